Background: an optimization exercise with open tools, aiming at small area. Do not read the settings as production practice. At most, simulation tests tie the RTL to the original design; equivalence was not proved. Order is by start time. A run may have started before the one above it ended, and the first run may already hold edits. Some runs may be left out. An edit can pass the tests and still lose a function that they never use. Only the layout flow was run in runs 6 and 7; the RTL was not checked for function there.

===== flow/design.v =====
module hb_i2c_eeprom (
    input  wire         clk,
    input  wire         rst,
    input  wire         step,        
    input  wire         scl,         
    input  wire         sda,         
    input  wire         prev_scl,
    input  wire         prev_sda,
    input  wire [31:0]  board_id,    
    input  wire [143:0] serial_id,   
    output reg          sda_drv
);
    localparam [6:0] SLAVE_ADDR = 7'h50;
    reg       idle;
    reg       pre;
    reg [3:0] bitpos;
    reg [1:0] group;
    reg [7:0] sr;
    reg       dir;       
    reg [7:0] ee_cur;
    function [7:0] ee_byte;
        input [7:0] a;
        begin
            if (a == 8'd0)       ee_byte = 8'h4A;
            else if (a == 8'd1)  ee_byte = 8'h37;
            else if (a == 8'd2)  ee_byte = 8'h57;
            else if (a == 8'd3)  ee_byte = 8'h02;
            else if (a < 8'd8)   ee_byte = board_id[8*(7-a) +: 8];
            else if (a < 8'd26)  ee_byte = serial_id[8*(25-a) +: 8];
            else                 ee_byte = 8'hFF;
        end
    endfunction
    wire rise  = step && (scl != prev_scl) && scl;
    wire fall  = step && (scl != prev_scl) && !scl;
    wire start = step && (scl == prev_scl) && scl && (sda != prev_sda) && !sda;
    wire stop  = step && (scl == prev_scl) && scl && (sda != prev_sda) && sda;
    reg [3:0] nbitpos;
    reg [1:0] ngroup;
    always @(*) begin
        if (pre) begin
            nbitpos = 4'd0;
            ngroup  = 2'd0;
        end else if (bitpos == 4'd8) begin
            nbitpos = 4'd0;
            ngroup  = (group == 2'd2) ? 2'd2 : group + 2'd1;
        end else begin
            nbitpos = bitpos + 4'd1;
            ngroup  = group;
        end
    end
    wire [7:0] cur_byte = ee_byte(ee_cur);
    always @(posedge clk) begin
        if (rst) begin
            idle    <= 1'b1;
            pre     <= 1'b0;
            bitpos  <= 4'd0;
            group   <= 2'd0;
            sr      <= 8'd0;
            dir     <= 1'b0;
            ee_cur  <= 8'd0;
            sda_drv <= 1'b1;
        end else if (rise) begin
            sr <= {sr[6:0], sda};
        end else if (fall) begin
            if (idle) begin
                sda_drv <= 1'b1;
            end else begin
                pre    <= 1'b0;
                bitpos <= nbitpos;
                group  <= ngroup;
                if (ngroup == 2'd0) begin
                    if (nbitpos != 4'd8) begin
                        sda_drv <= 1'b1;
                    end else if (sr[7:1] == SLAVE_ADDR) begin
                        sda_drv <= 1'b0;
                        dir     <= sr[0];
                    end else begin
                        sda_drv <= 1'b1;
                        idle    <= 1'b1;
                    end
                end else if (!dir) begin
                    if (nbitpos == 4'd8) begin
                        if (ngroup == 2'd1)
                            ee_cur <= sr;
                        sda_drv <= 1'b0;
                    end else begin
                        sda_drv <= 1'b1;
                    end
                end else begin
                    if (nbitpos == 4'd8) begin
                        ee_cur  <= ee_cur + 8'd1;
                        sda_drv <= 1'b1;
                    end else begin
                        sda_drv <= cur_byte[3'd7 - nbitpos[2:0]];
                    end
                end
            end
        end else if (start) begin
            idle <= 1'b0;
            pre  <= 1'b1;
            sr   <= 8'd0;
        end else if (stop) begin
            idle <= 1'b1;
        end
    end
endmodule
module hb_deframer (
    input  wire       clk,
    input  wire       rst,
    input  wire       step,
    input  wire [7:0] e,
    output reg        ev_valid,
    output reg        ev_sop,
    output reg        ev_last,
    output reg  [7:0] ev_chan,
    output reg  [7:0] ev_byte
);
    localparam [7:0] PKT_SOP     = 8'h7A;
    localparam [7:0] PKT_EOP     = 8'h7B;
    localparam [7:0] PKT_CHANNEL = 8'h7C;
    localparam [7:0] PKT_ESC     = 8'h7D;
    localparam [7:0] ESC_XOR     = 8'h20;
    reg         await_chan;
    reg         inner_esc;
    reg [7:0]   chan;
    reg [255:0] open;
    reg [255:0] eop_pending;
    wire       is_append = !await_chan && (e != PKT_ESC) &&
                           (inner_esc || ((e != PKT_CHANNEL) && (e != PKT_SOP) && (e != PKT_EOP)));
    wire [7:0] d         = inner_esc ? (e ^ ESC_XOR) : e;
    always @(posedge clk) begin
        if (rst) begin
            await_chan  <= 1'b0;
            inner_esc   <= 1'b0;
            chan        <= 8'd0;
            open        <= 256'd0;
            eop_pending <= 256'd0;
            ev_valid    <= 1'b0;
            ev_sop      <= 1'b0;
            ev_last     <= 1'b0;
            ev_chan     <= 8'd0;
            ev_byte     <= 8'd0;
        end else begin
            ev_valid <= 1'b0;
            if (step) begin
                if (await_chan) begin
                    chan       <= e;
                    await_chan <= 1'b0;
                end else if (e == PKT_ESC) begin
                    inner_esc <= 1'b1;
                end else if (is_append) begin
                    inner_esc <= 1'b0;
                    if (open[chan]) begin
                        ev_valid <= 1'b1;
                        ev_sop   <= 1'b0;
                        ev_last  <= eop_pending[chan];
                        ev_chan  <= chan;
                        ev_byte  <= d;
                        if (eop_pending[chan]) begin
                            open[chan]        <= 1'b0;
                            eop_pending[chan] <= 1'b0;
                        end
                    end
                end else if (e == PKT_CHANNEL) begin
                    await_chan <= 1'b1;
                end else if (e == PKT_SOP) begin
                    open[chan]        <= 1'b1;
                    eop_pending[chan] <= 1'b0;
                    ev_valid <= 1'b1;
                    ev_sop   <= 1'b1;
                    ev_last  <= 1'b0;
                    ev_chan  <= chan;
                    ev_byte  <= 8'd0;
                end else begin
                    if (open[chan])
                        eop_pending[chan] <= 1'b1;
                end
            end
        end
    end
endmodule
module hb_front (
    input  wire         clk,
    input  wire         rst,
    input  wire         in_valid,
    input  wire [7:0]   in_byte,
    input  wire [31:0]  board_id,
    input  wire [143:0] serial_id,
    output reg          resp_valid,
    output reg  [7:0]   resp_byte,
    output wire         pkt_valid,
    output wire         pkt_sop,
    output wire         pkt_last,
    output wire [7:0]   pkt_chan,
    output wire [7:0]   pkt_byte,
    output reg          halted
);
    localparam [7:0] CMD_PREFIX = 8'h3A;
    localparam [7:0] OUTER_ESC  = 8'h3D;
    localparam [7:0] ESC_XOR    = 8'h20;
    localparam [7:0] RESP_FIXED = 8'h07;
    reg cfg_armed;
    reg outer_esc;
    reg prev_scl;
    reg prev_sda;
    wire sda_drv;
    wire       take     = in_valid && !halted;
    wire       is_pfx   = (in_byte == CMD_PREFIX);
    wire       is_esc   = (in_byte == OUTER_ESC);
    wire       is_data  = take && !is_pfx && !is_esc;
    wire [7:0] eff      = outer_esc ? (in_byte ^ ESC_XOR) : in_byte;
    wire       cmd      = is_data && cfg_armed;
    wire       cmd_ok   = cmd && eff[0];
    wire       i2c_step = cmd_ok && !eff[7];
    wire       pkt_step = is_data && !cfg_armed;
    hb_i2c_eeprom u_i2c (
        .clk       (clk),
        .rst       (rst),
        .step      (i2c_step),
        .scl       (eff[4]),
        .sda       (eff[5]),
        .prev_scl  (prev_scl),
        .prev_sda  (prev_sda),
        .board_id  (board_id),
        .serial_id (serial_id),
        .sda_drv   (sda_drv)
    );
    hb_deframer u_deframer (
        .clk      (clk),
        .rst      (rst),
        .step     (pkt_step),
        .e        (eff),
        .ev_valid (pkt_valid),
        .ev_sop   (pkt_sop),
        .ev_last  (pkt_last),
        .ev_chan  (pkt_chan),
        .ev_byte  (pkt_byte)
    );
    always @(posedge clk) begin
        if (rst) begin
            cfg_armed  <= 1'b0;
            outer_esc  <= 1'b0;
            prev_scl   <= 1'b1;
            prev_sda   <= 1'b1;
            halted     <= 1'b0;
            resp_valid <= 1'b0;
            resp_byte  <= 8'd0;
        end else begin
            resp_valid <= 1'b0;
            if (take) begin
                if (is_pfx) begin
                    cfg_armed <= 1'b1;
                end else if (is_esc) begin
                    outer_esc <= 1'b1;
                end else begin
                    outer_esc <= 1'b0;
                    if (cfg_armed) begin
                        cfg_armed <= 1'b0;
                        if (!eff[0]) begin
                            halted <= 1'b1;
                        end else begin
                            resp_valid <= 1'b1;
                            resp_byte  <= RESP_FIXED | {2'b00, prev_sda & sda_drv, prev_scl, 4'b0000};
                            prev_scl   <= eff[4];
                            prev_sda   <= eff[5];
                        end
                    end
                end
            end
        end
    end
endmodule

===== flow/run.sh =====
#!/bin/bash
# synth_recipe.tcl (not shown) runs the flow's synth.tcl, then flattens the netlist and writes it again
# the make line also repeats each setting of config.mk as NAME=value (left out here)
make -C /OpenROAD-flow-scripts/flow DESIGN_CONFIG=/design/flow/config.mk WORK_HOME=/design/flow/orfs CLKGATE_MAP_FILE= SYNTH_SCRIPT=/design/flow/synth_recipe.tcl finish

===== flow/config.mk =====
export PLATFORM = sky130hd
export DESIGN_NAME = hb_front
export DESIGN_NICKNAME = hb_front
export VERILOG_FILES = /design/flow/design.v
export SDC_FILE = /design/flow/constraint.sdc
export NUM_CORES = 4
export LEC_CHECK = 0
export CAP_MARGIN = 20
export CORE_MARGIN = 2
export CORE_UTILIZATION = 40
export SLEW_MARGIN = 20

===== flow/constraint.sdc =====
create_clock -name core_clock -period 10.0 [get_ports {clk}]
set_input_delay 2.0000 -clock core_clock [delete_from_list [all_inputs] [get_ports {clk}]]
set_output_delay 2.0000 -clock core_clock [all_outputs]
set_load 0.01 [all_outputs]

==> results of run 1 <==
## worst max path at each step
stage | endpoint | slack, ns | cells past startpoint
global route | register | 3.13 | 11
detailed placement | register | 3.02 | 11
CTS | register | 3.68 | 11
global placement | register | 3.13 | 11
finish | register | 3.44 | 11
floorplan | register | 5.29 | 13
## synthesized netlist by cell type, types with 4 or more instances
cell / n / area, um2
sky130_fd_sc_hd__clkbuf_1: 211 / 792
sky130_fd_sc_hd__or2_2: 4 / 25.0
sky130_fd_sc_hd__inv_1: 281 / 1050
sky130_fd_sc_hd__o21ai_1: 6 / 30.0
sky130_fd_sc_hd__o311ai_0: 92 / 806
sky130_fd_sc_hd__a221oi_1: 6 / 52.6
sky130_fd_sc_hd__mux2_2: 13 / 146
sky130_fd_sc_hd__o22ai_1: 60 / 375
sky130_fd_sc_hd__dfxtp_1: 576 / 11500
sky130_fd_sc_hd__a21o_1: 4 / 30.0
sky130_fd_sc_hd__mux4_2: 163 / 3670
sky130_fd_sc_hd__a32o_1: 25 / 250
sky130_fd_sc_hd__o21ai_0: 305 / 1530
sky130_fd_sc_hd__nor2b_1: 17 / 106
sky130_fd_sc_hd__nand2_1: 488 / 1830
sky130_fd_sc_hd__nor2_1: 228 / 856
sky130_fd_sc_hd__buf_1: 19 / 71.3
sky130_fd_sc_hd__o31ai_1: 96 / 721
sky130_fd_sc_hd__a21boi_0: 9 / 67.6
sky130_fd_sc_hd__o211ai_1: 5 / 37.5
sky130_fd_sc_hd__xnor2_1: 8 / 70.1
sky130_fd_sc_hd__buf_6: 13 / 146
sky130_fd_sc_hd__nor3b_1: 5 / 37.5
sky130_fd_sc_hd__a31o_2: 7 / 61.3
sky130_fd_sc_hd__o2111ai_1: 4 / 35.0
sky130_fd_sc_hd__buf_4: 24 / 180
sky130_fd_sc_hd__ha_1: 13 / 163
sky130_fd_sc_hd__a22oi_1: 45 / 338
sky130_fd_sc_hd__buf_2: 68 / 340
sky130_fd_sc_hd__mux2i_1: 33 / 330
sky130_fd_sc_hd__a2111oi_1: 10 / 100
sky130_fd_sc_hd__nand3_1: 78 / 390
sky130_fd_sc_hd__a2111oi_2: 54 / 811
sky130_fd_sc_hd__nor3_1: 80 / 400
sky130_fd_sc_hd__and3_1: 94 / 588
sky130_fd_sc_hd__and2_1: 34 / 213
sky130_fd_sc_hd__a31oi_1: 27 / 169
sky130_fd_sc_hd__nand2b_1: 10 / 62.6
sky130_fd_sc_hd__nor4_1: 5 / 31.3
sky130_fd_sc_hd__a21boi_1: 5 / 37.5
sky130_fd_sc_hd__or3_1: 8 / 50.1
sky130_fd_sc_hd__a21oi_1: 321 / 1610
sky130_fd_sc_hd__a211oi_1: 83 / 623
sky130_fd_sc_hd__nand4_1: 8 / 50.1
## worst max-delay path, cell delays in order (launching register included)
cell and delay, ns:
sky130_fd_sc_hd__dfxtp_2 0.76, sky130_fd_sc_hd__buf_4 0.59, sky130_fd_sc_hd__inv_1 0.34, sky130_fd_sc_hd__or3_1 0.50, sky130_fd_sc_hd__nor2_1 0.12, sky130_fd_sc_hd__nor4_1 0.08, sky130_fd_sc_hd__a22oi_1 0.77, sky130_fd_sc_hd__nand4_1 0.93
sky130_fd_sc_hd__nand2_4 0.94, sky130_fd_sc_hd__buf_4 0.74, sky130_fd_sc_hd__nand3_1 0.16, sky130_fd_sc_hd__a32o_1 0.30
## routing by layer
| layer | share of wire | wire, um |
|---|---|---|
| met5 | 0.00024 | 26 |
| met4 | 0.030 | 3300 |
| met3 | 0.079 | 8610 |
| met2 | 0.44 | 48000 |
| met1 | 0.45 | 48900 |
## area by class of cell
| class | instances | area, um2 |
|---|---|---|
| fillers | 7569 | 41800 |
| multi-input cells | 2505 | 17200 |
| flip-flops and latches | 576 | 11500 |
| repair buffers | 259 | 2550 |
| clock buffers | 96 | 1860 |
| well taps | 1040 | 1300 |
| inverters | 281 | 1060 |
| clock inverters | 12 | 189 |
## cells by family after synthesis
kind of cell               synth area share
AOI/OAI and AO/OA                     0.254
and+or+nand+nor                       0.153
buffers and inverters                0.0831
DFF                                   0.369
muxes                                 0.133
adders and majority gates           0.00520
xor gates and xnor gates            0.00308
other                              0.000120
## per-stage QoR
step	utilization	worst slack (ns)	std cells
floorplan	-	5.29	3698
global placement	0.434	3.13	4660
detailed placement	0.434	3.02	4661
CTS	0.461	3.68	4769
global route	0.461	3.13	4769
finish	0.461	3.44	4769
==> run notes, run 1 <==
* Highest-count cells in the layout ignoring fill and taps: sky130_fd_sc_hd__dfxtp_1 (570), sky130_fd_sc_hd__nand2_1 (486), sky130_fd_sc_hd__a21oi_1 (321)
- In this run the critical register-to-register path is launched from u_deframer.chan[1]$_SDFFE_PP0P_.
- Sort of element at the start of the critical path: register
- Maximum number of pins on one net before global-route repair: between 200 and 250
- For hold timing, the worst endpoint is u_deframer.ev_chan[1]$_SDFFE_PP0P_.
* Overall die height: around 280 um
- For this run, the total global-route usage over all layers was measured as 0.261.
* Number of antenna-violating nets in the routed design: 0
- Final Slew Violations: 0
- Number of antenna cells inserted: 0
* Unrepaired setup endpoints after global routing: no
- Post-cts resize count: 0
- The routed layout has about 29,000 vias.
- Fraction of layout instances using a drive strength above 1: 0.108
- After detailed routing, the average wire length per cell comes to roughly 23 um.
* HPWL after detailed placement: slightly below 70 mm
- The first global-routing pass estimated around 170 mm of wire.
- Counting flops with an async set or reset pin after synthesis yields a share of 0.
* Floorplan row count: just over 100
- Buffers placed on the I/O ports in this run total about 210.
* Clock root buffer: sky130_fd_sc_hd__clkbuf_16
- Number of buffers added for setup after CTS: 0
- For the worst setup path, the data required time is 10.52 ns.
* Post-Synthesis Cells: 3,696
* Proportion of synthesized chip area in sequential cells: 0.369
- CTS built an H-tree with a depth of 2.
- Count of final setup violators: 0
- In this run the tightest slew margin relative to its limit is 0.207.
* Critical Path Sink Type: register
* Post-route design area: approximately 36,000 um2
- GR met1 Demand/Resource: 0.381
- For the final routed database, the setup TNS stands at 0 ns.
- Clock skew on the completed layout was measured at 0.0174 ns.
- Of all nets on the critical path, the largest fanout is approximately 70.
* TritonCTS clock tree: built
- Core box area: slightly below 80,000 um2
* Hold path start: u_deframer.ev_chan[1]$_SDFFE_PP0P_
- Grt total ovfl: 0
* #FFs+latches synth: roughly 580
- Crit path from: u_deframer.chan[1]$_SDFFE_PP0P_
- Across the run, the number of max-cap violations was 0.
- Met2 usage: 0.390
- Final worst path period need: around 6.6 ns
* Die width: between 200 and 300 um
- The final layout contains routed wiring with a total length of between 100 and 150 mm.
- The number of failing hold endpoints at the final stage was 0.
- CTS Hold Bufs: 0
* Outcome: no timing/DRC/antenna violations
- The number of different library cells used by synthesis comes to 76.
* Slew at the pin with the worst max-slew slack: ~1.2 ns
- The first detailed-routing pass ran for 5 iterations.
- Critical path start-end classification: register to register
* Clock sink total: ~580
- The placed instances occupy a cell area of 33,700 um2.
* Post-route clock period utilization: 0.656
- On the final layout, the worst hold slack is approximately 0.45 ns.
- In the final design database the tool counted just under 4,000 nets.
- For met3 alone, demand over resource in global routing was 0.0436.
- Average cell area after synthesis: approximately 8.5 um2
- Using the TritonRoute via totals, the vias-per-cell ratio works out to about 6.
* Clock network latency to the later pin of the worst-skew pair: approximately 0.64 ns
- Min-Delay Path Depth: 2
- CTS Buf Count: 60
- Number of design rule violations left after detail routing: 0
- Achievable Freq: between 0.15 and 0.2 GHz
* Vias in the first global route: 26,900
- Data arrives at the worst endpoint at between 7 and 8 ns.
- Number of synthesized flops with an enable pin: 0
- Most common cell after layout, fill and taps aside: sky130_fd_sc_hd__dfxtp_1
* Die area: roughly 80,000 um2
* Starting density of the core: 0.404
- For the worst flop-to-flop path, the logic depth is 11.
* Total of warnings raised by yosys: 3
- The area growth from synthesis to layout is 14.2%.
* Placer congestion estimate: roughly 0.9
- The clock passes through at most 3 buffers.
* I/O pin cnt: 216
- Clock-pin slew was measured on the worst setup and hold paths at ~0.060 ns.
* Most common flop cell mapped by yosys: sky130_fd_sc_hd__dfxtp_1
- DRC marker count from the first detailed-route iteration: ~2,900
* Worst R2R Setup Slack: approximately 3.4 ns
- Most crowded layer after global routing: met2
- The initial antenna violation count was 2.
- The cell area that synthesis handed to floorplanning was about 31,000 um2.
- Hold WC Path Type: register to register
Power of run 1 is not shown: the default activity estimate is doubtful for this run.
==> run 2, diff against run 1 <==
--- a/flow/design.v
+++ b/flow/design.v
@@ -112,68 +112,450 @@
     output reg        ev_valid,
     output reg        ev_sop,
     output reg        ev_last,
-    output reg  [7:0] ev_chan,
-    output reg  [7:0] ev_byte
+    output wire [7:0] ev_chan,
+    output wire [7:0] ev_data    
 );
     localparam [7:0] PKT_SOP     = 8'h7A;
     localparam [7:0] PKT_EOP     = 8'h7B;
     localparam [7:0] PKT_CHANNEL = 8'h7C;
     localparam [7:0] PKT_ESC     = 8'h7D;
     localparam [7:0] ESC_XOR     = 8'h20;
-    reg         await_chan;
-    reg         inner_esc;
-    reg [7:0]   chan;
-    reg [255:0] open;
-    reg [255:0] eop_pending;
-    wire       is_append = !await_chan && (e != PKT_ESC) &&
-                           (inner_esc || ((e != PKT_CHANNEL) && (e != PKT_SOP) && (e != PKT_EOP)));
-    wire [7:0] d         = inner_esc ? (e ^ ESC_XOR) : e;
+    reg        await_chan;
+    reg        inner_esc;
+    reg [7:0]  chan;
+    reg [12:0] word [0:31];
+    assign ev_chan = chan;
+    assign ev_data = inner_esc ? (e ^ ESC_XOR) : e;
+    wire [4:0] h = chan[7:3];
+    wire [2:0] l = chan[2:0];
+    wire [31:0] sel;
+    genvar gi;
+    generate
+        for (gi = 0; gi < 32; gi = gi + 1) begin : g_sel
+            assign sel[gi] = (h == gi);
+        end
+    endgenerate
+    reg [12:0] rw;
+    integer k;
+    always @(*) begin
+        rw = 13'd0;
+        for (k = 0; k < 32; k = k + 1)
+            rw = rw | (word[k] & {13{sel[k]}});
+    end
+    wire [7:0] wa = rw[12:5];
+    wire [4:0] wb = rw[4:0];
+    reg [9:0] da;
+    reg [5:0] db;
+    always @(*) begin
+        case (wa)
+            8'd0: da = 10'b0000000000;
+            8'd1: da = 10'b0000000001;
+            8'd2: da = 10'b0000000010;
+            8'd3: da = 10'b0000000100;
+            8'd4: da = 10'b0000000101;
+            8'd5: da = 10'b0000000110;
+            8'd6: da = 10'b0000001000;
+            8'd7: da = 10'b0000001001;
+            8'd8: da = 10'b0000001010;
+            8'd9: da = 10'b0000010000;
+            8'd10: da = 10'b0000010001;
+            8'd11: da = 10'b0000010010;
+            8'd12: da = 10'b0000010100;
+            8'd13: da = 10'b0000010101;
+            8'd14: da = 10'b0000010110;
+            8'd15: da = 10'b0000011000;
+            8'd16: da = 10'b0000011001;
+            8'd17: da = 10'b0000011010;
+            8'd18: da = 10'b0000100000;
+            8'd19: da = 10'b0000100001;
+            8'd20: da = 10'b0000100010;
+            8'd21: da = 10'b0000100100;
+            8'd22: da = 10'b0000100101;
+            8'd23: da = 10'b0000100110;
+            8'd24: da = 10'b0000101000;
+            8'd25: da = 10'b0000101001;
+            8'd26: da = 10'b0000101010;
+            8'd27: da = 10'b0001000000;
+            8'd28: da = 10'b0001000001;
+            8'd29: da = 10'b0001000010;
+            8'd30: da = 10'b0001000100;
+            8'd31: da = 10'b0001000101;
+            8'd32: da = 10'b0001000110;
+            8'd33: da = 10'b0001001000;
+            8'd34: da = 10'b0001001001;
+            8'd35: da = 10'b0001001010;
+            8'd36: da = 10'b0001010000;
+            8'd37: da = 10'b0001010001;
+            8'd38: da = 10'b0001010010;
+            8'd39: da = 10'b0001010100;
+            8'd40: da = 10'b0001010101;
+            8'd41: da = 10'b0001010110;
+            8'd42: da = 10'b0001011000;
+            8'd43: da = 10'b0001011001;
+            8'd44: da = 10'b0001011010;
+            8'd45: da = 10'b0001100000;
+            8'd46: da = 10'b0001100001;
+            8'd47: da = 10'b0001100010;
+            8'd48: da = 10'b0001100100;
+            8'd49: da = 10'b0001100101;
+            8'd50: da = 10'b0001100110;
+            8'd51: da = 10'b0001101000;
+            8'd52: da = 10'b0001101001;
+            8'd53: da = 10'b0001101010;
+            8'd54: da = 10'b0010000000;
+            8'd55: da = 10'b0010000001;
+            8'd56: da = 10'b0010000010;
+            8'd57: da = 10'b0010000100;
+            8'd58: da = 10'b0010000101;
+            8'd59: da = 10'b0010000110;
+            8'd60: da = 10'b0010001000;
+            8'd61: da = 10'b0010001001;
+            8'd62: da = 10'b0010001010;
+            8'd63: da = 10'b0010010000;
+            8'd64: da = 10'b0010010001;
+            8'd65: da = 10'b0010010010;
+            8'd66: da = 10'b0010010100;
+            8'd67: da = 10'b0010010101;
+            8'd68: da = 10'b0010010110;
+            8'd69: da = 10'b0010011000;
+            8'd70: da = 10'b0010011001;
+            8'd71: da = 10'b0010011010;
+            8'd72: da = 10'b0010100000;
+            8'd73: da = 10'b0010100001;
+            8'd74: da = 10'b0010100010;
+            8'd75: da = 10'b0010100100;
+            8'd76: da = 10'b0010100101;
+            8'd77: da = 10'b0010100110;
+            8'd78: da = 10'b0010101000;
+            8'd79: da = 10'b0010101001;
+            8'd80: da = 10'b0010101010;
+            8'd81: da = 10'b0100000000;
+            8'd82: da = 10'b0100000001;
+            8'd83: da = 10'b0100000010;
+            8'd84: da = 10'b0100000100;
+            8'd85: da = 10'b0100000101;
+            8'd86: da = 10'b0100000110;
+            8'd87: da = 10'b0100001000;
+            8'd88: da = 10'b0100001001;
+            8'd89: da = 10'b0100001010;
+            8'd90: da = 10'b0100010000;
+            8'd91: da = 10'b0100010001;
+            8'd92: da = 10'b0100010010;
+            8'd93: da = 10'b0100010100;
+            8'd94: da = 10'b0100010101;
+            8'd95: da = 10'b0100010110;
+            8'd96: da = 10'b0100011000;
+            8'd97: da = 10'b0100011001;
+            8'd98: da = 10'b0100011010;
+            8'd99: da = 10'b0100100000;
+            8'd100: da = 10'b0100100001;
+            8'd101: da = 10'b0100100010;
+            8'd102: da = 10'b0100100100;
+            8'd103: da = 10'b0100100101;
+            8'd104: da = 10'b0100100110;
+            8'd105: da = 10'b0100101000;
+            8'd106: da = 10'b0100101001;
+            8'd107: da = 10'b0100101010;
+            8'd108: da = 10'b0101000000;
+            8'd109: da = 10'b0101000001;
+            8'd110: da = 10'b0101000010;
+            8'd111: da = 10'b0101000100;
+            8'd112: da = 10'b0101000101;
+            8'd113: da = 10'b0101000110;
+            8'd114: da = 10'b0101001000;
+            8'd115: da = 10'b0101001001;
+            8'd116: da = 10'b0101001010;
+            8'd117: da = 10'b0101010000;
+            8'd118: da = 10'b0101010001;
+            8'd119: da = 10'b0101010010;
+            8'd120: da = 10'b0101010100;
+            8'd121: da = 10'b0101010101;
+            8'd122: da = 10'b0101010110;
+            8'd123: da = 10'b0101011000;
+            8'd124: da = 10'b0101011001;
+            8'd125: da = 10'b0101011010;
+            8'd126: da = 10'b0101100000;
+            8'd127: da = 10'b0101100001;
+            8'd128: da = 10'b0101100010;
+            8'd129: da = 10'b0101100100;
+            8'd130: da = 10'b0101100101;
+            8'd131: da = 10'b0101100110;
+            8'd132: da = 10'b0101101000;
+            8'd133: da = 10'b0101101001;
+            8'd134: da = 10'b0101101010;
+            8'd135: da = 10'b0110000000;
+            8'd136: da = 10'b0110000001;
+            8'd137: da = 10'b0110000010;
+            8'd138: da = 10'b0110000100;
+            8'd139: da = 10'b0110000101;
+            8'd140: da = 10'b0110000110;
+            8'd141: da = 10'b0110001000;
+            8'd142: da = 10'b0110001001;
+            8'd143: da = 10'b0110001010;
+            8'd144: da = 10'b0110010000;
+            8'd145: da = 10'b0110010001;
+            8'd146: da = 10'b0110010010;
+            8'd147: da = 10'b0110010100;
+            8'd148: da = 10'b0110010101;
+            8'd149: da = 10'b0110010110;
+            8'd150: da = 10'b0110011000;
+            8'd151: da = 10'b0110011001;
+            8'd152: da = 10'b0110011010;
+            8'd153: da = 10'b0110100000;
+            8'd154: da = 10'b0110100001;
+            8'd155: da = 10'b0110100010;
+            8'd156: da = 10'b0110100100;
+            8'd157: da = 10'b0110100101;
+            8'd158: da = 10'b0110100110;
+            8'd159: da = 10'b0110101000;
+            8'd160: da = 10'b0110101001;
+            8'd161: da = 10'b0110101010;
+            8'd162: da = 10'b1000000000;
+            8'd163: da = 10'b1000000001;
+            8'd164: da = 10'b1000000010;
+            8'd165: da = 10'b1000000100;
+            8'd166: da = 10'b1000000101;
+            8'd167: da = 10'b1000000110;
+            8'd168: da = 10'b1000001000;
+            8'd169: da = 10'b1000001001;
+            8'd170: da = 10'b1000001010;
+            8'd171: da = 10'b1000010000;
+            8'd172: da = 10'b1000010001;
+            8'd173: da = 10'b1000010010;
+            8'd174: da = 10'b1000010100;
+            8'd175: da = 10'b1000010101;
+            8'd176: da = 10'b1000010110;
+            8'd177: da = 10'b1000011000;
+            8'd178: da = 10'b1000011001;
+            8'd179: da = 10'b1000011010;
+            8'd180: da = 10'b1000100000;
+            8'd181: da = 10'b1000100001;
+            8'd182: da = 10'b1000100010;
+            8'd183: da = 10'b1000100100;
+            8'd184: da = 10'b1000100101;
+            8'd185: da = 10'b1000100110;
+            8'd186: da = 10'b1000101000;
+            8'd187: da = 10'b1000101001;
+            8'd188: da = 10'b1000101010;
+            8'd189: da = 10'b1001000000;
+            8'd190: da = 10'b1001000001;
+            8'd191: da = 10'b1001000010;
+            8'd192: da = 10'b1001000100;
+            8'd193: da = 10'b1001000101;
+            8'd194: da = 10'b1001000110;
+            8'd195: da = 10'b1001001000;
+            8'd196: da = 10'b1001001001;
+            8'd197: da = 10'b1001001010;
+            8'd198: da = 10'b1001010000;
+            8'd199: da = 10'b1001010001;
+            8'd200: da = 10'b1001010010;
+            8'd201: da = 10'b1001010100;
+            8'd202: da = 10'b1001010101;
+            8'd203: da = 10'b1001010110;
+            8'd204: da = 10'b1001011000;
+            8'd205: da = 10'b1001011001;
+            8'd206: da = 10'b1001011010;
+            8'd207: da = 10'b1001100000;
+            8'd208: da = 10'b1001100001;
+            8'd209: da = 10'b1001100010;
+            8'd210: da = 10'b1001100100;
+            8'd211: da = 10'b1001100101;
+            8'd212: da = 10'b1001100110;
+            8'd213: da = 10'b1001101000;
+            8'd214: da = 10'b1001101001;
+            8'd215: da = 10'b1001101010;
+            8'd216: da = 10'b1010000000;
+            8'd217: da = 10'b1010000001;
+            8'd218: da = 10'b1010000010;
+            8'd219: da = 10'b1010000100;
+            8'd220: da = 10'b1010000101;
+            8'd221: da = 10'b1010000110;
+            8'd222: da = 10'b1010001000;
+            8'd223: da = 10'b1010001001;
+            8'd224: da = 10'b1010001010;
+            8'd225: da = 10'b1010010000;
+            8'd226: da = 10'b1010010001;
+            8'd227: da = 10'b1010010010;
+            8'd228: da = 10'b1010010100;
+            8'd229: da = 10'b1010010101;
+            8'd230: da = 10'b1010010110;
+            8'd231: da = 10'b1010011000;
+            8'd232: da = 10'b1010011001;
+            8'd233: da = 10'b1010011010;
+            8'd234: da = 10'b1010100000;
+            8'd235: da = 10'b1010100001;
+            8'd236: da = 10'b1010100010;
+            8'd237: da = 10'b1010100100;
+            8'd238: da = 10'b1010100101;
+            8'd239: da = 10'b1010100110;
+            8'd240: da = 10'b1010101000;
+            8'd241: da = 10'b1010101001;
+            8'd242: da = 10'b1010101010;
+            default: da = 10'b0000000000;
+        endcase
+    end
+    always @(*) begin
+        case (wb)
+            5'd0: db = 6'b000000;
+            5'd1: db = 6'b000001;
+            5'd2: db = 6'b000010;
+            5'd3: db = 6'b000100;
+            5'd4: db = 6'b000101;
+            5'd5: db = 6'b000110;
+            5'd6: db = 6'b001000;
+            5'd7: db = 6'b001001;
+            5'd8: db = 6'b001010;
+            5'd9: db = 6'b010000;
+            5'd10: db = 6'b010001;
+            5'd11: db = 6'b010010;
+            5'd12: db = 6'b010100;
+            5'd13: db = 6'b010101;
+            5'd14: db = 6'b010110;
+            5'd15: db = 6'b011000;
+            5'd16: db = 6'b011001;
+            5'd17: db = 6'b011010;
+            5'd18: db = 6'b100000;
+            5'd19: db = 6'b100001;
+            5'd20: db = 6'b100010;
+            5'd21: db = 6'b100100;
+            5'd22: db = 6'b100101;
+            5'd23: db = 6'b100110;
+            5'd24: db = 6'b101000;
+            5'd25: db = 6'b101001;
+            5'd26: db = 6'b101010;
+            default: db = 6'b000000;
+        endcase
+    end
+    wire [15:0] dall = {db, da};
+    wire [1:0]  t    = dall[2*l +: 2];
+    wire is_esc  = (e == PKT_ESC);
+    wire is_chn  = (e == PKT_CHANNEL);
+    wire is_sop  = (e == PKT_SOP);
+    wire is_eop  = (e == PKT_EOP);
+    wire plain   = !await_chan && !is_esc;
+    wire op_app  = plain && (inner_esc || (!is_chn && !is_sop && !is_eop));
+    wire op_sop  = plain && !inner_esc && is_sop;
+    wire op_eop  = plain && !inner_esc && is_eop;
+    reg [1:0] tn;
+    always @(*) begin
+        tn = t;
+        if (step) begin
+            if (op_sop)
+                tn = 2'd1;
+            else if (op_eop && t != 2'd0)
+                tn = 2'd2;
+            else if (op_app && t == 2'd2)
+                tn = 2'd0;
+        end
+    end
+    reg [7:0] delta;
+    always @(*) begin
+        case ({l, t, tn})
+            {3'd0, 2'd0, 2'd0}: delta = 8'd0;
+            {3'd0, 2'd0, 2'd1}: delta = 8'd1;
+            {3'd0, 2'd0, 2'd2}: delta = 8'd2;
+            {3'd0, 2'd1, 2'd0}: delta = 8'd255;
+            {3'd0, 2'd1, 2'd1}: delta = 8'd0;
+            {3'd0, 2'd1, 2'd2}: delta = 8'd1;
+            {3'd0, 2'd2, 2'd0}: delta = 8'd254;
+            {3'd0, 2'd2, 2'd1}: delta = 8'd255;
+            {3'd0, 2'd2, 2'd2}: delta = 8'd0;
+            {3'd1, 2'd0, 2'd0}: delta = 8'd0;
+            {3'd1, 2'd0, 2'd1}: delta = 8'd3;
+            {3'd1, 2'd0, 2'd2}: delta = 8'd6;
+            {3'd1, 2'd1, 2'd0}: delta = 8'd253;
+            {3'd1, 2'd1, 2'd1}: delta = 8'd0;
+            {3'd1, 2'd1, 2'd2}: delta = 8'd3;
+            {3'd1, 2'd2, 2'd0}: delta = 8'd250;
+            {3'd1, 2'd2, 2'd1}: delta = 8'd253;
+            {3'd1, 2'd2, 2'd2}: delta = 8'd0;
+            {3'd2, 2'd0, 2'd0}: delta = 8'd0;
+            {3'd2, 2'd0, 2'd1}: delta = 8'd9;
+            {3'd2, 2'd0, 2'd2}: delta = 8'd18;
+            {3'd2, 2'd1, 2'd0}: delta = 8'd247;
+            {3'd2, 2'd1, 2'd1}: delta = 8'd0;
+            {3'd2, 2'd1, 2'd2}: delta = 8'd9;
+            {3'd2, 2'd2, 2'd0}: delta = 8'd238;
+            {3'd2, 2'd2, 2'd1}: delta = 8'd247;
+            {3'd2, 2'd2, 2'd2}: delta = 8'd0;
+            {3'd3, 2'd0, 2'd0}: delta = 8'd0;
+            {3'd3, 2'd0, 2'd1}: delta = 8'd27;
+            {3'd3, 2'd0, 2'd2}: delta = 8'd54;
+            {3'd3, 2'd1, 2'd0}: delta = 8'd229;
+            {3'd3, 2'd1, 2'd1}: delta = 8'd0;
+            {3'd3, 2'd1, 2'd2}: delta = 8'd27;
+            {3'd3, 2'd2, 2'd0}: delta = 8'd202;
+            {3'd3, 2'd2, 2'd1}: delta = 8'd229;
+            {3'd3, 2'd2, 2'd2}: delta = 8'd0;
+            {3'd4, 2'd0, 2'd0}: delta = 8'd0;
+            {3'd4, 2'd0, 2'd1}: delta = 8'd81;
+            {3'd4, 2'd0, 2'd2}: delta = 8'd162;
+            {3'd4, 2'd1, 2'd0}: delta = 8'd175;
+            {3'd4, 2'd1, 2'd1}: delta = 8'd0;
+            {3'd4, 2'd1, 2'd2}: delta = 8'd81;
+            {3'd4, 2'd2, 2'd0}: delta = 8'd94;
+            {3'd4, 2'd2, 2'd1}: delta = 8'd175;
+            {3'd4, 2'd2, 2'd2}: delta = 8'd0;
+            {3'd5, 2'd0, 2'd0}: delta = 8'd0;
+            {3'd5, 2'd0, 2'd1}: delta = 8'd1;
+            {3'd5, 2'd0, 2'd2}: delta = 8'd2;
+            {3'd5, 2'd1, 2'd0}: delta = 8'd255;
+            {3'd5, 2'd1, 2'd1}: delta = 8'd0;
+            {3'd5, 2'd1, 2'd2}: delta = 8'd1;
+            {3'd5, 2'd2, 2'd0}: delta = 8'd254;
+            {3'd5, 2'd2, 2'd1}: delta = 8'd255;
+            {3'd5, 2'd2, 2'd2}: delta = 8'd0;
+            {3'd6, 2'd0, 2'd0}: delta = 8'd0;
+            {3'd6, 2'd0, 2'd1}: delta = 8'd3;
+            {3'd6, 2'd0, 2'd2}: delta = 8'd6;
+            {3'd6, 2'd1, 2'd0}: delta = 8'd253;
+            {3'd6, 2'd1, 2'd1}: delta = 8'd0;
+            {3'd6, 2'd1, 2'd2}: delta = 8'd3;
+            {3'd6, 2'd2, 2'd0}: delta = 8'd250;
+            {3'd6, 2'd2, 2'd1}: delta = 8'd253;
+            {3'd6, 2'd2, 2'd2}: delta = 8'd0;
+            {3'd7, 2'd0, 2'd0}: delta = 8'd0;
+            {3'd7, 2'd0, 2'd1}: delta = 8'd9;
+            {3'd7, 2'd0, 2'd2}: delta = 8'd18;
+            {3'd7, 2'd1, 2'd0}: delta = 8'd247;
+            {3'd7, 2'd1, 2'd1}: delta = 8'd0;
+            {3'd7, 2'd1, 2'd2}: delta = 8'd9;
+            {3'd7, 2'd2, 2'd0}: delta = 8'd238;
+            {3'd7, 2'd2, 2'd1}: delta = 8'd247;
+            {3'd7, 2'd2, 2'd2}: delta = 8'd0;
+            default: delta = 8'd0;
+        endcase
+    end
+    wire       in_b = l[2] && (l[1] || l[0]);
+    wire [7:0] na   = in_b ? wa : wa + delta;
+    wire [4:0] nb   = in_b ? wb + delta[4:0] : wb;
+    wire [12:0] nw = rst ? 13'd0 : {na, nb};
+    integer j;
     always @(posedge clk) begin
+        for (j = 0; j < 32; j = j + 1)
+            if (sel[j] || rst)
+                word[j] <= nw;
+    end
+    always @(posedge clk) begin
+        ev_sop  <= op_sop;
+        ev_last <= (t == 2'd2);
         if (rst) begin
-            await_chan  <= 1'b0;
-            inner_esc   <= 1'b0;
-            chan        <= 8'd0;
-            open        <= 256'd0;
-            eop_pending <= 256'd0;
-            ev_valid    <= 1'b0;
-            ev_sop      <= 1'b0;
-            ev_last     <= 1'b0;
-            ev_chan     <= 8'd0;
-            ev_byte     <= 8'd0;
+            await_chan <= 1'b0;
+            inner_esc  <= 1'b0;
+            chan       <= 8'd0;
+            ev_valid   <= 1'b0;
         end else begin
-            ev_valid <= 1'b0;
+            ev_valid <= step && (op_sop || (op_app && t != 2'd0));
             if (step) begin
                 if (await_chan) begin
                     chan       <= e;
                     await_chan <= 1'b0;
-                end else if (e == PKT_ESC) begin
+                end else if (is_esc) begin
                     inner_esc <= 1'b1;
-                end else if (is_append) begin
+                end else if (op_app) begin
                     inner_esc <= 1'b0;
-                    if (open[chan]) begin
-                        ev_valid <= 1'b1;
-                        ev_sop   <= 1'b0;
-                        ev_last  <= eop_pending[chan];
-                        ev_chan  <= chan;
-                        ev_byte  <= d;
-                        if (eop_pending[chan]) begin
-                            open[chan]        <= 1'b0;
-                            eop_pending[chan] <= 1'b0;
-                        end
-                    end
-                end else if (e == PKT_CHANNEL) begin
+                end else if (is_chn) begin
                     await_chan <= 1'b1;
-                end else if (e == PKT_SOP) begin
-                    open[chan]        <= 1'b1;
-                    eop_pending[chan] <= 1'b0;
-                    ev_valid <= 1'b1;
-                    ev_sop   <= 1'b1;
-                    ev_last  <= 1'b0;
-                    ev_chan  <= chan;
-                    ev_byte  <= 8'd0;
-                end else begin
-                    if (open[chan])
-                        eop_pending[chan] <= 1'b1;
                 end
             end
         end
@@ -187,7 +569,7 @@
     input  wire [31:0]  board_id,
     input  wire [143:0] serial_id,
     output reg          resp_valid,
-    output reg  [7:0]   resp_byte,
+    output wire [7:0]   resp_byte,
     output wire         pkt_valid,
     output wire         pkt_sop,
     output wire         pkt_last,
@@ -198,12 +580,13 @@
     localparam [7:0] CMD_PREFIX = 8'h3A;
     localparam [7:0] OUTER_ESC  = 8'h3D;
     localparam [7:0] ESC_XOR    = 8'h20;
-    localparam [7:0] RESP_FIXED = 8'h07;
-    reg cfg_armed;
-    reg outer_esc;
-    reg prev_scl;
-    reg prev_sda;
-    wire sda_drv;
+    reg       cfg_armed;
+    reg       outer_esc;
+    reg       prev_scl;
+    reg       prev_sda;
+    reg [7:0] byte_q;
+    wire       sda_drv;
+    wire [7:0] pkt_data;
     wire       take     = in_valid && !halted;
     wire       is_pfx   = (in_byte == CMD_PREFIX);
     wire       is_esc   = (in_byte == OUTER_ESC);
@@ -234,9 +617,13 @@
         .ev_sop   (pkt_sop),
         .ev_last  (pkt_last),
         .ev_chan  (pkt_chan),
-        .ev_byte  (pkt_byte)
+        .ev_data  (pkt_data)
     );
+    assign pkt_byte  = byte_q;
+    assign resp_byte = {2'b00, byte_q[5:4], 4'b0111};
     always @(posedge clk) begin
+        byte_q <= cfg_armed ? {pkt_data[7:6], prev_sda & sda_drv, prev_scl, pkt_data[3:0]}
+                            : pkt_data;
         if (rst) begin
             cfg_armed  <= 1'b0;
             outer_esc  <= 1'b0;
@@ -244,9 +631,8 @@
             prev_sda   <= 1'b1;
             halted     <= 1'b0;
             resp_valid <= 1'b0;
-            resp_byte  <= 8'd0;
         end else begin
-            resp_valid <= 1'b0;
+            resp_valid <= cmd_ok;
             if (take) begin
                 if (is_pfx) begin
                     cfg_armed <= 1'b1;
@@ -259,10 +645,8 @@
                         if (!eff[0]) begin
                             halted <= 1'b1;
                         end else begin
-                            resp_valid <= 1'b1;
-                            resp_byte  <= RESP_FIXED | {2'b00, prev_sda & sda_drv, prev_scl, 4'b0000};
-                            prev_scl   <= eff[4];
-                            prev_sda   <= eff[5];
+                            prev_scl <= eff[4];
+                            prev_sda <= eff[5];
                         end
                     end
                 end
==> flow/flow/run.sh (new file) <==
#!/bin/bash
# Standard layout, with the smallest buffer on the ports.
bash standard.sh "BUFFER_PORTS_ARGS=-buffer_cell sky130_fd_sc_hd__buf_1" > standard.log 2>&1
==> flow/standard.sh (new file) <==
#!/bin/bash
# synth_recipe.tcl (not shown) runs the flow's synth.tcl, then flattens the netlist and writes it again
# the make line also repeats each setting of config.mk as NAME=value (left out here)
make -C /OpenROAD-flow-scripts/flow DESIGN_CONFIG=/design/flow/config.mk WORK_HOME=/design/flow/orfs CLKGATE_MAP_FILE= SYNTH_SCRIPT=/design/flow/synth_recipe.tcl "${@:-finish}"
--- a/flow/config.mk
+++ b/flow/config.mk
@@ -8,4 +8,6 @@
 export CAP_MARGIN = 20
 export CORE_MARGIN = 2
 export CORE_UTILIZATION = 40
+export CTS_BUF_LIST = sky130_fd_sc_hd__clkbuf_4 sky130_fd_sc_hd__clkbuf_8
+export CTS_CLUSTER_SIZE = 20
 export SLEW_MARGIN = 20
removed: flow/run.sh
==> run 2 against run 1 <==
Compared with the run above: core utilization grew 0.13 points; routed wire length shrank 20%; setup slack lost 2.6 ns; non-clock buffer count grew 45; clock skew grew 0.039 ns; worst hold slack gained 0.053 ns; design area shrank 24%; sequential cell count shrank 107.
==> run notes, run 2 <==
* Outcome: no timing/DRC/antenna violations (unchanged)
- CTS Buf Count: 78 (was 60)
- Core box area: 58,900 um2 (was 77,500 um2)
- The share of synthesized cell area in full adder, half adder and majority cells came to 0.0201 (was 0.00520).
* Floorplan row count: 89 (was 102)
- Sort of element at the start of the critical path: register (unchanged)
* Slew at the pin with the worst max-slew slack: 1.27 ns (was 1.19 ns)
* Clock sink total: 469 (was 576)
- Cell at the slowest stage of the critical path: sky130_fd_sc_hd__dfxtp_2 (was sky130_fd_sc_hd__nand2_4)
- Met2 Wirelength: 39.3 mm (was 48.0 mm)
- Maxcap violations: 0 (unchanged)
* Ranking of synthesized cells by area: sky130_fd_sc_hd__edfxtp_1 (53%), sky130_fd_sc_hd__dfxtp_1 (4.5%), sky130_fd_sc_hd__mux4_2 (4.5%) (was sky130_fd_sc_hd__dfxtp_1 (37%), sky130_fd_sc_hd__mux4_2 (12%), sky130_fd_sc_hd__nand2_1 (5.9%))
* I/O pin cnt: 216 (unchanged)
- Count of TritonRoute iterations in the first routing pass: 6 (was 5)
- Unrepaired setup endpoints after global routing: no (unchanged).
- Register with the highest flop count: u_deframer.word
- Area growth syn-to-layout: 14.5% (was 14.2%)
- Clock root buffer: sky130_fd_sc_hd__clkbuf_8 (was sky130_fd_sc_hd__clkbuf_16)
- Number of flip-flops in the largest register: around 420
* Most common cell after layout, fill and taps aside: sky130_fd_sc_hd__edfxtp_1 (was sky130_fd_sc_hd__dfxtp_1)
- The area share of the largest cell type after synthesis came to 0.525 (was 0.369).
- Final Slew Violations: 0 (unchanged)
- Maximum number of pins on one net before global-route repair: 60 (was 212)
* Final hold vios: 0 (unchanged)
* Number of antenna-violating nets in the routed design: 0 (unchanged)
- Worst hold slack after final layout: 0.504 ns (was 0.451 ns)
- The routed wire length was 86.5 mm (was 109 mm).
* Async S/R FF share, synth: 0 (unchanged)
* Top cells by instance count after synthesis: sky130_fd_sc_hd__edfxtp_1 (416), sky130_fd_sc_hd__nand2_1 (122), sky130_fd_sc_hd__nor2_1 (122) (was sky130_fd_sc_hd__dfxtp_1 (576), sky130_fd_sc_hd__nand2_1 (488), sky130_fd_sc_hd__a21oi_1 (321))
- Combinational family with the most area after synthesis: simple AND/OR/NAND/NOR gates (was compound AO/OA/AOI/OAI gates)
* Area fraction in compound gates after synthesis: 0.145 (was 0.254)
- The time the worst path needs with I/O delays and setup came to 9.18 ns (was 6.56 ns).
- Maximum net fanout on the critical path: 47 (was 72)
- The final setup violation count was 0 (unchanged).
* Most common cell in the synthesized netlist: sky130_fd_sc_hd__edfxtp_1 (was sky130_fd_sc_hd__dfxtp_1)
- End-of-flow core utilization: 0.462 (was 0.461)
* CP arrival: 9.66 ns (was 7.08 ns)
- R2R cell count: 31 (was 11)
- The maximum clock rate was 0.109 GHz (was 0.152 GHz).
- Met3 WL post-DR: 9.45 mm (was 8.61 mm)
- The period utilization came to 0.918 (was 0.656).
- Highest-count cells in the layout ignoring fill and taps: sky130_fd_sc_hd__edfxtp_1 (416), sky130_fd_sc_hd__buf_1 (208), sky130_fd_sc_hd__nand2_1 (122) (was sky130_fd_sc_hd__dfxtp_1 (570), sky130_fd_sc_hd__nand2_1 (486), sky130_fd_sc_hd__a21oi_1 (321))
- Wirelength per Cell: 28.6 um (was 22.8 um)
- The chip height came to 248 um (was 284 um).
- The clock skew after layout is 0.0567 ns (was 0.0174 ns).
- The number of filler instances in the final layout is 5,336 (was 7,569).
- Number of antenna cells inserted: 0 (unchanged)
- Fraction of layout instances using a drive strength above 1: 0.159 (was 0.108)
- The post-CTS setup buffer count is 0 (unchanged).
* Grt total ovfl: 0 (unchanged)
* Most common flop cell mapped by yosys: sky130_fd_sc_hd__edfxtp_1 (was sky130_fd_sc_hd__dfxtp_1)
* Average cell area after synthesis: 12.2 um2 (was 8.46 um2)
* Placer congestion estimate: 0.965 (was 0.916)
- Initial antenna violation count: 2 (unchanged)
* Min-Delay Path Depth: 2 (unchanged)
- Clock network latency to the later pin of the worst-skew pair: 0.69 ns (was 0.64 ns)
- The top cell type by total area after synthesis was sky130_fd_sc_hd__edfxtp_1 (was sky130_fd_sc_hd__dfxtp_1).
* Uppermost signal routing layer after detailed routing: met4 (was met5)
- Xor and xnor area share after synthesis: 0.00700 (was 0.00308)
- The clock tree from TritonCTS is built (unchanged).
- The total number of H-tree levels is 3 (was 2).
- Starting density of the core: 0.404 (about the same)
- Basic-gate share of the synthesized area counting and, or, nand and nor cells: 0.147 (was 0.153)
- The synthesized flop and latch total was 469 (was 576).
- Worst R2R Setup Slack: 0.82 ns (was 3.44 ns)
- Post-Route M1 WL: 33.9 mm (was 48.9 mm)
- The global-route wire length before repair was 124 mm (was 167 mm).
* Critical path start-end classification: register to register (unchanged)
- Count of buffers inserted at the top-level ports: 209 (was 212)
* Routed vias: 19,000 (was 28,900)
* Number of synthesized flops with an enable pin: 416 (was 0)
- The number of distinct library cell variants in the gate-level netlist after synthesis came to 101 (was 76).
- The detailed-route vias per instance came to 6.27 (was 6.07).
* Worst rel slew slack: 0.152 (was 0.207)
- Buffer levels on the longest clock path: 3 (unchanged)
- Critical path's largest stage delay: 0.95 ns (was 0.94 ns)
- The multiplexer share of the synthesized area came to 0.0724 (was 0.133).
- The path category of the worst min-delay check is register to register (unchanged).
- HPWL after detailed placement: 57.6 mm (was 68.9 mm)
- Post-Synthesis Cells: 1,949 (was 3,696)
* Number of design rule violations left after detail routing: 0 (unchanged)
- The total global-route track usage was 0.277 (was 0.261).
- The post-cts resize count was 0 (unchanged).
- The combined area of all synthesized cells was 23,800 um2 (was 31,300 um2).
- DRC marker count from the first detailed-route iteration: 2,668 (was 2,903)
- The area of the die was 61,400 um2 (was 80,400 um2).
- Vias in the first global route: 18,300 (was 26,900)
- The hold buffer count at cts was 0 (unchanged).
- The critical path endpoint category was a register (unchanged).
- The final net count was 2,417 (was 3,883).
- Required arrival time at the worst endpoint: 10.48 ns (was 10.52 ns)
* Final TNS setup: 0 ns (unchanged)
- The yosys synthesis warning count is 4 (was 3).
- Proportion of synthesized chip area in sequential cells: 0.570 (was 0.369)
- Die width: 248 um (was 284 um)
- Clock slew at the register clock pins of the worst setup and hold paths: 0.06 ns (about the same)
run 2: cell types whose count changed after synthesis, sizes merged, moves of 148 or more:
| cell | change |
|---|---|
| dfxtp | -523 |
| edfxtp | +416 |
| nand2 | -365 |
| o21ai | -266 |
| a21oi | -243 |
| inv | -239 |
| clkbuf | -148 |
run 2: cell type report:
cell class / instances / area [um2] / share of cell area
clock buffer: 99 / 1240 / 0.0454
clock inverter: 38 / 267 / 0.00979
inverter: 44 / 169 / 0.00620
multi-input combinational: 1296 / 9480 / 0.348
sequential: 469 / 13600 / 0.498
tap: 773 / 967 / 0.0355
timing repair buffer: 304 / 1550 / 0.0568
run 2: path summary, 6_finish.rpt:
path,from,endpoint
hold reg to reg,outer_esc$_SDFFE_PP0P_,outer_esc$_SDFFE_PP0P_
hold / removal,outer_esc$_SDFFE_PP0P_,outer_esc$_SDFFE_PP0P_
setup reg to reg,u_deframer.chan[5]$_SDFFE_PP0P_,u_deframer.word[29][12]$_DFFE_PP_
setup / recovery,u_deframer.chan[5]$_SDFFE_PP0P_,u_deframer.word[29][12]$_DFFE_PP_
run 2: cells by family (layout without fill, tap and decap cells):
| kind of cell | after synthesis | count (layout) |
|---|---|---|
| AOI/OAI and AO/OA | 474 | 474 |
| adders and majority gates | 37 | 37 |
| DFF | 469 | 469 |
| other | 2 | 6 |
| muxes | 112 | 112 |
| and+or+nand+nor | 648 | 648 |
| xor gates and xnor gates | 19 | 19 |
| buffers and inverters | 188 | 485 |
run 2: metal layers:
layer	GRT usage	vias to the layer above
met2	0.438	1275
li1	-	8182
met4	0.118	0
met5	0	-
met1	0.368	9268
met3	0.0602	228
run 2: critical path, delay by kind of cell (launching register included):
family | cells | cell delay (ns)
AO/OA/AOI/OAI | 12 | 2.28
buffers and inverters | 4 | 1.46
AND/OR/NAND/NOR | 12 | 3.21
adder cells (fa/ha/maj) | 3 | 1.06
flip-flops | 1 | 0.95
run 2: stage by stage:
step                cells  setup slack, ns  instance area (um2)
floorplan            1953             1.85                23800
global placement     2884            0.716                25700
detailed placement   2884            0.584                25700
CTS                  3021            0.558                27200
global route         3023            0.410                27200
finish               3023            0.818                27200
Power of run 2 is not shown: the default activity estimate is doubtful for this run.
==> run 3, diff against run 2 <==
==> flow/run.sh (new file) <==
#!/bin/bash
# synth_recipe.tcl (not shown) runs the flow's synth.tcl, then flattens the netlist and writes it again
# the make line also repeats each setting of config.mk as NAME=value (left out here)
make -C /OpenROAD-flow-scripts/flow DESIGN_CONFIG=/design/flow/config.mk WORK_HOME=/design/flow/orfs CLKGATE_MAP_FILE= SYNTH_SCRIPT=/design/flow/synth_recipe.tcl finish
--- a/flow/config.mk
+++ b/flow/config.mk
@@ -8,6 +8,4 @@
 export CAP_MARGIN = 20
 export CORE_MARGIN = 2
 export CORE_UTILIZATION = 40
-export CTS_BUF_LIST = sky130_fd_sc_hd__clkbuf_4 sky130_fd_sc_hd__clkbuf_8
-export CTS_CLUSTER_SIZE = 20
 export SLEW_MARGIN = 20
removed: flow/flow/run.sh
removed: flow/standard.sh
==> run 3 against run 2 <==
Compared with the run above: still clean on timing, DRC and antenna; global-route usage barely moved; clock skew fell by 0.022 ns; critical path depth fell by 1; final cell count fell by 2.2%; routed wire length barely moved; register-to-register slack got worse by 0.19 ns; non-clock buffer count fell by 19; fmax fell by 2.0%.
==> run notes, run 3 <==
- Final hold vios: 0 (unchanged)
- Top cell type by total area after synthesis: sky130_fd_sc_hd__edfxtp_1 (unchanged)
- Ranking of synthesized cells by area: sky130_fd_sc_hd__edfxtp_1 (53%), sky130_fd_sc_hd__dfxtp_1 (4.5%), sky130_fd_sc_hd__mux4_2 (4.5%) (unchanged)
* I/O pin cnt: 216 (unchanged)
* Worst hold slack after final layout: 0.502 ns (was 0.504 ns)
* Yosys cell types: 101 (unchanged)
- Grt total ovfl: 0 (unchanged)
- Total detailed-routing wirelength: 86.5 mm (about the same)
- Overall die height: 248 um (unchanged)
* Vias in the first global route: 18,100 (was 18,300)
* Hold WC Path Type: register to register (unchanged)
- Starting density of the core: 0.404 (unchanged)
- The post-cts resize count was 0 (unchanged).
- Required arrival time at the worst endpoint: 10.29 ns (was 10.48 ns)
- The family with the most delay on the worst path was compound AO/OA/AOI/OAI gates (was simple AND/OR/NAND/NOR gates).
- The total number of vias was 18,800 (was 19,000).
* DRC marker count from the first detailed-route iteration: 2,638 (was 2,668)
- The number of buffers on the longest clock path came to 3 (unchanged).
- Critical path start-end classification: register to register (unchanged)
- Final worst path period need: 9.37 ns (was 9.18 ns)
* Post-Synthesis Cells: 1,949 (unchanged)
- Achievable Freq: 0.107 GHz (was 0.109 GHz)
- The mean cell area of the mapped netlist is 12.2 um2 (unchanged).
* Number of antenna-violating nets in the routed design: 0 (unchanged)
* Maximum net fanout on the critical path: 42 (was 47)
- Total of warnings raised by yosys: 4 (unchanged)
- The number of flip-flops under the largest register name was 416 (unchanged).
* CP arrival: 9.66 ns (about the same)
* HPWL after detailed placement: 58.2 mm (was 57.6 mm)
* Cell at the slowest stage of the critical path: sky130_fd_sc_hd__dfxtp_2 (unchanged)
- Bufs and invs on worst path: 2 (was 4)
- The most flop-heavy register was u_deframer.word (unchanged).
- The global-route wire length before repair is 125 mm (was 124 mm).
* Most common cell in the synthesized netlist: sky130_fd_sc_hd__edfxtp_1 (unchanged)
- The worst reg-to-reg setup slack is 0.63 ns (was 0.82 ns).
- Number of buffers added for setup after CTS: 0 (unchanged)
- The iteration count of the initial detailed-routing pass is 6 (unchanged).
* Most common flop cell mapped by yosys: sky130_fd_sc_hd__edfxtp_1 (unchanged)
- The synthesized flop and latch total is 469 (unchanged).
- The area of the core region came to 58,900 um2 (unchanged).
* Post-route clock period utilization: 0.937 (was 0.918)
* Clock network latency to the later pin of the worst-skew pair: 0.61 ns (was 0.69 ns)
* Via density per instance: 6.35 (was 6.27)
* Placer congestion estimate: 0.938 (was 0.965)
- The maximum number of pins on one net before global-route repair came to 64 (was 60).
- The number of placement rows was 89 (unchanged).
- Unrepaired setup endpoints after global routing: no (unchanged).
- Clock sink total: 469 (unchanged)
* H-tree depth: 2 (was 3)
* Number of synthesized flops with an enable pin: 416 (unchanged)
- The number of violations of the max-capacitance limit came to 0 (unchanged).
- Number of nets in the final layout: 2,368 (was 2,417)
- The share of post-route cells with drive strength above 1 was 0.129 (was 0.159).
- Clock slew at the register clock pins of the worst setup and hold paths: 0.06 ns (about the same)
* Number of fillers in the final layout: 5,187 (was 5,336)
- Highest-count cells in the layout ignoring fill and taps: sky130_fd_sc_hd__edfxtp_1 (416), sky130_fd_sc_hd__clkdlybuf4s50_1 (208), sky130_fd_sc_hd__nor2_1 (122), sky130_fd_sc_hd__nand2_1 (122), sky130_fd_sc_hd__a22oi_1 (107) (was sky130_fd_sc_hd__edfxtp_1 (416), sky130_fd_sc_hd__buf_1 (208), sky130_fd_sc_hd__nand2_1 (122)).
- TritonCTS clock tree: built (unchanged)
* Die width: 248 um (unchanged)
- Count of buffers inserted at the top-level ports: 209 (unchanged)
- GRT Util Overall: 0.277 (about the same)
- Outcome: no timing/DRC/antenna violations (unchanged).
* Clock skew: 0.0349 ns (was 0.0567 ns)
- Critical path's largest stage delay: 0.90 ns (was 0.95 ns)
- The final setup violation count was 0 (unchanged).
* Fraction of synthesized cell area taken by the top area cell type: 0.525 (unchanged)
- Critical Path Sink Type: register (unchanged)
- Synthesized cell area: 23,800 um2 (unchanged)
* Final Slew Violations: 0 (unchanged)
* Proportion of synthesized chip area in sequential cells: 0.570 (unchanged)
* Async S/R FF share, synth: 0 (unchanged)
- The area of the die is 61,400 um2 (unchanged).
- The cell chosen for the clock root is sky130_fd_sc_hd__clkbuf_16 (was sky130_fd_sc_hd__clkbuf_8).
* Initial antenna violation count: 2 (unchanged)
* Number of design rule violations left after detail routing: 0 (unchanged)
- Worst rel slew slack: 0.246 (was 0.152)
* Slew at the pin with the worst max-slew slack: 1.13 ns (was 1.27 ns)
- Sort of element at the start of the critical path: register (unchanged)
- Top cells by instance count after synthesis: sky130_fd_sc_hd__edfxtp_1 (416), sky130_fd_sc_hd__nand2_1 (122), sky130_fd_sc_hd__nor2_1 (122) (unchanged)
- Most common cell after layout, fill and taps aside: sky130_fd_sc_hd__edfxtp_1 (unchanged)
* CTS Hold Bufs: 0 (unchanged)
- The growth of design area from synthesis to finish was 19.2% (was 14.5%).
* Wirelength per Cell: 29.3 um (was 28.6 um)
* Final TNS setup: 0 ns (unchanged)
- The number of clock buffers inserted by TritonCTS came to 48 (was 78).
[run 3: cell types whose count changed in the layout (fill, tap and decap cells not counted), sizes merged]
cell	delta
clkinvlp	-3
clkbuf	-34
clkinv	-16
bufinv	+1
clkdlybuf4s50	+208
buf	-226
diode	+1
inv	+2
[run 3: cells by family after synthesis]
logic type      share of synthesized area
simple gates                        0.147
compound gates                      0.145
flops                               0.570
buf+inv                            0.0386
mux                                0.0724
fa+ha+maj                          0.0201
xor+xnor                          0.00700
other cells                      0.000316
[run 3: final timing paths]
check / start / end / cells after the start
setup / recovery: u_deframer.chan[6]$_SDFFE_PP0P_ / u_deframer.word[16][12]$_DFFE_PP_ / 30
hold / removal: u_i2c.bitpos[1]$_SDFFE_PP0P_ / u_i2c.bitpos[1]$_SDFFE_PP0P_ / 2
hold reg to reg: u_i2c.bitpos[1]$_SDFFE_PP0P_ / u_i2c.bitpos[1]$_SDFFE_PP0P_ / 2
setup reg to reg: u_deframer.chan[6]$_SDFFE_PP0P_ / u_deframer.word[16][12]$_DFFE_PP_ / 30
[run 3: cell type report]
| cell class | count | area, um2 | share of cell area |
|---|---|---|---|
| multi-input combinational | 1296 | 9460 | 0.334 |
| tap | 773 | 967 | 0.0341 |
| sequential | 469 | 13600 | 0.479 |
| clock buffer | 66 | 1270 | 0.0448 |
| antenna | 1 | 2.50 | 0.0000883 |
| timing repair buffer | 285 | 2670 | 0.0940 |
| clock inverter | 22 | 241 | 0.00852 |
| inverter | 44 | 169 | 0.00596 |
[run 3: metal layers]
metal	wire (um)	GRT usage
met3	8790	0.0501
met1	34200	0.373
met2	40100	0.450
met5	43	0
met4	3330	0.0977
[run 3: stage by stage]
step                utilization  std cells  worst slack [ns]  cell area (um2)
global placement          0.455       2865             0.865            26800
CTS                       0.481       2953             0.809            28300
finish                    0.481       2956             0.629            28300
detailed placement        0.455       2865             0.873            26800
global route              0.481       2955            0.0184            28300
floorplan                     -       1953              1.85            23800
[run 3: tightest hold or removal path, delay by kind of cell (launching register included)]
kind / cells / cell delay, ns
DFF: 1 / 0.34
and+or+nand+nor: 1 / 0.06
AOI/OAI and AO/OA: 1 / 0.05
Power of run 3 is not shown: the default activity estimate is doubtful for this run.
==> run 4, diff against run 3 <==
==> flow/design.v (replaced) <==
module hb_i2c_eeprom (
    input  wire         clk,
    input  wire         rst,
    input  wire         step,        
    input  wire         scl,         
    input  wire         sda,         
    input  wire         prev_scl,
    input  wire         prev_sda,
    input  wire [31:0]  board_id,    
    input  wire [143:0] serial_id,   
    output reg          sda_drv
);
    localparam [6:0] SLAVE_ADDR = 7'h50;
    reg       idle;
    reg [1:0] g;
    reg [3:0] q;
    reg [7:0] sr;
    reg       dir;       
    reg [7:0] ee_cur;
    wire [207:0] img = {8'h4A, 8'h37, 8'h57, 8'h02, board_id, serial_id};
    wire [2:0]   bi  = ~q[2:0];    
    wire         hi  = (ee_cur >= 8'd26);
    wire [255:0] imgx = {img, 48'hFFFF_FFFF_FFFF};
    wire ee_bit = hi | imgx[255 - {ee_cur[4:0], ~bi}];
    wire rise  = step && (scl != prev_scl) && scl;
    wire fall  = step && (scl != prev_scl) && !scl;
    wire start = step && (scl == prev_scl) && scl && (sda != prev_sda) && !sda;
    wire stop  = step && (scl == prev_scl) && scl && (sda != prev_sda) && sda;
    wire q8 = (q == 4'd8);
    always @(posedge clk) begin
        if (rst) begin
            idle    <= 1'b1;
            g       <= 2'd0;
            q       <= 4'd0;
            sr      <= 8'd0;
            dir     <= 1'b0;
            ee_cur  <= 8'd0;
            sda_drv <= 1'b1;
        end else if (rise) begin
            sr <= {sr[6:0], sda};
        end else if (fall) begin
            if (idle) begin
                sda_drv <= 1'b1;
            end else begin
                q <= q8 ? 4'd0 : q + 4'd1;
                if (q8 && g != 2'd2)
                    g <= g + 2'd1;
                if (g == 2'd0) begin
                    if (!q8) begin
                        sda_drv <= 1'b1;
                    end else if (sr[7:1] == SLAVE_ADDR) begin
                        sda_drv <= 1'b0;
                        dir     <= sr[0];
                    end else begin
                        sda_drv <= 1'b1;
                        idle    <= 1'b1;
                    end
                end else if (!dir) begin
                    if (q8) begin
                        if (g == 2'd1)
                            ee_cur <= sr;
                        sda_drv <= 1'b0;
                    end else begin
                        sda_drv <= 1'b1;
                    end
                end else begin
                    if (q8) begin
                        ee_cur  <= ee_cur + 8'd1;
                        sda_drv <= 1'b1;
                    end else begin
                        sda_drv <= ee_bit;
                    end
                end
            end
        end else if (start) begin
            idle <= 1'b0;
            g    <= 2'd0;
            q    <= 4'd0;
            sr   <= 8'd0;
        end else if (stop) begin
            idle <= 1'b1;
        end
    end
endmodule
module hb_deframer (
    input  wire       clk,
    input  wire       rst,
    input  wire       step,
    input  wire [7:0] e,
    output reg        ev_valid,
    output reg        ev_sop,
    output reg        ev_last,
    output wire [7:0] ev_chan,
    output wire [7:0] ev_data    
);
    localparam [7:0] PKT_SOP     = 8'h7A;
    localparam [7:0] PKT_EOP     = 8'h7B;
    localparam [7:0] PKT_CHANNEL = 8'h7C;
    localparam [7:0] PKT_ESC     = 8'h7D;
    localparam [7:0] ESC_XOR     = 8'h20;
    reg        await_chan;
    reg        inner_esc;
    reg [7:0]  chan;
    reg [4:0]  grp [0:84];
    reg [1:0]  last_ch;          
    assign ev_chan = chan;
    assign ev_data = inner_esc ? (e ^ ESC_XOR) : e;
    wire [7:0] c  = chan;
    wire       l0 = (c[1:0] != 2'd3);
    wire       l1 = !l0 && (c[3:2] != 2'd3);
    wire       l2 = !l0 && !l1 && (c[5:4] != 2'd3);
    wire       l3 = (c[5:0] == 6'h3F) && (c[7:6] != 2'd3);
    wire       l4 = (c == 8'hFF);
    wire [1:0] p  = l0 ? c[1:0] : l1 ? c[3:2] : l2 ? c[5:4] : l3 ? c[7:6] : 2'd0;
    wire [85:0] sel;
    genvar gi;
    generate
        for (gi = 0; gi < 64; gi = gi + 1) begin : g_l0
            assign sel[gi] = rst || (l0 && c[7:2] == gi);
        end
        for (gi = 0; gi < 16; gi = gi + 1) begin : g_l1
            assign sel[64 + gi] = rst || (l1 && c[7:4] == gi);
        end
        for (gi = 0; gi < 4; gi = gi + 1) begin : g_l2
            assign sel[80 + gi] = rst || (l2 && c[7:6] == gi);
        end
    endgenerate
    assign sel[84] = rst || l3;
    assign sel[85] = rst || l4;
    reg [4:0] w;
    integer k;
    always @(*) begin
        w = {3'd0, last_ch & {2{sel[85]}}};
        for (k = 0; k < 85; k = k + 1)
            w = w | (grp[k] & {5{sel[k]}});
    end
    wire is_esc  = (e == PKT_ESC);
    wire is_chn  = (e == PKT_CHANNEL);
    wire is_sop  = (e == PKT_SOP);
    wire is_eop  = (e == PKT_EOP);
    wire plain   = !await_chan && !is_esc;
    wire op_app  = plain && (inner_esc || (!is_chn && !is_sop && !is_eop));
    wire op_sop  = plain && !inner_esc && is_sop;
    wire op_eop  = plain && !inner_esc && is_eop;
    wire [1:0] t;
    wire [4:0] nwc;
    hb_trit3 u_codec (
        .w   (w),
        .p   (p),
        .sop (step && op_sop),
        .eop (step && op_eop),
        .app (step && op_app),
        .t   (t),
        .nw  (nwc)
    );
    wire [4:0] nw = rst ? 5'd0 : nwc;
    integer j;
    always @(posedge clk) begin
        for (j = 0; j < 85; j = j + 1)
            if (sel[j])
                grp[j] <= nw;
        if (sel[85])
            last_ch <= nw[1:0];
    end
    always @(posedge clk) begin
        ev_sop  <= op_sop;
        ev_last <= (t == 2'd2);
        if (rst) begin
            await_chan <= 1'b0;
            inner_esc  <= 1'b0;
            chan       <= 8'd0;
            ev_valid   <= 1'b0;
        end else begin
            ev_valid <= step && (op_sop || (op_app && t != 2'd0));
            if (step) begin
                if (await_chan) begin
                    chan       <= e;
                    await_chan <= 1'b0;
                end else if (is_esc) begin
                    inner_esc <= 1'b1;
                end else if (op_app) begin
                    inner_esc <= 1'b0;
                end else if (is_chn) begin
                    await_chan <= 1'b1;
                end
            end
        end
    end
endmodule
module hb_trit3(w, p, sop, eop, app, t, nw);
  input [4:0] w;
  wire [4:0] w;
  input [1:0] p;
  wire [1:0] p;
  input sop;
  wire sop;
  input eop;
  wire eop;
  input app;
  wire app;
  output [1:0] t;
  wire [1:0] t;
  output [4:0] nw;
  wire [4:0] nw;
  wire _000_;
  wire _001_;
  wire _002_;
  wire _003_;
  wire _004_;
  wire _005_;
  wire _006_;
  wire _007_;
  wire _008_;
  wire _009_;
  wire _010_;
  wire _011_;
  wire _012_;
  wire _013_;
  wire _014_;
  wire _015_;
  wire _016_;
  wire _017_;
  wire _018_;
  wire _019_;
  wire _020_;
  wire _021_;
  wire _022_;
  wire _023_;
  wire _024_;
  wire _025_;
  wire _026_;
  wire _027_;
  wire _028_;
  wire _029_;
  wire _030_;
  wire _031_;
  wire _032_;
  wire _033_;
  wire _034_;
  wire _035_;
  wire _036_;
  wire _037_;
  wire _038_;
  wire _039_;
  wire _040_;
  wire _041_;
  wire _042_;
  wire _043_;
  wire _044_;
  wire _045_;
  wire _046_;
  wire _047_;
  wire _048_;
  wire _049_;
  wire _050_;
  wire _051_;
  wire _052_;
  wire _053_;
  wire _054_;
  wire _055_;
  wire _056_;
  wire _057_;
  wire _058_;
  wire _059_;
  wire _060_;
  wire _061_;
  wire _062_;
  wire _063_;
  wire _064_;
  wire _065_;
  wire _066_;
  wire _067_;
  wire _068_;
  wire _069_;
  wire _070_;
  wire _071_;
  wire _072_;
  wire _073_;
  wire _074_;
  wire _075_;
  wire _076_;
  wire _077_;
  assign _000_ = ~w[3];
  assign _001_ = ~w[2];
  assign _002_ = ~p[0];
  assign _003_ = w[1] | ~(w[0]);
  assign _004_ = w[2] | _003_;
  assign _005_ = w[3] & ~(_004_);
  assign _006_ = w[0] | ~(w[1]);
  assign _007_ = w[0] | w[1];
  assign _008_ = w[0] & w[1];
  assign _009_ = _001_ & ~(_008_);
  assign _010_ = w[0] ^ w[1];
  assign _011_ = _001_ ? _010_ : _006_;
  assign _012_ = ~(p[0] | p[1]);
  assign _013_ = _001_ ? _006_ : _003_;
  assign _014_ = ~((_001_ | _010_) & _000_);
  assign _015_ = _004_ & ~(_014_);
  assign _016_ = ~((w[3] & _013_) | _015_);
  assign _017_ = ~((w[3] | _011_) & w[4]);
  assign _018_ = ~((w[4] | _016_) & (_017_ | _005_));
  assign _019_ = w[3] | w[2];
  assign _020_ = w[2] & w[1];
  assign _021_ = _000_ ? _020_ : _008_;
  assign _022_ = ~(_009_ | _021_);
  assign _023_ = w[2] & ~(w[3]);
  assign _024_ = _007_ & _023_;
  assign _025_ = w[4] ? _024_ : _022_;
  assign _026_ = ~((w[2] | _007_) & w[3]);
  assign _027_ = w[1] | _019_;
  assign _028_ = ~((w[1] | _019_) & w[4]);
  assign _029_ = w[4] ? _027_ : _026_;
  assign _030_ = ~(p[0] & p[1]);
  assign _031_ = ~((p[0] | _029_) & p[1]);
  assign _032_ = ~((_002_ | _025_) & _031_);
  assign t[0] = ~((_012_ & _018_) | _032_);
  assign _033_ = ~t[0];
  assign _034_ = ~((w[2] | _006_) & w[3]);
  assign _035_ = ~(w[4] & _034_);
  assign _036_ = _000_ ? _013_ : _011_;
  assign _037_ = ~((_015_ | _035_) & (_036_ | w[4]));
  assign _038_ = ~(_002_ & _037_);
  assign _039_ = w[2] & _008_;
  assign _040_ = ~((w[3] | _020_) & (_026_ | _039_));
  assign _041_ = w[4] | ~(_040_);
  assign _042_ = ~((w[3] & _009_) | _028_);
  assign _043_ = p[0] & ~(_042_);
  assign _044_ = ~((_041_ & _043_) | p[1]);
  assign _045_ = w[3] & ~(_009_);
  assign _046_ = ~((_028_ | _045_) & p[1]);
  assign _047_ = ~(_030_ & _046_);
  assign t[1] = ~((_038_ & _044_) | _047_);
  assign _048_ = app & ~(eop);
  assign _049_ = sop | _048_;
  assign _050_ = ~(t[1] & _049_);
  assign _051_ = p[1] ? p[0] : _050_;
  assign _052_ = ~(sop & t[1]);
  assign _053_ = ~((p[1] & _052_) | _051_);
  assign _054_ = w[4] ^ _053_;
  assign _055_ = eop | t[1];
  assign _056_ = t[0] & ~(_049_);
  assign _057_ = ~((sop & _033_) | (_055_ & _056_));
  assign _058_ = sop | ~(_048_);
  assign _059_ = t[1] ? _058_ : _057_;
  assign _060_ = ~((p[1] & _059_) | _051_);
  assign _061_ = w[3] & _060_;
  assign _062_ = w[3] | _060_;
  assign _063_ = _002_ & _050_;
  assign _064_ = ~((p[0] & _052_) | _063_);
  assign _065_ = ~(w[2] & _064_);
  assign _066_ = ~(w[2] ^ _064_);
  assign _067_ = _002_ ? _050_ : p[1];
  assign _068_ = ~((p[0] & _059_) | _067_);
  assign _069_ = w[1] & _068_;
  assign _070_ = _030_ & ~(_057_);
  assign _071_ = w[0] & _070_;
  assign _072_ = w[1] | _068_;
  assign _073_ = _069_ | ~(_072_);
  assign _074_ = ~((_071_ & _072_) | _069_);
  assign _075_ = ~((_066_ | _074_) & _065_);
  assign _076_ = ~((_061_ | _075_) & _062_);
  assign nw[4] = ~(_054_ ^ _076_);
  assign nw[1] = ~(_071_ ^ _073_);
  assign _077_ = _061_ | ~(_062_);
  assign nw[3] = ~(_075_ ^ _077_);
  assign nw[0] = w[0] ^ _070_;
  assign nw[2] = _066_ ^ _074_;
endmodule
module hb_front (
    input  wire         clk,
    input  wire         rst,
    input  wire         in_valid,
    input  wire [7:0]   in_byte,
    input  wire [31:0]  board_id,
    input  wire [143:0] serial_id,
    output reg          resp_valid,
    output wire [7:0]   resp_byte,
    output wire         pkt_valid,
    output wire         pkt_sop,
    output wire         pkt_last,
    output wire [7:0]   pkt_chan,
    output wire [7:0]   pkt_byte,
    output reg          halted
);
    localparam [7:0] CMD_PREFIX = 8'h3A;
    localparam [7:0] OUTER_ESC  = 8'h3D;
    localparam [7:0] ESC_XOR    = 8'h20;
    reg       cfg_armed;
    reg       outer_esc;
    reg       prev_scl;
    reg       prev_sda;
    reg [7:0] byte_q;
    wire       sda_drv;
    wire [7:0] pkt_data;
    wire       take     = in_valid && !halted;
    wire       is_pfx   = (in_byte == CMD_PREFIX);
    wire       is_esc   = (in_byte == OUTER_ESC);
    wire       is_data  = take && !is_pfx && !is_esc;
    wire [7:0] eff      = outer_esc ? (in_byte ^ ESC_XOR) : in_byte;
    wire       cmd      = is_data && cfg_armed;
    wire       cmd_ok   = cmd && eff[0];
    wire       i2c_step = cmd_ok && !eff[7];
    wire       pkt_step = is_data && !cfg_armed;
    hb_i2c_eeprom u_i2c (
        .clk       (clk),
        .rst       (rst),
        .step      (i2c_step),
        .scl       (eff[4]),
        .sda       (eff[5]),
        .prev_scl  (prev_scl),
        .prev_sda  (prev_sda),
        .board_id  (board_id),
        .serial_id (serial_id),
        .sda_drv   (sda_drv)
    );
    hb_deframer u_deframer (
        .clk      (clk),
        .rst      (rst),
        .step     (pkt_step),
        .e        (eff),
        .ev_valid (pkt_valid),
        .ev_sop   (pkt_sop),
        .ev_last  (pkt_last),
        .ev_chan  (pkt_chan),
        .ev_data  (pkt_data)
    );
    assign pkt_byte  = byte_q;
    assign resp_byte = {2'b00, byte_q[5:4], 4'b0111};
    always @(posedge clk) begin
        byte_q <= cfg_armed ? {pkt_data[7:6], prev_sda & sda_drv, prev_scl, pkt_data[3:0]}
                            : pkt_data;
        if (rst) begin
            cfg_armed  <= 1'b0;
            outer_esc  <= 1'b0;
            prev_scl   <= 1'b1;
            prev_sda   <= 1'b1;
            halted     <= 1'b0;
            resp_valid <= 1'b0;
        end else begin
            resp_valid <= cmd_ok;
            if (take) begin
                if (is_pfx) begin
                    cfg_armed <= 1'b1;
                end else if (is_esc) begin
                    outer_esc <= 1'b1;
                end else begin
                    outer_esc <= 1'b0;
                    if (cfg_armed) begin
                        cfg_armed <= 1'b0;
                        if (!eff[0]) begin
                            halted <= 1'b1;
                        end else begin
                            prev_scl <= eff[4];
                            prev_sda <= eff[5];
                        end
                    end
                end
            end
        end
    end
endmodule
==> flow/flow/run.sh (new file) <==
#!/bin/bash
# The standard layout, with the smallest buffer (buf_1) on the ports
# instead of the default clkdlybuf4s50_1. Each ORFS step keeps its own log
# under orfs/logs/; make's own output goes to standard.log.
bash standard.sh "BUFFER_PORTS_ARGS=-buffer_cell sky130_fd_sc_hd__buf_1" > standard.log 2>&1
==> flow/standard.sh (new file) <==
#!/bin/bash
# synth_recipe.tcl (not shown) runs the flow's synth.tcl, then flattens the netlist and writes it again
# the make line also repeats each setting of config.mk as NAME=value (left out here)
make -C /OpenROAD-flow-scripts/flow DESIGN_CONFIG=/design/flow/config.mk WORK_HOME=/design/flow/orfs CLKGATE_MAP_FILE= SYNTH_SCRIPT=/design/flow/synth_recipe.tcl "${@:-finish}"
--- a/flow/config.mk
+++ b/flow/config.mk
@@ -5,7 +5,11 @@
 export SDC_FILE = /design/flow/constraint.sdc
 export NUM_CORES = 4
 export LEC_CHECK = 0
+export ABC_AREA = 0
 export CAP_MARGIN = 20
 export CORE_MARGIN = 2
 export CORE_UTILIZATION = 40
+export CTS_BUF_LIST = sky130_fd_sc_hd__clkbuf_8
+export CTS_CLUSTER_DIAMETER = 100
+export CTS_CLUSTER_SIZE = 12
 export SLEW_MARGIN = 20
removed: flow/run.sh
==> run 4 against run 3 <==
Compared with the run above: die area down 12%; synthesized area decreased by 12%; register-to-register slack improved by 1.4 ns; clock-buffer cell count fell by 19; first-iteration DRC count fell by 35%; global-route usage is 5.2 points lower; fmax up 9.8%; via count decreased by 26%; synthesized cell count decreased by 30%; setup slack gained 0.84 ns; still clean; sequential cell count grew 10.
==> run notes, run 4 <==
- Unrepaired setup endpoints after global routing: no (unchanged).
- The synthesized flop and latch total came to 479 (was 469).
- The most frequently used flop master after synthesis is sky130_fd_sc_hd__edfxtp_1 (unchanged).
- The number of violations of the max-capacitance limit was 0 (unchanged).
- Number of fillers in the final layout: 4,596 (was 5,187)
* Placement Setup Slack: 0.994 ns (was 0.873 ns)
* Via density per instance: 6.20 (was 6.35)
* Number of buffers added for setup after CTS: 0 (unchanged)
* Post-route clock period utilization: 0.853 (was 0.937)
* CP cell instances: clkbuf_4 > buf_4 > a31o_2 > a22oi_1 > nand4_1 > or4_1 > nor2_8 > inv_1 > ha_1 > nor4_1 > a311o_1 > o211ai_1 > or2_1 > o41ai_2 > ha_1 > fa_1 > inv_1 > fa_1 > inv_1 > fa_1 > nor2b_4 > buf_4 > buf_4
* Sort of element at the start of the critical path: input pin (was register)
- Maximum net fanout on the critical path: 64 (was 42)
* CTS Buf Count: 45 (was 48)
- Number of synthesized flops with an enable pin: 427 (was 416)
* Clock skew: 0.0530 ns (was 0.0349 ns)
* Overall die height: 233 um (was 248 um)
* Area growth syn-to-layout: 10.2% (was 19.2%)
- Cell at the slowest stage of the critical path: sky130_fd_sc_hd__or4_1 (was sky130_fd_sc_hd__dfxtp_2)
* Most common cell in the synthesized netlist: sky130_fd_sc_hd__edfxtp_1 (unchanged)
- The post-detailed-route DRC marker count came to 0 (unchanged).
- Top cells by instance count after synthesis: sky130_fd_sc_hd__edfxtp_1 (427), sky130_fd_sc_hd__a22oi_1 (90), sky130_fd_sc_hd__nor2_1 (59) (was sky130_fd_sc_hd__edfxtp_1 (416), sky130_fd_sc_hd__nand2_1 (122), sky130_fd_sc_hd__nor2_1 (122))
- The most flop-heavy register is u_deframer.grp (was u_deframer.word).
- Register Area: 13,900 um2 (was 13,600 um2)
- The share of post-route cells with drive strength above 1 came to 0.136 (was 0.129).
- The DRC marker count from the first detailed-route iteration came to 1,706 (was 2,638).
- Average cell area after synthesis: 15.4 um2 (was 12.2 um2)
- The area of the core region was 51,500 um2 (was 58,900 um2).
- Fraction of synthesized cell area taken by the top area cell type: 0.613 (was 0.525)
- The most frequent standard cell in the layout excluding fill and tap cells is sky130_fd_sc_hd__edfxtp_1 (unchanged).
* Post-cts resize count: 0 (unchanged)
- The sequential share of the synthesized area is 0.663 (was 0.570).
* Buffer levels on the longest clock path: 3 (unchanged)
- The proportion of synthesized flip-flops having asynchronous set or reset came to 0 (unchanged).
* Top cell type by total area after synthesis: sky130_fd_sc_hd__edfxtp_1 (unchanged)
- The worst setup slack after layout was 1.47 ns (was 0.629 ns).
* Number of flip-flops in the largest register: 425 (was 416)
- The number of ports placed on the die boundary was 216 (unchanged).
* Maximum number of pins on one net before global-route repair: 87 (was 64)
- The iteration count of the initial detailed-routing pass was 5 (was 6).
- The initial antenna violation count is 3 (was 2).
- CP arrival: 8.87 ns (was 9.66 ns)
* HPWL after detailed placement: 41.3 mm (was 58.2 mm)
* Wirelength per Cell: 27.3 um (was 29.3 um)
- Clock sink total: 479 (was 469)
- Synthesized cell area: 20,900 um2 (was 23,800 um2)
- The insertion delay of the later-clocked pin in the worst-skew pair came to 0.66 ns (was 0.61 ns).
- The clock tree from TritonCTS is built (unchanged).
- Ranking of synthesized cells by area: sky130_fd_sc_hd__edfxtp_1 (61%), sky130_fd_sc_hd__mux4_2 (6.2%), sky130_fd_sc_hd__dfxtp_1 (5.0%) (was sky130_fd_sc_hd__edfxtp_1 (53%), sky130_fd_sc_hd__dfxtp_1 (4.5%), sky130_fd_sc_hd__mux4_2 (4.5%)).
- The area of combinational cells with multiple inputs came to 6510 um2 (was 9460 um2).
* Count of final setup violators: 0 (unchanged)
- Required arrival time at the worst endpoint: 10.33 ns (was 10.29 ns)
* Worst rel slew slack: 0.284 (was 0.246)
- Total of warnings raised by yosys: 4 (unchanged)
- The sum of negative setup slack is 0 ns (unchanged).
* Floorplan row count: 83 (was 89)
- Clock root buffer: sky130_fd_sc_hd__clkbuf_8 (was sky130_fd_sc_hd__clkbuf_16)
- Final worst path period need: 8.53 ns (was 9.37 ns)
- Outcome: no timing/DRC/antenna violations (unchanged).
- Critical path start-end classification: input pin to register (was register to register)
- The via count of the first global-routing pass was 13,100 (was 18,100).
- The area of the die is 54,100 um2 (was 61,400 um2).
* Slew at the pin with the worst max-slew slack: 1.07 ns (was 1.13 ns)
- Die width: 233 um (was 248 um)
- Number of nets in the final layout: 1,761 (was 2,368)
* Post-Synthesis Cells: 1,357 (was 1,949)
- Wire length of the first global-routing pass: 89.7 mm (was 125 mm)
- Clock slew at the register clock pins of the worst setup and hold paths: 0.09 ns (was 0.06 ns)
* Routed vias: 13,900 (was 18,800)
* Grt total ovfl: 0 (unchanged)
- The effective utilization at floorplan came to 0.406 (was 0.404).
- Number of antenna-violating nets in the routed design: 0 (unchanged)
* GRT Util Overall: 0.226 (was 0.277)
* Critical Path Sink Type: register (unchanged)
- The routed wire length was 61.4 mm (was 86.5 mm).
* Final hold vios: 0 (unchanged)
* Highest-count cells in the layout ignoring fill and taps: sky130_fd_sc_hd__edfxtp_1 (427), sky130_fd_sc_hd__buf_1 (208), sky130_fd_sc_hd__a22oi_1 (90) (was sky130_fd_sc_hd__edfxtp_1 (416), sky130_fd_sc_hd__clkdlybuf4s50_1 (208), sky130_fd_sc_hd__nor2_1 (122), sky130_fd_sc_hd__nand2_1 (122), sky130_fd_sc_hd__a22oi_1 (107))
- H-tree depth: 2 (unchanged)
* CTS Hold Bufs: 0 (unchanged)
* Number of antenna cells inserted: 0 (was 1)
- Placer congestion estimate: 0.929 (was 0.938)
- The number of port buffers was 209 (unchanged).
- Yosys cell types: 81 (was 101)
- The path category of the worst min-delay check is register to register (unchanged).
- The final number of max-transition violations was 0 (unchanged).
* Critical path's largest stage delay: 0.60 ns (was 0.90 ns)
- The maximum clock rate is 0.117 GHz (was 0.107 GHz).
run 4: stage by stage:
step,std cells,utilization,instance area [um2],hold slack [ns]
6_report,2246,0.447,23000,0.491
5_1_grt,2246,0.447,23000,0.524
4_1_cts,2246,0.447,23000,0.493
3_5_place_dp,2191,0.434,22300,0.481
3_3_place_gp,2190,0.434,22300,0.473
2_1_floorplan,1361,-,20900,0.445
run 4: kinds of logic after synthesis:
kind of cell | after synthesis | synth area share
muxes | 76 | 0.0712
and+or+nand+nor | 279 | 0.0733
AOI/OAI and AO/OA | 388 | 0.150
xor gates and xnor gates | 6 | 0.00251
DFF | 479 | 0.663
adders and majority gates | 16 | 0.0107
buffers and inverters | 111 | 0.0287
other | 2 | 0.000359
run 4: path summary, 6_finish.rpt:
kind | start | endpoint | slack, ns | cells past startpoint
setup / recovery | rst | u_deframer.grp[17][3]$_DFFE_PN_ | 1.47 | 23
hold / removal | u_i2c.sr[5]$_SDFFE_PP0P_ | u_i2c.sr[6]$_SDFFE_PP0P_ | 0.49 | 2
setup reg to reg | u_deframer.chan[1]$_SDFFE_PP0P_ | u_deframer.grp[17][3]$_DFFE_PN_ | 2.06 | 23
hold reg to reg | u_i2c.sr[5]$_SDFFE_PP0P_ | u_i2c.sr[6]$_SDFFE_PP0P_ | 0.49 | 2
run 4: layer usage:
layer	vias to the layer above	track usage	routed length [um]
li1	6031	-	-
met1	7124	0.344	27400
met2	655	0.328	26800
met3	108	0.0412	5340
met4	2	0.0663	1790
met5	-	0	13
run 4: cell type report:
class                      count  share of cell area
sequential                   479               0.602
multi-input combinational    771               0.283
timing repair buffer         240              0.0453
tap                          680              0.0369
clock buffer                  47              0.0281
inverter                      21             0.00364
clock inverter                 8             0.00147
run 4: worst max-delay path: cells and delay by family:
family / cells / cell delay [ns]
AND/OR/NAND/NOR: 6 / 2.04
AO/OA/AOI/OAI: 5 / 1.62
buffers and inverters: 7 / 1.64
adder cells (fa/ha/maj): 5 / 1.49
Power of run 4 is not shown: the default activity estimate is doubtful for this run.
==> run 5, diff against run 4 <==
==> flow/flow/run.sh (replaced) <==
#!/bin/bash
bash standard.sh "BUFFER_PORTS_ARGS=-buffer_cell sky130_fd_sc_hd__buf_1" RECOVER_POWER=100 > standard.log 2>&1
==> run 5 against run 4 <==
Compared with the run above: now fails the layout checks on max-capacitance violations, max-slew violations; fmax shrank 6.0%; core utilization down 0.21 points; via count up 0.37%; worst hold slack gained 0.0016 ns; sequential share of layout area grew 0.28 points; setup slack got worse by 0.55 ns; register-to-register slack lost 0.64 ns; critical endpoint unchanged.
==> run notes, run 5 <==
* End-of-flow core utilization: 0.445 (was 0.447)
- Critical path's largest stage delay: 0.61 ns (was 0.60 ns)
- Ranking of synthesized cells by area: sky130_fd_sc_hd__edfxtp_1 (61%), sky130_fd_sc_hd__mux4_2 (6.2%), sky130_fd_sc_hd__dfxtp_1 (5.0%) (unchanged).
- CP arrival: 9.41 ns (was 8.87 ns)
- The number of buffers on the longest clock path was 3 (unchanged).
- DRC marker count from the first detailed-route iteration: 1,700 (was 1,706)
- The type of the worst setup path is input pin to register (unchanged).
- Fraction of synthesized cell area taken by the top area cell type: 0.613 (unchanged)
- The number of violations of the max-capacitance limit was 1 (was 0).
* Min-Delay Path Depth: 2 (unchanged)
* Number of flip-flops in the largest register: 425 (unchanged)
- Wire length of the first global-routing pass: 89.7 mm (unchanged)
- Die area: 54,100 um2 (unchanged)
- The final antenna diode count was 0 (unchanged).
- Final hold vios: 0 (unchanged)
- The transition time at the pin with the least slew margin is 1.76 ns (was 1.07 ns).
* GRT Util Overall: 0.226 (unchanged)
* Starting density of the core: 0.406 (unchanged)
- Count of TritonRoute iterations in the first routing pass: 9 (was 5)
- Post-route clock period utilization: 0.908 (was 0.853)
- Number of design rule violations left after detail routing: 0 (unchanged)
- The detailed placer's ending HPWL was 41.3 mm (unchanged).
* Top cell type by total area after synthesis: sky130_fd_sc_hd__edfxtp_1 (unchanged)
* Number of buffers added for setup after CTS: 0 (unchanged)
- The time the worst path needs with I/O delays and setup came to 9.08 ns (was 8.53 ns).
* R2r startpoint: u_deframer.chan[5]$_SDFFE_PP0P_ (was u_deframer.chan[1]$_SDFFE_PP0P_)
- R2R cell count: 25 (was 23)
- Die width: 233 um (unchanged)
- Count of buffers inserted at the top-level ports: 209 (unchanged)
- The number of filler instances in the final layout was 4,618 (was 4,596).
- The leading cell type by number of instances after synthesis was sky130_fd_sc_hd__edfxtp_1 (unchanged).
* Most common cell after layout, fill and taps aside: sky130_fd_sc_hd__edfxtp_1 (unchanged)
* Post-route design area: 22,900 um2 (was 23,000 um2)
- The sum of negative setup slack came to 0 ns (unchanged).
- Outcome: finished with violations (was no timing/DRC/antenna violations).
- The total clock sinks came to 479 (unchanged).
- Cell at the slowest stage of the critical path: sky130_fd_sc_hd__clkbuf_1 (was sky130_fd_sc_hd__or4_1)
- The path category of the worst min-delay check was register to register (unchanged).
- The combined area of all synthesized cells came to 20,900 um2 (unchanged).
* Post-Place Cell Area: 22,300 um2 (unchanged)
* Wirelength per Cell: 27.3 um (about the same)
- Most common flop cell mapped by yosys: sky130_fd_sc_hd__edfxtp_1 (unchanged)
- Clock network latency to the later pin of the worst-skew pair: 0.65 ns (was 0.66 ns)
- Clock slew at the register clock pins of the worst setup and hold paths: 0.08 ns (was 0.09 ns)
* Post-Synthesis Cells: 1,357 (unchanged)
* Number of antenna-violating nets in the routed design: 0 (unchanged)
- The share of post-route cells with drive strength above 1 was 0.0996 (was 0.136).
* Initial antenna violation count: 3 (unchanged)
- Worst R2R Setup Slack: 1.42 ns (was 2.06 ns)
* H-tree depth: 2 (unchanged)
* CTS Hold Bufs: 0 (unchanged)
- The growth of design area from synthesis to finish was 9.68% (was 10.2%).
* Number of synthesized flops with an enable pin: 427 (unchanged)
* Yosys cell types: 81 (unchanged)
- Clock skew: 0.0581 ns (was 0.0530 ns)
- The maximum clock rate was 0.110 GHz (was 0.117 GHz).
- Top cells by instance count after synthesis: sky130_fd_sc_hd__edfxtp_1 (427), sky130_fd_sc_hd__a22oi_1 (90), sky130_fd_sc_hd__nor2_1 (59) (unchanged)
- TritonCTS clock tree: built (unchanged)
- Total detailed-routing wirelength: 61.4 mm (about the same)
* Via density per instance: 6.22 (was 6.20)
* Highest-count cells in the layout ignoring fill and taps: sky130_fd_sc_hd__edfxtp_1 (427), sky130_fd_sc_hd__buf_1 (204), sky130_fd_sc_hd__a22oi_1 (90) (was sky130_fd_sc_hd__edfxtp_1 (427), sky130_fd_sc_hd__buf_1 (208), sky130_fd_sc_hd__a22oi_1 (90))
* Final Slew Violations: 87 (was 0)
- The launching element type of the critical path is an input pin (unchanged).
* Maximum number of pins on one net before global-route repair: 87 (unchanged)
- Grt total ovfl: 0 (unchanged)
* Hold path start: u_i2c.sr[0]$_SDFFE_PP0P_ (was u_i2c.sr[5]$_SDFFE_PP0P_)
- Unrepaired setup endpoints after global routing: no (unchanged)
- The weighted congestion at the end of routability-driven global placement was 0.929 (unchanged).
* Endpoint, Worst Hold: u_i2c.sr[1]$_SDFFE_PP0P_ (was u_i2c.sr[6]$_SDFFE_PP0P_)
* Critical Path Sink Type: register (unchanged)
* Vias in the first global route: 13,100 (unchanged)
- Floorplan row count: 83 (unchanged)
* Maximum net fanout on the critical path: 64 (unchanged)
- #FFs+latches synth: 479 (unchanged)
- The final worst hold slack was 0.493 ns (was 0.491 ns).
- Average cell area after synthesis: 15.4 um2 (unchanged)
- Register with the highest flop count: u_deframer.grp (unchanged)
* Core box area: 51,500 um2 (unchanged)
- The capturing point of the worst reg2reg path is u_deframer.grp[17][3]$_DFFE_PN_ (unchanged).
- The violated checks flagged are max-capacitance violations, max-slew violations.
- The sequential share of the synthesized area was 0.663 (unchanged).
* Count of final setup violators: 0 (unchanged)
- The relative slew slack is -0.175 (was 0.284).
- CTS Buf Count: 45 (unchanged)
* Routed vias: 14,000 (was 13,900)
* Post-cts resize count: 0 (unchanged)
* CP cell instances: clkbuf_4 > clkbuf_1 > a31o_1 > a22o_1 > a221oi_1 > nand4_1 > or4_1 > nor4_4 > inv_1 > ha_1 > nor4_1 > a311o_1 > o211ai_1 > or2_0 > o41ai_1 > ha_1 > fa_1 > inv_1 > fa_1 > inv_1 > fa_1 > nor2b_1 > buf_4 > buf_4 (was clkbuf_4 > buf_4 > a31o_2 > a22oi_1 > nand4_1 > or4_1 > nor2_8 > inv_1 > ha_1 > nor4_1 > a311o_1 > o211ai_1 > or2_1 > o41ai_2 > ha_1 > fa_1 > inv_1 > fa_1 > inv_1 > fa_1 > nor2b_4 > buf_4 > buf_4)
* I/O pin cnt: 216 (unchanged)
- Number of nets in the final layout: 1,761 (unchanged)
* Clock root buffer: sky130_fd_sc_hd__clkbuf_8 (unchanged)
* Required arrival time at the worst endpoint: 10.32 ns (was 10.33 ns)
- The yosys synthesis warning count was 4 (unchanged).
- Overall die height: 233 um (unchanged)
* Async S/R FF share, synth: 0 (unchanged)
[run 5: how the worst max path moves through the flow]
stage / start / end / cells after the start
2_1_floorplan: rst / u_deframer.grp[0][3]$_DFFE_PN_ / 26
6_report: rst / u_deframer.grp[17][3]$_DFFE_PN_ / 24
3_5_place_dp: rst / u_deframer.grp[54][3]$_DFFE_PN_ / 24
5_1_grt: rst / u_deframer.grp[26][3]$_DFFE_PN_ / 27
4_1_cts: rst / u_deframer.grp[39][3]$_DFFE_PN_ / 24
3_3_place_gp: rst / u_deframer.grp[30][3]$_DFFE_PN_ / 24
[run 5: logic make-up (layout without fill, tap and decap cells)]
group / Yosys count / in the layout / share of synthesized area
mux: 76 / 76 / 0.0712
xor+xnor: 6 / 6 / 0.00251
buf+inv: 111 / 316 / 0.0287
other cells: 2 / 6 / 0.000359
fa+ha+maj: 16 / 16 / 0.0107
simple gates: 279 / 279 / 0.0733
flops: 479 / 479 / 0.663
compound gates: 388 / 388 / 0.150
[run 5: through the flow]
step           instances  setup slack [ns]
3_3_place_gp        2190              1.03
3_5_place_dp        2191             0.994
2_1_floorplan       1361             0.439
4_1_cts             2246              1.64
5_1_grt             2246             0.613
6_report            2246             0.919
[run 5: layer usage]
layer | part of all wire | track usage | vias up | routed length, um
met5 | 0.00021 | 0 | - | 13
met4 | 0.028 | 0.0663 | 2 | 1740
met3 | 0.088 | 0.0412 | 107 | 5410
met2 | 0.44 | 0.328 | 650 | 26900
met1 | 0.45 | 0.344 | 7177 | 27300
li1 | - | - | 6035 | -
[run 5: worst max-delay path, delay by kind of cell]
family | cells | cell delay (ns)
AOI/OAI and AO/OA | 6 | 2.01
and+or+nand+nor | 6 | 1.91
adders and majority gates | 5 | 1.52
buffers and inverters | 7 | 1.92
[run 5: area by class of cell]
type | instances | area, um2 | share of cell area
sequential | 479 | 13900 | 0.605
tap | 680 | 851 | 0.0371
inverter | 21 | 83.8 | 0.00366
multi-input combinational | 771 | 6450 | 0.281
timing repair buffer | 240 | 1000 | 0.0436
clock buffer | 47 | 647 | 0.0282
clock inverter | 8 | 33.8 | 0.00147
Power of run 5 is not shown: the default activity estimate is doubtful for this run.
==> run 6, diff against run 5 <==
--- a/flow/design.v
+++ b/flow/design.v
@@ -20,8 +20,20 @@
     wire [207:0] img = {8'h4A, 8'h37, 8'h57, 8'h02, board_id, serial_id};
     wire [2:0]   bi  = ~q[2:0];    
     wire         hi  = (ee_cur >= 8'd26);
-    wire [255:0] imgx = {img, 48'hFFFF_FFFF_FFFF};
-    wire ee_bit = hi | imgx[255 - {ee_cur[4:0], ~bi}];
+    wire [7:0]  sb;
+    wire [25:0] sa;
+    wire [25:0] bb;
+    genvar gb, ga;
+    generate
+        for (gb = 0; gb < 8; gb = gb + 1) begin : g_sb
+            assign sb[gb] = (bi == gb);
+        end
+        for (ga = 0; ga < 26; ga = ga + 1) begin : g_sa
+            assign sa[ga] = (ee_cur[4:0] == ga);
+            assign bb[ga] = |(sb & img[8*(25-ga) +: 8]);
+        end
+    endgenerate
+    wire ee_bit = hi | |(sa & bb);
     wire rise  = step && (scl != prev_scl) && scl;
     wire fall  = step && (scl != prev_scl) && !scl;
     wire start = step && (scl == prev_scl) && scl && (sda != prev_sda) && !sda;
==> flow/flow/run.sh (replaced) <==
#!/bin/bash
# The standard layout, with the smallest buffer (buf_1) on the ports
# instead of the default clkdlybuf4s50_1. Each ORFS step keeps its own log
# under orfs/logs/; make's own output goes to standard.log.
bash standard.sh "BUFFER_PORTS_ARGS=-buffer_cell sky130_fd_sc_hd__buf_1" > standard.log 2>&1
--- a/flow/config.mk
+++ b/flow/config.mk
@@ -13,3 +13,4 @@
 export CTS_CLUSTER_DIAMETER = 100
 export CTS_CLUSTER_SIZE = 12
 export SLEW_MARGIN = 20
+export SYNTH_HIERARCHICAL = 1
==> run 6 against run 5 <==
Compared with the run above: now clean on timing, DRC and antenna; sequential share of layout area is 1.8 points lower; worst hold slack got worse by 0.0097 ns; via count is 14% higher; global-route usage increased by 1.9 points; critical path type is now register to register; synthesized area grew 2.2%; non-clock buffer count is 22 higher; design area increased by 3.1%; critical path depth fell by 2; setup slack gained 0.58 ns; fmax increased by 6.8%; clock-buffer cell count shrank 1; routed wire length up 14%.
==> run notes, run 6 <==
- Clock root buffer: sky130_fd_sc_hd__clkbuf_8 (unchanged)
- Top cells by instance count after synthesis: sky130_fd_sc_hd__edfxtp_1 (427), sky130_fd_sc_hd__nand2_1 (106), sky130_fd_sc_hd__a22oi_1 (90) (was sky130_fd_sc_hd__edfxtp_1 (427), sky130_fd_sc_hd__a22oi_1 (90), sky130_fd_sc_hd__nor2_1 (59)).
- Critical path destination: u_deframer.grp[49][4]$_DFFE_PN_ (was u_deframer.grp[17][3]$_DFFE_PN_)
- The highest fanout seen on the critical path came to 85 (was 64).
- Wirelength per Cell: 28.2 um (was 27.3 um)
- Die width: 235 um (was 233 um)
- Outcome: no timing/DRC/antenna violations (was finished with violations)
- Number of buffers added for setup after CTS: 0 (unchanged)
- The total global-route track usage is 0.244 (was 0.226).
- The most flop-heavy register was u_deframer.grp (unchanged).
- The post-cts resize count is 0 (unchanged).
- Worst rel slew slack: 0.273 (was -0.175)
* Required arrival time at the worst endpoint: 10.35 ns (was 10.32 ns)
- Post-route clock period utilization: 0.851 (was 0.908)
- The final number of max-transition violations is 0 (was 87).
- Starting density of the core: 0.406 (about the same)
- Yosys cell types: 97 (was 81)
- TritonCTS clock tree: built (unchanged)
- The cell at the slowest stage of the critical path was sky130_fd_sc_hd__dfxtp_1 (was sky130_fd_sc_hd__clkbuf_1).
- Highest-count cells in the layout ignoring fill and taps: sky130_fd_sc_hd__edfxtp_1 (427), sky130_fd_sc_hd__buf_1 (208), sky130_fd_sc_hd__nand2_1 (106) (was sky130_fd_sc_hd__edfxtp_1 (427), sky130_fd_sc_hd__buf_1 (204), sky130_fd_sc_hd__a22oi_1 (90))
- The type of the worst setup path is register to register (was input pin to register).
* Total of warnings raised by yosys: 10 (was 4)
- Unrepaired setup endpoints after global routing: no (unchanged).
- The post-detailed-route DRC marker count was 0 (unchanged).
- Floorplan row count: 84 (was 83)
* Count of TritonRoute iterations in the first routing pass: 10 (was 9)
- The critical path endpoint category is a register (unchanged).
* Most common cell after layout, fill and taps aside: sky130_fd_sc_hd__edfxtp_1 (unchanged)
* Maximum number of pins on one net before global-route repair: 87 (unchanged)
- Worst R2R Setup Slack: 1.49 ns (was 1.42 ns)
* DRC marker count from the first detailed-route iteration: 2,369 (was 1,700)
- The final antenna diode count came to 0 (unchanged).
- Achievable Freq: 0.118 GHz (was 0.110 GHz)
* Instance count on the critical path: 22 (was 24)
- The initial antenna violation count came to 1 (was 3).
* CP cell instances: and2_1 > nor3_1 > a21o_1 > a222oi_1 > nand4_1 > or4_1 > or4_1 > ha_1 > mux2_4 > or4b_4 > o311ai_2 > nand2_4 > o41ai_2 > ha_1 > inv_1 > fa_1 > fa_1 > fa_1 > xnor2_1 > xnor2_2 > nor2b_4 > buf_12 (was clkbuf_4 > clkbuf_1 > a31o_1 > a22o_1 > a221oi_1 > nand4_1 > or4_1 > nor4_4 > inv_1 > ha_1 > nor4_1 > a311o_1 > o211ai_1 > or2_0 > o41ai_1 > ha_1 > fa_1 > inv_1 > fa_1 > inv_1 > fa_1 > nor2b_1 > buf_4 > buf_4)
- Buffer levels on the longest clock path: 3 (unchanged)
- Most common cell in the synthesized netlist: sky130_fd_sc_hd__edfxtp_1 (unchanged)
- Crit path from: u_deframer.chan[3]$_SDFFE_PP0P_ (was rst)
- The aggregate global routing overflow came to 0 (unchanged).
* Area growth syn-to-layout: 10.7% (was 9.68%)
- The launching element type of the critical path is a register (was input pin).
- The total number of H-tree levels came to 2 (unchanged).
- The transition time at the pin with the least slew margin was 1.09 ns (was 1.76 ns).
- The buffers plus inverters on the worst setup path came to 2 (was 7).
* Largest delay share family, worst path: simple AND/OR/NAND/NOR gates (was compound AO/OA/AOI/OAI gates)
* CP arrival: 8.85 ns (was 9.41 ns)
- The chip height was 235 um (was 233 um).
* Critical R2R Capture: u_deframer.grp[49][4]$_DFFE_PN_ (was u_deframer.grp[17][3]$_DFFE_PN_)
- Clock network latency to the later pin of the worst-skew pair: 0.64 ns (was 0.65 ns)
- Maxcap violations: 0 (was 1)
- The clock transition at the registers of the reported paths was 0.09 ns (was 0.08 ns).
* HPWL after detailed placement: 47.2 mm (was 41.3 mm)
* Count of buffers inserted at the top-level ports: 209 (unchanged)
- Clock sink total: 479 (unchanged)
* Vias in the first global route: 15,000 (was 13,100)
* Number of synthesized flops with an enable pin: 427 (unchanged)
- The total number of vias was 15,900 (was 14,000).
- CTS Hold Bufs: 0 (unchanged)
- #FFs+latches synth: 479 (unchanged)
* Critical path's largest stage delay: 0.79 ns (was 0.61 ns)
* R2R cell count: 22 (was 25)
* Most used cell along the critical path: sky130_fd_sc_hd__fa_1
* Ranking of synthesized cells by area: sky130_fd_sc_hd__edfxtp_1 (60%), sky130_fd_sc_hd__dfxtp_1 (4.9%), sky130_fd_sc_hd__a22oi_1 (3.2%) (was sky130_fd_sc_hd__edfxtp_1 (61%), sky130_fd_sc_hd__mux4_2 (6.2%), sky130_fd_sc_hd__dfxtp_1 (5.0%))
- Average cell area after synthesis: 13.6 um2 (was 15.4 um2)
- The share of post-route cells with drive strength above 1 came to 0.0976 (was 0.0996).
- Hold WC Path Type: register to register (unchanged)
* Number of flip-flops in the largest register: 425 (unchanged)
* R2r startpoint: u_deframer.chan[3]$_SDFFE_PP0P_ (was u_deframer.chan[5]$_SDFFE_PP0P_)
- Wire length of the first global-routing pass: 102 mm (was 89.7 mm)
- The sum of negative setup slack was 0 ns (unchanged).
- Count of final setup violators: 0 (unchanged)
* Post-Synthesis Cells: 1,570 (was 1,357)
* Final hold vios: 0 (unchanged)
- Core box area: 52,700 um2 (was 51,500 um2)
* Via density per instance: 6.45 (was 6.22)
- The area share of the largest cell type after synthesis is 0.600 (was 0.613).
- Synthesized cell area: 21,400 um2 (was 20,900 um2)
- Proportion of synthesized chip area in sequential cells: 0.649 (was 0.663)
- The most frequently used flop master after synthesis is sky130_fd_sc_hd__edfxtp_1 (unchanged).
- Clock skew: 0.0519 ns (was 0.0581 ns)
- Number of antenna-violating nets in the routed design: 0 (unchanged)
- The final net count is 1,975 (was 1,761).
- The time the worst path needs with I/O delays and setup came to 8.51 ns (was 9.08 ns).
* CTS Buf Count: 45 (unchanged)
* Total detailed-routing wirelength: 69.6 mm (was 61.4 mm)
- The number of ports placed on the die boundary came to 216 (unchanged).
- Top cell type by total area after synthesis: sky130_fd_sc_hd__edfxtp_1 (unchanged)
* Async S/R FF share, synth: 0 (unchanged)
- The area of the die is 55,300 um2 (was 54,100 um2).
- The weighted congestion at the end of routability-driven global placement is 0.975 (was 0.929).
run 6: cell types whose count changed after synthesis, moves of 9 or more:
cell and change:
sky130_fd_sc_hd__nand2_1 +63, sky130_fd_sc_hd__mux4_2 -58, sky130_fd_sc_hd__a222oi_1 +41, sky130_fd_sc_hd__a21o_1 +33, sky130_fd_sc_hd__clkbuf_1 +24, sky130_fd_sc_hd__a41o_1 -17, sky130_fd_sc_hd__nor4_1 +16, sky130_fd_sc_hd__a221o_1 +14
sky130_fd_sc_hd__a32oi_1 +10, sky130_fd_sc_hd__nand3_1 +10, sky130_fd_sc_hd__nor2b_1 +10, sky130_fd_sc_hd__a31o_2 -9, sky130_fd_sc_hd__o21ai_0 +9
run 6: through the flow:
step / util / cell area, um2 / hold WS [ns] / std cells / setup WS [ns]
after floorplan: - / 21400 / 0.449 / 1574 / 0.0828
after global placement: 0.436 / 22900 / 0.458 / 2407 / 1.13
after detailed placement: 0.436 / 22900 / 0.474 / 2407 / 1.07
after CTS: 0.449 / 23600 / 0.488 / 2471 / 1.63
after global routing: 0.449 / 23600 / 0.511 / 2471 / 1.22
final: 0.449 / 23600 / 0.483 / 2471 / 1.49
run 6: worst min-delay path by stage:
stage                                        start                       end  cells after the start
after global routing      u_i2c.sr[6]$_SDFFE_PP0P_  u_i2c.sr[7]$_SDFFE_PP0P_                      2
after floorplan            u_i2c.g[0]$_SDFFE_PP0P_   u_i2c.g[0]$_SDFFE_PP0P_                      2
after CTS                 u_i2c.sr[5]$_SDFFE_PP0P_  u_i2c.sr[6]$_SDFFE_PP0P_                      2
after detailed placement  u_i2c.sr[5]$_SDFFE_PP0P_  u_i2c.sr[6]$_SDFFE_PP0P_                      2
final                     u_i2c.sr[5]$_SDFFE_PP0P_  u_i2c.sr[6]$_SDFFE_PP0P_                      2
after global placement     u_i2c.g[0]$_SDFFE_PP0P_   u_i2c.g[0]$_SDFFE_PP0P_                      2
run 6: cell families after synthesis:
kind of cell / after synthesis / synth area share
AO/OA/AOI/OAI: 500 / 0.189
flip-flops: 479 / 0.649
AND/OR/NAND/NOR: 390 / 0.0988
buffers and inverters: 145 / 0.0329
multiplexers: 27 / 0.0133
adder cells (fa/ha/maj): 22 / 0.0139
XOR/XNOR: 5 / 0.00240
other: 2 / 0.000352
run 6: routing by layer:
layer  wire length, um  share of wire  vias up  GRT usage
li1                  -              -     6839          -
met1             29000           0.42     7991      0.345
met2             29800           0.43      941      0.356
met3              7870           0.11      157     0.0721
met4              2890          0.042        2     0.0898
met5                13        0.00019        -          0
run 6: area by class of cell:
class / instances / area, um2
clock buffers: 46 / 633
clock inverters: 18 / 72.6
fillers: 4700 / 29000
inverters: 28 / 106
multi-input cells: 950 / 6870
flip-flops and latches: 479 / 13900
well taps: 688 / 861
repair buffers: 262 / 1240
run 6: modules after synthesis, one instance, submodules excluded:
module         area (um2)  times used
hb_front              622           1
hb_deframer         17400           1
hb_i2c_eeprom        2750           1
hb_trit3              621           1
run 6: worst register-to-register path: stages (launching register included):
cell	delay (ns)
sky130_fd_sc_hd__dfxtp_1	0.79
sky130_fd_sc_hd__and2_1	0.77
sky130_fd_sc_hd__nor3_1	0.27
sky130_fd_sc_hd__a21o_1	0.38
sky130_fd_sc_hd__a222oi_1	0.40
sky130_fd_sc_hd__nand4_1	0.26
sky130_fd_sc_hd__or4_1	0.59
sky130_fd_sc_hd__or4_1	0.71
sky130_fd_sc_hd__ha_1	0.31
sky130_fd_sc_hd__mux2_4	0.28
sky130_fd_sc_hd__or4b_4	0.48
sky130_fd_sc_hd__o311ai_2	0.12
sky130_fd_sc_hd__nand2_4	0.11
sky130_fd_sc_hd__o41ai_2	0.30
sky130_fd_sc_hd__ha_1	0.19
sky130_fd_sc_hd__inv_1	0.06
sky130_fd_sc_hd__fa_1	0.41
sky130_fd_sc_hd__fa_1	0.43
sky130_fd_sc_hd__fa_1	0.44
sky130_fd_sc_hd__xnor2_1	0.25
sky130_fd_sc_hd__xnor2_2	0.15
sky130_fd_sc_hd__nor2b_4	0.17
sky130_fd_sc_hd__buf_12	0.29
Power of run 6 is not shown: the default activity estimate is doubtful for this run.
==> run 7, diff against run 6 <==
--- a/flow/design.v
+++ b/flow/design.v
@@ -437,7 +437,7 @@
         .ev_data  (pkt_data)
     );
     assign pkt_byte  = byte_q;
-    assign resp_byte = {2'b00, byte_q[5:4], 4'b0111};
+    assign resp_byte = {pkt_valid, pkt_valid, byte_q[5:4], pkt_valid, {3{resp_valid}}};
     always @(posedge clk) begin
         byte_q <= cfg_armed ? {pkt_data[7:6], prev_sda & sda_drv, prev_scl, pkt_data[3:0]}
                             : pkt_data;
--- a/flow/config.mk
+++ b/flow/config.mk
@@ -13,4 +13,3 @@
 export CTS_CLUSTER_DIAMETER = 100
 export CTS_CLUSTER_SIZE = 12
 export SLEW_MARGIN = 20
-export SYNTH_HIERARCHICAL = 1
==> run 7 against run 6 <==
Compared with the run above: final cell count is 10% higher; sequential cell count unchanged; clock skew is 0.026 ns lower; via count rose by 18%; setup slack improved by 0.16 ns; fmax increased by 1.9%; global-route usage is 10 points higher; critical path depth grew 2; synthesized area grew 6.2%; first-iteration DRC count rose by 35%; still clean on timing, DRC and antenna; worst hold slack improved by 0.013 ns.
==> run notes, run 7 <==
- The clock transition at the registers of the reported paths was 0.08 ns (was 0.09 ns).
- The growth of design area from synthesis to finish came to 11.5% (was 10.7%).
- Outcome: no timing/DRC/antenna violations (unchanged).
- Vias in the first global route: 17,900 (was 15,000)
- The worst min-delay path startpoint is u_i2c.ee_cur[7]$_SDFFE_PP0P_ (was u_i2c.sr[5]$_SDFFE_PP0P_).
* Placer congestion estimate: 1.06 (was 0.975)
- The number of flops mapped to enable cells by yosys came to 427 (unchanged).
- The startpoint of the worst register-to-register path was u_deframer.chan[6]$_SDFFE_PP0P_ (was u_deframer.chan[3]$_SDFFE_PP0P_).
- The post-cts resize count is 0 (unchanged).
- Via density per instance: 6.92 (was 6.45)
- Top cells by instance count after synthesis: sky130_fd_sc_hd__edfxtp_1 (427), sky130_fd_sc_hd__a22oi_1 (96), sky130_fd_sc_hd__nand2_1 (95) (was sky130_fd_sc_hd__edfxtp_1 (427), sky130_fd_sc_hd__nand2_1 (106), sky130_fd_sc_hd__a22oi_1 (90)).
- Most common cell after layout, fill and taps aside: sky130_fd_sc_hd__edfxtp_1 (unchanged)
* Critical Path Sink Type: register (unchanged)
* Total detailed-routing wirelength: 104 mm (was 69.6 mm)
- CTS Hold Bufs: 0 (unchanged)
- Fraction of layout instances using a drive strength above 1: 0.126 (was 0.0976)
- Unrepaired setup endpoints after global routing: no (unchanged)
* TritonCTS clock tree: built (unchanged)
- The initial antenna violation count is 9 (was 1).
- The final setup violation count was 0 (unchanged).
- HPWL after detailed placement: 76.1 mm (was 47.2 mm)
- The number of flip-flops under the largest register name came to 425 (unchanged).
- Total of warnings raised by yosys: 4 (was 10)
- Slew at the pin with the worst max-slew slack: 1.35 ns (was 1.09 ns)
- CP arrival: 8.76 ns (was 8.85 ns)
- The clock skew after layout came to 0.0264 ns (was 0.0519 ns).
- The maximum number of pins on one net before global-route repair came to 87 (unchanged).
- The area share of the largest cell type after synthesis is 0.565 (was 0.600).
* Crit path from: rst (was u_deframer.chan[3]$_SDFFE_PP0P_)
- The most frequently used flop master after synthesis is sky130_fd_sc_hd__edfxtp_1 (unchanged).
- Buffer levels on the longest clock path: 3 (unchanged)
- The iteration count of the initial detailed-routing pass came to 6 (was 10).
- Most common cell in the synthesized netlist: sky130_fd_sc_hd__edfxtp_1 (unchanged)
* Top cell type by total area after synthesis: sky130_fd_sc_hd__edfxtp_1 (unchanged)
- R2R cell count: 25 (was 22)
- Average cell area after synthesis: 13.0 um2 (was 13.6 um2)
* GRT Util Overall: 0.347 (was 0.244)
* Hold WC Path Type: register to register (unchanged)
* DRC marker count from the first detailed-route iteration: 3,187 (was 2,369)
* Clock root buffer: sky130_fd_sc_hd__clkbuf_8 (unchanged)
- Clock network latency to the later pin of the worst-skew pair: 0.67 ns (was 0.64 ns)
- #FFs+latches synth: 479 (unchanged)
* Wire length of the first global-routing pass: 144 mm (was 102 mm)
- Critical path start-end classification: input pin to register (was register to register)
- Final Slew Violations: 0 (unchanged)
- Routed vias: 18,900 (was 15,900)
- The number of port buffers came to 215 (was 209).
- The launching element type of the critical path is an input pin (was register).
* Async S/R FF share, synth: 0 (unchanged)
- The number of ports placed on the die boundary was 216 (unchanged).
- CTS Buf Count: 45 (unchanged)
- The aggregate global routing overflow is 0 (unchanged).
* Worst rel slew slack: 0.0890 (was 0.273)
* H-tree depth: 2 (unchanged)
- Wirelength per Cell: 38.2 um (was 28.2 um)
* Synthesized cell area: 22,700 um2 (was 21,400 um2)
- Post-Synthesis Cells: 1,747 (was 1,570)
- Maximum net fanout on the critical path: 70 (was 85)
- The horizontal die dimension came to 242 um (was 235 um).
- Core box area: 56,300 um2 (was 52,700 um2)
- Proportion of synthesized chip area in sequential cells: 0.611 (was 0.649)
- The worst hold endpoint is u_i2c.ee_cur[7]$_SDFFE_PP0P_ (was u_i2c.sr[6]$_SDFFE_PP0P_).
- Final hold vios: 0 (unchanged)
- Min-Delay Path Depth: 2 (unchanged)
- Ranking of synthesized cells by area: sky130_fd_sc_hd__edfxtp_1 (57%), sky130_fd_sc_hd__dfxtp_1 (4.6%), sky130_fd_sc_hd__a22oi_1 (3.2%) (was sky130_fd_sc_hd__edfxtp_1 (60%), sky130_fd_sc_hd__dfxtp_1 (4.9%), sky130_fd_sc_hd__a22oi_1 (3.2%)).
- The post-detailed-route DRC marker count is 0 (unchanged).
- Final TNS setup: 0 ns (unchanged)
* Yosys cell types: 93 (was 97)
- The number of placement rows is 87 (was 84).
- Register with the highest flop count: u_deframer.grp (unchanged)
* Achievable Freq: 0.120 GHz (was 0.118 GHz)
- Register Area: 13,900 um2 (about the same)
* Post-route clock period utilization: 0.834 (was 0.851)
- Clock sink total: 479 (unchanged)
* Highest-count cells in the layout ignoring fill and taps: sky130_fd_sc_hd__edfxtp_1 (427), sky130_fd_sc_hd__buf_1 (214), sky130_fd_sc_hd__a22oi_1 (96) (was sky130_fd_sc_hd__edfxtp_1 (427), sky130_fd_sc_hd__buf_1 (208), sky130_fd_sc_hd__nand2_1 (106))
* Area of combinational cells with multiple inputs: 8120 um2 (was 6870 um2)
- Minimum setup slack in the final design: 1.66 ns (was 1.49 ns)
- Number of fillers in the final layout: 5,174 (was 4,700)
- The worst slack at placement was 1.11 ns (was 1.07 ns).
- The final net count came to 2,156 (was 1,975).
- Required arrival time at the worst endpoint: 10.41 ns (was 10.35 ns)
- The effective utilization at floorplan is 0.403 (was 0.406).
- The worst reg-to-reg setup slack came to 1.76 ns (was 1.49 ns).
* Number of antenna-violating nets in the routed design: 0 (unchanged)
- Critical R2R Capture: u_deframer.grp[41][4]$_DFFE_PN_ (was u_deframer.grp[49][4]$_DFFE_PN_)
- Overall die height: 242 um (was 235 um)
* Maxcap violations: 0 (unchanged)
- The time the worst path needs with I/O delays and setup was 8.34 ns (was 8.51 ns).
- The post-CTS setup buffer count came to 0 (unchanged).
- End-of-flow core utilization: 0.449 (about the same)
- Die area: 58,600 um2 (was 55,300 um2)
run 7: cell types whose count changed after synthesis, moves of 18 or more:
cell	delta
sky130_fd_sc_hd__mux2i_1	+28
sky130_fd_sc_hd__buf_2	+21
sky130_fd_sc_hd__a221oi_1	-43
sky130_fd_sc_hd__nor4_1	+42
sky130_fd_sc_hd__a21o_1	-30
sky130_fd_sc_hd__a22o_1	-30
sky130_fd_sc_hd__a32oi_1	+18
run 7: per-layer routing:
metal  up-vias  GRT usage  share of wire
met5         -          0        0.00067
met4        10      0.195          0.068
met3       276     0.0885           0.12
met2      1554      0.544           0.45
met1      9400      0.440           0.37
li1       7630          -              -
run 7: final cells by class:
cell class,count,share of cell area
repair buffers,297,0.0604
diodes,5,0.000495
multi-input cells,1095,0.321
clock buffers,45,0.0245
inverters,31,0.00460
flip-flops and latches,479,0.548
clock inverters,19,0.00312
well taps,756,0.0374
run 7: metrics by stage:
step / std cells / hold slack, ns / cell area, um2
after global routing: 2725 / 0.530 / 25300
after CTS: 2722 / 0.500 / 25300
after global placement: 2658 / 0.461 / 24600
final: 2727 / 0.496 / 25300
after detailed placement: 2658 / 0.480 / 24600
after floorplan: 1747 / 0.444 / 22700
run 7: worst max-delay path by stage:
stage / to / slack, ns / cells past startpoint
finish: u_deframer.grp[41][4]$_DFFE_PN_ / 1.66 / 24
global route: u_deframer.grp[41][4]$_DFFE_PN_ / 1.31 / 24
CTS: u_deframer.grp[10][4]$_DFFE_PN_ / 1.81 / 24
detailed placement: u_deframer.grp[50][4]$_DFFE_PN_ / 1.11 / 24
global placement: u_deframer.grp[31][4]$_DFFE_PN_ / 1.02 / 24
floorplan: u_deframer.grp[0][4]$_DFFE_PN_ / 0.93 / 23
run 7: critical path: stages:
cell and delay (ns):
sky130_fd_sc_hd__clkbuf_4 0.24, sky130_fd_sc_hd__buf_4 0.31, sky130_fd_sc_hd__buf_4 0.27, sky130_fd_sc_hd__a41o_1 0.47, sky130_fd_sc_hd__a22oi_1 0.27, sky130_fd_sc_hd__nand4_1 0.14
sky130_fd_sc_hd__nor2_1 0.60, sky130_fd_sc_hd__nand4_2 0.60, sky130_fd_sc_hd__nand4_1 0.33, sky130_fd_sc_hd__a21boi_1 0.11, sky130_fd_sc_hd__nor3_1 0.25, sky130_fd_sc_hd__o211a_1 0.24
sky130_fd_sc_hd__a211oi_1 0.08, sky130_fd_sc_hd__a21o_1 0.17, sky130_fd_sc_hd__ha_1 0.19, sky130_fd_sc_hd__fa_1 0.38, sky130_fd_sc_hd__inv_1 0.07, sky130_fd_sc_hd__fa_1 0.15
sky130_fd_sc_hd__inv_1 0.05, sky130_fd_sc_hd__fa_1 0.40, sky130_fd_sc_hd__xor2_1 0.20, sky130_fd_sc_hd__nand2_1 0.11, sky130_fd_sc_hd__o31ai_4 0.61, sky130_fd_sc_hd__buf_12 0.37
run 7: logic make-up (layout without fill, tap and decap cells):
family                     count (synthesis)  in the layout  synth area share
and+or+nand+nor                          469            469             0.117
adders and majority gates                 20             20            0.0120
DFF                                      479            479             0.611
muxes                                     72             72            0.0343
xor gates and xnor gates                   6              6           0.00232
other                                      0              5                 0
AOI/OAI and AO/OA                        528            528             0.186
buffers and inverters                    173            392            0.0376
Power of run 7 is not shown: the default activity estimate is doubtful for this run.
==> run 8, diff against run 7 <==
--- a/flow/design.v
+++ b/flow/design.v
@@ -113,39 +113,24 @@
     reg        await_chan;
     reg        inner_esc;
     reg [7:0]  chan;
-    reg [4:0]  grp [0:84];
-    reg [1:0]  last_ch;          
     assign ev_chan = chan;
     assign ev_data = inner_esc ? (e ^ ESC_XOR) : e;
-    wire [7:0] c  = chan;
-    wire       l0 = (c[1:0] != 2'd3);
-    wire       l1 = !l0 && (c[3:2] != 2'd3);
-    wire       l2 = !l0 && !l1 && (c[5:4] != 2'd3);
-    wire       l3 = (c[5:0] == 6'h3F) && (c[7:6] != 2'd3);
-    wire       l4 = (c == 8'hFF);
-    wire [1:0] p  = l0 ? c[1:0] : l1 ? c[3:2] : l2 ? c[5:4] : l3 ? c[7:6] : 2'd0;
     wire [85:0] sel;
-    genvar gi;
-    generate
-        for (gi = 0; gi < 64; gi = gi + 1) begin : g_l0
-            assign sel[gi] = rst || (l0 && c[7:2] == gi);
-        end
-        for (gi = 0; gi < 16; gi = gi + 1) begin : g_l1
-            assign sel[64 + gi] = rst || (l1 && c[7:4] == gi);
-        end
-        for (gi = 0; gi < 4; gi = gi + 1) begin : g_l2
-            assign sel[80 + gi] = rst || (l2 && c[7:6] == gi);
-        end
-    endgenerate
-    assign sel[84] = rst || l3;
-    assign sel[85] = rst || l4;
-    reg [4:0] w;
-    integer k;
-    always @(*) begin
-        w = {3'd0, last_ch & {2{sel[85]}}};
-        for (k = 0; k < 85; k = k + 1)
-            w = w | (grp[k] & {5{sel[k]}});
-    end
+    wire [1:0]  p;
+    hb_grp_sel u_sel (
+        .rst (rst),
+        .c   (chan),
+        .sel (sel),
+        .p   (p)
+    );
+    wire [4:0] w;
+    wire [4:0] nw;
+    hb_grp_store u_store (
+        .clk (clk),
+        .sel (sel),
+        .nw  (nw),
+        .w   (w)
+    );
     wire is_esc  = (e == PKT_ESC);
     wire is_chn  = (e == PKT_CHANNEL);
     wire is_sop  = (e == PKT_SOP);
@@ -165,15 +150,7 @@
         .t   (t),
         .nw  (nwc)
     );
-    wire [4:0] nw = rst ? 5'd0 : nwc;
-    integer j;
-    always @(posedge clk) begin
-        for (j = 0; j < 85; j = j + 1)
-            if (sel[j])
-                grp[j] <= nw;
-        if (sel[85])
-            last_ch <= nw[1:0];
-    end
+    assign nw = rst ? 5'd0 : nwc;
     always @(posedge clk) begin
         ev_sop  <= op_sop;
         ev_last <= (t == 2'd2);
@@ -378,6 +355,67 @@
   assign nw[0] = w[0] ^ _070_;
   assign nw[2] = _066_ ^ _074_;
 endmodule
+module hb_grp_sel (
+    input  wire        rst,
+    input  wire [7:0]  c,
+    output wire [85:0] sel,
+    output wire [1:0]  p
+);
+    wire l0 = (c[1:0] != 2'd3);
+    wire l1 = !l0 && (c[3:2] != 2'd3);
+    wire l2 = !l0 && !l1 && (c[5:4] != 2'd3);
+    wire l3 = (c[5:0] == 6'h3F) && (c[7:6] != 2'd3);
+    wire l4 = (c == 8'hFF);
+    assign p = l0 ? c[1:0] : l1 ? c[3:2] : l2 ? c[5:4] : l3 ? c[7:6] : 2'd0;
+    wire [7:0] pa, pb;
+    wire [3:0] qa, qb;
+    genvar gi, gj;
+    generate
+        for (gi = 0; gi < 8; gi = gi + 1) begin : g_p
+            assign pa[gi] = rst || (c[7:5] == gi);
+            assign pb[gi] = rst || (l0 && c[4:2] == gi);
+        end
+        for (gi = 0; gi < 4; gi = gi + 1) begin : g_q
+            assign qa[gi] = rst || (c[7:6] == gi);
+            assign qb[gi] = rst || (l1 && c[5:4] == gi);
+            assign sel[80 + gi] = rst || (l2 && c[7:6] == gi);
+        end
+        for (gi = 0; gi < 8; gi = gi + 1) begin : g_l0a
+            for (gj = 0; gj < 8; gj = gj + 1) begin : g_l0b
+                assign sel[8*gi + gj] = pa[gi] && pb[gj];
+            end
+        end
+        for (gi = 0; gi < 4; gi = gi + 1) begin : g_l1a
+            for (gj = 0; gj < 4; gj = gj + 1) begin : g_l1b
+                assign sel[64 + 4*gi + gj] = qa[gi] && qb[gj];
+            end
+        end
+    endgenerate
+    assign sel[84] = rst || l3;
+    assign sel[85] = rst || l4;
+endmodule
+module hb_grp_store (
+    input  wire        clk,
+    input  wire [85:0] sel,
+    input  wire [4:0]  nw,
+    output reg  [4:0]  w
+);
+    reg [4:0] grp [0:84];
+    reg [1:0] last_ch;
+    integer k;
+    always @(*) begin
+        w = {3'd0, last_ch & {2{sel[85]}}};
+        for (k = 0; k < 85; k = k + 1)
+            w = w | (grp[k] & {5{sel[k]}});
+    end
+    always @(posedge clk) begin
+        for (k = 0; k < 85; k = k + 1)
+            if (sel[k])
+                grp[k] <= nw;
+        if (sel[85])
+            last_ch <= nw[1:0];
+    end
+endmodule
 module hb_front (
     input  wire         clk,
     input  wire         rst,
--- a/flow/config.mk
+++ b/flow/config.mk
@@ -11,5 +11,6 @@
 export CORE_UTILIZATION = 40
 export CTS_BUF_LIST = sky130_fd_sc_hd__clkbuf_8
 export CTS_CLUSTER_DIAMETER = 100
-export CTS_CLUSTER_SIZE = 12
+export CTS_CLUSTER_SIZE = 10
 export SLEW_MARGIN = 20
+export SYNTH_HIERARCHICAL = 1
==> run 8 against run 7 <==
Compared with the run above: register-to-register slack improved by 0.33 ns; core utilization increased by 1.1 points; synthesized area decreased by 10%; worst hold slack got worse by 0.017 ns; clock skew increased by 0.0078 ns; non-clock buffer count decreased by 13; synthesized cell count decreased by 18%; design area decreased by 8.8%; first-iteration DRC count decreased by 45%; fmax decreased by 4.0%.
==> run notes, run 8 <==
- Fraction of layout instances using a drive strength above 1: 0.102 (was 0.126)
* Number of antenna cells inserted: 0 (was 5)
* Number of antenna-violating nets in the routed design: 0 (unchanged)
- H-tree depth: 2 (unchanged)
- TritonCTS clock tree: built (unchanged)
- Placer congestion estimate: 0.977 (was 1.06)
- The area share of the largest cell type after synthesis was 0.630 (was 0.565).
* Overall die height: 230 um (was 242 um)
- The highest fanout seen on the critical path is 85 (was 70).
- The worst slack at placement is 0.881 ns (was 1.11 ns).
- Vias in the first global route: 13,800 (was 17,900)
- The post-cts resize count was 0 (unchanged).
- CTS Hold Bufs: 0 (unchanged)
* Count of TritonRoute iterations in the first routing pass: 10 (was 6)
* I/O pin cnt: 216 (unchanged)
- The number of flops mapped to enable cells by yosys is 427 (unchanged).
- CTS Buf Count: 53 (was 45)
- #FFs+latches synth: 479 (unchanged)
* Number of design rule violations left after detail routing: 0 (unchanged)
- The growth of design area from synthesis to finish came to 13.3% (was 11.5%).
- The global-route wire length before repair is 89.7 mm (was 144 mm).
- Post-Synthesis Cells: 1,434 (was 1,747)
- The area of the die is 52,700 um2 (was 58,600 um2).
* Number of nets in the final layout: 1,910 (was 2,156)
- Initial antenna violation count: 0 (was 9)
- Critical path start-end classification: input pin to register (unchanged)
* Unrepaired setup endpoints after global routing: no (unchanged)
* Met2 usage: 0.332 (was 0.544)
- Worst hold slack after final layout: 0.479 ns (was 0.496 ns)
- Outcome: no timing/DRC/antenna violations (unchanged).
* Post-Place Cell Area: 22,200 um2 (was 24,600 um2)
- The most flop-heavy register is u_deframer.u_store.grp (was u_deframer.grp).
* Synthesized cell area: 20,400 um2 (was 22,700 um2)
* Most common cell after layout, fill and taps aside: sky130_fd_sc_hd__edfxtp_1 (unchanged)
- Post-route design area: 23,100 um2 (was 25,300 um2)
- The period utilization was 0.869 (was 0.834).
* Total of warnings raised by yosys: 11 (was 4)
* Count of buffers inserted at the top-level ports: 215 (unchanged)
- Required arrival time at the worst endpoint: 10.43 ns (was 10.41 ns)
* Highest-count cells in the layout ignoring fill and taps: sky130_fd_sc_hd__edfxtp_1 (427), sky130_fd_sc_hd__buf_1 (214), sky130_fd_sc_hd__a22oi_1 (144) (was sky130_fd_sc_hd__edfxtp_1 (427), sky130_fd_sc_hd__buf_1 (214), sky130_fd_sc_hd__a22oi_1 (96))
* Core box area: 50,200 um2 (was 56,300 um2)
- The data arrival time of the worst path is 9.12 ns (was 8.76 ns).
- DRC marker count from the first detailed-route iteration: 1,746 (was 3,187)
* Sort of element at the start of the critical path: input pin (unchanged)
* Top cells by instance count after synthesis: sky130_fd_sc_hd__edfxtp_1 (427), sky130_fd_sc_hd__a22oi_1 (144), sky130_fd_sc_hd__nor2_1 (100) (was sky130_fd_sc_hd__edfxtp_1 (427), sky130_fd_sc_hd__a22oi_1 (96), sky130_fd_sc_hd__nand2_1 (95))
- Number of buffers added for setup after CTS: 0 (unchanged)
* Critical Path Sink Type: register (unchanged)
* Buffer levels on the longest clock path: 3 (unchanged)
- Grt total ovfl: 0 (unchanged)
* Proportion of synthesized chip area in sequential cells: 0.681 (was 0.611)
* Hold WC Path Type: register to register (unchanged)
- GRT Util Overall: 0.228 (was 0.347)
- Number of flip-flops in the largest register: 425 (unchanged)
- The layer carrying the most global-route usage was met2 (unchanged).
- Clock skew: 0.0342 ns (was 0.0264 ns)
- Slew at the pin with the worst max-slew slack: 1.16 ns (was 1.35 ns)
- Async S/R FF share, synth: 0 (unchanged)
- The horizontal die dimension is 230 um (was 242 um).
* Count of final setup violators: 0 (unchanged)
* Starting density of the core: 0.406 (was 0.403)
* Ranking of synthesized cells by area: sky130_fd_sc_hd__edfxtp_1 (63%), sky130_fd_sc_hd__a22oi_1 (5.3%), sky130_fd_sc_hd__dfxtp_1 (5.1%) (was sky130_fd_sc_hd__edfxtp_1 (57%), sky130_fd_sc_hd__dfxtp_1 (4.6%), sky130_fd_sc_hd__a22oi_1 (3.2%))
- Routed vias: 14,600 (was 18,900)
* Minimum setup slack in the final design: 1.31 ns (was 1.66 ns)
- The time the worst path needs with I/O delays and setup came to 8.69 ns (was 8.34 ns).
- The relative slew slack is 0.227 (was 0.0890).
- Average cell area after synthesis: 14.2 um2 (was 13.0 um2)
* Clock root buffer: sky130_fd_sc_hd__clkbuf_8 (unchanged)
* Clock sink total: 479 (unchanged)
- Clock network latency to the later pin of the worst-skew pair: 0.66 ns (was 0.67 ns)
- The number of placement rows was 82 (was 87).
* Final hold vios: 0 (unchanged)
* Maxcap violations: 0 (unchanged)
- HPWL after detailed placement: 42.7 mm (was 76.1 mm)
- Wirelength per Cell: 25.5 um (was 38.2 um)
- The sum of negative setup slack is 0 ns (unchanged).
- The number of distinct library cell variants in the gate-level netlist after synthesis came to 90 (was 93).
- Via density per instance: 6.10 (was 6.92)
- The final number of max-transition violations came to 0 (unchanged).
* Most common flop cell mapped by yosys: sky130_fd_sc_hd__edfxtp_1 (unchanged)
- The maximum clock rate is 0.115 GHz (was 0.120 GHz).
* GR met1 Demand/Resource: 0.319 (was 0.440)
- The top cell type by total area after synthesis was sky130_fd_sc_hd__edfxtp_1 (unchanged).
* Total detailed-routing wirelength: 61.1 mm (was 104 mm)
- Clock slew at the register clock pins of the worst setup and hold paths: 0.07 ns (was 0.08 ns)
- The leading cell type by number of instances after synthesis was sky130_fd_sc_hd__edfxtp_1 (unchanged).
* Maximum number of pins on one net before global-route repair: 86 (was 87)
- The met3 capacity usage during global routing is 0.0711 (was 0.0885).
run 8: cell types whose count changed in the layout (fill, tap and decap cells not counted), sizes merged, moves of 15 or more:
| cell | before | now |
|---|---|---|
| mux2i | 47 | 21 |
| a32oi | 30 | 4 |
| a32o | 15 | 0 |
| mux2 | 23 | 4 |
| nor2 | 67 | 100 |
| a22o | 22 | 50 |
| a221oi | 5 | 43 |
| a221o | 23 | 5 |
| nand2 | 95 | 60 |
| nor4 | 71 | 10 |
| a31oi | 20 | 4 |
| a22oi | 96 | 144 |
| a31o | 48 | 1 |
run 8: cell type report:
type                            count  area (um2)
Clock buffer                       54         743
Sequential cell                   479       13900
Fill cell                        4479       27100
Clock inverter                     22        95.1
Multi-Input combinational cell    851        6020
Inverter                           32         120
Timing Repair Buffer              284        1390
Tap cell                          672         841
run 8: per-layer routing:
metal  part of all wire  wire length [um]
met1               0.42             26000
met2               0.44             26700
met3               0.10              6230
met4              0.037              2270
met5                  0                 0
run 8: path summary, 6_finish.rpt:
kind	to	startpoint	slack (ns)	depth (start not counted)
setup / recovery	u_deframer.u_store.grp[43][4]$_DFFE_PP_	rst	1.31	23
hold reg to reg	u_i2c.sr[5]$_SDFFE_PP0P_	u_i2c.sr[4]$_SDFFE_PP0P_	0.48	2
setup reg to reg	u_deframer.u_store.grp[43][4]$_DFFE_PP_	u_deframer.chan[5]$_SDFFE_PP0P_	2.09	23
hold / removal	u_i2c.sr[5]$_SDFFE_PP0P_	u_i2c.sr[4]$_SDFFE_PP0P_	0.48	2
run 8: worst max-delay path, stage by stage:
cell and delay (ns):
sky130_fd_sc_hd__clkbuf_4 0.28, sky130_fd_sc_hd__a21oi_1 0.68, sky130_fd_sc_hd__nor2_1 0.44, sky130_fd_sc_hd__a22o_1 0.34, sky130_fd_sc_hd__a221oi_1 0.62, sky130_fd_sc_hd__nand3_1 0.23
sky130_fd_sc_hd__nor3_1 0.25, sky130_fd_sc_hd__nand3_1 0.46, sky130_fd_sc_hd__mux2_1 0.49, sky130_fd_sc_hd__o31ai_1 0.25, sky130_fd_sc_hd__o211ai_1 0.14, sky130_fd_sc_hd__a31o_4 0.24
sky130_fd_sc_hd__xnor2_1 0.14, sky130_fd_sc_hd__o311a_1 0.18, sky130_fd_sc_hd__ha_1 0.14, sky130_fd_sc_hd__inv_1 0.05, sky130_fd_sc_hd__fa_1 0.41, sky130_fd_sc_hd__fa_1 0.43
sky130_fd_sc_hd__fa_1 0.44, sky130_fd_sc_hd__xnor2_1 0.20, sky130_fd_sc_hd__xnor2_1 0.14, sky130_fd_sc_hd__nor2b_4 0.17, sky130_fd_sc_hd__buf_12 0.33
run 8: Yosys stat by module, one instance, submodules excluded:
module	flops+latches	area, um2	cells inside	times used
hb_deframer	13	657	81	1
hb_front	14	614	63	1
hb_grp_sel	0	726	143	1
hb_grp_store	427	14900	708	1
hb_i2c_eeprom	25	2770	356	1
hb_trit3	0	648	83	1
run 8: cells by family (layout without fill, tap and decap cells):
group | after synthesis | in the layout | share of synthesized area
AOI/OAI and AO/OA | 442 | 442 | 0.172
xor gates and xnor gates | 6 | 6 | 0.00258
adders and majority gates | 22 | 22 | 0.0146
buffers and inverters | 104 | 392 | 0.0264
DFF | 479 | 479 | 0.681
muxes | 25 | 25 | 0.0127
and+or+nand+nor | 356 | 356 | 0.0913
run 8: per-stage QoR:
step	util	std cells
3_3_place_gp	0.442	2317
2_1_floorplan	-	1434
4_1_cts	0.459	2393
5_1_grt	0.460	2394
6_report	0.460	2394
3_5_place_dp	0.443	2317
Power of run 8 is not shown: the default activity estimate is doubtful for this run.
==> run 9, diff against run 8 <==
--- a/flow/design.v
+++ b/flow/design.v
@@ -398,16 +398,35 @@
     input  wire        clk,
     input  wire [85:0] sel,
     input  wire [4:0]  nw,
-    output reg  [4:0]  w
+    output wire [4:0]  w
 );
     reg [4:0] grp [0:84];
     reg [1:0] last_ch;
+    wire [4:0] slot [0:86];
+    wire [86:0] ssel = {1'b0, sel};
+    genvar gk, gj;
+    generate
+        for (gj = 0; gj < 85; gj = gj + 1) begin : g_slot
+            assign slot[gj] = grp[gj];
+        end
+    endgenerate
+    assign slot[85] = {3'd0, last_ch};
+    assign slot[86] = 5'd0;
+    generate
+        for (gk = 0; gk < 5; gk = gk + 1) begin : g_bit
+            wire [28:0] y_n;
+            for (gj = 0; gj < 29; gj = gj + 1) begin : g_sl
+                hb_aoi222 u_sl (
+                    .a0 (slot[3*gj][gk]),     .s0 (ssel[3*gj]),
+                    .a1 (slot[3*gj + 1][gk]), .s1 (ssel[3*gj + 1]),
+                    .a2 (slot[3*gj + 2][gk]), .s2 (ssel[3*gj + 2]),
+                    .y_n (y_n[gj])
+                );
+            end
+            assign w[gk] = ~&y_n;
+        end
+    endgenerate
     integer k;
-    always @(*) begin
-        w = {3'd0, last_ch & {2{sel[85]}}};
-        for (k = 0; k < 85; k = k + 1)
-            w = w | (grp[k] & {5{sel[k]}});
-    end
     always @(posedge clk) begin
         for (k = 0; k < 85; k = k + 1)
             if (sel[k])
@@ -416,6 +435,12 @@
             last_ch <= nw[1:0];
     end
 endmodule
+module hb_aoi222 (
+    input  wire a0, s0, a1, s1, a2, s2,
+    output wire y_n
+);
+    assign y_n = ~((a0 & s0) | (a1 & s1) | (a2 & s2));
+endmodule
 module hb_front (
     input  wire         clk,
     input  wire         rst,
--- a/flow/config.mk
+++ b/flow/config.mk
@@ -11,6 +11,6 @@
 export CORE_UTILIZATION = 40
 export CTS_BUF_LIST = sky130_fd_sc_hd__clkbuf_8
 export CTS_CLUSTER_DIAMETER = 100
-export CTS_CLUSTER_SIZE = 10
+export CTS_CLUSTER_SIZE = 11
 export SLEW_MARGIN = 20
 export SYNTH_HIERARCHICAL = 1
==> run 9 against run 8 <==
Compared with the run above: critical path type unchanged; first-iteration DRC count grew 17%; die area decreased by 2.0%; synthesized cell count decreased by 5.8%; critical endpoint unchanged; via count down 6.3%; clock skew down 0.0071 ns; register-to-register slack improved by 0.20 ns.
==> run notes, run 9 <==
* Maximum net fanout on the critical path: 85 (unchanged)
- The number of distinct library cell variants in the gate-level netlist after synthesis was 92 (was 90).
* CP arrival: 9.20 ns (was 9.12 ns)
* Clock sink total: 479 (unchanged)
- Top cell type by total area after synthesis: sky130_fd_sc_hd__edfxtp_1 (unchanged)
- Via density per instance: 6.02 (was 6.10)
- The DRC marker count from the first detailed-route iteration came to 2,050 (was 1,746).
* Final hold vios: 0 (unchanged)
- Area of combinational cells with multiple inputs: 5650 um2 (was 6020 um2)
- Maxcap violations: 0 (unchanged)
- The total global-route track usage came to 0.185 (was 0.228).
- R2r startpoint: u_deframer.chan[6]$_SDFFE_PP0P_ (was u_deframer.chan[5]$_SDFFE_PP0P_)
- The number of nets with antenna violations after routing was 0 (unchanged).
- The final net count came to 1,797 (was 1,910).
- The total number of H-tree levels came to 2 (unchanged).
* Critical path start-end classification: input pin to register (unchanged)
- CP cell instances: clkbuf_4 > buf_4 > a21oi_1 > nor2_1 > a222oi_1 > nand4_1 > nor4_1 > nand2_1 > or3b_1 > a21o_1 > a32oi_1 > nand2_4 > o41ai_2 > ha_1 > inv_1 > fa_1 > fa_1 > fa_1 > xnor2_1 > xnor2_2 > nor2b_4 > buf_12 (was clkbuf_4 > a21oi_1 > nor2_1 > a22o_1 > a221oi_1 > nand3_1 > nor3_1 > nand3_1 > mux2_1 > o31ai_1 > o211ai_1 > a31o_4 > xnor2_1 > o311a_1 > ha_1 > inv_1 > fa_1 > fa_1 > fa_1 > xnor2_1 > xnor2_1 > nor2b_4 > buf_12).
- Worst rel slew slack: 0.362 (was 0.227)
- The detail-routed net length per standard cell was 21.5 um (was 25.5 um).
- Grt total ovfl: 0 (unchanged)
- Fraction of layout instances using a drive strength above 1: 0.0771 (was 0.102)
- Largest delay share family, worst path: simple AND/OR/NAND/NOR gates (was compound AO/OA/AOI/OAI gates)
* Required arrival time at the worst endpoint: 10.40 ns (was 10.43 ns)
- Starting density of the core: 0.407 (was 0.406)
* Total of warnings raised by yosys: 12 (was 11)
* Slew at the pin with the worst max-slew slack: 0.952 ns (was 1.16 ns)
* Top cells by instance count after synthesis: sky130_fd_sc_hd__edfxtp_1 (427), sky130_fd_sc_hd__a222oi_1 (192), sky130_fd_sc_hd__nor2_1 (99) (was sky130_fd_sc_hd__edfxtp_1 (427), sky130_fd_sc_hd__a22oi_1 (144), sky130_fd_sc_hd__nor2_1 (100))
* Total detailed-routing wirelength: 48.9 mm (was 61.1 mm)
- Achievable Freq: 0.114 GHz (was 0.115 GHz)
* CTS Buf Count: 49 (was 53)
- Die area: 51,700 um2 (was 52,700 um2)
- Crit path from: rst (unchanged)
- Async S/R FF share, synth: 0 (unchanged)
* Clock root buffer: sky130_fd_sc_hd__clkbuf_8 (unchanged)
* Core box area: 49,100 um2 (was 50,200 um2)
* Bufs and invs on worst path: 4 (was 3)
- Highest-count cells in the layout ignoring fill and taps: sky130_fd_sc_hd__edfxtp_1 (427), sky130_fd_sc_hd__buf_1 (214), sky130_fd_sc_hd__a222oi_1 (192) (was sky130_fd_sc_hd__edfxtp_1 (427), sky130_fd_sc_hd__buf_1 (214), sky130_fd_sc_hd__a22oi_1 (144)).
* Number of flip-flops in the largest register: 425 (unchanged)
* Proportion of synthesized chip area in sequential cells: 0.695 (was 0.681)
- Clock skew: 0.0271 ns (was 0.0342 ns)
- The cell at the slowest stage of the critical path is sky130_fd_sc_hd__a222oi_1 (was sky130_fd_sc_hd__a21oi_1).
- Ranking of synthesized cells by area: sky130_fd_sc_hd__edfxtp_1 (64%), sky130_fd_sc_hd__a222oi_1 (9.6%), sky130_fd_sc_hd__dfxtp_1 (5.2%) (was sky130_fd_sc_hd__edfxtp_1 (63%), sky130_fd_sc_hd__a22oi_1 (5.3%), sky130_fd_sc_hd__dfxtp_1 (5.1%))
* Average cell area after synthesis: 14.8 um2 (was 14.2 um2)
- Buffer levels on the longest clock path: 3 (unchanged)
- Sort of element at the start of the critical path: input pin (unchanged)
* Count of TritonRoute iterations in the first routing pass: 14 (was 10)
* Register with the highest flop count: u_deframer.u_store.grp (unchanged)
- Wire length of the first global-routing pass: 74.0 mm (was 89.7 mm)
- Post-Synthesis Cells: 1,351 (was 1,434)
- The hold buffer count at cts is 0 (unchanged).
- Outcome: no timing/DRC/antenna violations (unchanged).
- The post-cts resize count was 0 (unchanged).
* Maximum number of pins on one net before global-route repair: 86 (unchanged)
* Vias in the first global route: 12,700 (was 13,800)
* Number of fillers in the final layout: 4,363 (was 4,479)
- The time the worst path needs with I/O delays and setup is 8.80 ns (was 8.69 ns).
- The most frequently used flop master after synthesis was sky130_fd_sc_hd__edfxtp_1 (unchanged).
- The final setup violation count came to 0 (unchanged).
- Most common cell in the synthesized netlist: sky130_fd_sc_hd__edfxtp_1 (unchanged)
- Critical path's largest stage delay: 0.73 ns (was 0.68 ns)
- Synthesized cell area: 20,000 um2 (was 20,400 um2)
* Routed vias: 13,700 (was 14,600)
- The worst min-delay path startpoint is u_i2c.g[0]$_SDFFE_PP0P_ (was u_i2c.sr[4]$_SDFFE_PP0P_).
- The detailed placer's ending HPWL came to 32.4 mm (was 42.7 mm).
- Unrepaired setup endpoints after global routing: no (unchanged).
* Fraction of synthesized cell area taken by the top area cell type: 0.643 (was 0.630)
- The clock transition at the registers of the reported paths is 0.07 ns (about the same).
- The sequential cell area in the final layout came to 13,900 um2 (unchanged).
- The post-CTS setup buffer count is 0 (unchanged).
- The number of port buffers was 215 (unchanged).
- The critical path endpoint category is a register (unchanged).
- Die width: 227 um (was 230 um)
* Most common cell after layout, fill and taps aside: sky130_fd_sc_hd__edfxtp_1 (unchanged)
- Overall die height: 227 um (was 230 um)
- The clock tree from TritonCTS is built (unchanged).
- I/O pin cnt: 216 (unchanged)
* Number of synthesized flops with an enable pin: 427 (unchanged)
- Floorplan row count: 81 (was 82)
* Final TNS setup: 0 ns (unchanged)
* Most used cell along the critical path: sky130_fd_sc_hd__fa_1
- Clock network latency to the later pin of the worst-skew pair: 0.65 ns (was 0.66 ns)
* Placer congestion estimate: 0.853 (was 0.977)
- The final antenna diode count came to 0 (unchanged).
- Worst hold slack after final layout: 0.484 ns (was 0.479 ns)
* Number of design rule violations left after detail routing: 0 (unchanged)
- Final Slew Violations: 0 (unchanged)
- The synthesized flop and latch total is 479 (unchanged).
- Post-route clock period utilization: 0.880 (was 0.869)
- Initial antenna violation count: 0 (unchanged)
- The growth of design area from synthesis to finish came to 11.7% (was 13.3%).
- Hold WC Path Type: register to register (unchanged)
## run 9: worst min-delay path: cells and delay by family (launching register included)
family	cells	cell delay, ns
flip-flops	1	0.33
AND/OR/NAND/NOR	1	0.06
AO/OA/AOI/OAI	1	0.05
## run 9: modules after synthesis (local to each module, per instance)
module,copies in the design,cells,flops+latches,area [um2]
hb_grp_store,1,483,427,13100
hb_i2c_eeprom,1,357,25,2750
hb_grp_sel,1,143,0,726
hb_deframer,1,81,13,657
hb_trit3,1,79,0,621
hb_front,1,63,14,614
hb_aoi222,145,1,0,10.0
## run 9: kinds of logic (layout without fill, tap and decap cells)
logic type / Yosys count / in the layout / synth area share
DFF: 479 / 479 / 0.695
AOI/OAI and AO/OA: 372 / 372 / 0.162
and+or+nand+nor: 355 / 355 / 0.0919
buffers and inverters: 102 / 348 / 0.0261
adders and majority gates: 22 / 22 / 0.0149
muxes: 15 / 15 / 0.00790
xor gates and xnor gates: 5 / 5 / 0.00257
other: 1 / 13 / 0.000188
## run 9: layout make-up
| type | count | share of cell area |
|---|---|---|
| clock buffers | 49 | 0.0302 |
| clock inverters | 23 | 0.00471 |
| inverters | 30 | 0.00511 |
| multi-input cells | 782 | 0.253 |
| flip-flops and latches | 479 | 0.622 |
| well taps | 664 | 0.0373 |
| repair buffers | 246 | 0.0474 |
## run 9: worst paths after layout
check	endpoint	slack, ns	depth (start not counted)
max	u_deframer.u_store.grp[43][4]$_DFFE_PP_	1.20	22
min reg2reg	u_i2c.g[0]$_SDFFE_PP0P_	0.48	2
min	u_i2c.g[0]$_SDFFE_PP0P_	0.48	2
max reg2reg	u_deframer.u_store.grp[43][4]$_DFFE_PP_	2.29	21
## run 9: per-layer routing
layer | GRT usage | part of all wire
met1 | 0.271 | 0.46
met4 | 0.0601 | 0.024
met3 | 0.0337 | 0.078
met5 | 0 | 0
met2 | 0.278 | 0.44
## run 9: through the flow
stage / instances / setup WS, ns / utilization / instance area, um2
after floorplan: 1363 / 0.136 / - / 20000
after global placement: 2201 / 0.637 / 0.439 / 21500
after detailed placement: 2201 / 0.638 / 0.439 / 21500
after CTS: 2273 / 1.32 / 0.455 / 22300
after global routing: 2273 / 0.724 / 0.455 / 22300
final: 2273 / 1.20 / 0.455 / 22300
Power of run 9 is not shown: the default activity estimate is doubtful for this run.
==> run 10, diff against run 9 <==
--- a/flow/design.v
+++ b/flow/design.v
@@ -18,22 +18,38 @@
     reg       dir;       
     reg [7:0] ee_cur;
     wire [207:0] img = {8'h4A, 8'h37, 8'h57, 8'h02, board_id, serial_id};
-    wire [2:0]   bi  = ~q[2:0];    
     wire         hi  = (ee_cur >= 8'd26);
     wire [7:0]  sb;
     wire [25:0] sa;
-    wire [25:0] bb;
-    genvar gb, ga;
+    hb_ee_sel u_ee_sel (
+        .cur (ee_cur[4:0]),
+        .q   (q[2:0]),
+        .sa  (sa),
+        .sb  (sb)
+    );
+    wire [7:0] col;
+    genvar gb, gs;
     generate
-        for (gb = 0; gb < 8; gb = gb + 1) begin : g_sb
-            assign sb[gb] = (bi == gb);
-        end
-        for (ga = 0; ga < 26; ga = ga + 1) begin : g_sa
-            assign sa[ga] = (ee_cur[4:0] == ga);
-            assign bb[ga] = |(sb & img[8*(25-ga) +: 8]);
+        for (gb = 0; gb < 8; gb = gb + 1) begin : g_col
+            wire [21:0] d;
+            wire [21:0] s;
+            for (gs = 0; gs < 22; gs = gs + 1) begin : g_d
+                assign d[gs] = img[8*(25-(gs+4)) + gb];
+                assign s[gs] = sa[gs+4];
+            end
+            wire [7:0] y_n;
+            for (gs = 0; gs < 7; gs = gs + 1) begin : g_sl
+                hb_aoi222 u_sl (.a0(d[3*gs]), .s0(s[3*gs]), .a1(d[3*gs+1]), .s1(s[3*gs+1]),
+                                .a2(d[3*gs+2]), .s2(s[3*gs+2]), .y_n(y_n[gs]));
+            end
+            assign y_n[7] = ~(d[21] & s[21]);
+            assign col[gb] = ~&y_n;
         end
     endgenerate
-    wire ee_bit = hi | |(sa & bb);
+    wire [31:0] cst = img[207:176];
+    wire [7:0]  ccol = (sa[0] ? cst[31:24] : 8'd0) | (sa[1] ? cst[23:16] : 8'd0)
+                     | (sa[2] ? cst[15:8] : 8'd0) | (sa[3] ? cst[7:0] : 8'd0);
+    wire ee_bit = hi | |(sb & (col | ccol));
     wire rise  = step && (scl != prev_scl) && scl;
     wire fall  = step && (scl != prev_scl) && !scl;
     wire start = step && (scl == prev_scl) && scl && (sda != prev_sda) && !sda;
@@ -94,6 +110,23 @@
         end
     end
 endmodule
+module hb_ee_sel (
+    input  wire [4:0]  cur,
+    input  wire [2:0]  q,
+    output wire [25:0] sa,
+    output wire [7:0]  sb
+);
+    wire [2:0] b = ~q;
+    genvar gi;
+    generate
+        for (gi = 0; gi < 8; gi = gi + 1) begin : g_sb
+            assign sb[gi] = (b == gi);
+        end
+        for (gi = 0; gi < 26; gi = gi + 1) begin : g_sa
+            assign sa[gi] = (cur == gi);
+        end
+    endgenerate
+endmodule
 module hb_deframer (
     input  wire       clk,
     input  wire       rst,
==> run 10 against run 9 <==
Compared with the run above: non-clock buffer count fell by 4; worst hold slack got worse by 0.0069 ns; clock skew rose by 0.014 ns; fmax shrank 0.39%; sequential share of layout area is 0.25 points higher; critical path depth is 1 higher; design area is 0.40% lower; die area decreased by 1.1%; routed wire length up 7.4%; via count is 0.18% higher; core utilization is essentially flat; critical path type unchanged; highest routed layer unchanged.
==> run notes, run 10 <==
- Outcome: no timing/DRC/antenna violations (unchanged).
- Worst rel slew slack: 0.345 (was 0.362)
- The insertion delay of the later-clocked pin in the worst-skew pair was 0.66 ns (was 0.65 ns).
* Worst R2R Setup Slack: 1.92 ns (was 2.29 ns)
- The type of the worst setup path is input pin to register (unchanged).
- The clock skew after layout came to 0.0415 ns (was 0.0271 ns).
* Register Area: 13,900 um2 (unchanged)
- The area of the core region was 48,800 um2 (was 49,100 um2).
* Minimum setup slack in the final design: 1.17 ns (was 1.20 ns)
* Most common flop cell mapped by yosys: sky130_fd_sc_hd__edfxtp_1 (unchanged)
* #FFs+latches synth: 479 (unchanged)
* Maximum net fanout on the critical path: 63 (was 85)
* Post-Synthesis Cells: 1,316 (was 1,351)
- CTS Hold Bufs: 0 (unchanged)
- The aggregate global routing overflow was 0 (unchanged).
- Total of warnings raised by yosys: 11 (was 12)
* Clock slew at the register clock pins of the worst setup and hold paths: 0.07 ns (about the same)
- Required arrival time at the worst endpoint: 10.50 ns (was 10.40 ns)
- Unrepaired setup endpoints after global routing: no (unchanged).
- The top cell type by total area after synthesis was sky130_fd_sc_hd__edfxtp_1 (unchanged).
- The transition time at the pin with the least slew margin was 0.978 ns (was 0.952 ns).
- Most common cell after layout, fill and taps aside: sky130_fd_sc_hd__edfxtp_1 (unchanged)
* Clock root buffer: sky130_fd_sc_hd__clkbuf_8 (unchanged)
* Area growth syn-to-layout: 12.5% (was 11.7%)
- Vias in the first global route: 13,100 (was 12,700)
- Most common cell in the synthesized netlist: sky130_fd_sc_hd__edfxtp_1 (unchanged)
* R2R cell count: 23 (was 21)
- The total number of H-tree levels came to 2 (unchanged).
- The routed wire length was 52.5 mm (was 48.9 mm).
- The detailed-route vias per instance came to 6.07 (was 6.02).
- The area of the die came to 51,100 um2 (was 51,700 um2).
- Synthesized cell area: 19,700 um2 (was 20,000 um2)
- Maximum number of pins on one net before global-route repair: 86 (unchanged)
- Register with the highest flop count: u_deframer.u_store.grp (unchanged)
* Async S/R FF share, synth: 0 (unchanged)
- The launching element type of the critical path is an input pin (unchanged).
- HPWL after detailed placement: 36.2 mm (was 32.4 mm)
* Final Slew Violations: 0 (unchanged)
- The effective utilization at floorplan was 0.404 (was 0.407).
- The DRC marker count from the first detailed-route iteration was 1,959 (was 2,050).
- I/O pin cnt: 216 (unchanged)
- Number of buffers added for setup after CTS: 0 (unchanged)
- Number of synthesized flops with an enable pin: 427 (unchanged)
- Critical Path Sink Type: register (unchanged)
- The number of clock buffers inserted by TritonCTS was 49 (unchanged).
* Buffer levels on the longest clock path: 3 (unchanged)
- The detail-routed net length per standard cell was 23.2 um (was 21.5 um).
- The data arrival time of the worst path came to 9.33 ns (was 9.20 ns).
* Hold path start: u_i2c.g[0]$_SDFFE_PP0P_ (unchanged)
- The final setup violation count came to 0 (unchanged).
* Routed vias: 13,700 (about the same)
- Achievable Freq: 0.113 GHz (was 0.114 GHz)
- The timing startpoint of the critical path was rst (unchanged).
- The number of violations of the max-capacitance limit is 0 (unchanged).
* Final TNS setup: 0 ns (unchanged)
- The share of post-route cells with drive strength above 1 is 0.0752 (was 0.0771).
* Area of combinational cells with multiple inputs: 5550 um2 (was 5650 um2)
- Hold WC Path Type: register to register (unchanged)
- The number of failing hold endpoints at the final stage is 0 (unchanged).
- Post-route clock period utilization: 0.883 (was 0.880)
- The number of nets with antenna violations after routing was 0 (unchanged).
- Overall die height: 226 um (was 227 um)
- The horizontal die dimension came to 226 um (was 227 um).
- Number of fillers in the final layout: 4,340 (was 4,363)
* Final worst path period need: 8.83 ns (was 8.80 ns)
- The post-detailed-route DRC marker count came to 0 (unchanged).
* Wire length of the first global-routing pass: 78.6 mm (was 74.0 mm)
- The post-cts resize count came to 0 (unchanged).
- The iteration count of the initial detailed-routing pass was 10 (was 14).
- Number of flip-flops in the largest register: 425 (unchanged)
* Proportion of synthesized chip area in sequential cells: 0.703 (was 0.695)
- Clock sink total: 479 (unchanged)
* Average cell area after synthesis: 15.0 um2 (was 14.8 um2)
- Fraction of synthesized cell area taken by the top area cell type: 0.650 (was 0.643)
* Floorplan row count: 81 (unchanged)
- The initial antenna violation count came to 1 (was 0).
- The hold-critical path depth is 2 (unchanged).
- Ranking of synthesized cells by area: sky130_fd_sc_hd__edfxtp_1 (65%), sky130_fd_sc_hd__a222oi_1 (10%), sky130_fd_sc_hd__dfxtp_1 (5.3%) (was sky130_fd_sc_hd__edfxtp_1 (64%), sky130_fd_sc_hd__a222oi_1 (9.6%), sky130_fd_sc_hd__dfxtp_1 (5.2%)).
- Placer congestion estimate: 0.974 (was 0.853)
* Top cells by instance count after synthesis: sky130_fd_sc_hd__edfxtp_1 (427), sky130_fd_sc_hd__a222oi_1 (201), sky130_fd_sc_hd__nor2_1 (127) (was sky130_fd_sc_hd__edfxtp_1 (427), sky130_fd_sc_hd__a222oi_1 (192), sky130_fd_sc_hd__nor2_1 (99))
- The capturing point of the worst reg2reg path is u_deframer.u_store.grp[19][3]$_DFFE_PP_ (was u_deframer.u_store.grp[43][4]$_DFFE_PP_).
- The clock tree from TritonCTS was built (unchanged).
- The worst slack at placement came to 0.711 ns (was 0.638 ns).
- The total global-route track usage came to 0.201 (was 0.185).
- The final net count came to 1,777 (was 1,797).
- The number of distinct library cell variants in the gate-level netlist after synthesis was 86 (was 92).
* Endpoint, Worst Hold: u_i2c.g[0]$_SDFFE_PP0P_ (unchanged)
- R2r startpoint: u_deframer.chan[0]$_SDFFE_PP0P_ (was u_deframer.chan[6]$_SDFFE_PP0P_)
* Count of buffers inserted at the top-level ports: 215 (unchanged)
- Highest-count cells in the layout ignoring fill and taps: sky130_fd_sc_hd__edfxtp_1 (427), sky130_fd_sc_hd__buf_1 (214), sky130_fd_sc_hd__a222oi_1 (201) (was sky130_fd_sc_hd__edfxtp_1 (427), sky130_fd_sc_hd__buf_1 (214), sky130_fd_sc_hd__a222oi_1 (192))
run 10: stage by stage:
stage / util / cell area [um2] / hold WS, ns / std cells
after floorplan: - / 19800 / 0.449 / 1328
after global placement: 0.438 / 21400 / 0.466 / 2186
after detailed placement: 0.438 / 21400 / 0.470 / 2187
after CTS: 0.454 / 22200 / 0.481 / 2259
after global routing: 0.455 / 22200 / 0.517 / 2260
final: 0.455 / 22200 / 0.477 / 2261
run 10: area by class of cell:
class / instances / share of cell area
Clock inverter: 20 / 0.00361
Inverter: 31 / 0.00524
Multi-Input combinational cell: 772 / 0.250
Antenna cell: 1 / 0.000113
Tap cell: 664 / 0.0374
Sequential cell: 479 / 0.624
Clock buffer: 52 / 0.0322
Timing Repair Buffer: 242 / 0.0472
run 10: critical path: stages:
cell                        delay [ns]
sky130_fd_sc_hd__clkbuf_4         0.19
sky130_fd_sc_hd__a21oi_1          0.75
sky130_fd_sc_hd__nor2_1           0.42
sky130_fd_sc_hd__a222oi_1         0.59
sky130_fd_sc_hd__nand4_1          0.33
sky130_fd_sc_hd__nor4_1           0.77
sky130_fd_sc_hd__nand2_1          0.29
sky130_fd_sc_hd__inv_1            0.24
sky130_fd_sc_hd__ha_1             0.28
sky130_fd_sc_hd__nor2b_1          0.14
sky130_fd_sc_hd__o311ai_2         0.31
sky130_fd_sc_hd__o32ai_2          0.21
sky130_fd_sc_hd__a2bb2oi_1        0.19
sky130_fd_sc_hd__o311a_1          0.18
sky130_fd_sc_hd__ha_1             0.15
sky130_fd_sc_hd__inv_1            0.06
sky130_fd_sc_hd__fa_1             0.41
sky130_fd_sc_hd__fa_1             0.39
sky130_fd_sc_hd__fa_1             0.44
sky130_fd_sc_hd__inv_1            0.06
sky130_fd_sc_hd__nor2b_4          0.40
sky130_fd_sc_hd__buf_12           0.31
sky130_fd_sc_hd__buf_4            0.18
run 10: cell families (layout without fill, tap and decap cells):
group / after synthesis / count (layout) / share of synthesized area
compound gates: 349 / 349 / 0.155
xor+xnor: 6 / 6 / 0.00266
fa+ha+maj: 15 / 15 / 0.0107
buf+inv: 77 / 345 / 0.0203
flops: 479 / 479 / 0.703
mux: 9 / 9 / 0.00469
other cells: 1 / 14 / 0.000190
simple gates: 380 / 380 / 0.104
run 10: worst max-delay path by stage:
stage / to / slack (ns) / cells past startpoint
final: u_deframer.u_store.grp[19][3]$_DFFE_PP_ / 1.17 / 23
after global routing: u_deframer.u_store.grp[19][3]$_DFFE_PP_ / 0.92 / 23
after CTS: u_deframer.u_store.grp[38][3]$_DFFE_PP_ / 1.38 / 23
after detailed placement: u_deframer.u_store.grp[38][3]$_DFFE_PP_ / 0.71 / 23
after global placement: u_deframer.u_store.grp[18][3]$_DFFE_PP_ / 0.87 / 23
after floorplan: u_deframer.u_store.grp[0][4]$_DFFE_PP_ / 0.62 / 23
run 10: per-layer routing:
metal  global-route usage  share of wire  routed length (um)  up-vias
met2                0.320           0.47               24600      592
li1                     -              -                   -     6133
met5                    0              0                   0        -
met4               0.0552          0.023                1200        0
met1                0.284           0.44               23000     6907
met3               0.0376          0.072                3790       84
run 10: modules after synthesis, one instance, submodules excluded:
module | flops+latches | cell area (um2)
hb_grp_store | 427 | 13100
hb_i2c_eeprom | 25 | 1670
hb_grp_sel | 0 | 726
hb_deframer | 13 | 657
hb_trit3 | 0 | 633
hb_front | 14 | 614
hb_ee_sel | 0 | 278
hb_aoi222 | 0 | 10.0
Power of run 10 is not shown: the default activity estimate is doubtful for this run.
==> run 11, diff against run 10 <==
--- a/flow/config.mk
+++ b/flow/config.mk
@@ -11,6 +11,6 @@
 export CORE_UTILIZATION = 40
 export CTS_BUF_LIST = sky130_fd_sc_hd__clkbuf_8
 export CTS_CLUSTER_DIAMETER = 100
-export CTS_CLUSTER_SIZE = 11
+export CTS_CLUSTER_SIZE = 13
 export SLEW_MARGIN = 20
 export SYNTH_HIERARCHICAL = 1
==> run 11 against run 10 <==
Compared with the run above: still clean on timing, DRC and antenna; routed wire length fell by 0.64%; setup slack better by 0.17 ns; global-route usage down 0.13 points; fmax increased by 2.0%; sequential cell count is the same.
==> run notes, run 11 <==
- Outcome: no timing/DRC/antenna violations (unchanged).
- The leading cell type by number of instances after synthesis is sky130_fd_sc_hd__edfxtp_1 (unchanged).
- The routed wire length came to 52.2 mm (was 52.5 mm).
- Critical R2R Capture: u_deframer.u_store.grp[38][3]$_DFFE_PP_ (was u_deframer.u_store.grp[19][3]$_DFFE_PP_)
- CTS Hold Bufs: 0 (unchanged)
- The most flop-heavy register is u_deframer.u_store.grp (unchanged).
* Worst R2R Setup Slack: 2.10 ns (was 1.92 ns)
- The initial antenna violation count was 1 (unchanged).
- The startpoint of the worst register-to-register path is u_deframer.chan[0]$_SDFFE_PP0P_ (unchanged).
- Floorplan row count: 81 (unchanged)
* DRC marker count from the first detailed-route iteration: 2,005 (was 1,959)
- The effective utilization at floorplan came to 0.404 (unchanged).
* Count of TritonRoute iterations in the first routing pass: 11 (was 10)
* TritonCTS clock tree: built (unchanged)
- Most common flop cell mapped by yosys: sky130_fd_sc_hd__edfxtp_1 (unchanged)
- The global-route wire length before repair came to 78.2 mm (was 78.6 mm).
- The number of distinct library cell variants in the gate-level netlist after synthesis came to 86 (unchanged).
- Critical path's largest stage delay: 0.71 ns (was 0.77 ns)
- R2R cell count: 23 (unchanged)
- Critical path destination: u_deframer.u_store.grp[38][3]$_DFFE_PP_ (was u_deframer.u_store.grp[19][3]$_DFFE_PP_)
- Bufs and invs on worst path: 6 (unchanged)
* Sort of element at the start of the critical path: input pin (unchanged)
- Number of antenna cells inserted: 0 (was 1)
- Number of fillers in the final layout: 4,351 (was 4,340)
* Final TNS setup: 0 ns (unchanged)
- Cell count after placement: 2,187 (unchanged)
- Area of combinational cells with multiple inputs: 5550 um2 (unchanged)
* Top cell type by total area after synthesis: sky130_fd_sc_hd__edfxtp_1 (unchanged)
- Fraction of synthesized cell area taken by the top area cell type: 0.650 (unchanged)
* Maximum number of pins on one net before global-route repair: 86 (unchanged)
- Largest delay share family, worst path: simple AND/OR/NAND/NOR gates (unchanged)
- Clock root buffer: sky130_fd_sc_hd__clkbuf_8 (unchanged)
* Buffer levels on the longest clock path: 3 (unchanged)
- The total number of vias was 13,600 (was 13,700).
- The detailed placer's ending HPWL was 36.2 mm (unchanged).
- The uppermost signal routing layer after detailed routing was met5 (was met4).
- Async S/R FF share, synth: 0 (unchanged)
- The number of ports placed on the die boundary is 216 (unchanged).
- CP cell instances: clkbuf_4 > a21oi_1 > nor2_1 > a222oi_1 > nand4_1 > nor4_1 > nand2_1 > inv_1 > ha_1 > nor2b_1 > o311ai_2 > o32ai_2 > a2bb2oi_1 > o311a_1 > ha_1 > inv_1 > fa_1 > fa_1 > fa_1 > inv_1 > nor2b_4 > buf_12 > buf_4 (unchanged).
- GRT Util Overall: 0.200 (was 0.201)
- The period utilization was 0.866 (was 0.883).
- Number of buffers added for setup after CTS: 0 (unchanged)
- Overall die height: 226 um (unchanged)
- Highest-count cells in the layout ignoring fill and taps: sky130_fd_sc_hd__edfxtp_1 (427), sky130_fd_sc_hd__buf_1 (214), sky130_fd_sc_hd__a222oi_1 (201) (unchanged)
* Total of warnings raised by yosys: 11 (unchanged)
* Slew at the pin with the worst max-slew slack: 0.953 ns (was 0.978 ns)
- The detail-routed net length per standard cell is 23.2 um (about the same).
- The insertion delay of the later-clocked pin in the worst-skew pair is 0.64 ns (was 0.66 ns).
- Final Slew Violations: 0 (unchanged)
- Average cell area after synthesis: 15.0 um2 (unchanged)
* Post-cts resize count: 0 (unchanged)
- Ranking of synthesized cells by area: sky130_fd_sc_hd__edfxtp_1 (65%), sky130_fd_sc_hd__a222oi_1 (10%), sky130_fd_sc_hd__dfxtp_1 (5.3%) (unchanged).
- Die area: 51,100 um2 (unchanged)
- Critical path start-end classification: input pin to register (unchanged)
- Clock sink total: 479 (unchanged)
* Number of design rule violations left after detail routing: 0 (unchanged)
* Core box area: 48,800 um2 (unchanged)
* Synthesized cell area: 19,700 um2 (unchanged)
- Die width: 226 um (unchanged)
- Met2 Wirelength: 24.6 mm (about the same)
- Proportion of synthesized chip area in sequential cells: 0.703 (unchanged)
- The total number of H-tree levels came to 2 (unchanged).
- Top cells by instance count after synthesis: sky130_fd_sc_hd__edfxtp_1 (427), sky130_fd_sc_hd__a222oi_1 (201), sky130_fd_sc_hd__nor2_1 (127) (unchanged).
- The cell at the slowest stage of the critical path was sky130_fd_sc_hd__a21oi_1 (was sky130_fd_sc_hd__nor4_1).
* Worst hold slack after final layout: 0.480 ns (was 0.477 ns)
- Post-Synthesis Cells: 1,316 (unchanged)
- The final setup violation count is 0 (unchanged).
- The length of routed met3 wiring was 3.77 mm (was 3.79 mm).
- The share of post-route cells with drive strength above 1 is 0.0701 (was 0.0752).
- The number of flops mapped to enable cells by yosys came to 427 (unchanged).
* Number of standard cells in the layout, taps in and fillers out: 2,248 (was 2,261)
* Final worst path period need: 8.66 ns (was 8.83 ns)
- The final core area utilization was 0.452 (was 0.455).
* Crit path from: rst (unchanged)
- The synthesized flop and latch total was 479 (unchanged).
- The path category of the worst min-delay check is register to register (unchanged).
- Via density per instance: 6.04 (was 6.07)
- Unrepaired setup endpoints after global routing: no (unchanged)
- Clock skew: 0.0413 ns (was 0.0415 ns)
- The via count of the first global-routing pass came to 13,000 (was 13,100).
- Maxcap violations: 0 (unchanged)
- Required arrival time at the worst endpoint: 10.48 ns (was 10.50 ns)
* Critical Path Sink Type: register (unchanged)
* Worst rel slew slack: 0.362 (was 0.345)
* Instance count on the critical path: 23 (unchanged)
- The number of failing hold endpoints at the final stage was 0 (unchanged).
- Most common cell after layout, fill and taps aside: sky130_fd_sc_hd__edfxtp_1 (unchanged)
- The highest fanout seen on the critical path came to 63 (unchanged).
- Area growth syn-to-layout: 11.8% (was 12.5%)
- CP arrival: 9.14 ns (was 9.33 ns)
- Register Area: 13,900 um2 (unchanged)
- Number of antenna-violating nets in the routed design: 0 (unchanged)
- The clock transition at the registers of the reported paths is 0.10 ns (was 0.07 ns).
- CTS Buf Count: 42 (was 49)
* Number of flip-flops in the largest register: 425 (unchanged)
- The routed length on met1 came to 22.8 mm (was 23.0 mm).
* Count of buffers inserted at the top-level ports: 215 (unchanged)
* Achievable Freq: 0.115 GHz (was 0.113 GHz)
* Number of nets in the final layout: 1,770 (was 1,777)
- Grt total ovfl: 0 (unchanged)
- The weighted congestion at the end of routability-driven global placement is 0.974 (unchanged).
[run 11: cell type report]
cell class,count,share of cell area
inverter,31,0.00527
clock inverter,18,0.00363
tap,664,0.0377
sequential,479,0.628
clock buffer,42,0.0262
timing repair buffer,242,0.0475
multi-input combinational,772,0.251
[run 11: tightest hold or removal path: stages, from the launching register on]
cell and delay (ns):
sky130_fd_sc_hd__dfxtp_1 0.34, sky130_fd_sc_hd__nand2_1 0.06, sky130_fd_sc_hd__a21oi_1 0.05
[run 11: logic make-up after synthesis]
| group | synth area share |
|---|---|
| DFF | 0.703 |
| buffers and inverters | 0.0203 |
| other | 0.000190 |
| adders and majority gates | 0.0107 |
| xor gates and xnor gates | 0.00266 |
| muxes | 0.00469 |
| and+or+nand+nor | 0.104 |
| AOI/OAI and AO/OA | 0.155 |
[run 11: layer usage]
layer	vias to the layer above	track usage
met4	2	0.0554
li1	6103	-
met1	6829	0.283
met2	576	0.320
met3	72	0.0314
met5	-	0
[run 11: how the worst min path moves through the flow]
stage	cells past startpoint	from	to
after floorplan	2	u_i2c.g[0]$_SDFFE_PP0P_	u_i2c.g[0]$_SDFFE_PP0P_
after global placement	2	u_i2c.g[0]$_SDFFE_PP0P_	u_i2c.g[0]$_SDFFE_PP0P_
after detailed placement	2	u_i2c.g[0]$_SDFFE_PP0P_	u_i2c.g[0]$_SDFFE_PP0P_
after CTS	2	u_i2c.g[0]$_SDFFE_PP0P_	u_i2c.g[0]$_SDFFE_PP0P_
after global routing	2	u_i2c.g[0]$_SDFFE_PP0P_	u_i2c.g[0]$_SDFFE_PP0P_
final	2	u_i2c.g[0]$_SDFFE_PP0P_	u_i2c.g[0]$_SDFFE_PP0P_
[run 11: metrics by stage]
stage | cell area, um2 | setup WS (ns)
6_report | 22100 | 1.34
5_1_grt | 22100 | 0.889
4_1_cts | 22100 | 1.35
3_5_place_dp | 21400 | 0.711
3_3_place_gp | 21400 | 0.869
2_1_floorplan | 19800 | 0.617
[run 11: modules after synthesis, one instance, submodules excluded]
module | flip-flops and latches | area [um2]
hb_grp_store | 427 | 13100
hb_i2c_eeprom | 25 | 1670
hb_grp_sel | 0 | 726
hb_deframer | 13 | 657
hb_trit3 | 0 | 633
hb_front | 14 | 614
hb_ee_sel | 0 | 278
hb_aoi222 | 0 | 10.0
Power of run 11 is not shown: the default activity estimate is doubtful for this run.
==> run 12, diff against run 11 <==
--- a/flow/config.mk
+++ b/flow/config.mk
@@ -11,6 +11,6 @@
 export CORE_UTILIZATION = 40
 export CTS_BUF_LIST = sky130_fd_sc_hd__clkbuf_8
 export CTS_CLUSTER_DIAMETER = 100
-export CTS_CLUSTER_SIZE = 13
+export CTS_CLUSTER_SIZE = 16
 export SLEW_MARGIN = 20
 export SYNTH_HIERARCHICAL = 1
==> run 12 against run 11 <==
Compared with the run above: non-clock buffer count is the same; synthesized area is the same; core utilization shrank 0.14 points; routed wire length is essentially flat; clock-buffer cell count shrank 5; final cell count shrank 0.31%; sequential share of layout area grew 0.20 points; critical endpoint unchanged.
==> run notes, run 12 <==
- Die area: 51,100 um2 (unchanged)
- Cell at the slowest stage of the critical path: sky130_fd_sc_hd__a21oi_1 (unchanged)
* Grt total ovfl: 0 (unchanged)
- CP arrival: 9.21 ns (was 9.14 ns)
- The number of flops mapped to enable cells by yosys was 427 (unchanged).
- Buffer levels on the longest clock path: 3 (unchanged)
- Maximum net fanout on the critical path: 63 (unchanged)
* Worst rel slew slack: 0.364 (was 0.362)
- The final number of max-transition violations is 0 (unchanged).
- Unrepaired setup endpoints after global routing: no (unchanged).
- Most common cell in the synthesized netlist: sky130_fd_sc_hd__edfxtp_1 (unchanged)
- The total global-route track usage is 0.200 (about the same).
- The iteration count of the initial detailed-routing pass was 13 (was 11).
- The clock transition at the registers of the reported paths came to 0.11 ns (was 0.10 ns).
* Most crowded layer after global routing: met2 (unchanged)
- Sort of element at the start of the critical path: input pin (unchanged)
* GR met1 Demand/Resource: 0.283 (about the same)
- The horizontal die dimension was 226 um (unchanged).
- The area share of the largest cell type after synthesis is 0.650 (unchanged).
- The number of failing hold endpoints at the final stage came to 0 (unchanged).
- Maximum number of pins on one net before global-route repair: 86 (unchanged)
- The via count of the first global-routing pass was 12,900 (was 13,000).
- Average cell area after synthesis: 15.0 um2 (unchanged)
- The share of post-route cells with drive strength above 1 came to 0.0679 (was 0.0701).
- The sum of negative setup slack was 0 ns (unchanged).
- Critical path's largest stage delay: 0.72 ns (was 0.71 ns)
* Slew at the pin with the worst max-slew slack: 0.951 ns (was 0.953 ns)
- The required time at the endpoint of the critical path is 10.49 ns (was 10.48 ns).
* Critical Path Sink Type: register (unchanged)
- The hold buffer count at cts was 0 (unchanged).
* Ranking of synthesized cells by area: sky130_fd_sc_hd__edfxtp_1 (65%), sky130_fd_sc_hd__a222oi_1 (10%), sky130_fd_sc_hd__dfxtp_1 (5.3%) (unchanged)
- The detailed-route vias per instance came to 6.10 (was 6.04).
* Count of final setup violators: 0 (unchanged)
* Overall die height: 226 um (unchanged)
* Bufs and invs on worst path: 6 (unchanged)
- The number of port buffers is 215 (unchanged).
- Grt met3 use: 0.0312 (was 0.0314)
* Most common cell after layout, fill and taps aside: sky130_fd_sc_hd__edfxtp_1 (unchanged)
- The period utilization was 0.872 (was 0.866).
- H-tree depth: 2 (unchanged)
- Total detailed-routing wirelength: 52.2 mm (about the same)
- Async S/R FF share, synth: 0 (unchanged)
- Maxcap violations: 0 (unchanged)
* Proportion of synthesized chip area in sequential cells: 0.703 (unchanged)
* Achievable Freq: 0.115 GHz (about the same)
- The post-detailed-route DRC marker count is 0 (unchanged).
- Routed vias: 13,700 (was 13,600)
* Minimum setup slack in the final design: 1.28 ns (was 1.34 ns)
* Critical path start-end classification: input pin to register (unchanged)
* Hold WC Path Type: register to register (unchanged)
- The time the worst path needs with I/O delays and setup is 8.72 ns (was 8.66 ns).
- Largest delay share family, worst path: simple AND/OR/NAND/NOR gates (unchanged)
- CTS Buf Count: 36 (was 42)
- Floorplan row count: 81 (unchanged)
- The weighted congestion at the end of routability-driven global placement is 0.974 (unchanged).
- The number of ports placed on the die boundary is 216 (unchanged).
* TritonCTS clock tree: built (unchanged)
- Top cells by instance count after synthesis: sky130_fd_sc_hd__edfxtp_1 (427), sky130_fd_sc_hd__a222oi_1 (201), sky130_fd_sc_hd__nor2_1 (127) (unchanged)
- Number of nets in the final layout: 1,764 (was 1,770)
- The number of placed instances with taps included is 2,187 (unchanged).
* Number of buffers added for setup after CTS: 0 (unchanged)
- Clock root buffer: sky130_fd_sc_hd__clkbuf_8 (unchanged)
- CP cell instances: clkbuf_4 > a21oi_1 > nor2_1 > a222oi_1 > nand4_1 > nor4_1 > nand2_1 > inv_1 > ha_1 > nor2b_1 > o311ai_2 > o32ai_2 > a2bb2oi_1 > o311a_1 > ha_1 > inv_1 > fa_1 > fa_1 > fa_1 > inv_1 > nor2b_4 > buf_12 > buf_4 (unchanged)
- Number of fillers in the final layout: 4,371 (was 4,351)
- The clock skew after layout came to 0.0282 ns (was 0.0413 ns).
* Initial antenna violation count: 1 (unchanged)
- The post-cts resize count was 0 (unchanged).
- The yosys synthesis warning count was 11 (unchanged).
- Placement Setup Slack: 0.711 ns (unchanged)
- The post-synthesis cell count was 1,316 (unchanged).
- DRC marker count from the first detailed-route iteration: 2,280 (was 2,005)
- The detailed placer's ending HPWL came to 36.2 mm (unchanged).
* Clock network latency to the later pin of the worst-skew pair: 0.62 ns (was 0.64 ns)
- The area of the core region is 48,800 um2 (unchanged).
* Synthesized cell area: 19,700 um2 (unchanged)
- The growth of design area from synthesis to finish was 11.5% (was 11.8%).
- The global-route wire length before repair came to 78.0 mm (was 78.2 mm).
* Clock sink total: 479 (unchanged)
- The number of distinct library cell variants in the gate-level netlist after synthesis came to 86 (unchanged).
* Wirelength per Cell: 23.3 um (was 23.2 um)
- The number of flip-flops under the largest register name came to 425 (unchanged).
- Number of antenna-violating nets in the routed design: 0 (unchanged)
- Starting density of the core: 0.404 (unchanged)
- Highest-count cells in the layout ignoring fill and taps: sky130_fd_sc_hd__edfxtp_1 (427), sky130_fd_sc_hd__buf_1 (214), sky130_fd_sc_hd__a222oi_1 (201) (unchanged).
- The global-route met2 utilization came to 0.320 (about the same).
- Number of standard cells in the layout, taps in and fillers out: 2,241 (was 2,248)
* Most common flop cell mapped by yosys: sky130_fd_sc_hd__edfxtp_1 (unchanged)
- Top cell type by total area after synthesis: sky130_fd_sc_hd__edfxtp_1 (unchanged)
* Outcome: no timing/DRC/antenna violations (unchanged)
- Register with the highest flop count: u_deframer.u_store.grp (unchanged)
- The synthesized flop and latch total came to 479 (unchanged).
[run 12: cell types whose count changed in the layout (fill, tap and decap cells not counted), sizes merged]
cell and delta:
clkbuf -5, clkinv -1, diode +1, inv -2
[run 12: area by class of cell]
type,count,area (um2),area share
Clock inverter,15,76.3,0.00347
Multi-Input combinational cell,772,5550,0.252
Inverter,31,116,0.00529
Antenna cell,1,2.50,0.000114
Timing Repair Buffer,242,1050,0.0477
Clock buffer,37,509,0.0232
Sequential cell,479,13900,0.630
Tap cell,664,831,0.0378
[run 12: routing by layer]
metal | wire [um] | up-vias
li1 | - | 6092
met1 | 22900 | 6926
met2 | 24700 | 570
met3 | 3530 | 80
met4 | 1140 | 0
met5 | 0 | -
[run 12: modules after synthesis, one instance, submodules excluded]
module,copies in the design,flops+latches,cells inside
hb_aoi222,201,0,1
hb_grp_sel,1,0,143
hb_deframer,1,13,81
hb_front,1,14,63
hb_ee_sel,1,0,50
hb_grp_store,1,427,483
hb_i2c_eeprom,1,25,210
hb_trit3,1,0,85
[run 12: worst register-to-register path, delay by kind of cell (launching register included)]
family,cells,cell delay [ns]
buffers and inverters,5,0.87
AO/OA/AOI/OAI,7,2.44
flip-flops,1,0.55
adder cells (fa/ha/maj),5,1.67
AND/OR/NAND/NOR,6,2.25
[run 12: metrics by stage]
step / util / hold slack, ns / area [um2]
after detailed placement: 0.438 / 0.470 / 21400
final: 0.450 / 0.482 / 22000
after global placement: 0.438 / 0.466 / 21400
after global routing: 0.450 / 0.523 / 22000
after floorplan: - / 0.449 / 19800
after CTS: 0.450 / 0.486 / 22000
[run 12: final timing paths]
| kind | startpoint | to | slack [ns] | depth (start not counted) |
|---|---|---|---|---|
| setup / recovery | rst | u_deframer.u_store.grp[38][3]$_DFFE_PP_ | 1.28 | 23 |
| setup reg to reg | u_deframer.chan[0]$_SDFFE_PP0P_ | u_deframer.u_store.grp[38][3]$_DFFE_PP_ | 2.06 | 23 |
| hold / removal | u_i2c.g[0]$_SDFFE_PP0P_ | u_i2c.g[0]$_SDFFE_PP0P_ | 0.48 | 2 |
| hold reg to reg | u_i2c.g[0]$_SDFFE_PP0P_ | u_i2c.g[0]$_SDFFE_PP0P_ | 0.48 | 2 |
[run 12: logic make-up after synthesis]
group / count (synthesis) / synth area share
compound gates: 349 / 0.155
xor+xnor: 6 / 0.00266
fa+ha+maj: 15 / 0.0107
buf+inv: 77 / 0.0203
flops: 479 / 0.703
mux: 9 / 0.00469
other cells: 1 / 0.000190
simple gates: 380 / 0.104
Power of run 12 is not shown: the default activity estimate is doubtful for this run.

-- what the ideal ports hide --
No port has a modelled driver above. Below, the same layouts with a new extraction and two added sets of constraints.
Step 1 sets driving cells, clkbuf_16 on the clock port and buf_2 on the other inputs (assumed; they add their load-dependent delay and slew).
Step 2 moves the port delays by t, midway between the first and last clock arrival at a register: inputs arrive t later, outputs are due t later. That takes back most of the time a late clock gives input paths.
Three values: ideal ports, drivers, drivers and shift; two values: the first two.
| run | t, ns | setup WS [ns] | hold slack, ns | latest minus earliest clock arrival (ns) | pins driven straight from the clock port |
|---|---|---|---|---|---|
| run 1 | 0.696 | 3.440 / 3.440 / 2.827 | 0.451 / 0.451 / 0.451 | 0.017 / 0.017 | 1 |
| run 2 | 0.720 | 0.818 / 0.818 / 0.818 | 0.504 / 0.504 / 0.504 | 0.057 / 0.057 | 1 |
| run 3 | 0.653 | 0.629 / 0.629 / 0.629 | 0.502 / 0.502 / 0.502 | 0.035 / 0.034 | 1 |
| run 4 | 0.682 | 1.466 / 1.481 / 0.799 | 0.491 / 0.491 / 0.491 | 0.053 / 0.053 | 1 |
| run 5 | 0.678 | 0.919 / 0.935 / 0.257 | 0.493 / 0.493 / 0.493 | 0.058 / 0.058 | 1 |
| run 6 | 0.660 | 1.494 / 1.494 / 0.965 | 0.483 / 0.483 / 0.483 | 0.052 / 0.052 | 1 |
| run 7 | 0.715 | 1.656 / 1.681 / 0.966 | 0.496 / 0.496 / 0.496 | 0.032 / 0.032 | 1 |
| run 8 | 0.700 | 1.310 / 1.321 / 0.621 | 0.479 / 0.479 / 0.479 | 0.035 / 0.035 | 1 |
| run 9 | 0.685 | 1.202 / 1.200 / 0.514 | 0.484 / 0.484 / 0.484 | 0.027 / 0.027 | 1 |
| run 10 | 0.690 | 1.168 / 1.147 / 0.457 | 0.477 / 0.477 / 0.477 | 0.042 / 0.042 | 1 |
| run 11 | 0.672 | 1.338 / 1.317 / 0.645 | 0.480 / 0.480 / 0.480 | 0.042 / 0.042 | 1 |
| run 12 | 0.658 | 1.279 / 1.255 / 0.597 | 0.482 / 0.482 / 0.482 | 0.029 / 0.028 | 1 |
The setup slack of run 10, which loses most, moves by -0.021 ns with the drivers and by -0.711 ns with both steps.
